From an optimization exercise on the open Yosys and OpenROAD flow, aimed at small area; shortcuts taken in it are not production practice. Only simulation tests tie the RTL to the original design; equivalence was not proved. Runs are listed by start time; runs that overlapped did not see each other's results, and the first one shown may already differ from the original design. The series may have gaps, and a smaller design here may also do less where the tests do not look. Power figures rest on the tool's default switching activity, not on a simulated workload.

==> design.v <==
module optommp_parser (
    input  wire        clk,
    input  wire        rst,
    input  wire        req_valid,
    input  wire        req_write,
    input  wire        req_space,
    input  wire        req_size,
    input  wire [7:0]  req_addr,
    input  wire [31:0] req_wdata,
    output reg         rsp_valid,
    output reg  [31:0] rsp_rdata,
    output reg         rsp_err,
    output wire        irq
);
    localparam [31:0] BUF_CAP = 32'd64;
    localparam [31:0] ID_VALUE = 32'h4F4D4D50;
    localparam [7:0] A_CMD = 8'h00, A_STATUS = 8'h04, A_CTRL = 8'h08, A_BUF_LEN = 8'h0C,
                     A_ORC_OFF = 8'h10, A_MATCH_RES = 8'h14, A_MSGLEN_RES = 8'h18,
                     A_SUMMARY = 8'h1C, A_SUM_DEST_OFF = 8'h20, A_FIELD_COUNT = 8'h24,
                     A_CURSOR = 8'h28, A_DLEN_RD = 8'h2C, A_BLK_START = 8'h30,
                     A_BLK_INFO = 8'h34, A_BLK_COUNTS = 8'h38, A_VIEW_SEL = 8'h3C,
                     A_VIEW_DATA = 8'h40, A_ID = 8'h44;
    localparam [3:0] E_BADCMD = 4'h1, E_BUSY = 4'h2, E_ORC_SHORT = 4'h3,
                     E_BUFLEN = 4'h4, E_VIEW = 4'h5;
    localparam [2:0] PH_IDLE = 3'd0, PH_EXEC = 3'd1, PH_GATE = 3'd2, PH_HDR = 3'd3,
                     PH_BODY = 3'd4, PH_FINISH = 3'd5;
    localparam [3:0] K_DEST_ID = 4'd1, K_BOOT_ID = 4'd2, K_TLABEL = 4'd3, K_TCODE = 4'd4,
                     K_DEST_OFFSET = 4'd6, K_RCODE = 4'd8, K_DATA_LENGTH = 4'd9,
                     K_DATA_BLOCK = 4'd10;
    reg [511:0] bufm;                
    reg         busy, done, err;
    reg [3:0]   last_op, errcode;
    reg         irq_en;
    reg [31:0]  buf_len, orc_off;
    reg         match_res;
    reg [31:0]  msglen_res;
    reg         sum_valid, has_type, tcode_rsvd, has_dest;
    reg [3:0]   sum_tcode;
    reg [31:0]  sum_dest_off;
    reg [3:0]   field_count;
    reg [31:0]  cursor;
    reg [15:0]  dlen_rd;
    reg [31:0]  blk_start;
    reg         blk_valid;
    reg [15:0]  blk_len;
    reg         view_mode;
    reg [15:0]  view_index;
    reg [31:0]  view_data;
    reg [31:0]  slot_kind;
    reg [255:0] slot_start;
    reg [255:0] slot_len;
    reg [255:0] slot_value;
    reg [2:0]   phase;
    reg [3:0]   op_r;
    reg [2:0]   upc, prog;
    reg         detail_r;
    reg [31:0]  cur;
    reg [15:0]  dlen;
    integer i;
    function [7:0] rd8;
        input [511:0] b;
        input [31:0]  a;
        begin
            rd8 = b[{a[5:0], 3'b000} +: 8];
        end
    endfunction
    function [15:0] rd16;
        input [511:0] b;
        input [31:0]  a;
        begin
            rd16 = {rd8(b, a), rd8(b, a + 32'd1)};
        end
    endfunction
    function [31:0] rd32;
        input [511:0] b;
        input [31:0]  a;
        begin
            rd32 = {rd8(b, a), rd8(b, a + 32'd1), rd8(b, a + 32'd2), rd8(b, a + 32'd3)};
        end
    endfunction
    function [7:0] rom;
        input [2:0] p;
        input [2:0] u;
        begin
            rom = 8'h00;
            case (p)
                3'd0: case (u) 3'd0: rom = 8'h25; 3'd1: rom = 8'h60; 3'd2: rom = 8'h37; default: rom = 8'h00; endcase
                3'd1: case (u) 3'd0: rom = 8'h25; 3'd1: rom = 8'h60; 3'd2: rom = 8'h70; 3'd3: rom = 8'h52;
                               3'd4: rom = 8'h80; default: rom = 8'h00; endcase
                3'd2: case (u) 3'd0: rom = 8'h25; 3'd1: rom = 8'h40; default: rom = 8'h00; endcase
                3'd3: rom = 8'h00;
                3'd4: case (u) 3'd0: rom = 8'h25; 3'd1: rom = 8'h60; default: rom = 8'h00; endcase
                3'd5: case (u) 3'd0: rom = 8'h25; 3'd1: rom = 8'h60; 3'd2: rom = 8'h70; default: rom = 8'h00; endcase
                3'd6: case (u) 3'd0: rom = 8'h25; 3'd1: rom = 8'h40; 3'd2: rom = 8'h55; 3'd3: rom = 8'h37;
                               default: rom = 8'h00; endcase
                3'd7: case (u) 3'd0: rom = 8'h25; 3'd1: rom = 8'h40; 3'd2: rom = 8'h55; 3'd3: rom = 8'h70;
                               3'd4: rom = 8'h52; 3'd5: rom = 8'h80; default: rom = 8'h00; endcase
            endcase
        end
    endfunction
    wire [7:0] a = req_addr;
    reg reg_mapped;
    always @(*) begin
        case (a)
            A_CMD, A_STATUS, A_CTRL, A_BUF_LEN, A_ORC_OFF, A_MATCH_RES, A_MSGLEN_RES,
            A_SUMMARY, A_SUM_DEST_OFF, A_FIELD_COUNT, A_CURSOR, A_DLEN_RD, A_BLK_START,
            A_BLK_INFO, A_BLK_COUNTS, A_VIEW_SEL, A_VIEW_DATA, A_ID: reg_mapped = 1'b1;
            default: reg_mapped = (a >= 8'h80) && (a[1:0] == 2'b00);
        endcase
    end
    wire reg_ok = req_size && (a[1:0] == 2'b00) && reg_mapped;
    wire buf_ok = req_size ? ((a[1:0] == 2'b00) && ({24'd0, a} + 32'd4 <= BUF_CAP))
                           : ({24'd0, a} < BUF_CAP);
    wire admitted = req_space ? buf_ok : reg_ok;
    wire acc     = req_valid && admitted;
    wire wr      = acc && req_write;
    wire reg_wr  = wr && !req_space;
    wire buf_wr  = wr && req_space;
    reg [31:0] reg_rdata;
    always @(*) begin
        reg_rdata = 32'd0;
        if (a >= 8'h80) begin
            case (a[3:2])
                2'd0: reg_rdata = {28'd0, slot_kind[{a[6:4], 2'b00} +: 4]};
                2'd1: reg_rdata = slot_start[{a[6:4], 5'b00000} +: 32];
                2'd2: reg_rdata = slot_len[{a[6:4], 5'b00000} +: 32];
                2'd3: reg_rdata = slot_value[{a[6:4], 5'b00000} +: 32];
            endcase
        end else begin
            case (a)
                A_STATUS:       reg_rdata = {20'd0, errcode, last_op, 1'b0, err, done, busy};
                A_CTRL:         reg_rdata = {31'd0, irq_en};
                A_BUF_LEN:      reg_rdata = buf_len;
                A_ORC_OFF:      reg_rdata = orc_off;
                A_MATCH_RES:    reg_rdata = {31'd0, match_res};
                A_MSGLEN_RES:   reg_rdata = msglen_res;
                A_SUMMARY:      reg_rdata = {24'd0, sum_tcode, has_dest, tcode_rsvd, has_type, sum_valid};
                A_SUM_DEST_OFF: reg_rdata = sum_dest_off;
                A_FIELD_COUNT:  reg_rdata = {28'd0, field_count};
                A_CURSOR:       reg_rdata = cursor;
                A_DLEN_RD:      reg_rdata = {16'd0, dlen_rd};
                A_BLK_START:    reg_rdata = blk_start;
                A_BLK_INFO:     reg_rdata = {blk_valid, 15'd0, blk_len};
                A_BLK_COUNTS:   reg_rdata = {2'd0, blk_len[15:2], blk_len};
                A_VIEW_SEL:     reg_rdata = {view_mode, 15'd0, view_index};
                A_VIEW_DATA:    reg_rdata = view_data;
                A_ID:           reg_rdata = ID_VALUE;
                default:        reg_rdata = 32'd0;
            endcase
        end
    end
    wire [31:0] buf_rdata = req_size ? rd32(bufm, {24'd0, a}) : {24'd0, rd8(bufm, {24'd0, a})};
    wire [31:0] hdr_word  = rd32(bufm, 32'd0);
    wire        sig_tc_ok = (hdr_word[7:4] <= 4'd7) && (hdr_word[7:4] != 4'd3);
    wire        sig       = (buf_len >= 32'd4) && ((hdr_word & 32'hFFFF030F) == 32'd0) && sig_tc_ok;
    wire        orc_ok    = (orc_off <= buf_len) && (buf_len - orc_off >= 32'd4);
    wire [31:0] orc_avail = buf_len - orc_off;
    wire [7:0]  orc_b3    = rd8(bufm, orc_off + 32'd3);
    wire [3:0]  orc_t     = orc_b3[7:4];
    reg  [31:0] orc_base;
    always @(*) begin
        case (orc_t)
            4'd0, 4'd1, 4'd5, 4'd6, 4'd7: orc_base = 32'd16;
            4'd2, 4'd4:                   orc_base = 32'd12;
            default:                      orc_base = 32'd8;
        endcase
    end
    wire [31:0] orc_result = ((orc_t == 4'd1 || orc_t == 4'd7) && orc_avail >= 32'd14)
                             ? orc_base + {16'd0, rd16(bufm, orc_off + 32'd12)}
                             : orc_base;
    wire [15:0] hdr_d    = hdr_word[31:16];
    wire [3:0]  hdr_t    = hdr_word[7:4];
    wire        hdr_rsvd = (hdr_t == 4'd3) || (hdr_t >= 4'd8);
    wire [7:0]  uop     = rom(prog, upc);
    wire [3:0]  uop_opc = uop[7:4];
    wire [3:0]  uop_arg = uop[3:0];
    wire [31:0] cur2    = cur + 32'd2;
    wire [7:0]  cur_b   = rd8(bufm, cur);
    reg         emit;            
    reg [3:0]   emit_kind;
    reg [31:0]  emit_start, emit_len, emit_value;
    reg [31:0]  cur_next;
    always @(*) begin
        emit       = 1'b0;
        emit_kind  = 4'd0;
        emit_start = cur;
        emit_len   = 32'd0;
        emit_value = 32'd0;
        cur_next   = cur;
        case (uop_opc)
            4'h2: begin                                    
                emit       = (buf_len >= cur + 32'd2);
                emit_kind  = uop_arg;
                emit_len   = 32'd2;
                emit_value = {16'd0, rd16(bufm, cur)};
                cur_next   = cur + 32'd2;
            end
            4'h3: begin                                    
                emit       = (buf_len >= cur + 32'd4);
                emit_kind  = uop_arg;
                emit_len   = 32'd4;
                emit_value = rd32(bufm, cur);
                cur_next   = cur + 32'd4;
            end
            4'h4: begin                                    
                emit       = (buf_len >= cur + 32'd1);
                emit_kind  = K_RCODE;
                emit_len   = 32'd1;
                emit_value = {28'd0, cur_b[7:4]};
                cur_next   = cur + 32'd1;
            end
            4'h5: begin                                    
                cur_next   = cur + {28'd0, uop_arg};
            end
            4'h6: begin                                    
                emit       = (buf_len >= cur2 + 32'd4);
                emit_kind  = K_DEST_OFFSET;
                emit_start = cur2;
                emit_len   = 32'd4;
                emit_value = rd32(bufm, cur2);
                cur_next   = cur + 32'd6;
            end
            4'h7: begin                                    
                emit       = (buf_len >= cur + 32'd2);
                emit_kind  = K_DATA_LENGTH;
                emit_len   = 32'd2;
                emit_value = {16'd0, rd16(bufm, cur)};
                cur_next   = cur + 32'd2;
            end
            4'h8: begin                                    
                emit       = (buf_len >= cur + {16'd0, dlen});
                emit_kind  = K_DATA_BLOCK;
                emit_len   = {16'd0, dlen};
                emit_value = {16'd0, dlen};
            end
            default: ;                                     
        endcase
    end
    wire        vw_mode  = req_wdata[31];
    wire [15:0] vw_index = req_wdata[15:0];
    wire        view_hit = blk_valid && (vw_mode ? (vw_index < blk_len) : (vw_index < {2'd0, blk_len[15:2]}));
    wire [31:0] vw_data  = vw_mode ? {24'd0, rd8(bufm, blk_start + {16'd0, vw_index})}
                                   : rd32(bufm, blk_start + {14'd0, vw_index, 2'b00});
    reg        raise_host;
    reg [3:0]  raise_host_code;
    always @(*) begin
        raise_host = 1'b0;
        raise_host_code = 4'd0;
        if (wr) begin
            if (req_space) begin
                if (busy) begin raise_host = 1'b1; raise_host_code = E_BUSY; end
            end else begin
                case (a)
                    A_CMD: begin
                        if (busy) begin raise_host = 1'b1; raise_host_code = E_BUSY; end
                        else if (req_wdata[3:0] == 4'd0 || req_wdata[3:0] > 4'd3) begin
                            raise_host = 1'b1; raise_host_code = E_BADCMD;
                        end
                    end
                    A_BUF_LEN: begin
                        if (busy) begin raise_host = 1'b1; raise_host_code = E_BUSY; end
                        else if (req_wdata > BUF_CAP) begin raise_host = 1'b1; raise_host_code = E_BUFLEN; end
                    end
                    A_ORC_OFF: begin
                        if (busy) begin raise_host = 1'b1; raise_host_code = E_BUSY; end
                    end
                    A_VIEW_SEL: begin
                        if (busy) begin raise_host = 1'b1; raise_host_code = E_BUSY; end
                        else if (!view_hit) begin raise_host = 1'b1; raise_host_code = E_VIEW; end
                    end
                    default: ;
                endcase
            end
        end
    end
    wire raise_eng = (phase == PH_EXEC) && (op_r == 4'd2) && !orc_ok;
    reg        n_err;
    reg [3:0]  n_errcode;
    always @(*) begin
        n_err = err;
        n_errcode = errcode;
        if (reg_wr && a == A_STATUS && req_wdata[2]) begin
            n_err = 1'b0;
            n_errcode = 4'd0;
        end
        if (raise_host) begin
            if (!n_err) n_errcode = raise_host_code;
            n_err = 1'b1;
        end
        if (raise_eng) begin
            if (!n_err) n_errcode = E_ORC_SHORT;
            n_err = 1'b1;
        end
    end
    wire start_cmd = reg_wr && (a == A_CMD) && !busy && (req_wdata[3:0] >= 4'd1) && (req_wdata[3:0] <= 4'd3);
    assign irq = irq_en && (done || err);
    always @(posedge clk) begin
        if (!rst && buf_wr && !busy) begin
            if (req_size) begin
                bufm[{a[5:0], 3'b000} +: 8]        <= req_wdata[31:24];
                bufm[{a[5:0] + 6'd1, 3'b000} +: 8] <= req_wdata[23:16];
                bufm[{a[5:0] + 6'd2, 3'b000} +: 8] <= req_wdata[15:8];
                bufm[{a[5:0] + 6'd3, 3'b000} +: 8] <= req_wdata[7:0];
            end else begin
                bufm[{a[5:0], 3'b000} +: 8]        <= req_wdata[7:0];
            end
        end
    end
    always @(posedge clk) begin
        if (rst) begin
            rsp_valid <= 1'b0;
            rsp_rdata <= 32'd0;
            rsp_err   <= 1'b0;
            busy <= 1'b0; done <= 1'b0; err <= 1'b0;
            last_op <= 4'd0; errcode <= 4'd0;
            irq_en <= 1'b0;
            buf_len <= 32'd0; orc_off <= 32'd0;
            match_res <= 1'b0; msglen_res <= 32'd0;
            sum_valid <= 1'b0; has_type <= 1'b0; tcode_rsvd <= 1'b0; has_dest <= 1'b0;
            sum_tcode <= 4'd0; sum_dest_off <= 32'd0;
            field_count <= 4'd0; cursor <= 32'd0; dlen_rd <= 16'd0;
            blk_start <= 32'd0; blk_valid <= 1'b0; blk_len <= 16'd0;
            view_mode <= 1'b0; view_index <= 16'd0; view_data <= 32'd0;
            slot_kind <= 32'd0; slot_start <= 256'd0; slot_len <= 256'd0; slot_value <= 256'd0;
            phase <= PH_IDLE; op_r <= 4'd0; upc <= 3'd0; prog <= 3'd0;
            detail_r <= 1'b0; cur <= 32'd0; dlen <= 16'd0;
        end else begin
            rsp_valid <= req_valid;
            rsp_err   <= req_valid && !admitted;
            if (acc && !req_write)
                rsp_rdata <= req_space ? buf_rdata : reg_rdata;
            else
                rsp_rdata <= 32'd0;
            err     <= n_err;
            errcode <= n_errcode;
            if (reg_wr && a == A_STATUS && req_wdata[1])
                done <= 1'b0;
            if (reg_wr && a == A_CTRL)
                irq_en <= req_wdata[0];
            if (buf_wr && !busy)
                blk_valid <= 1'b0;
            if (reg_wr && a == A_BUF_LEN && !busy && req_wdata <= BUF_CAP) begin
                buf_len   <= req_wdata;
                blk_valid <= 1'b0;
            end
            if (reg_wr && a == A_ORC_OFF && !busy)
                orc_off <= req_wdata;
            if (reg_wr && a == A_VIEW_SEL && !busy) begin
                view_mode  <= vw_mode;
                view_index <= vw_index;
                view_data  <= view_hit ? vw_data : 32'd0;
            end
            if (start_cmd) begin
                busy    <= 1'b1;
                done    <= 1'b0;
                last_op <= req_wdata[3:0];
                op_r    <= req_wdata[3:0];
                if (req_wdata[3:0] == 4'd3) begin
                    detail_r <= req_wdata[4];
                    cur <= 32'd0; dlen <= 16'd0; upc <= 3'd0; prog <= 3'd0;
                    field_count <= 4'd0;
                    slot_kind <= 32'd0; slot_start <= 256'd0; slot_len <= 256'd0; slot_value <= 256'd0;
                    sum_valid <= 1'b0; has_type <= 1'b0; tcode_rsvd <= 1'b0; has_dest <= 1'b0;
                    sum_tcode <= 4'd0; sum_dest_off <= 32'd0;
                    blk_start <= 32'd0; blk_valid <= 1'b0; blk_len <= 16'd0;
                    view_data <= 32'd0;
                    phase <= PH_GATE;
                end else begin
                    phase <= PH_EXEC;
                end
            end
            case (phase)
                PH_EXEC: begin
                    if (op_r == 4'd1)
                        match_res <= sig;
                    else if (orc_ok)
                        msglen_res <= orc_result;
                    phase <= PH_FINISH;
                end
                PH_GATE: begin
                    sum_valid <= 1'b1;
                    phase <= (buf_len < 32'd12) ? PH_FINISH : PH_HDR;
                end
                PH_HDR: begin
                    if (detail_r) begin
                        slot_kind[3:0]     <= hdr_d[15] ? K_BOOT_ID : K_DEST_ID;
                        slot_start[31:0]   <= 32'd0;
                        slot_len[31:0]     <= 32'd2;
                        slot_value[31:0]   <= {17'd0, hdr_d[14:0]};
                        slot_kind[7:4]     <= K_TLABEL;
                        slot_start[63:32]  <= 32'd2;
                        slot_len[63:32]    <= 32'd1;
                        slot_value[63:32]  <= {26'd0, hdr_word[15:10]};
                        slot_kind[11:8]    <= K_TCODE;
                        slot_start[95:64]  <= 32'd3;
                        slot_len[95:64]    <= 32'd1;
                        slot_value[95:64]  <= {28'd0, hdr_t};
                        field_count        <= 4'd3;
                    end
                    cur        <= 32'd4;
                    has_type   <= 1'b1;
                    sum_tcode  <= hdr_t;
                    tcode_rsvd <= hdr_rsvd;
                    if (hdr_t == 4'd0 || hdr_t == 4'd1 || hdr_t == 4'd4 || hdr_t == 4'd5) begin
                        has_dest     <= 1'b1;
                        sum_dest_off <= rd32(bufm, 32'd8);
                    end
                    prog  <= hdr_rsvd ? 3'd3 : hdr_t[2:0];
                    upc   <= 3'd0;
                    phase <= PH_BODY;
                end
                PH_BODY: begin
                    if (uop_opc == 4'h0) begin
                        phase <= PH_FINISH;
                    end else begin
                        upc <= upc + 3'd1;
                        cur <= cur_next;
                    end
                    if (uop_opc == 4'h7)
                        dlen <= emit ? emit_value[15:0] : 16'd0;
                    if (emit && detail_r) begin
                        for (i = 0; i < 8; i = i + 1) begin
                            if (field_count == i) begin
                                slot_kind[4*i +: 4]   <= emit_kind;
                                slot_start[32*i +: 32] <= emit_start;
                                slot_len[32*i +: 32]   <= emit_len;
                                slot_value[32*i +: 32] <= emit_value;
                            end
                        end
                        field_count <= field_count + 4'd1;
                        if (uop_opc == 4'h8) begin
                            blk_start <= cur;
                            blk_len   <= dlen;
                            blk_valid <= 1'b1;
                        end
                    end
                end
                PH_FINISH: begin
                    if (op_r == 4'd3) begin
                        cursor  <= cur;
                        dlen_rd <= dlen;
                    end
                    busy  <= 1'b0;
                    done  <= 1'b1;
                    phase <= PH_IDLE;
                end
                default: ;
            endcase
        end
    end
endmodule
==> run.sh <==
#!/bin/bash
# synth_recipe.tcl (not shown) runs the flow's synth.tcl, then flattens the netlist and writes it again
# the make line also repeats each setting of config.mk as NAME=value (left out here)
make -C /OpenROAD-flow-scripts/flow DESIGN_CONFIG=/design/flow/config.mk WORK_HOME=/design/flow/orfs CLKGATE_MAP_FILE= SYNTH_SCRIPT=/design/flow/synth_recipe.tcl finish
==> config.mk <==
export PLATFORM = sky130hd
export DESIGN_NAME = optommp_parser
export DESIGN_NICKNAME = optommp_parser
export VERILOG_FILES = /design/flow/design.v
export SDC_FILE = /design/flow/constraint.sdc
export NUM_CORES = 8
export LEC_CHECK = 0
export CAP_MARGIN = 40
export CORE_MARGIN = 2
export CORE_UTILIZATION = 25
export PLACE_DENSITY = 0.35
export SLEW_MARGIN = 40
==> constraint.sdc <==
create_clock -name core_clock -period 12.0 [get_ports {clk}]
set_input_delay 2.4000 -clock core_clock [delete_from_list [all_inputs] [get_ports {clk}]]
set_output_delay 2.4000 -clock core_clock [all_outputs]
set_load 0.01 [all_outputs]
==> results of run 1 <==
==> final cells by class <==
cell class                 instances  share of cell area, %
inverter                         151                  0.294
clock inverter                   108                  0.605
timing repair buffer            1423                   5.98
multi-input combinational      14700                   63.9
clock buffer                     323                   3.35
sequential                      1688                   19.8
tap                             9180                   5.83
antenna                          230                  0.292
==> per-stage QoR <==
stage / hold WS, ns / setup slack (ns) / instance area [µm²] / utilization (%) / power (W)
5_1_grt: 0.466 / 2.24 / 197000 / 28.7 / 0.0213
4_1_cts: 0.446 / 2.92 / 196000 / 28.6 / 0.0208
3_5_place_dp: 0.437 / 2.90 / 188000 / 27.5 / 0.0133
6_report: 0.446 / 2.77 / 197000 / 28.8 / 0.0212
3_3_place_gp: 0.428 / 2.25 / 186000 / 27.2 / 0.0133
2_1_floorplan: 0.420 / 0.0157 / 172000 / - / 0.00969
==> Yosys cell counts, types with 478 or more instances <==
cell / instances
nor2_1: 2326
clkbuf_1: 2061
mux4_2: 2028
a21oi_1: 1852
nand2_1: 1418
dfxtp_1: 1176
mux2i_1: 979
o21ai_0: 648
a211oi_1: 644
edfxtp_1: 512
a31oi_1: 505
o22ai_1: 494
a22oi_1: 478
==> sequential cells by signal, summed over array words and instances, names as in the netlist, 256 cells and up <==
| signal | flops |
|---|---|
| bufm | 512 |
| slot_len | 256 |
| slot_start | 256 |
| slot_value | 256 |
==> final timing paths <==
kind,cells after the start,startpoint,to
min reg2reg,2,slot_start[187]$_SDFF_PP0_,slot_start[187]$_SDFF_PP0_
max,21,cur[2]$_SDFFE_PP0P_,slot_value[225]$_SDFF_PP0_
min,2,slot_start[187]$_SDFF_PP0_,slot_start[187]$_SDFF_PP0_
max reg2reg,21,cur[2]$_SDFFE_PP0P_,slot_value[225]$_SDFF_PP0_
==> per-layer routing <==
| layer | up-vias | track usage, % | share of wire, % |
|---|---|---|---|
| met5 | - | 0.376 | 0.058 |
| met4 | 66 | 31.7 | 11 |
| met3 | 4387 | 12.8 | 12 |
| met2 | 15600 | 52.2 | 41 |
| met1 | 96400 | 43.8 | 36 |
| li1 | 72100 | - | - |
==> cell usage in the layout (no fill, tap or decap), types with 277 or more instances in the layout <==
cell,count
mux2i_1,971
nand3_1,298
edfxtp_1,512
o22ai_1,489
o21ai_0,612
mux4_2,2028
buf_4,1256
ha_1,277
dfxtp_1,1156
a21oi_1,1832
nor2b_1,447
nand2_1,1364
a22oi_1,474
nor2_1,2140
a211oi_1,632
a31oi_1,502
==> critical path, stage by stage, from the launching register on <==
cell	delay (ns)
dfxtp_4	0.47
ha_1	0.58
nand3_1	0.44
nor3_1	0.71
nand2_1	0.34
nor2_1	0.34
nand2_1	0.11
xnor2_1	0.54
ha_1	0.25
nand4_1	0.14
nor4_1	0.67
nand2_1	0.22
a221oi_1	0.62
a211oi_1	0.20
o211ai_1	0.41
buf_4	0.25
o311a_1	0.53
and3b_2	0.73
nand2_4	0.52
buf_4	0.46
nor2_1	0.38
a22o_1	0.19
==> cell families after synthesis <==
logic type               synth area share [%]
AND/OR/NAND/NOR                          13.7
flip-flops                               22.7
AO/OA/AOI/OAI                            20.8
buffers and inverters                    6.02
adder cells (fa/ha/maj)                  2.17
multiplexers                             33.2
XOR/XNOR                                 1.41
==> power by group <==
part	internal, W	switching [W]
clock	0.00419	0.00328
sequential	0.00589	0.0000333
combinational	0.00221	0.00556
==> impl_results.md, run 1 <==
* Status: complete, no violations
* FF-to-FF setup slack at approximately 2.8 ns
* # DRC at 0
* Antenna violations before repair at 260
* Routed Antenna Nets at 0
* Leak pwr at approximately 63 nW
* Number of detailed-route iterations in the first pass at 8
* H-tree depth at 4
* Synthesis-to-finish area growth at 14.7%
* CP Class: flop to flop
* Mapped Cells at around 19k
* Relative slew slack at about 26%
* Global-route wire length before repair at 1720000 µm
* Crit start category: flop
* Mean routed wirelength per cell at 47.9 µm
* Clock tree buffer depth at 4
* Ys flop type: dfxtp_1
* Post-synthesis async set-or-reset flop share at 0%
* Synth top area cells: mux4_2 (27%), dfxtp_1 (14%), edfxtp_1 (8.9%)
* Crit path DAT at approximately 10 ns
* Clock latency on the worst-skew pair at between 1 and 1.5 ns
* Total Nets Final at about 19k
* I/O pins at 81
* Final GP Congestion at around 1.0
* F_max at 0.108 GHz
* Rows at 304
* Mapped Nets at 19.4k
* Starting Density at around 25%
* Total grt overflow at 0
* Post-synth cell types at ~110
* CTS Sinks at 1688
* Hold Fails Final Rpt at 0
* Setup Skew at ~0.12 ns
* Die X at around 830 µm
* Reg clk slew, reported paths at about 0.060 ns
* Die Span Y at between 800 and 900 µm
* Max-cap violations at 0
* Die Footprint at just under 700000 µm²
* DRT Wirelength at approximately 1300000 µm
* Synth top area share at 26.6%
* Total power per unit cell area at 107 nW/µm²
* Dpl cells at about 27k
* Fin. max-slew vios at 0
* Worst setup EP type: flop
* Least-Margin Pin Slew at roughly 1.1 ns
* Multi-input gate area at ~130000 µm²
* Tmin final at approximately 9 ns
* Worst hold path type: flop to flop
* Critical-path maximum fanout at 57
* GRT Overall Usage at a little over a third
* 1st-iter DRT viols at between 30k and 40k
* Number of CTS-inserted buffers at about 230
* YS warnings at 1
* CTS root buf: clkbuf_16
* Post_cts resized at 0
* Syn_area_per_cell at around 9.0 µm²
* Setup_tns at 0 ns
* Routed vias at 189k
* Layout cell share with drive strength beyond 1 at about 25%
* Final worst-path cycle share at about three quarters
* EDFF count, synth at 512
* Synthesis-stage register bit count at around 1.7k
* Final setup violation count at 0
* Post-CTS Setup Repair Bufs at 0
* Hpwl dp at 935000 µm
* I/O Buffers at 80
* RSZ-0062 raised after global routing: false
* Fillcell total at approximately 72k
* Synthesized area at between 150000 and 200000 µm²
* Register Area at a little under 40000 µm²
* Sequential share of the synthesized area at 22.7%
* Via density at slightly below 7
* Post-CTS Hold Buffers at 0
* Core area at roughly 690000 µm²
* Max VDD drop at ~0.00014 V
* Leading area contributor after synthesis: mux4_2
* Largest net degree at the start of global routing at about 190
* CP required at 12.97 ns
* Vias in the first global route at 169k
* TritonCTS clock tree: built
* Final non-filler cell total at approximately 28k
==> run 2, diff against run 1 <==
==> design.v (replaced) <==
module optommp_parser (
    input  wire        clk,
    input  wire        rst,
    input  wire        req_valid,
    input  wire        req_write,
    input  wire        req_space,
    input  wire        req_size,
    input  wire [7:0]  req_addr,
    input  wire [31:0] req_wdata,
    output reg         rsp_valid,
    output reg  [31:0] rsp_rdata,
    output reg         rsp_err,
    output wire        irq
);
    localparam [3:0] E_BADCMD = 4'h1, E_BUSY = 4'h2, E_ORC_SHORT = 4'h3,
                     E_BUFLEN = 4'h4, E_VIEW = 4'h5;
    reg [511:0] bufm;                
    reg         busy, busy_d, done, err;
    reg [1:0]   last_op;
    reg [2:0]   errcode;
    reg         irq_en;
    reg [6:0]   buf_len;
    reg [31:0]  orc_off;
    reg         match_res;
    reg [16:0]  msglen_res;
    reg         view_mode;
    reg [15:0]  view_index;
    reg [31:0]  view_data;
    reg         blk_valid;
    reg         orc_v, vs_v, vd_v, ml_v;
    reg         sv;                  
    reg         hv;                  
    reg         det;                 
    reg         s5;                  
    reg         s6;                  
    reg [3:0]   tc;                  
    reg [15:0]  dd;                  
    reg [5:0]   tl;                  
    reg [15:0]  src;                 
    reg [3:0]   rc;                  
    reg [31:0]  qa;                  
    reg [31:0]  qb;                  
    reg [1:0]   rk;                  
    reg [7:0]   ra;
    reg         vcap;                
    wire [7:0] a = req_addr;
    wire reg_mapped = (a[1:0] == 2'b00) && (a[7] || (a[6:0] <= 7'h44));
    wire reg_ok = req_size && reg_mapped;
    wire buf_ok = (a[7:6] == 2'b00) && (!req_size || a[1:0] == 2'b00);
    wire admitted = req_space ? buf_ok : reg_ok;
    wire acc    = req_valid && admitted;
    wire wr     = acc && req_write;
    wire reg_wr = wr && !req_space;
    wire buf_wr = wr && req_space;
    wire w_cmd    = reg_wr && (a[6:2] == 5'h00) && !a[7];
    wire w_status = reg_wr && (a == 8'h04);
    wire w_ctrl   = reg_wr && (a == 8'h08);
    wire w_buflen = reg_wr && (a == 8'h0C);
    wire w_orc    = reg_wr && (a == 8'h10);
    wire w_view   = reg_wr && (a == 8'h3C);
    wire [3:0] op = req_wdata[3:0];
    wire op_ok = (op == 4'd1) || (op == 4'd2) || (op == 4'd3);
    wire start = w_cmd && !busy && op_ok;
    wire buflen_ok = (req_wdata[31:7] == 25'd0) && (req_wdata[6:0] <= 7'd64);
    wire       o_small = !orc_v || (orc_off[31:6] == 26'd0);
    wire [5:0] o6      = orc_v ? orc_off[5:0] : 6'd0;
    wire [6:0] o_ext   = {1'b0, o6};
    wire       orc_ok  = o_small && (o_ext + 7'd4 <= buf_len);
    wire       orc_14  = o_small && (o_ext + 7'd14 <= buf_len);
    wire [5:0] blen6   = qb[21:16];
    wire       vw_mode = req_wdata[31];
    wire [15:0] vw_idx = req_wdata[15:0];
    wire       view_hit = blk_valid && (vw_idx[15:6] == 10'd0) &&
                          (vw_mode ? (vw_idx[5:0] < blen6) : (vw_idx[5:0] < {2'b00, blen6[5:2]}));
    reg        raise;
    reg [2:0]  raise_code;
    always @(*) begin
        raise = 1'b0;
        raise_code = 3'd0;
        if (buf_wr || w_cmd || w_buflen || w_orc || w_view) begin
            if (busy) begin
                raise = 1'b1; raise_code = E_BUSY[2:0];
            end else if (w_cmd && !op_ok) begin
                raise = 1'b1; raise_code = E_BADCMD[2:0];
            end else if (w_buflen && !buflen_ok) begin
                raise = 1'b1; raise_code = E_BUFLEN[2:0];
            end else if (w_view && !view_hit) begin
                raise = 1'b1; raise_code = E_VIEW[2:0];
            end else if (start && op == 4'd2 && !orc_ok) begin
                raise = 1'b1; raise_code = E_ORC_SHORT[2:0];
            end
        end
    end
    assign irq = irq_en && (done || err);
    wire bwe = !rst && buf_wr && !busy;
    wire [7:0] wd_lane [0:3];
    assign wd_lane[0] = req_size ? req_wdata[31:24] : req_wdata[7:0];
    assign wd_lane[1] = req_size ? req_wdata[23:16] : req_wdata[7:0];
    assign wd_lane[2] = req_size ? req_wdata[15:8]  : req_wdata[7:0];
    assign wd_lane[3] = req_wdata[7:0];
    wire [63:0] bwe_k;
    genvar k;
    generate
        for (k = 0; k < 64; k = k + 1) begin : g_bwe
            assign bwe_k[k] = bwe && (a[5:2] == k / 4) && (req_size || a[1:0] == k % 4);
        end
    endgenerate
    integer i;
    always @(posedge clk)
        for (i = 0; i < 64; i = i + 1)
            if (bwe_k[i]) bufm[8*i +: 8] <= wd_lane[i % 4];
    wire eng_ml = busy && (last_op == 2'd2);    
    wire [5:0] p0 = o6 + 6'd3;
    wire [5:0] p1 = o6 + 6'd12;
    wire [5:0] p2 = o6 + 6'd13;
    reg [3:0] wsel [0:3];
    reg [1:0] rot;
    integer j;
    always @(*) begin
        for (j = 0; j < 4; j = j + 1) begin
            if (vcap)
                wsel[j] = view_mode ? (4'd4 + view_index[5:2]) : (4'd4 + view_index[3:0]);
            else if (eng_ml)
                wsel[j] = (p1[1:0] == j) ? p1[5:2] : (p2[1:0] == j) ? p2[5:2] : p0[5:2];
            else
                wsel[j] = ra[5:2];
        end
        if (vcap)
            rot = view_mode ? view_index[1:0] : 2'd3;
        else if (eng_ml)
            rot = p2[1:0];
        else
            rot = (rk == 2'd3) ? ra[1:0] : 2'd3;
    end
    wire [7:0] lane [0:3];
    generate
        for (k = 0; k < 4; k = k + 1) begin : g_lane
            wire [127:0] col;
            genvar w;
            for (w = 0; w < 16; w = w + 1) begin : g_col
                assign col[8*w +: 8] = bufm[8*(4*w + k) +: 8];
            end
            assign lane[k] = col[{wsel[k], 3'b000} +: 8];
        end
    endgenerate
    wire [7:0] x0 = lane[rot];
    wire [7:0] x1 = lane[rot - 2'd1];
    wire [7:0] x2 = lane[rot - 2'd2];
    wire [31:0] rd_word = {lane[0], x2, x1, x0};
    wire [3:0] ml_t = x2[7:4];
    reg  [4:0] ml_base;
    always @(*) begin
        case (ml_t)
            4'd0, 4'd1, 4'd5, 4'd6, 4'd7: ml_base = 5'd16;
            4'd2, 4'd4:                   ml_base = 5'd12;
            default:                      ml_base = 5'd8;
        endcase
    end
    wire        ml_ext = ((ml_t == 4'd1) || (ml_t == 4'd7)) && orc_14;
    wire [16:0] ml_res = {12'd0, ml_base} + (ml_ext ? {1'b0, x1, x0} : 17'd0);
    function [7:0] bb;
        input integer n;
        begin
            bb = bufm[8*n +: 8];
        end
    endfunction
    wire [3:0]  d_t    = bb(3) >> 4;
    wire [15:0] d_n    = {bb(12), bb(13)};
    wire        d_l14  = (buf_len >= 7'd14);
    wire        d_l16  = (buf_len >= 7'd16);
    wire        d_dl   = (d_t == 4'd1) || (d_t == 4'd5) || (d_t == 4'd7);
    wire        d_blkt = (d_t == 4'd1) || (d_t == 4'd7);
    wire        d_fit  = d_l16 && (d_n[15:6] == 10'd0) && ({1'b0, d_n[5:0]} + 7'd16 <= buf_len);
    wire pv    = !tc[3] && (tc != 4'd3);                         
    wire dst   = (tc == 4'd0) || (tc == 4'd1) || (tc == 4'd4) || (tc == 4'd5);
    wire isdl  = (tc == 4'd1) || (tc == 4'd5) || (tc == 4'd7);
    wire isq   = (tc == 4'd0) || (tc == 4'd6);
    wire rsvd  = !pv;
    wire recs  = hv && det;
    wire p5    = pv && s5 && (isdl || isq);
    wire blkd  = recs && s6;
    wire [5:0]  blen = blkd ? qb[21:16] : 6'd0;
    wire [3:0]  fcount = recs ? (pv ? (4'd5 + {3'd0, p5} + {3'd0, s6}) : 4'd3) : 4'd0;
    reg  [4:0]  cursor_v;
    always @(*) begin
        case (tc)
            4'd0, 4'd1, 4'd6, 4'd7: cursor_v = 5'd16;
            4'd2:                   cursor_v = 5'd7;
            4'd4:                   cursor_v = 5'd12;
            4'd5:                   cursor_v = 5'd14;
            default:                cursor_v = 5'd4;
        endcase
    end
    reg [31:0] slot_rd;
    always @(*) begin
        slot_rd = 32'd0;
        case (ra[6:4])
            3'd0: case (ra[3:2])
                      2'd0: slot_rd = {28'd0, dd[15] ? 4'd2 : 4'd1};
                      2'd1: slot_rd = 32'd0;
                      2'd2: slot_rd = 32'd2;
                      2'd3: slot_rd = {17'd0, dd[14:0]};
                  endcase
            3'd1: case (ra[3:2])
                      2'd0: slot_rd = 32'd3;
                      2'd1: slot_rd = 32'd2;
                      2'd2: slot_rd = 32'd1;
                      2'd3: slot_rd = {26'd0, tl};
                  endcase
            3'd2: case (ra[3:2])
                      2'd0: slot_rd = 32'd4;
                      2'd1: slot_rd = 32'd3;
                      2'd2: slot_rd = 32'd1;
                      2'd3: slot_rd = {28'd0, tc};
                  endcase
            3'd3: if (pv) case (ra[3:2])
                      2'd0: slot_rd = 32'd5;
                      2'd1: slot_rd = 32'd4;
                      2'd2: slot_rd = 32'd2;
                      2'd3: slot_rd = {16'd0, src};
                  endcase
            3'd4: if (pv) case (ra[3:2])
                      2'd0: slot_rd = dst ? 32'd6 : 32'd8;
                      2'd1: slot_rd = dst ? 32'd8 : 32'd6;
                      2'd2: slot_rd = dst ? 32'd4 : 32'd1;
                      2'd3: slot_rd = dst ? qa : {28'd0, rc};
                  endcase
            3'd5: if (p5) case (ra[3:2])
                      2'd0: slot_rd = isq ? 32'd7 : 32'd9;
                      2'd1: slot_rd = 32'd12;
                      2'd2: slot_rd = isq ? 32'd4 : 32'd2;
                      2'd3: slot_rd = isq ? qb : {16'd0, qb[31:16]};
                  endcase
            3'd6: if (s6) case (ra[3:2])
                      2'd0: slot_rd = 32'd10;
                      2'd1: slot_rd = 32'd16;
                      2'd2: slot_rd = {26'd0, qb[21:16]};
                      2'd3: slot_rd = {26'd0, qb[21:16]};
                  endcase
            default: slot_rd = 32'd0;
        endcase
        if (!recs) slot_rd = 32'd0;
    end
    reg [31:0] reg_rd;
    always @(*) begin
        reg_rd = 32'd0;
        if (ra[7]) begin
            reg_rd = slot_rd;
        end else begin
            case (ra[6:2])
                5'h01: reg_rd = {20'd0, 1'b0, errcode, 2'b00, last_op, 1'b0, err, done && !busy_d, busy_d};
                5'h02: reg_rd = {31'd0, irq_en};
                5'h03: reg_rd = {25'd0, buf_len};
                5'h04: reg_rd = orc_v ? orc_off : 32'd0;
                5'h05: reg_rd = {31'd0, match_res};
                5'h06: reg_rd = ml_v ? {15'd0, msglen_res} : 32'd0;
                5'h07: reg_rd = {24'd0, hv ? tc : 4'd0, hv && dst, hv && rsvd, hv, sv};
                5'h08: reg_rd = (hv && dst) ? qa : 32'd0;
                5'h09: reg_rd = {28'd0, fcount};
                5'h0A: reg_rd = hv ? {27'd0, cursor_v} : 32'd0;
                5'h0B: reg_rd = (hv && isdl && s5) ? {16'd0, qb[31:16]} : 32'd0;
                5'h0C: reg_rd = {27'd0, blkd, 4'd0};
                5'h0D: reg_rd = {blk_valid, 25'd0, blen};
                5'h0E: reg_rd = {12'd0, blen[5:2], 10'd0, blen};
                5'h0F: reg_rd = vs_v ? {view_mode, 15'd0, view_index} : 32'd0;
                5'h10: reg_rd = vd_v ? view_data : 32'd0;
                5'h11: reg_rd = 32'h4F4D4D50;
                default: reg_rd = 32'd0;
            endcase
        end
    end
    always @(*) begin
        case (rk)
            2'd1:    rsp_rdata = reg_rd;
            2'd2:    rsp_rdata = rd_word;
            2'd3:    rsp_rdata = {24'd0, x0};
            default: rsp_rdata = 32'd0;
        endcase
    end
    always @(posedge clk) begin
        busy_d <= busy;
        ra     <= a;
        rk     <= (acc && !req_write) ? (req_space ? (req_size ? 2'd2 : 2'd3) : 2'd1) : 2'd0;
        rsp_err <= !admitted;
    end
    always @(posedge clk) begin
        if (rst) begin
            rsp_valid <= 1'b0;
            vcap <= 1'b0;
            busy <= 1'b0; done <= 1'b0; err <= 1'b0;
            last_op <= 2'd0; errcode <= 3'd0;
            irq_en <= 1'b0;
            buf_len <= 7'd0;
            match_res <= 1'b0;
            orc_v <= 1'b0; vs_v <= 1'b0; vd_v <= 1'b0; ml_v <= 1'b0;
            blk_valid <= 1'b0;
            sv <= 1'b0; hv <= 1'b0; det <= 1'b0;
        end else begin
            rsp_valid <= req_valid;
            vcap <= w_view && !busy && view_hit;
            if (w_status && req_wdata[2]) begin
                err <= 1'b0;
                errcode <= 3'd0;
            end else if (raise) begin
                err <= 1'b1;
                if (!err) errcode <= raise_code;
            end
            busy <= start;
            if (busy)
                done <= 1'b1;
            else if (start || (w_status && req_wdata[1]))
                done <= 1'b0;
            if (w_ctrl)
                irq_en <= req_wdata[0];
            if (bwe)
                blk_valid <= 1'b0;
            if (w_buflen && !busy && buflen_ok) begin
                buf_len   <= req_wdata[6:0];
                blk_valid <= 1'b0;
            end
            if (w_orc && !busy)
                orc_v <= 1'b1;
            if (w_view && !busy) begin
                vs_v <= 1'b1;
                if (!view_hit)
                    vd_v <= 1'b0;
            end
            if (vcap)
                vd_v <= 1'b1;
            if (eng_ml && orc_ok)
                ml_v <= 1'b1;
            if (start) begin
                last_op <= op[1:0];
                if (op == 4'd1)
                    match_res <= (buf_len >= 7'd4) && (bb(0) == 8'd0) && (bb(1) == 8'd0) &&
                                 (bb(2) & 8'h03) == 8'd0 && (bb(3) & 8'h0F) == 8'd0 &&
                                 !d_t[3] && (d_t != 4'd3);
                if (op == 4'd3) begin
                    sv  <= 1'b1;
                    hv  <= (buf_len >= 7'd12);
                    det <= req_wdata[4];
                    blk_valid <= req_wdata[4] && (buf_len >= 7'd12) && d_blkt && d_fit;
                    vd_v <= 1'b0;
                end
            end
        end
    end
    always @(posedge clk) begin
        if (!rst && w_orc && !busy)
            orc_off <= req_wdata;
        if (!rst && w_view && !busy) begin
            view_mode  <= vw_mode;
            view_index <= vw_idx;
        end
        if (!rst && vcap)
            view_data <= view_mode ? {24'd0, x0} : rd_word;
        if (!rst && eng_ml && orc_ok)
            msglen_res <= ml_res;
    end
    always @(posedge clk) begin
        if (!rst && start && op == 4'd3) begin
            tc  <= d_t;
            dd  <= {bb(0), bb(1)};
            tl  <= bb(2) >> 2;
            src <= {bb(4), bb(5)};
            rc  <= bb(6) >> 4;
            qa  <= {bb(8), bb(9), bb(10), bb(11)};
            qb  <= {bb(12), bb(13), bb(14), bb(15)};
            s5  <= d_dl ? d_l14 : d_l16;
            s6  <= d_blkt && d_fit;
        end
    end
endmodule
==> run 2 against run 1 <==
Against the previous run: still clean on timing, DRC and antenna; flip-flop and latch count is 927 lower; utilization is 0.88 points higher; critical path depth is 5 lower; sequential share of layout area is 33 points higher; worst setup slack worse by 0.50 ns; die area is 79% lower; critical path type is now flop to output pin; via count is 86% lower; register-to-register slack better by 1.0 ns; sequential power is 51% lower; non-clock buffer count is 1245 lower.
==> impl_results.md, run 2 <==
* Simple-Gate Fraction of Synth Area at 10.8% (-3.0 points)
* Most common cell after layout, fill and taps aside: edfxtp_1
* Number of detailed-route iterations in the first pass at 6 (-2)
* RSZ-0062 raised after global routing: false
* Die Footprint at 147000 µm² (-79%)
* CP required at 9.60 ns (-3.37 ns)
* Mapped Cells at 2791 (-85%)
* TritonCTS clock tree: built
* Commonest cells in the netlist: edfxtp_1 (722), nand2_1 (274), mux2i_1 (197)
* CTS Sinks at 761 (-55%)
* Placed cell area at 39400 µm² (-79%)
* Total power per unit cell area at 144 nW/µm² (+34%)
* Die Span Y at 383 µm (-54%)
* CP top delay family: compound AO/OA/AOI/OAI gates
* Main combinational cell family by area after synthesis: compound AO/OA/AOI/OAI gates
* Most frequent cells in the layout: edfxtp_1 (722), nand2_1 (272), mux2i_1 (196), nor2_1 (137), nand3_1 (103)
* Design area at 42500 µm² (-78%)
* Max-cap violations at 0 (unchanged)
* Synthesis-to-finish area growth at 18.1%
* Critical Path Source: orc_off[1]$_DFFE_PP_
* Die X at 383 µm (-54%)
* GRT Overall Usage at 22.4% (-14 points)
* Number of flip-flops in the largest register at 512 (unchanged)
* Ys flop type: edfxtp_1
* Crit path cell chain: nand2_1, inv_1, ha_1, nor3b_1, xnor2_1, a21oi_4, buf_4, mux2i_1, mux2i_1, a22oi_1, and3_1, mux2i_1, mux2i_1, inv_1, a22o_1, clkdlybuf4s50_1
* Rows at 139 (-54%)
* I/O pins at 81 (unchanged)
* Post-CTS Setup Repair Bufs at 0 (unchanged)
* Synth top area cells: edfxtp_1 (60%), mux2i_1 (5.5%), nand2_1 (2.9%)
* Leading area contributor after synthesis: edfxtp_1
* Reg clk slew, reported paths at 0.06 ns (about the same)
* HP Start: bufm[92]$_DFFE_PP_
* Core area at 143000 µm² (-79%)
* Syn_area_per_cell at 12.9 µm² (+43%)
* Fillcell total at 14.4k (-80%)
* Post_cts resized at 0 (unchanged)
* Multi-input gate area at 12800 µm² (-90%)
* Sequential share of the synthesized area at 62.5% (+40 points)
* Relative slew slack at 36.2% (+11 points)
* Starting Density at 25.1% (+0.031 points)
* Mean routed wirelength per cell at 34.3 µm (-28%)
* Total grt overflow at 0 (unchanged)
* Buffers & Inverters on Critical Path at 4 (+2)
* Crit start category: flop
* Max stage delay on crit path at 0.75 ns (+0.02 ns)
* # DRC at 0 (unchanged)
* CTS root buf: clkbuf_16
* Layout cell share with drive strength beyond 1 at 13.6% (-11 points)
* Routed Antenna Nets at 0 (unchanged)
* Tmin final at 9.73 ns (+0.504 ns)
* Antenna violations before repair at 8 (-97%)
* F_max at 0.103 GHz (-5.2%)
* Final GP Congestion at 0.922 (-11%)
* Setup Skew at 0.0353 ns (-0.0841 ns)
* Worst hold path type: flop to flop
* YS warnings at 2 (+1)
* Total Nets Final at 2980 (-84%)
* Global-route wire length before repair at 226000 µm (-87%)
* DRT Wirelength at 167000 µm (-87%)
* CP max stage cell: edfxtp_1
* Synth top area share at 60.3% (+34 points)
* Setup_tns at 0 ns (unchanged)
* Hold Crit Depth at 0 (-2)
* Leak pwr at 13.9 nW (-78%)
* Post-CTS Hold Buffers at 0 (unchanged)
* Synthesis-stage register bit count at 761 (-55%)
* Vias in the first global route at 25.7k (-85%)
* Routed vias at 26.2k (-86%)
* Clock latency on the worst-skew pair at 0.72 ns (-0.36 ns)
* Number of CTS-inserted buffers at 91 (-61%)
* R2r worst-path depth at 24 (+14%)
* EDFF count, synth at 722 (+41%)
* Post-synthesis async set-or-reset flop share at 0% (unchanged)
* CP Class: flop to output pin
* Hold Fails Final Rpt at 0 (unchanged)
* Max VDD drop at 0.000111 V (-20%)
* Most common cell in the netlist: edfxtp_1
* Clock tree buffer depth at 3 (-1)
* Hpwl dp at 123000 µm (-87%)
* Adder-cell share of the synthesized area at 1.41% (-0.75 points)
* Mux share of post-synthesis cell area at 7.83% (-25 points)
* Crit path DAT at 7.33 ns (-2.86 ns)
* Compound-Gate Fraction of Synth Area at 14.1% (-6.8 points)
* Reg2reg start: orc_off[1]$_DFFE_PP_
* Worst setup EP type: output pin
* Mapped Nets at 2877 (-85%)
* 1st-iter DRT viols at 3108 (-91%)
* Synthesized area at 35900 µm² (-79%)
* Xor/xnor share of the synthesized area at 0.560% (-0.85 points)
* Final worst-path cycle share at 81.1% (+4.2 points)
* Least-Margin Pin Slew at 0.946 ns (-0.167 ns)
* Register Area at 22500 µm² (-42%)
* Fin. max-slew vios at 0 (unchanged)
* Final setup violation count at 0 (unchanged)
* Critical-path maximum fanout at 25 (-56%)
* H-tree depth at 3 (-1)
* Via density at 5.38 (-21%)
* Post-synth cell types at 107 (+0.94%)
* Number of cells on the critical path at 16 (-24%)
* Largest net degree at the start of global routing at 57 (-71%)
* Status: complete, no violations
* I/O Buffers at 80 (unchanged)
* CP most frequent cell: mux2i_1
==> run 2: cell count changes in the layout (fill, tap and decap cells not counted), sizes merged, moves of 463 or more <==
cell    before  now
a211oi     645   24
a21oi     1853  102
a31oi      506   29
buf       1375   99
dfxtp     1176   39
mux2i      980  198
mux4      2028   21
nand2     1418  274
nor2      2326  186
o21ai      664  104
o22ai      494   31
==> run 2: cell type report <==
class	count	area share [%]
inverter	55	0.486
clock buffer	115	5.75
antenna	3	0.0177
tap	1903	5.61
multi-input combinational	1807	30.2
sequential	761	52.9
clock inverter	52	1.18
timing repair buffer	178	3.83
==> run 2: routing by layer <==
metal | track usage (%) | part of all wire [%] | vias to the layer above
met5 | 0 | 0 | -
met4 | 9.38 | 4.3 | 0
met3 | 3.60 | 6.6 | 207
li1 | - | - | 11200
met2 | 33.7 | 44 | 1157
met1 | 31.7 | 45 | 13600
==> run 2: cell families after synthesis <==
family	after synthesis
AO/OA/AOI/OAI	682
XOR/XNOR	23
adder cells (fa/ha/maj)	40
buffers and inverters	223
flip-flops	761
multiplexers	250
AND/OR/NAND/NOR	812
==> run 2: metrics by stage <==
stage	hold slack, ns	cells	power [W]	utilization (%)	setup WS, ns
2_1_floorplan	0.360	2791	0.00318	-	3.72
4_1_cts	0.449	4869	0.00618	29.6	2.22
6_report	0.450	4874	0.00613	29.7	2.27
3_3_place_gp	0.428	4693	0.00339	27.3	3.12
5_1_grt	0.461	4871	0.00630	29.7	2.02
3_5_place_dp	0.432	4702	0.00339	27.5	3.03
==> run 2: worst paths after layout <==
kind | slack (ns) | to
setup / recovery | 2.27 | rsp_rdata[3]
hold / removal | 0.45 | qa[4]$_DFFE_PP_
setup reg to reg | 3.77 | msglen_res[11]$_DFFE_PP_
hold reg to reg | 0.45 | qa[4]$_DFFE_PP_
==> run 2: power by group <==
part	internal [W]	switching [W]	leakage (nW)
registers	0.00291	0.00000455	6.70
logic	0.000119	0.000302	5.73
clock network	0.00160	0.00119	1.43
total	0.00463	0.00150	13.9
==> run 3, diff against run 2 <==
==> config.mk (replaced) <==
export PLATFORM = sky130hd
export DESIGN_NAME = optommp_parser
export DESIGN_NICKNAME = optommp_parser
export VERILOG_FILES = /design/flow/design.v
export SDC_FILE = /design/flow/constraint.sdc
export NUM_CORES = 8
export LEC_CHECK = 0
export CAP_MARGIN = 10
export CORE_MARGIN = 2
export CORE_UTILIZATION = 50
export CTS_BUF_LIST = sky130_fd_sc_hd__clkbuf_4 sky130_fd_sc_hd__clkbuf_8
export PLACE_DENSITY = 0.6
export SLEW_MARGIN = 10
==> run 3 against run 2 <==
Against the previous run: critical endpoint is now rsp_rdata[16]; non-clock buffer count is 31 lower; global-route usage rose by 16 points; critical path depth shrank 1; worst setup slack improved by 0.066 ns; wire length fell by 14%; combinational power is 6.7% lower; first-iteration DRC count up 35%; sequential share of layout area up 2.5 points; synthesized cell count is the same; sequential power about the same; utilization grew 27 points.
==> impl_results.md, run 3 <==
* Status: complete, no violations
* Routed Antenna Nets at 0 (unchanged)
* F_max at 0.103 GHz (+0.69%)
* Via density at 6.88 (+28%)
* Final GP Congestion at 1.01 (+9.2%)
* Sequential share of the synthesized area at 62.5% (unchanged)
* Total grt overflow at 0 (unchanged)
* Post_cts resized at 0 (unchanged)
* Number of flip-flops in the largest register at 512 (unchanged)
* Post-CTS Setup Repair Bufs at 0 (unchanged)
* Total Nets Final at 2990 (+0.34%)
* Number of detailed-route iterations in the first pass at 10 (+4)
* Fin. max-slew vios at 0 (unchanged)
* Vias in the first global route at 25.8k (+0.41%)
* Synth top area share at 60.3% (unchanged)
* Multi-input gate area at 12600 µm² (-1.9%)
* Largest net degree at the start of global routing at 68 (+19%)
* Leak pwr at 13.7 nW (-1.2%)
* Syn_area_per_cell at 12.9 µm² (unchanged)
* Commonest cells in the netlist: edfxtp_1 (722), nand2_1 (274), mux2i_1 (197)
* Tmin final at 9.67 ns (-0.0663 ns)
* Max stage delay on crit path at 0.85 ns (+0.10 ns)
* CP Class: flop to output pin
* DRT Wirelength at 143000 µm (-14%)
* Max VDD drop at 0.000137 V (+23%)
* WHS at 0.447 ns (-0.00315 ns)
* Post-CTS Hold Buffers at 0 (unchanged)
* Setup Skew at 0.0351 ns (-0.000147 ns)
* Ys flop type: edfxtp_1
* H-tree depth at 4 (+1)
* Relative slew slack at 9.34% (-27 points)
* Crit path DAT at 7.27 ns (-0.06 ns)
* Fillcell total at 5865 (-59%)
* # DRC at 0 (unchanged)
* Most common cell in the netlist: edfxtp_1
* FF-to-FF setup slack at 3.52 ns (-0.25 ns)
* Final setup violation count at 0 (unchanged)
* Clock tree buffer depth at 3 (unchanged)
* Critical-path maximum fanout at 18 (-28%)
* YS warnings at 2 (unchanged)
* Mean routed wirelength per cell at 36.2 µm (+5.5%)
* Reg2reg start: orc_off[1]$_DFFE_PP_
* Final non-filler cell total at 3957 (-19%)
* Worst r2r dst: msglen_res[11]$_DFFE_PP_
* CP most frequent cell: nand2_1
* Max-cap violations at 0 (unchanged)
* Leading area contributor after synthesis: edfxtp_1
* Hold Crit Depth at 1 (+1)
* Buffers & Inverters on Critical Path at 2 (-2)
* Total power per unit cell area at 144 nW/µm² (-0.36%)
* Crit path cell chain: nand2_1, inv_1, ha_1, nand2_1, o22a_1, a21oi_1, o31a_1, o21a_1, mux4_2, mux2_2, nand2_1, o21ai_0, mux2_2, o21ai_0, clkdlybuf4s50_1
* CP top delay family: compound AO/OA/AOI/OAI gates
* Die Footprint at 74000 µm² (-50%)
* CTS Sinks at 761 (unchanged)
* Most common cell after layout, fill and taps aside: edfxtp_1
* Global-route wire length before repair at 197000 µm (-13%)
* Dpl cells at 3719 (-21%)
* Synth top area cells: edfxtp_1 (60%), mux2i_1 (5.5%), nand2_1 (2.9%)
* I/O pins at 81 (unchanged)
* Setup_tns at 0 ns (unchanged)
* I/O Buffers at 80 (unchanged)
* EDFF count, synth at 722 (unchanged)
* Register Area at 22500 µm² (about the same)
* HP Start: ml_v$_SDFFE_PP0P_
* Hpwl dp at 102000 µm (-17%)
* Number of CTS-inserted buffers at 132 (+45%)
* CTS root buf: clkbuf_8
* 1st-iter DRT viols at 4205 (+35%)
* Post-synthesis async set-or-reset flop share at 0% (unchanged)
* CP max stage cell: o21a_1
* Layout cell share with drive strength beyond 1 at 13.1% (-0.55 points)
* Mapped Cells at 2791 (unchanged)
* Antenna violations before repair at 6 (-2)
* Routed vias at 27.2k (+3.8%)
* Hold Fails Final Rpt at 0 (unchanged)
* Worst setup EP type: output pin
* Starting Density at 50.4% (+25 points)
* Least-Margin Pin Slew at 1.35 ns (+0.399 ns)
* Clock latency on the worst-skew pair at 0.81 ns (+0.09 ns)
* Synthesis-to-finish area growth at 12.7%
* RSZ-0062 raised after global routing: false
* Final worst-path cycle share at 80.6% (-0.55 points)
* Most frequent cells in the layout: edfxtp_1 (722), nand2_1 (274), mux2i_1 (197), nor2_1 (182), clkbuf_8 (138)
* R2r worst-path depth at 23 (-4.2%)
* Synthesized area at 35900 µm² (unchanged)
* CP required at 9.60 ns (about the same)
* Synthesis-stage register bit count at 761 (unchanged)
* GRT Overall Usage at 38.4% (+16 points)
* Reg clk slew, reported paths at 0.06 ns (about the same)
* Die Span Y at 272 µm (-29%)
* Crit start category: flop
* Core area at 71400 µm² (-50%)
* Post-synth cell types at 107 (unchanged)
* TritonCTS clock tree: built
* Die X at 272 µm (-29%)
* Worst hold path type: flop to flop
* Rows at 98 (-29%)
* Mapped Nets at 2877 (unchanged)
* Hold endpoint: ml_v$_SDFFE_PP0P_
==> run 3: cell counts after synthesis <==
Identical to the previous run, type by type.
==> run 3: through the flow <==
| stage | power (W) | area, µm² | utilization, % | worst slack [ns] |
|---|---|---|---|---|
| 3_5_place_dp | 0.00335 | 37700 | 52.9 | 3.17 |
| 3_3_place_gp | 0.00335 | 37700 | 52.9 | 3.31 |
| 6_report | 0.00582 | 40500 | 56.8 | 2.33 |
| 2_1_floorplan | 0.00318 | 35900 | - | 3.72 |
| 5_1_grt | 0.00596 | 40500 | 56.8 | 1.89 |
| 4_1_cts | 0.00583 | 40500 | 56.7 | 2.28 |
==> run 3: final cells by class <==
type,count,area share [%]
Inverter,55,0.510
Multi-Input combinational cell,1807,31.1
Antenna cell,5,0.0309
Tap cell,950,2.93
Clock inverter,55,1.39
Sequential cell,761,55.4
Timing Repair Buffer,147,3.21
Clock buffer,177,5.41
==> run 3: how the worst max path moves through the flow <==
stage	startpoint	endpoint	slack [ns]	cells after the start
global route	orc_off[1]$_DFFE_PP_	rsp_rdata[16]	1.89	15
floorplan	req_addr[5]	dd[0]$_DFFE_PP_	3.72	11
finish	orc_off[1]$_DFFE_PP_	rsp_rdata[16]	2.33	15
detailed placement	orc_off[0]$_DFFE_PP_	rsp_rdata[15]	3.17	13
global placement	orc_off[1]$_DFFE_PP_	rsp_rdata[15]	3.31	14
CTS	orc_v$_SDFFE_PP0P_	rsp_rdata[15]	2.28	14
==> run 3: cell families after synthesis <==
| logic type | Yosys count | share of synthesized area [%] |
|---|---|---|
| mux | 250 | 7.83 |
| buf+inv | 223 | 2.85 |
| fa+ha+maj | 40 | 1.41 |
| compound gates | 682 | 14.1 |
| flops | 761 | 62.5 |
| simple gates | 812 | 10.8 |
| xor+xnor | 23 | 0.560 |
==> run 3: per-layer routing <==
layer  vias to the layer above  part of all wire, %  GRT usage [%]  wire (µm)
met2                      1963                   43           55.6      61000
met3                       390                   12           10.7      16800
met4                         6                  6.3           21.0       9020
met5                         -                0.028              0         40
li1                      11300                    -              -          -
met1                     13600                   39           52.6      56200
==> run 3: report_power, final <==
part / total, W / switching, W / internal, W
sequential: 0.00292 / 0.00000451 / 0.00291
clock: 0.00251 / 0.00113 / 0.00138
combinational: 0.000393 / 0.000280 / 0.000113
==> run 4, diff against run 3 <==
==> design.v (replaced) <==
module optommp_parser (
    input  wire        clk,
    input  wire        rst,
    input  wire        req_valid,
    input  wire        req_write,
    input  wire        req_space,
    input  wire        req_size,
    input  wire [7:0]  req_addr,
    input  wire [31:0] req_wdata,
    output reg         rsp_valid,
    output reg  [31:0] rsp_rdata,
    output reg         rsp_err,
    output wire        irq
);
    localparam [3:0] E_BADCMD = 4'h1, E_BUSY = 4'h2, E_ORC_SHORT = 4'h3,
                     E_BUFLEN = 4'h4, E_VIEW = 4'h5;
    reg [511:0] bufm;                
    reg         busy, busy_d, done, err;
    reg         ph;                  
    reg         ml_inc;              
    reg [1:0]   last_op;
    reg [2:0]   errcode;
    reg         irq_en;
    reg [6:0]   buf_len;
    reg [31:0]  orc_off;
    reg         match_res;
    reg [16:0]  msglen_res;
    reg         view_mode;
    reg [15:0]  view_index;
    reg [31:0]  view_data;
    reg         blk_valid;
    reg         orc_v, vs_v, vd_v, ml_v;
    reg         sv;                  
    reg         hv;                  
    reg         det;                 
    reg         s5;                  
    reg         s6;                  
    reg [3:0]   tc;                  
    reg [15:0]  dd;                  
    reg [5:0]   tl;                  
    reg [15:0]  src;                 
    reg [31:0]  qa;                  
    reg [31:0]  qb;                  
    reg [1:0]   rk;                  
    reg [7:0]   ra;
    reg         vcap;                
    wire [7:0] a = req_addr;
    wire reg_mapped = (a[1:0] == 2'b00) && (a[7] || (a[6:0] <= 7'h44));
    wire reg_ok = req_size && reg_mapped;
    wire buf_ok = (a[7:6] == 2'b00) && (!req_size || a[1:0] == 2'b00);
    wire admitted = req_space ? buf_ok : reg_ok;
    wire acc    = req_valid && admitted;
    wire wr     = acc && req_write;
    wire reg_wr = wr && !req_space;
    wire buf_wr = wr && req_space;
    wire w_cmd    = reg_wr && (a[6:2] == 5'h00) && !a[7];
    wire w_status = reg_wr && (a == 8'h04);
    wire w_ctrl   = reg_wr && (a == 8'h08);
    wire w_buflen = reg_wr && (a == 8'h0C);
    wire w_orc    = reg_wr && (a == 8'h10);
    wire w_view   = reg_wr && (a == 8'h3C);
    wire [3:0] op = req_wdata[3:0];
    wire op_ok = (op == 4'd1) || (op == 4'd2) || (op == 4'd3);
    wire start = w_cmd && !busy && op_ok;
    wire buflen_ok = (req_wdata[31:7] == 25'd0) && (req_wdata[6:0] <= 7'd64);
    wire       o_small = !orc_v || (orc_off[31:6] == 26'd0);
    wire [5:0] o6      = orc_v ? orc_off[5:0] : 6'd0;
    wire [7:0] o_room  = {1'b0, buf_len} - {2'b00, o6};      
    wire       orc_ok  = o_small && !o_room[7] && (o_room[6:2] != 5'd0);
    wire       orc_14  = o_small && !o_room[7] && (o_room[6:4] != 3'd0 || o_room[3:1] == 3'd7);
    wire [5:0] blen6   = qb[21:16];
    wire       vw_mode = req_wdata[31];
    wire [15:0] vw_idx = req_wdata[15:0];
    wire [5:0] vw_x    = vw_mode ? vw_idx[5:0] : {vw_idx[3:0], 2'b11};
    wire       view_hit = blk_valid && (vw_idx[15:6] == 10'd0) && (vw_mode || vw_idx[5:4] == 2'b00) &&
                          (vw_x < blen6);
    reg        raise;
    reg [2:0]  raise_code;
    always @(*) begin
        raise = 1'b0;
        raise_code = 3'd0;
        if (buf_wr || w_cmd || w_buflen || w_orc || w_view) begin
            if (busy) begin
                raise = 1'b1; raise_code = E_BUSY[2:0];
            end else if (w_cmd && !op_ok) begin
                raise = 1'b1; raise_code = E_BADCMD[2:0];
            end else if (w_buflen && !buflen_ok) begin
                raise = 1'b1; raise_code = E_BUFLEN[2:0];
            end else if (w_view && !view_hit) begin
                raise = 1'b1; raise_code = E_VIEW[2:0];
            end else if (start && op == 4'd2 && !orc_ok) begin
                raise = 1'b1; raise_code = E_ORC_SHORT[2:0];
            end
        end
    end
    assign irq = irq_en && (done || err);
    wire bwe = !rst && buf_wr && !busy;
    wire [7:0] wd_lane [0:3];
    assign wd_lane[0] = req_size ? req_wdata[31:24] : req_wdata[7:0];
    assign wd_lane[1] = req_size ? req_wdata[23:16] : req_wdata[7:0];
    assign wd_lane[2] = req_size ? req_wdata[15:8]  : req_wdata[7:0];
    assign wd_lane[3] = req_wdata[7:0];
    wire [63:0] bwe_k;
    genvar k;
    generate
        for (k = 0; k < 64; k = k + 1) begin : g_bwe
            assign bwe_k[k] = bwe && (a[5:2] == k / 4) && (req_size || a[1:0] == k % 4);
        end
    endgenerate
    integer i;
    always @(posedge clk)
        for (i = 0; i < 64; i = i + 1)
            if (bwe_k[i]) bufm[8*i +: 8] <= wd_lane[i % 4];
    wire eng_ml = busy && !ph && (last_op == 2'd2);    
    wire [3:0] mq  = o6[5:2];
    wire [1:0] mr  = o6[1:0];
    wire [3:0] mq1 = mq + 4'd1;
    wire [3:0] mq3 = mq + 4'd3;
    wire [3:0] mq4 = mq + 4'd4;
    wire [1:0] mrm = mr - 2'd1;
    wire [1:0] mrp = mr + 2'd1;
    reg [3:0] wsel [0:3];
    reg [1:0] rot;
    integer j;
    always @(*) begin
        for (j = 0; j < 4; j = j + 1) begin
            if (vcap)
                wsel[j] = view_mode ? (4'd4 + view_index[5:2]) : (4'd4 + view_index[3:0]);
            else if (eng_ml)
                wsel[j] = (mrm == j[1:0]) ? ((mr != 2'd0) ? mq1 : mq) : (j[1:0] < mr) ? mq4 : mq3;
            else
                wsel[j] = ra[5:2];
        end
        if (vcap)
            rot = view_mode ? view_index[1:0] : 2'd3;
        else if (eng_ml)
            rot = mrp;
        else
            rot = (rk == 2'd3) ? ra[1:0] : 2'd3;
    end
    wire [7:0] lane [0:3];
    genvar b, ww;
    generate
        for (k = 0; k < 4; k = k + 1) begin : g_lane
            wire [15:0] oh = 16'd1 << wsel[k];
            for (b = 0; b < 8; b = b + 1) begin : g_bit
                wire [15:0] d;
                for (ww = 0; ww < 16; ww = ww + 1) begin : g_d
                    assign d[ww] = bufm[8*(4*ww + k) + b];
                end
                omp_aor16 u_aor (.d(d), .s(oh), .y(lane[k][b]));
            end
        end
    endgenerate
    wire [3:0] oh_r0 = 4'd1 << rot;
    wire [3:0] oh_r1 = 4'd1 << mr;
    wire [3:0] oh_r2 = 4'd1 << mrm;
    wire [7:0] x0, x1;
    wire [7:0] x2;
    generate
        for (b = 0; b < 8; b = b + 1) begin : g_rot
            wire [3:0] d = {lane[3][b], lane[2][b], lane[1][b], lane[0][b]};
            omp_aor4 u_x0 (.d(d), .s(oh_r0), .y(x0[b]));
            omp_aor4 u_x1 (.d(d), .s(oh_r1), .y(x1[b]));
            if (b >= 4) begin : g_x2
                omp_aor4 u_x2 (.d(d), .s(oh_r2), .y(x2[b]));
            end else begin : g_x2z
                assign x2[b] = 1'b0;
            end
        end
    endgenerate
    wire [31:0] rd_word = {lane[0], lane[1], lane[2], x0};
    wire [3:0] ml_t = x2[7:4];
    reg  [4:0] ml_base;
    always @(*) begin
        case (ml_t)
            4'd0, 4'd1, 4'd5, 4'd6, 4'd7: ml_base = 5'd16;
            4'd2, 4'd4:                   ml_base = 5'd12;
            default:                      ml_base = 5'd8;
        endcase
    end
    wire        ml_ext = ((ml_t == 4'd1) || (ml_t == 4'd7)) && orc_14;
    wire [12:0] ml_hi  = msglen_res[16:4] + 13'd1;
    function [7:0] bb;
        input integer n;
        begin
            bb = bufm[8*n +: 8];
        end
    endfunction
    wire [3:0]  d_t    = bb(3) >> 4;
    wire [15:0] d_n    = {bb(12), bb(13)};
    wire        d_l14  = (buf_len >= 7'd14);
    wire        d_l16  = (buf_len >= 7'd16);
    wire        d_dl   = (d_t == 4'd1) || (d_t == 4'd5) || (d_t == 4'd7);
    wire        d_blkt = (d_t == 4'd1) || (d_t == 4'd7);
    wire        d_dst  = (d_t == 4'd0) || (d_t == 4'd1) || (d_t == 4'd4) || (d_t == 4'd5);
    wire [6:0]  d_room = buf_len - 7'd16;                    
    wire        d_fit  = d_l16 && (d_n[15:6] == 10'd0) && ({1'b0, d_n[5:0]} <= d_room);
    wire pv    = !tc[3] && (tc != 4'd3);
    wire dst   = (tc == 4'd0) || (tc == 4'd1) || (tc == 4'd4) || (tc == 4'd5);
    wire isdl  = (tc == 4'd1) || (tc == 4'd5) || (tc == 4'd7);
    wire isq   = (tc == 4'd0) || (tc == 4'd6);
    wire recs  = hv && det;
    wire p5    = pv && s5 && (isdl || isq);
    wire blkd  = recs && s6;
    wire [15:0] n = qb[31:16];
    wire rr = (rk == 2'd1);
    wire [5:0] w = ra[7:2];
    function sel; input [5:0] x; begin sel = rr && (w == x); end endfunction
    wire s_val0 = sel(6'd35) && recs;
    wire s_val1 = sel(6'd39) && recs;
    wire s_val2 = sel(6'd43) && recs;
    wire s_val3 = sel(6'd47) && recs && pv;
    wire s_val4 = sel(6'd51) && recs && pv;
    wire s_val5 = sel(6'd55) && recs && p5;
    wire s_len5 = sel(6'd54) && recs && p5;
    wire s_val6 = sel(6'd59) && recs && s6;
    wire s_len6 = sel(6'd58) && recs && s6;
    wire g_orc  = sel(6'h04) && orc_v;
    wire g_qa   = (sel(6'h08) && hv && dst) || (s_val4 && dst);
    wire g_rc   = s_val4 && !dst;
    wire g_qb   = s_val5 && isq;
    wire g_n    = (sel(6'h0B) && hv && isdl && s5) || (s_val5 && isdl) || s_val6 || s_len6 ||
                  (sel(6'h0D) && blkd) || (sel(6'h0E) && blkd);
    wire g_wc   = sel(6'h0E) && blkd;
    wire g_vd   = sel(6'h10) && vd_v;
    wire g_ml   = sel(6'h06) && ml_v;
    wire g_vs   = sel(6'h0F) && vs_v;
    wire g_dd   = s_val0;
    wire g_src  = s_val3;
    wire g_tl   = s_val1;
    wire g_tc   = s_val2;
    wire g_sum  = sel(6'h07);
    wire g_st   = sel(6'h01);
    wire g_bl   = sel(6'h03);
    reg [7:0] c;
    always @(*) begin
        c = 8'd0;
        if (rr) begin
            if (w[5]) begin
                if (recs) case (w[4:0])
                    5'd0:  c = dd[15] ? 8'd2 : 8'd1;
                    5'd2:  c = 8'd2;
                    5'd4:  c = 8'd3;  5'd5: c = 8'd2; 5'd6: c = 8'd1;
                    5'd8:  c = 8'd4;  5'd9: c = 8'd3; 5'd10: c = 8'd1;
                    5'd12: c = pv ? 8'd5 : 8'd0; 5'd13: c = pv ? 8'd4 : 8'd0; 5'd14: c = pv ? 8'd2 : 8'd0;
                    5'd16: c = pv ? (dst ? 8'd6 : 8'd8) : 8'd0;
                    5'd17: c = pv ? (dst ? 8'd8 : 8'd6) : 8'd0;
                    5'd18: c = pv ? (dst ? 8'd4 : 8'd1) : 8'd0;
                    5'd20: c = p5 ? (isq ? 8'd7 : 8'd9) : 8'd0;
                    5'd21: c = p5 ? 8'd12 : 8'd0;
                    5'd22: c = p5 ? (isq ? 8'd4 : 8'd2) : 8'd0;
                    5'd24: c = s6 ? 8'd10 : 8'd0;
                    5'd25: c = s6 ? 8'd16 : 8'd0;
                    default: c = 8'd0;
                endcase
            end else case (w[4:0])
                5'h02: c = {7'd0, irq_en};
                5'h05: c = {7'd0, match_res};
                5'h09: c = recs ? (pv ? (8'd5 + {7'd0, p5} + {7'd0, s6}) : 8'd3) : 8'd0;
                5'h0A: if (hv) case (tc)
                            4'd0, 4'd1, 4'd6, 4'd7: c = 8'd16;
                            4'd2: c = 8'd7; 4'd4: c = 8'd12; 4'd5: c = 8'd14;
                            default: c = 8'd4;
                       endcase
                5'h0C: c = blkd ? 8'd16 : 8'd0;
                default: c = 8'd0;
            endcase
        end
    end
    wire [31:0] regv =
          ({32{g_orc}} & orc_off)
        | ({32{g_qa}}  & qa)
        | ({32{g_rc}}  & {28'd0, qa[3:0]})
        | ({32{g_qb}}  & qb)
        | ({32{g_n}}   & {16'd0, n})
        | ({32{g_wc}}  & {12'd0, n[5:2], 16'd0})
        | ({32{g_vd}}  & view_data)
        | ({32{g_ml}}  & {15'd0, msglen_res})
        | ({32{g_vs}}  & {view_mode, 15'd0, view_index})
        | ({32{g_dd}}  & {17'd0, dd[14:0]})
        | ({32{g_src}} & {16'd0, src})
        | ({32{g_tl}}  & {26'd0, tl})
        | ({32{g_tc}}  & {28'd0, tc})
        | ({32{g_sum}} & {24'd0, hv ? tc : 4'd0, hv && dst, hv && !pv, hv, sv})
        | ({32{g_st}}  & {20'd0, 1'b0, errcode, 2'b00, last_op, 1'b0, err, done && !busy_d, busy_d})
        | ({32{g_bl}}  & {25'd0, buf_len})
        | ({32{sel(6'h0D)}} & {blk_valid, 31'd0})
        | ({32{sel(6'h11)}} & 32'h4F4D4D50)
        | {24'd0, c};
    wire sw = (rk == 2'd2);
    wire sb = rk[1];
    always @(*) rsp_rdata = regv | ({32{sw}} & {rd_word[31:8], 8'd0}) | ({32{sb}} & {24'd0, x0});
    always @(posedge clk) begin
        busy_d <= busy;
        ra     <= a;
        rk     <= (acc && !req_write) ? (req_space ? (req_size ? 2'd2 : 2'd3) : 2'd1) : 2'd0;
        rsp_err <= !admitted;
    end
    always @(posedge clk) begin
        if (rst) begin
            rsp_valid <= 1'b0;
            vcap <= 1'b0;
            busy <= 1'b0; ph <= 1'b0; done <= 1'b0; err <= 1'b0;
            last_op <= 2'd0; errcode <= 3'd0;
            irq_en <= 1'b0;
            buf_len <= 7'd0;
            match_res <= 1'b0;
            orc_v <= 1'b0; vs_v <= 1'b0; vd_v <= 1'b0; ml_v <= 1'b0;
            blk_valid <= 1'b0;
            sv <= 1'b0; hv <= 1'b0; det <= 1'b0;
        end else begin
            rsp_valid <= req_valid;
            vcap <= w_view && !busy && view_hit;
            if (w_status && req_wdata[2]) begin
                err <= 1'b0;
                errcode <= 3'd0;
            end else if (raise) begin
                err <= 1'b1;
                if (!err) errcode <= raise_code;
            end
            busy <= start || eng_ml;
            ph   <= eng_ml;
            if (busy && !eng_ml)
                done <= 1'b1;
            else if (start || (w_status && req_wdata[1]))
                done <= 1'b0;
            if (w_ctrl)
                irq_en <= req_wdata[0];
            if (bwe)
                blk_valid <= 1'b0;
            if (w_buflen && !busy && buflen_ok) begin
                buf_len   <= req_wdata[6:0];
                blk_valid <= 1'b0;
            end
            if (w_orc && !busy)
                orc_v <= 1'b1;
            if (w_view && !busy) begin
                vs_v <= 1'b1;
                if (!view_hit)
                    vd_v <= 1'b0;
            end
            if (vcap)
                vd_v <= 1'b1;
            if (eng_ml && orc_ok)
                ml_v <= 1'b1;
            if (start) begin
                last_op <= op[1:0];
                if (op == 4'd1)
                    match_res <= (buf_len >= 7'd4) && (bb(0) == 8'd0) && (bb(1) == 8'd0) &&
                                 (bb(2) & 8'h03) == 8'd0 && (bb(3) & 8'h0F) == 8'd0 &&
                                 !d_t[3] && (d_t != 4'd3);
                if (op == 4'd3) begin
                    sv  <= 1'b1;
                    hv  <= (buf_len >= 7'd12);
                    det <= req_wdata[4];
                    blk_valid <= req_wdata[4] && (buf_len >= 7'd12) && d_blkt && d_fit;
                    vd_v <= 1'b0;
                end
            end
        end
    end
    always @(posedge clk) begin
        if (!rst && w_orc && !busy)
            orc_off <= req_wdata;
        if (!rst && w_view && !busy) begin
            view_mode  <= vw_mode;
            view_index <= vw_idx;
        end
        if (!rst && vcap)
            view_data <= view_mode ? {24'd0, x0} : rd_word;
        if (!rst && eng_ml && orc_ok) begin
            msglen_res <= ml_ext ? {1'b0, x1, x0} : {12'd0, ml_base};
            ml_inc <= ml_ext;
        end
        if (!rst && busy && ph && orc_ok && ml_inc)
            msglen_res[16:4] <= ml_hi;
    end
    always @(posedge clk) begin
        if (!rst && start && op == 4'd3) begin
            tc  <= d_t;
            dd  <= {bb(0), bb(1)};
            tl  <= bb(2) >> 2;
            src <= {bb(4), bb(5)};
            qa[31:4] <= {bb(8), bb(9), bb(10), bb(11)} >> 4;
            qa[3:0]  <= d_dst ? bb(11) & 8'h0F : bb(6) >> 4;
            qb  <= {bb(12), bb(13), bb(14), bb(15)};
            s5  <= d_dl ? d_l14 : d_l16;
            s6  <= d_blkt && d_fit;
        end
    end
endmodule
module omp_aor16 (
    input  wire [15:0] d,
    input  wire [15:0] s,
    output wire        y
);
    assign y = |(d & s);
endmodule
module omp_aor4 (
    input  wire [3:0] d,
    input  wire [3:0] s,
    output wire       y
);
    assign y = |(d & s);
endmodule
==> flow/run.sh (new file) <==
#!/bin/bash
# Layout flow: the standard ORFS flow (standard.sh), except that synthesis
# maps the logic with an area-oriented ABC script (flow/abc.script) and the
# port buffers use a small buffer cell. Registers, their names and cell types
# are those of the standard synthesis (ABC only maps combinational logic).
set -euo pipefail
W=$PWD

# ORFS synth.tcl with its ABC call pointed at flow/abc.script
sed 's#log_cmd abc {\*}$abc_args#log_cmd abc {*}[lreplace $abc_args 1 1 '"$W"'/flow/abc.script]#' \
    "$FLOW_HOME/scripts/synth.tcl" > "$W/synth_area.tcl"
grep -q "flow/abc.script" "$W/synth_area.tcl"

# The standard flow's synthesis wrapper, sourcing the copy above
sed "s#source \$::env(SCRIPTS_DIR)/synth.tcl#source $W/synth_area.tcl#" synth_recipe.tcl > "$W/synth_recipe_area.tcl"
grep -q "synth_area.tcl" "$W/synth_recipe_area.tcl"

# standard.sh with the synthesis wrapper above and the port buffer cell
sed -e "s#SYNTH_SCRIPT=[^ ]*#SYNTH_SCRIPT=$W/synth_recipe_area.tcl 'BUFFER_PORTS_ARGS=-buffer_cell sky130_fd_sc_hd__buf_2'#" \
    standard.sh > "$W/standard_area.sh"
grep -q "synth_recipe_area.tcl" "$W/standard_area.sh"

bash "$W/standard_area.sh" > "$W/flow_make.log" 2>&1
==> flow/abc.script (new file) <==
strash
balance -l
resub -K 6 -l
rewrite -l
resub -K 6 -N 2 -l
refactor -l
resub -K 8 -l
balance -l
resub -K 8 -N 2 -l
rewrite -l
resub -K 10 -l
rewrite -z -l
resub -K 10 -N 2 -l
balance -l
resub -K 12 -l
refactor -z -l
resub -K 12 -N 2 -l
rewrite -z -l
balance -l
dch -f
amap -A 4 -F 4
topo
==> standard.sh (new file) <==
#!/bin/bash
# synth_recipe.tcl (not shown) runs the flow's synth.tcl, then flattens the netlist and writes it again
# the make line also repeats each setting of config.mk as NAME=value (left out here)
make -C /OpenROAD-flow-scripts/flow DESIGN_CONFIG=/design/flow/config.mk WORK_HOME=/design/flow/orfs CLKGATE_MAP_FILE= SYNTH_SCRIPT=/design/flow/synth_recipe.tcl "${@:-finish}"
--- a/config.mk
+++ b/config.mk
@@ -8,6 +8,8 @@
 export CAP_MARGIN = 10
 export CORE_MARGIN = 2
 export CORE_UTILIZATION = 50
-export CTS_BUF_LIST = sky130_fd_sc_hd__clkbuf_4 sky130_fd_sc_hd__clkbuf_8
+export CTS_BUF_LIST = sky130_fd_sc_hd__clkbuf_8
+export CTS_CLUSTER_DIAMETER = 60
+export CTS_CLUSTER_SIZE = 12
 export PLACE_DENSITY = 0.6
 export SLEW_MARGIN = 10
removed: run.sh
==> run 4 against run 3 <==
Against the previous run: synthesized cell count is 20% lower; first-iteration DRC count down 10%; register-to-register slack better by 0.99 ns; clock skew shrank 0.0041 ns; count of clock-buffer cells in the layout shrank 100; utilization fell by 0.34 points; die area fell by 13%; hold slack lost 0.0050 ns; cell count fell by 15%; largest cell class unchanged.
==> impl_results.md, run 4 <==
* GRT Overall Usage at 36.2% (-2.2 points)
* Buffers & Inverters on Critical Path at 4 (+2)
* Crit start category: flop
* Met2 Use GR at 52.3% (-3.2 points)
* EDFF count, synth at 719 (-0.42%)
* Critical-path maximum fanout at 19 (+1)
* Final GP Congestion at 1.02 (+1.4%)
* DRT Wirelength at 116000 µm (-19%)
* Antenna violations before repair at 8 (+2)
* CTS root buf: clkbuf_8
* Crit path DAT at 7.29 ns (+0.02 ns)
* Post_cts resized at 0 (unchanged)
* Most common cell in the netlist: edfxtp_1
* Routed vias at 23.2k (-15%)
* Mapped Nets at 2317 (-19%)
* Max stage delay on crit path at 0.72 ns (-0.13 ns)
* Adder-cell share of the synthesized area at 1.15% (-0.27 points)
* Clock latency on the worst-skew pair at 0.72 ns (-0.09 ns)
* Main combinational cell family by area after synthesis: compound AO/OA/AOI/OAI gates
* Max VDD drop at 0.000142 V (+3.7%)
* Starting Density at 50.5% (+0.17 points)
* Setup Skew at 0.0311 ns (-0.00408 ns)
* Final setup violation count at 0 (unchanged)
* GR met1 Demand/Resource at 52.7% (+0.16 points)
* Met3 Usage GRT at 8.57% (-2.2 points)
* Design area at 34800 µm² (-14%)
* Die X at 254 µm (-6.7%)
* Total grt overflow at 0 (unchanged)
* Synthesized area at 31200 µm² (-13%)
* FF-to-FF setup slack at 4.51 ns (+0.99 ns)
* Gr busiest metal: met1
* Setup_tns at 0 ns (unchanged)
* Via density at 6.88 (+0.11%)
* Post-synthesis async set-or-reset flop share at 0% (unchanged)
* Most common cell after layout, fill and taps aside: edfxtp_1
* Largest net degree at the start of global routing at 62 (-8.8%)
* I/O Buffers at 80 (unchanged)
* Register Area at 22400 µm² (-0.31%)
* Synth top area cells: edfxtp_1 (69%), nor2_1 (3.1%), dfxtp_1 (2.6%)
* Relative slew slack at 18.9% (+9.6 points)
* Post-CTS Hold Buffers at 0 (unchanged)
* Number of CTS-inserted buffers at 76 (-42%)
* Hold Fails Final Rpt at 0 (unchanged)
* CP max stage cell: clkinv_1
* Reg clk slew, reported paths at 0.09 ns (+0.03 ns)
* Leading area contributor after synthesis: edfxtp_1
* Die Span Y at 254 µm (-6.7%)
* Crit path cell chain: nand2_1, ha_1, clkinv_1, a221oi_1, nor2_1, o21ai_0, clkinv_1, nand3_1, nor2_1, a222oi_1, nand3_1, a2111oi_0, buf_4, o22ai_1, nor2_1, o211ai_1, buf_2
* Post-CTS Setup Repair Bufs at 0 (unchanged)
* Mean routed wirelength per cell at 34.6 µm (-4.4%)
* Total power per unit cell area at 137 nW/µm² (-4.5%)
* F_max at 0.103 GHz (-0.28%)
* Syn_area_per_cell at 13.9 µm² (+8.0%)
* # DRC at 0 (unchanged)
* I/O pins at 81 (unchanged)
* CTS Sinks at 759 (-0.26%)
* Clock network power share at 33.2% (-9.9 points)
* Core area at 61700 µm² (-14%)
* Global-route wire length before repair at 161000 µm (-18%)
* Synthesis-stage register bit count at 759 (-0.26%)
* Max-cap violations at 0 (unchanged)
* Layout Utilization at 56.4% (-0.34 points)
* Routed Antenna Nets at 0 (unchanged)
* Synth top area share at 69.2% (+8.9 points)
* Fillcell total at 5082 (-13%)
* Worst setup EP type: output pin
* Layout cell share with drive strength beyond 1 at 11.5% (-1.6 points)
* CP top delay family: compound AO/OA/AOI/OAI gates
* Final worst-path cycle share at 80.8% (+0.23 points)
* Int Power at 0.00366 W (-17%)
* Die Footprint at 64400 µm² (-13%)
* Status: complete, no violations
* Number of detailed-route iterations in the first pass at 8 (-2)
* Fin. max-slew vios at 0 (unchanged)
* Comb pwr share at 6.1% (-0.6 points)
* Commonest cells in the netlist: edfxtp_1 (719), nor2_1 (257), clkinv_1 (189)
* Switching share of total power at 23.5% (-0.81 points)
* Worst hold path type: flop to flop
* Ys flop type: edfxtp_1
* Compound-Gate Fraction of Synth Area at 15.3% (+1.2 points)
* Tmin final at 9.69 ns (+0.0274 ns)
* Post-synth cell types at 51 (-52%)
* Leak pwr at 11.1 nW (-19%)
* H-tree depth at 3 (-1)
* Reg power frac at 60.7% (+11 points)
* Final non-filler cell total at 3365 (-15%)
* Mux share of post-synthesis cell area at 0% (-7.8 points)
* RSZ-0062 raised after global routing: false
* Xor/xnor share of the synthesized area at 0% (-0.56 points)
* Number of flip-flops in the largest register at 512 (unchanged)
* Rows at 91 (-7.1%)
* Hpwl dp at 84600 µm (-17%)
* P_sw at 0.00112 W (-21%)
* Least-Margin Pin Slew at 1.21 ns (-0.133 ns)
* Synthesis-to-finish area growth at 11.6%
* YS warnings at 3 (+1)
* CP most frequent cell: nor2_1
* Total Nets Final at 2574 (-14%)
* Placed cell area at 33500 µm² (-11%)
* Most frequent cells in the layout: edfxtp_1 (719), nor2_1 (251), clkinv_1 (191), nand2_1 (107), a22oi_1 (103)
* Sequential share of the synthesized area at 71.8% (+9.3 points)
* TritonCTS clock tree: built
* Simple-Gate Fraction of Synth Area at 9.52% (-1.3 points)
* Dpl cells at 3259 (-12%)
* CP Class: flop to output pin
* Clock tree buffer depth at 3 (unchanged)
* CP required at 9.60 ns (about the same)
* Vias in the first global route at 21.7k (-16%)
* Mapped Cells at 2243 (-20%)
* Multi-input gate area at 8200 µm² (-35%)
* 1st-iter DRT viols at 3772 (-10%)
[run 4: cell types whose count changed in the layout (fill, tap and decap cells not counted), sizes merged, moves of 54 or more]
cell and change:
buf +112, nand2 -167, clkdlybuf4s50 -80, a22oi +54
clkinv +161, clkbuf -100, mux2i -198, nor2 +71
nand3 -59, a222oi +65
[run 4: routing by layer]
layer	vias up	part of all wire (%)
met5	-	0.046
met4	8	4.8
met3	271	11
met2	1566	43
met1	11700	41
li1	9663	-
[run 4: path summary, 6_finish.rpt]
path	from	endpoint	cells past startpoint
worst max-delay path	orc_off[1]$_DFFE_PP_	rsp_rdata[3]	17
worst min-delay path	bufm[123]$_DFFE_PP_	qb[3]$_DFFE_PP_	0
worst max register to register	orc_off[1]$_DFFE_PP_	msglen_res[13]$_DFFE_PP_	18
worst min register to register	bufm[123]$_DFFE_PP_	qb[3]$_DFFE_PP_	0
[run 4: through the flow]
stage          setup WS, ns  hold WS, ns  total power, W
2_1_floorplan          2.11        0.412         0.00308
3_3_place_gp           3.12        0.439         0.00324
3_5_place_dp           3.18        0.438         0.00325
4_1_cts                2.40        0.441         0.00478
5_1_grt                1.96        0.450         0.00489
6_report               2.31        0.442         0.00478
[run 4: area by class of cell]
type | count | area share, %
clock buffers | 77 | 3.04
flip-flops and latches | 759 | 64.3
diodes | 1 | 0.00719
clock inverters | 28 | 0.773
inverters | 189 | 2.04
repair buffers | 179 | 3.28
well taps | 837 | 3.01
multi-input cells | 1295 | 23.5
[run 4: cells by family after synthesis]
group / after synthesis
buf+inv: 189
fa+ha+maj: 28
simple gates: 633
compound gates: 634
flops: 759
[run 4: power groups by stage]
stage / sequential (W) / combinational, W / clock, W
after global routing: 0.00290 / 0.000306 / 0.00168
after detailed placement: 0.00296 / 0.000284 / 0
final: 0.00290 / 0.000293 / 0.00159
after CTS: 0.00290 / 0.000284 / 0.00160
after global placement: 0.00296 / 0.000281 / 0
after floorplan: 0.00296 / 0.000121 / 0
==> run 5, diff against run 4 <==
--- a/design.v
+++ b/design.v
@@ -127,7 +127,12 @@
             if (vcap)
                 wsel[j] = view_mode ? (4'd4 + view_index[5:2]) : (4'd4 + view_index[3:0]);
             else if (eng_ml)
-                wsel[j] = (mrm == j[1:0]) ? ((mr != 2'd0) ? mq1 : mq) : (j[1:0] < mr) ? mq4 : mq3;
+                case (j)
+                    0: wsel[j] = (mr == 2'd1) ? mq1 : (mr == 2'd3) ? mq4 : mq3;
+                    1: wsel[j] = (mr == 2'd2) ? mq1 : mq3;
+                    2: wsel[j] = (mr == 2'd3) ? mq1 : mq3;
+                    default: wsel[j] = (mr == 2'd0) ? mq : mq3;
+                endcase
             else
                 wsel[j] = ra[5:2];
         end
==> flow/run.sh (replaced) <==
#!/bin/bash
# Layout flow: the standard ORFS flow (standard.sh), except that
#  - synthesis maps the logic with an area-oriented ABC script (flow/abc.script);
#    registers, their names and cell types are those of the standard synthesis
#    (ABC only maps combinational logic);
#  - the port buffers use a small buffer cell;
#  - clock tree synthesis uses small clock buffers in small clusters, without
#    dummy loads.
set -euo pipefail
W=$PWD

# ORFS synth.tcl with its ABC call pointed at flow/abc.script
sed 's#log_cmd abc {\*}$abc_args#log_cmd abc {*}[lreplace $abc_args 1 1 '"$W"'/flow/abc.script]#' \
    "$FLOW_HOME/scripts/synth.tcl" > "$W/synth_area.tcl"
grep -q "flow/abc.script" "$W/synth_area.tcl"

# The standard flow's synthesis wrapper, sourcing the copy above
sed "s#source \$::env(SCRIPTS_DIR)/synth.tcl#source $W/synth_area.tcl#" synth_recipe.tcl > "$W/synth_recipe_area.tcl"
grep -q "synth_area.tcl" "$W/synth_recipe_area.tcl"

CTS="-sink_clustering_enable -repair_clock_nets -dont_use_dummy_load -buf_list sky130_fd_sc_hd__clkbuf_4 -sink_clustering_size 8 -sink_clustering_max_diameter 40"

# standard.sh with the synthesis wrapper above, the port buffer cell and the CTS arguments
sed -e "s#SYNTH_SCRIPT=[^ ]*#SYNTH_SCRIPT=$W/synth_recipe_area.tcl 'BUFFER_PORTS_ARGS=-buffer_cell sky130_fd_sc_hd__buf_2' 'CTS_ARGS=$CTS'#" \
    standard.sh > "$W/standard_area.sh"
grep -q "synth_recipe_area.tcl" "$W/standard_area.sh"

bash "$W/standard_area.sh" > "$W/flow_make.log" 2>&1
--- a/config.mk
+++ b/config.mk
@@ -8,8 +8,5 @@
 export CAP_MARGIN = 10
 export CORE_MARGIN = 2
 export CORE_UTILIZATION = 50
-export CTS_BUF_LIST = sky130_fd_sc_hd__clkbuf_8
-export CTS_CLUSTER_DIAMETER = 60
-export CTS_CLUSTER_SIZE = 12
 export PLACE_DENSITY = 0.6
 export SLEW_MARGIN = 10
==> run 5 against run 4 <==
Against the previous run: still clean on timing, DRC and antenna; count of clock-buffer cells in the layout increased by 40; power decreased by 5.9%; combinational power increased by 2%; clock power decreased by 18%; utilization decreased by 0.58 points; critical endpoint unchanged.
==> impl_results.md, run 5 <==
* Synth top area share at 69.1% (-0.083 points)
* I/O pins at 81 (unchanged)
* 1st-iter DRT viols at 4198 (+11%)
* DRT Wirelength at 120000 µm (+2.8%)
* Number of CTS-inserted buffers at 117 (+54%)
* Commonest cells in the netlist: edfxtp_1 (719), nor2_1 (254), clkinv_1 (195)
* Post-synth cell types at 51 (unchanged)
* Critical-path maximum fanout at 8 (-11)
* Hold endpoint: qa[19]$_DFFE_PP_
* Die Footprint at 64500 µm² (+0.12%)
* Clock latency on the worst-skew pair at 0.96 ns (+0.24 ns)
* Hold Fails Final Rpt at 0 (unchanged)
* F_max at 0.0979 GHz (-5.1%)
* Mean routed wirelength per cell at 35.4 µm (+2.3%)
* Rows at 91 (unchanged)
* GRT Overall Usage at 37.1% (+0.86 points)
* Critical Path Source: orc_v$_SDFFE_PP0P_
* I/O Buffers at 80 (unchanged)
* Least-Margin Pin Slew at 1.41 ns (+0.198 ns)
* TritonCTS clock tree: built
* Die Span Y at 254 µm (about the same)
* HP Start: bufm[75]$_DFFE_PP_
* Reg clk slew, reported paths at 0.09 ns (about the same)
* Via density at 6.97 (+1.3%)
* Synthesized area at 31200 µm² (+0.12%)
* Met1 WL at 47400 µm (about the same)
* Number of detailed-route iterations in the first pass at 9 (+1)
* Setup Skew at 0.138 ns (+0.107 ns)
* Max layer used: met5
* FF-to-FF setup slack at 3.49 ns (-1.02 ns)
* Mapped Nets at 2314 (-0.13%)
* CP top delay family: compound AO/OA/AOI/OAI gates
* Core area at 61700 µm² (unchanged)
* Worst setup EP type: output pin
* Max stage delay on crit path at 1.01 ns (+0.29 ns)
* Relative slew slack at 4.71% (-14 points)
* Leading area contributor after synthesis: edfxtp_1
* Status: complete, no violations
* Max VDD drop at 0.0000950 V (-33%)
* YS warnings at 3 (unchanged)
* Final setup violation count at 0 (unchanged)
* Post-CTS Setup Repair Bufs at 0 (unchanged)
* Final GP Congestion at 1.09 (+6.7%)
* CP most frequent cell: clkinv_1
* Most common cell after layout, fill and taps aside: edfxtp_1
* Fin. max-slew vios at 0 (unchanged)
* Tmin final at 10.22 ns (+0.523 ns)
* Routed Antenna Nets at 0 (unchanged)
* Most common cell in the netlist: edfxtp_1
* Routed vias at 23.6k (+1.8%)
* Hpwl dp at 87200 µm (+3.1%)
* Metal3 WL at 15000 µm (+13%)
* Synth top area cells: edfxtp_1 (69%), nor2_1 (3.1%), a222oi_1 (2.6%)
* Most frequent cells in the layout: edfxtp_1 (719), nor2_1 (248), clkinv_1 (195), clkbuf_4 (117), nand2_1 (112)
* RSZ-0062 raised after global routing: false
* Antenna violations before repair at 12 (+4)
* Total Nets Final at 2618 (+1.7%)
* Leak pwr at 11.0 nW (-0.90%)
* Starting Density at 50.6% (+0.061 points)
* Largest net degree at the start of global routing at 64 (+3.2%)
* CP Class: flop to output pin
* Mapped Cells at 2237 (-0.27%)
* Total grt overflow at 0 (unchanged)
* Post-synthesis async set-or-reset flop share at 0% (unchanged)
* Synthesis-stage register bit count at 759 (unchanged)
* Crit start category: flop
* Crit path DAT at 7.82 ns (+0.53 ns)
* Number of flip-flops in the largest register at 512 (unchanged)
* Layout cell share with drive strength beyond 1 at 12.6% (+1.1 points)
* Crit path cell chain: clkinv_1, nor2_1, clkinv_1, nor2_1, a21oi_1, a221oi_1, nor2_1, o21ai_0, clkinv_1, nand3_1, nor2_1, a222oi_1, nor4bb_1, clkinv_1, a222oi_1, o21ai_0, clkinv_1, o21ai_0, buf_2
* Post-CTS Hold Buffers at 0 (unchanged)
* CTS root buf: clkbuf_4
* Post_cts resized at 0 (unchanged)
* Worst r2r dst: msglen_res[5]$_DFFE_PP_
* Dpl cells at 3259 (unchanged)
* Fillcell total at 5192 (+2.2%)
* R2r worst-path depth at 21 (+3)
* Clock tree buffer depth at 3 (unchanged)
* CP required at 9.60 ns (about the same)
* Met2 routed WL at 51400 µm (+2.7%)
* CP max stage cell: o21ai_0
* Max-cap violations at 0 (unchanged)
* Worst hold path type: flop to flop
* Reg2reg start: orc_v$_SDFFE_PP0P_
* Synthesis-to-finish area growth at 10.4%
* Syn_area_per_cell at 14.0 µm² (+0.39%)
* Hold Crit Depth at 0 (unchanged)
* Total power per unit cell area at 131 nW/µm² (-4.9%)
* Vias in the first global route at 22.1k (+2.0%)
* Buffers & Inverters on Critical Path at 6 (+2)
* Final non-filler cell total at 3382 (+0.51%)
* # DRC at 0 (unchanged)
* Die X at 254 µm (about the same)
* Ys flop type: edfxtp_1
* Global-route wire length before repair at 165000 µm (+2.4%)
* Setup_tns at 0 ns (unchanged)
* H-tree depth at 3 (unchanged)
* Final worst-path cycle share at 85.1% (+4.4 points)
* CTS Sinks at 759 (unchanged)
* EDFF count, synth at 719 (unchanged)
* Sequential share of the synthesized area at 71.7% (-0.086 points)
==> run 5: cell count changes in the layout (fill, tap and decap cells not counted), moves of 6 or more <==
cell      before  now
a221oi_1      59   65
a22o_1        71   80
buf_4         99  105
clkbuf_4       0  117
clkbuf_8      77    0
inv_1         12    0
nor3_1        48   39
nor4_1        47   60
o22ai_1       62   24
==> run 5: report_power, final <==
group	switching (W)	internal (W)	leakage, nW
clock	0.000854	0.000442	0.538
combinational	0.000226	0.0000740	3.67
sequential	0.00000395	0.00290	6.82
==> run 5: worst max-delay path by stage <==
| stage | cells past startpoint | slack [ns] | to |
|---|---|---|---|
| finish | 19 | 1.78 | rsp_rdata[3] |
| global route | 19 | 1.33 | rsp_rdata[3] |
| CTS | 19 | 1.97 | rsp_rdata[3] |
| detailed placement | 19 | 2.90 | rsp_rdata[3] |
| global placement | 19 | 2.99 | rsp_rdata[4] |
| floorplan | 12 | 2.22 | dd[0]$_DFFE_PP_ |
==> run 5: final cells by class <==
cell class	count	area, µm²	share of cell area, %
inverter	195	732	2.12
tap	837	1050	3.04
timing repair buffer	185	1190	3.45
antenna	6	15.0	0.0436
sequential	759	22400	65.0
clock buffer	117	878	2.55
multi-input combinational	1283	8210	23.8
==> run 5: kinds of logic after synthesis <==
group,share of synthesized area (%)
flip-flops,71.7
AND/OR/NAND/NOR,9.71
AO/OA/AOI/OAI,15.0
buffers and inverters,2.34
adder cells (fa/ha/maj),1.27
==> run 5: layer usage <==
layer | track usage [%] | vias up
met1 | 52.7 | 11800
met3 | 9.94 | 290
met5 | 0 | -
met4 | 17.2 | 4
li1 | - | 9762
met2 | 53.3 | 1760
==> run 5: metrics by stage <==
| stage | power (W) | hold slack [ns] | setup slack (ns) | area (µm²) | utilization, % |
|---|---|---|---|---|---|
| 5_1_grt | 0.00461 | 0.468 | 1.33 | 34400 | 55.8 |
| 3_3_place_gp | 0.00325 | 0.444 | 2.99 | 33600 | 54.4 |
| 4_1_cts | 0.00450 | 0.456 | 1.97 | 34400 | 55.8 |
| 2_1_floorplan | 0.00309 | 0.414 | 2.22 | 31200 | - |
| 6_report | 0.00450 | 0.458 | 1.78 | 34500 | 55.8 |
| 3_5_place_dp | 0.00325 | 0.440 | 2.90 | 33600 | 54.4 |
==> run 6, diff against run 5 <==
--- a/design.v
+++ b/design.v
@@ -16,8 +16,6 @@
                      E_BUFLEN = 4'h4, E_VIEW = 4'h5;
     reg [511:0] bufm;                
     reg         busy, busy_d, done, err;
-    reg         ph;                  
-    reg         ml_inc;              
     reg [1:0]   last_op;
     reg [2:0]   errcode;
     reg         irq_en;
@@ -111,12 +109,12 @@
     always @(posedge clk)
         for (i = 0; i < 64; i = i + 1)
             if (bwe_k[i]) bufm[8*i +: 8] <= wd_lane[i % 4];
-    wire eng_ml = busy && !ph && (last_op == 2'd2);    
-    wire [3:0] mq  = o6[5:2];
-    wire [1:0] mr  = o6[1:0];
-    wire [3:0] mq1 = mq + 4'd1;
-    wire [3:0] mq3 = mq + 4'd3;
-    wire [3:0] mq4 = mq + 4'd4;
+    wire eng_ml = busy && !busy_d && (last_op == 2'd2);    
+    wire [3:0] mq3 = ra[5:2];
+    wire [1:0] mr  = ra[1:0];
+    wire [3:0] mq1 = mq3 - 4'd2;
+    wire [3:0] mq  = mq3 - 4'd3;
+    wire [3:0] mq4 = mq3 + 4'd1;
     wire [1:0] mrm = mr - 2'd1;
     wire [1:0] mrp = mr + 2'd1;
     reg [3:0] wsel [0:3];
@@ -124,9 +122,7 @@
     integer j;
     always @(*) begin
         for (j = 0; j < 4; j = j + 1) begin
-            if (vcap)
-                wsel[j] = view_mode ? (4'd4 + view_index[5:2]) : (4'd4 + view_index[3:0]);
-            else if (eng_ml)
+            if (eng_ml)
                 case (j)
                     0: wsel[j] = (mr == 2'd1) ? mq1 : (mr == 2'd3) ? mq4 : mq3;
                     1: wsel[j] = (mr == 2'd2) ? mq1 : mq3;
@@ -136,12 +132,10 @@
             else
                 wsel[j] = ra[5:2];
         end
-        if (vcap)
-            rot = view_mode ? view_index[1:0] : 2'd3;
-        else if (eng_ml)
+        if (eng_ml)
             rot = mrp;
         else
-            rot = (rk == 2'd3) ? ra[1:0] : 2'd3;
+            rot = (rk == 2'd2) ? 2'd3 : ra[1:0];
     end
     wire [7:0] lane [0:3];
     genvar b, ww;
@@ -185,7 +179,7 @@
         endcase
     end
     wire        ml_ext = ((ml_t == 4'd1) || (ml_t == 4'd7)) && orc_14;
-    wire [12:0] ml_hi  = msglen_res[16:4] + 13'd1;
+    wire [12:0] ml_hi  = {1'b0, msglen_res[15:4]} + 13'd1;
     function [7:0] bb;
         input integer n;
         begin
@@ -298,7 +292,8 @@
     always @(*) rsp_rdata = regv | ({32{sw}} & {rd_word[31:8], 8'd0}) | ({32{sb}} & {24'd0, x0});
     always @(posedge clk) begin
         busy_d <= busy;
-        ra     <= a;
+        ra     <= w_view ? {2'b00, 4'd4 + (vw_mode ? vw_idx[5:2] : vw_idx[3:0]), vw_mode ? vw_idx[1:0] : 2'd3} :
+                  w_cmd  ? {2'b00, o6[5:2] + 4'd3, o6[1:0]} : a;
         rk     <= (acc && !req_write) ? (req_space ? (req_size ? 2'd2 : 2'd3) : 2'd1) : 2'd0;
         rsp_err <= !admitted;
     end
@@ -306,7 +301,7 @@
         if (rst) begin
             rsp_valid <= 1'b0;
             vcap <= 1'b0;
-            busy <= 1'b0; ph <= 1'b0; done <= 1'b0; err <= 1'b0;
+            busy <= 1'b0; done <= 1'b0; err <= 1'b0;
             last_op <= 2'd0; errcode <= 3'd0;
             irq_en <= 1'b0;
             buf_len <= 7'd0;
@@ -325,7 +320,6 @@
                 if (!err) errcode <= raise_code;
             end
             busy <= start || eng_ml;
-            ph   <= eng_ml;
             if (busy && !eng_ml)
                 done <= 1'b1;
             else if (start || (w_status && req_wdata[1]))
@@ -375,10 +369,9 @@
         if (!rst && vcap)
             view_data <= view_mode ? {24'd0, x0} : rd_word;
         if (!rst && eng_ml && orc_ok) begin
-            msglen_res <= ml_ext ? {1'b0, x1, x0} : {12'd0, ml_base};
-            ml_inc <= ml_ext;
+            msglen_res <= ml_ext ? {1'b1, x1, x0} : {12'd0, ml_base};
         end
-        if (!rst && busy && ph && orc_ok && ml_inc)
+        if (!rst && busy && busy_d && orc_ok && msglen_res[16])
             msglen_res[16:4] <= ml_hi;
     end
     always @(posedge clk) begin
==> run 6 against run 5 <==
Against the previous run: combinational power rose by 8.3%; sequential power about the same; count of clock-buffer cells in the layout grew 2; synthesized area decreased by 0.80%; clock power barely moved; clock skew shrank 0.013 ns; hold slack worse by 0.00056 ns; wire length shrank 1.3%; worst setup slack improved by 0.038 ns; largest cell class unchanged.
==> impl_results.md, run 6 <==
* Core area at 61500 µm² (-0.37%)
* Hold Fails Final Rpt at 0 (unchanged)
* CTS root buf: clkbuf_4
* Least-Margin Pin Slew at 1.33 ns (-0.0829 ns)
* EDFF count, synth at 718 (-0.14%)
* Die Span Y at 253 µm (-0.39%)
* Reg clk slew, reported paths at 0.09 ns (about the same)
* Max VDD drop at 0.0000873 V (-8.1%)
* Critical Path Source: busy$_SDFF_PP0_
* H-tree depth at 3 (unchanged)
* Ys flop type: edfxtp_1
* Crit path cell chain: clkinv_1, nor4_1, buf_4, clkinv_1, nor2_1, clkinv_1, o22ai_1, clkinv_1, nor4_1, buf_4, a22oi_1, nand4_1, nor4bb_1, buf_4, clkinv_1, a222oi_1, o21ai_0, clkinv_1, o221ai_1, buf_2
* Leading area contributor after synthesis: edfxtp_1
* Synthesis-stage register bit count at 757 (-0.26%)
* Sequential share of the synthesized area at 72.1% (+0.41 points)
* R2r worst-path depth at 24 (+14%)
* Mapped Cells at 2199 (-1.7%)
* Placed cell area at 33100 µm² (-1.3%)
* Tmin final at 10.18 ns (-0.0380 ns)
* Critical Path Sink: rsp_rdata[4]
* Synthesis-to-finish area growth at 9.92%
* Post-synth cell types at 52 (+2.0%)
* Leak pwr at 10.8 nW (-1.7%)
* Most common cell in the netlist: edfxtp_1
* Max stage delay on crit path at 0.94 ns (-0.07 ns)
* Largest net degree at the start of global routing at 60 (-6.3%)
* Mean routed wirelength per cell at 36.0 µm (+1.8%)
* 1st-iter DRT viols at 4119 (-1.9%)
* Vias in the first global route at 21.8k (-1.3%)
* Max-cap violations at 0 (unchanged)
* Commonest cells in the netlist: edfxtp_1 (718), nor2_1 (249), clkinv_1 (195)
* Most common cell after layout, fill and taps aside: edfxtp_1
* Final setup violation count at 0 (unchanged)
* Starting Density at 50.4% (-0.22 points)
* Clock latency on the worst-skew pair at 0.96 ns (about the same)
* Total grt overflow at 0 (unchanged)
* RSZ-0062 raised after global routing: false
* Setup_tns at 0 ns (unchanged)
* YS warnings at 3 (unchanged)
* Synth top area cells: edfxtp_1 (70%), a22oi_1 (3.4%), nor2_1 (3.0%)
* Synth top area share at 69.6% (+0.46 points)
* Number of CTS-inserted buffers at 119 (+1.7%)
* Post_cts resized at 0 (unchanged)
* Clock tree buffer depth at 3 (unchanged)
* # DRC at 0 (unchanged)
* Worst setup EP type: output pin
* CP required at 9.60 ns (about the same)
* GRT Overall Usage at 37.0% (-0.12 points)
* Synthesized area at 31000 µm² (-0.80%)
* Worst r2r dst: msglen_res[7]$_DFFE_PP_
* I/O pins at 81 (unchanged)
* Final worst-path cycle share at 84.8% (-0.32 points)
* Post-CTS Setup Repair Bufs at 0 (unchanged)
* Design area at 34100 µm² (-1.2%)
* CP max stage cell: o22ai_1
* Crit start category: flop
* Die X at 253 µm (-0.39%)
* TritonCTS clock tree: built
* Layout cell share with drive strength beyond 1 at 12.5% (-0.11 points)
* Layout Utilization at 55.4% (-0.46 points)
* Post-synthesis async set-or-reset flop share at 0% (unchanged)
* CP Class: flop to output pin
* CTS Sinks at 757 (-0.26%)
* F_max at 0.0982 GHz (+0.37%)
* Number of detailed-route iterations in the first pass at 9 (unchanged)
* Syn_area_per_cell at 14.1 µm² (+0.92%)
* Total Nets Final at 2567 (-1.9%)
* DRT Wirelength at 118000 µm (-1.3%)
* Mapped Nets at 2282 (-1.4%)
* I/O Buffers at 80 (unchanged)
* Most frequent cells in the layout: edfxtp_1 (718), nor2_1 (247), clkinv_1 (194), a22oi_1 (139), clkbuf_4 (119)
* Antenna violations before repair at 9 (-3)
* Relative slew slack at 10.9% (+6.2 points)
* Die Footprint at 64000 µm² (-0.79%)
* Status: complete, no violations
* Via density at 7.05 (+1.2%)
* Global-route wire length before repair at 163000 µm (-1.3%)
* Final GP Congestion at 1.05 (-3.9%)
* Routed Antenna Nets at 0 (unchanged)
* Routed vias at 23.1k (-1.9%)
* Fin. max-slew vios at 0 (unchanged)
* WHS at 0.457 ns (-0.000555 ns)
* Rows at 91 (unchanged)
* Hpwl dp at 87200 µm (about the same)
* FF-to-FF setup slack at 4.13 ns (+0.64 ns)
* Setup Skew at 0.125 ns (-0.0130 ns)
* Post-CTS Hold Buffers at 0 (unchanged)
* Crit path DAT at 7.78 ns (-0.04 ns)
* CP most frequent cell: clkinv_1
* Number of flip-flops in the largest register at 512 (unchanged)
* Worst hold path type: flop to flop
* Total power per unit cell area at 132 nW/µm² (+1.3%)
* Critical-path maximum fanout at 10 (+2)
* Reg2reg start: busy$_SDFF_PP0_
run 6: cell types whose count changed after synthesis, sizes merged, moves of 10 or more:
cell   before  now
nor4       65   51
a22o       80   30
o21ai      97   87
nand2     112  100
nand3      48   63
nor3       42   31
a22oi     101  139
o22ai      24   46
run 6: layout make-up:
| class | instances | area (µm²) |
|---|---|---|
| fillers | 5098 | 27400 |
| flip-flops and latches | 757 | 22300 |
| multi-input cells | 1245 | 8030 |
| repair buffers | 166 | 1040 |
| well taps | 790 | 988 |
| clock buffers | 119 | 893 |
| inverters | 195 | 734 |
| diodes | 7 | 17.5 |
run 6: cell families (layout without fill, tap and decap cells):
| logic type | count (synthesis) | in the layout | synth area share (%) |
|---|---|---|---|
| DFF | 757 | 757 | 72.1 |
| adders and majority gates | 37 | 37 | 1.52 |
| and+or+nand+nor | 601 | 601 | 9.14 |
| buffers and inverters | 197 | 480 | 2.39 |
| other | 0 | 7 | 0 |
| AOI/OAI and AO/OA | 607 | 607 | 14.8 |
run 6: metal layers:
layer / up-vias / wire length, µm / GRT usage (%)
met1: 11400 / 45000 / 51.3
met4: 10 / 6830 / 18.3
met3: 339 / 14100 / 8.71
li1: 9592 / - / -
met2: 1781 / 52000 / 55.0
met5: - / 60 / 0
run 6: worst min path at each step:
stage | startpoint | endpoint | cells past startpoint
2_1_floorplan | bufm[86]$_DFFE_PP_ | qa[14]$_DFFE_PP_ | 0
3_3_place_gp | bufm[121]$_DFFE_PP_ | qb[1]$_DFFE_PP_ | 0
3_5_place_dp | bufm[93]$_DFFE_PP_ | qa[5]$_DFFE_PP_ | 0
4_1_cts | bufm[124]$_DFFE_PP_ | qb[4]$_DFFE_PP_ | 0
5_1_grt | bufm[94]$_DFFE_PP_ | qa[6]$_DFFE_PP_ | 0
6_report | bufm[124]$_DFFE_PP_ | qb[4]$_DFFE_PP_ | 0
run 6: critical path, delay by kind of cell (launching register included):
family                 cells  cell delay (ns)
and+or+nand+nor            5             1.91
AOI/OAI and AO/OA          5             1.74
buffers and inverters     10             2.60
DFF                        1             0.59
run 6: metrics by stage:
step / total power, W / setup slack (ns) / std cells
after floorplan: 0.00309 / 4.83 / 2199
after global placement: 0.00327 / 3.28 / 3152
after detailed placement: 0.00327 / 3.23 / 3152
after CTS: 0.00451 / 2.20 / 3271
after global routing: 0.00463 / 1.62 / 3277
final: 0.00450 / 1.82 / 3279
run 6: power by group:
group	internal [W]	switching [W]
sequential	0.00289	0.00000250
combinational	0.0000786	0.000246
clock	0.000449	0.000833
total	0.00342	0.00108
==> run 7, diff against run 6 <==
--- a/design.v
+++ b/design.v
@@ -109,7 +109,7 @@
     always @(posedge clk)
         for (i = 0; i < 64; i = i + 1)
             if (bwe_k[i]) bufm[8*i +: 8] <= wd_lane[i % 4];
-    wire eng_ml = busy && !busy_d && (last_op == 2'd2);    
+    wire eng_ml = busy && (last_op == 2'd2);    
     wire [3:0] mq3 = ra[5:2];
     wire [1:0] mr  = ra[1:0];
     wire [3:0] mq1 = mq3 - 4'd2;
@@ -179,7 +179,7 @@
         endcase
     end
     wire        ml_ext = ((ml_t == 4'd1) || (ml_t == 4'd7)) && orc_14;
-    wire [12:0] ml_hi  = {1'b0, msglen_res[15:4]} + 13'd1;
+    wire [12:0] ml_hi  = {1'b0, x1, x0[7:4]} + 13'd1;
     function [7:0] bb;
         input integer n;
         begin
@@ -319,8 +319,8 @@
                 err <= 1'b1;
                 if (!err) errcode <= raise_code;
             end
-            busy <= start || eng_ml;
-            if (busy && !eng_ml)
+            busy <= start;
+            if (busy)
                 done <= 1'b1;
             else if (start || (w_status && req_wdata[1]))
                 done <= 1'b0;
@@ -369,10 +369,8 @@
         if (!rst && vcap)
             view_data <= view_mode ? {24'd0, x0} : rd_word;
         if (!rst && eng_ml && orc_ok) begin
-            msglen_res <= ml_ext ? {1'b1, x1, x0} : {12'd0, ml_base};
+            msglen_res <= ml_ext ? {ml_hi, x0[3:0]} : {12'd0, ml_base};
         end
-        if (!rst && busy && busy_d && orc_ok && msglen_res[16])
-            msglen_res[16:4] <= ml_hi;
     end
     always @(posedge clk) begin
         if (!rst && start && op == 4'd3) begin
--- a/flow/run.sh
+++ b/flow/run.sh
@@ -21,7 +21,7 @@
 CTS="-sink_clustering_enable -repair_clock_nets -dont_use_dummy_load -buf_list sky130_fd_sc_hd__clkbuf_4 -sink_clustering_size 8 -sink_clustering_max_diameter 40"
 
 # standard.sh with the synthesis wrapper above, the port buffer cell and the CTS arguments
-sed -e "s#SYNTH_SCRIPT=[^ ]*#SYNTH_SCRIPT=$W/synth_recipe_area.tcl 'BUFFER_PORTS_ARGS=-buffer_cell sky130_fd_sc_hd__buf_2' 'CTS_ARGS=$CTS'#" \
+sed -e "s#SYNTH_SCRIPT=[^ ]*#SYNTH_SCRIPT=$W/synth_recipe_area.tcl 'BUFFER_PORTS_ARGS=-buffer_cell sky130_fd_sc_hd__buf_1' 'CTS_ARGS=$CTS'#" \
     standard.sh > "$W/standard_area.sh"
 grep -q "synth_recipe_area.tcl" "$W/standard_area.sh"
 
==> run 7 against run 6 <==
Against the previous run: sequential share of layout area is 0.24 points higher; power is 0.33% higher; hold slack worse by 0.037 ns; count of clock-buffer cells in the layout stayed put; cell count hardly changed; utilization is 0.21 points lower; clock skew is 0.046 ns lower; critical path type unchanged; largest power group unchanged.
==> impl_results.md, run 7 <==
* Status: complete, no violations
* Hpwl dp at 86200 µm (-1.1%)
* # DRC at 0 (unchanged)
* Via density at 7.03 (-0.27%)
* Final worst slack at 2.49 ns (+0.672 ns)
* Dpl cells at 3153 (+0.032%)
* Routed vias at 23.0k (-0.36%)
* Most common cell after layout, fill and taps aside: edfxtp_1
* Crit path DAT at 7.11 ns (-0.67 ns)
* Post-synthesis async set-or-reset flop share at 0% (unchanged)
* Number of detailed-route iterations in the first pass at 10 (+1)
* Die Span Y at 253 µm (about the same)
* Relative slew slack at 14.4% (+3.5 points)
* Final GP Congestion at 1.01 (-3.7%)
* Total grt overflow at 0 (unchanged)
* Hold Fails Final Rpt at 0 (unchanged)
* FF-to-FF setup slack at 4.33 ns (+0.20 ns)
* 1st-iter DRT viols at 3943 (-4.3%)
* Synthesis-to-finish area growth at 9.52%
* Buffers & Inverters on Critical Path at 4 (-6)
* Max stage delay on crit path at 0.83 ns (-0.11 ns)
* Number of cells on the critical path at 15 (-25%)
* H-tree depth at 3 (unchanged)
* Mapped Cells at 2196 (-0.14%)
* Worst r2r dst: msglen_res[4]$_DFFE_PP_
* CTS Sinks at 757 (unchanged)
* Commonest cells in the netlist: edfxtp_1 (718), nor2_1 (260), clkinv_1 (181)
* Worst hold path type: flop to flop
* CP top delay family: compound AO/OA/AOI/OAI gates
* Die X at 253 µm (about the same)
* Synth top area share at 69.6% (about the same)
* Largest net degree at the start of global routing at 65 (+8.3%)
* Setup Skew at 0.0791 ns (-0.0460 ns)
* Critical Path Sink: rsp_rdata[6]
* Most frequent cells in the layout: edfxtp_1 (718), nor2_1 (257), clkinv_1 (181), a22oi_1 (134), clkbuf_4 (119)
* Core area at 61500 µm² (unchanged)
* Sequential share of the synthesized area at 72.1% (about the same)
* Starting Density at 50.4% (about the same)
* I/O Buffers at 80 (unchanged)
* Mean routed wirelength per cell at 36.1 µm (+0.15%)
* Setup_tns at 0 ns (unchanged)
* Syn_area_per_cell at 14.1 µm² (+0.13%)
* CTS root buf: clkbuf_4
* Least-Margin Pin Slew at 1.27 ns (-0.0532 ns)
* Synth top area cells: edfxtp_1 (70%), a22oi_1 (3.2%), nor2_1 (3.2%)
* Max-cap violations at 0 (unchanged)
* Reg clk slew, reported paths at 0.08 ns (about the same)
* Post-CTS Hold Buffers at 0 (unchanged)
* Critical Path Source: ra[2]$_DFF_P_
* Clock latency on the worst-skew pair at 0.93 ns (-0.03 ns)
* Ys flop type: edfxtp_1
* CP required at 9.60 ns (about the same)
* Antenna violations before repair at 5 (-4)
* Fin. max-slew vios at 0 (unchanged)
* Mapped Nets at 2280 (-0.088%)
* Register Area at 22300 µm² (unchanged)
* Vias in the first global route at 21.7k (-0.42%)
* Post-CTS Setup Repair Bufs at 0 (unchanged)
* Synthesis-stage register bit count at 757 (unchanged)
* Tmin final at 9.51 ns (-0.672 ns)
* Clock tree buffer depth at 3 (unchanged)
* CP max stage cell: dfxtp_1
* Number of CTS-inserted buffers at 119 (unchanged)
* Fillcell total at 5173 (+1.5%)
* Post-synth cell types at 57 (+9.6%)
* Final worst-path cycle share at 79.2% (-5.6 points)
* CP most frequent cell: clkinv_1
* Routed Antenna Nets at 0 (unchanged)
* Leading area contributor after synthesis: edfxtp_1
* Leak pwr at 10.4 nW (-4.2%)
* Total Nets Final at 2568 (+0.039%)
* Total power per unit cell area at 133 nW/µm² (+0.70%)
* Final setup violation count at 0 (unchanged)
* Multi-input gate area at 8040 µm² (+0.14%)
* Global-route wire length before repair at 164000 µm (+0.42%)
* Reg2reg start: ra[2]$_DFF_P_
* EDFF count, synth at 718 (unchanged)
* Number of flip-flops in the largest register at 512 (unchanged)
* Max VDD drop at 0.000106 V (+22%)
* GRT Overall Usage at 37.0% (+0.073 points)
* Power Total at 0.00452 W (+0.33%)
* Crit path cell chain: clkinv_1, ha_1, o21ai_0, a31oi_1, clkinv_1, nand3_1, nor2_1, a22o_1, a2111oi_0, nand3_1, nor2_1, o21ai_0, clkinv_1, o221ai_1, buf_1
* YS warnings at 3 (unchanged)
* Synthesized area at 31000 µm² (about the same)
* Post-placement setup slack at 3.67 ns (+0.441 ns)
* Post_cts resized at 0 (unchanged)
* TritonCTS clock tree: built
* Layout cell share with drive strength beyond 1 at 9.15% (-3.4 points)
* HP Start: bufm[112]$_DFFE_PP_
* Die Footprint at 64000 µm² (about the same)
* Final non-filler cell total at 3276 (-0.091%)
* Critical-path maximum fanout at 16 (+6)
* Most common cell in the netlist: edfxtp_1
* Layout Utilization at 55.2% (-0.21 points)
* Rows at 91 (unchanged)
* Worst setup EP type: output pin
* R2r worst-path depth at 18 (-25%)
* RSZ-0062 raised after global routing: false
* I/O pins at 81 (unchanged)
* CP Class: flop to output pin
* Crit start category: flop
* DRT Wirelength at 118000 µm (about the same)
* F_max at 0.105 GHz (+7.1%)
-- run 7: per-layer routing --
layer  track usage (%)  vias to the layer above  part of all wire (%)
met5                 0                        -                 0.014
met2              54.5                     1683                    44
li1                  -                     9540                     -
met1              53.0                    11500                    39
met3              8.45                      276                    12
met4              16.2                        2                   4.9
-- run 7: final cells by class --
type,instances,share of cell area (%)
Inverter,181,2.00
Timing Repair Buffer,169,2.85
Multi-Input combinational cell,1256,23.7
Tap cell,790,2.91
Clock buffer,119,2.63
Sequential cell,757,65.9
Antenna cell,4,0.0295
-- run 7: cell families (layout without fill, tap and decap cells) --
family | Yosys count | in the layout | share of synthesized area (%)
compound gates | 595 | 595 | 14.7
other cells | 0 | 4 | 0
flops | 757 | 757 | 72.1
simple gates | 623 | 623 | 9.38
fa+ha+maj | 38 | 38 | 1.56
buf+inv | 183 | 469 | 2.22
-- run 7: how the worst min path moves through the flow --
stage / endpoint / slack [ns] / cells after the start
floorplan: qb[0]$_DFFE_PP_ / 0.43 / 0
global placement: qa[27]$_DFFE_PP_ / 0.44 / 0
detailed placement: qa[27]$_DFFE_PP_ / 0.44 / 0
CTS: qb[8]$_DFFE_PP_ / 0.44 / 0
global route: tl[5]$_DFFE_PP_ / 0.45 / 0
finish: qb[8]$_DFFE_PP_ / 0.42 / 0
-- run 7: where the power goes --
group | internal (W) | switching (W) | total (W)
clock | 0.000449 | 0.000843 | 0.00129
combinational | 0.0000810 | 0.000245 | 0.000326
sequential | 0.00289 | 0.00000589 | 0.00290
-- run 7: per-stage QoR --
stage,hold WS [ns],area (µm²)
floorplan,0.425,31000
global placement,0.442,33000
detailed placement,0.444,33000
CTS,0.439,33900
global route,0.446,33900
finish,0.421,33900
==> run 8, diff against run 7 <==
--- a/flow/run.sh
+++ b/flow/run.sh
@@ -18,7 +18,7 @@
 sed "s#source \$::env(SCRIPTS_DIR)/synth.tcl#source $W/synth_area.tcl#" synth_recipe.tcl > "$W/synth_recipe_area.tcl"
 grep -q "synth_area.tcl" "$W/synth_recipe_area.tcl"
 
-CTS="-sink_clustering_enable -repair_clock_nets -dont_use_dummy_load -buf_list sky130_fd_sc_hd__clkbuf_4 -sink_clustering_size 8 -sink_clustering_max_diameter 40"
+CTS="-sink_clustering_enable -repair_clock_nets -dont_use_dummy_load -buf_list sky130_fd_sc_hd__clkbuf_4 -sink_clustering_size 9 -sink_clustering_max_diameter 50"
 
 # standard.sh with the synthesis wrapper above, the port buffer cell and the CTS arguments
 sed -e "s#SYNTH_SCRIPT=[^ ]*#SYNTH_SCRIPT=$W/synth_recipe_area.tcl 'BUFFER_PORTS_ARGS=-buffer_cell sky130_fd_sc_hd__buf_1' 'CTS_ARGS=$CTS'#" \
==> run 8 against run 7 <==
Against the previous run: utilization down 0.22 points; clock skew up 0.011 ns; synthesized cell count unchanged; clock power down 5%; non-clock buffer count unchanged; worst setup slack about the same; largest cell class unchanged; largest power group unchanged.
==> impl_results.md, run 8 <==
* Relative slew slack at 15.8% (+1.4 points)
* Tmin final at 9.51 ns (+0.000390 ns)
* CP required at 9.60 ns (about the same)
* Total grt overflow at 0 (unchanged)
* Worst setup EP type: output pin
* Final GP Congestion at 1.01 (unchanged)
* Core area at 61500 µm² (unchanged)
* Die X at 253 µm (unchanged)
* Antenna violations before repair at 8 (+3)
* I/O pins at 81 (unchanged)
* Final worst-path cycle share at 79.2% (about the same)
* Hold Fails Final Rpt at 0 (unchanged)
* Setup_tns at 0 ns (unchanged)
* H-tree depth at 3 (unchanged)
* Clock latency on the worst-skew pair at 0.90 ns (-0.03 ns)
* Hpwl dp at 86200 µm (unchanged)
* Setup Skew at 0.0897 ns (+0.0106 ns)
* Commonest cells in the netlist: edfxtp_1 (718), nor2_1 (260), clkinv_1 (181)
* Rows at 91 (unchanged)
* Fin. max-slew vios at 0 (unchanged)
* Largest net degree at the start of global routing at 65 (unchanged)
* Critical Path Sink: rsp_rdata[6]
* Synthesis-stage register bit count at 757 (unchanged)
* Mapped Nets at 2280 (unchanged)
* Post-synthesis async set-or-reset flop share at 0% (unchanged)
* Leading area contributor after synthesis: edfxtp_1
* Final setup violation count at 0 (unchanged)
* Total power per unit cell area at 132 nW/µm² (-1.2%)
* GRT Overall Usage at 37.0% (about the same)
* Most frequent cells in the layout: edfxtp_1 (718), nor2_1 (257), clkinv_1 (181), a22oi_1 (134), nand2_1 (107)
* Max VDD drop at 0.0000940 V (-12%)
* Reg clk slew, reported paths at 0.09 ns (about the same)
* Post-synth cell types at 57 (unchanged)
* EDFF count, synth at 718 (unchanged)
* TritonCTS clock tree: built
* Synthesis-to-finish area growth at 9.08%
* Status: complete, no violations
* Mapped Cells at 2196 (unchanged)
* Number of detailed-route iterations in the first pass at 10 (unchanged)
* Least-Margin Pin Slew at 1.26 ns (-0.0168 ns)
* YS warnings at 3 (unchanged)
* Clock tree buffer depth at 3 (unchanged)
* Register Area at 22300 µm² (unchanged)
* Post-CTS Hold Buffers at 0 (unchanged)
* F_max at 0.105 GHz (about the same)
* Layout cell share with drive strength beyond 1 at 8.48% (-0.66 points)
* Number of CTS-inserted buffers at 101 (-15%)
* Crit path DAT at 7.11 ns (about the same)
* Number of flip-flops in the largest register at 512 (unchanged)
* Critical Path Source: ra[2]$_DFF_P_
* Critical-path maximum fanout at 16 (unchanged)
* Syn_area_per_cell at 14.1 µm² (unchanged)
* Fillcell total at 5168 (-0.097%)
* CTS Sinks at 757 (unchanged)
* Most common cell after layout, fill and taps aside: edfxtp_1
* Synthesized area at 31000 µm² (unchanged)
* Worst r2r dst: msglen_res[4]$_DFFE_PP_
* HP Start: bufm[74]$_DFFE_PP_
* Via density at 7.04 (about the same)
* Mean routed wirelength per cell at 36.3 µm (+0.77%)
* RSZ-0062 raised after global routing: false
* 1st-iter DRT viols at 3980 (+0.94%)
* Sequential share of the synthesized area at 72.1% (unchanged)
* Ys flop type: edfxtp_1
* Vias in the first global route at 21.6k (-0.49%)
* Leak pwr at 10.3 nW (-0.80%)
* Post_cts resized at 0 (unchanged)
* FF-to-FF setup slack at 4.36 ns (+0.03 ns)
* Crit start category: flop
* Total Nets Final at 2550 (-0.70%)
* Routed Antenna Nets at 0 (unchanged)
* Routed vias at 22.9k (-0.46%)
* Die Footprint at 64000 µm² (unchanged)
* Worst hold path type: flop to flop
* Global-route wire length before repair at 164000 µm (about the same)
* DRT Wirelength at 118000 µm (+0.22%)
* Synth top area share at 69.6% (unchanged)
* Max-cap violations at 0 (unchanged)
* Reg2reg start: ra[2]$_DFF_P_
* Multi-input gate area at 8040 µm² (unchanged)
* Synth top area cells: edfxtp_1 (70%), a22oi_1 (3.2%), nor2_1 (3.2%)
* # DRC at 0 (unchanged)
* Post-CTS Setup Repair Bufs at 0 (unchanged)
* CTS root buf: clkbuf_4
* Starting Density at 50.4% (unchanged)
* Most common cell in the netlist: edfxtp_1
* CP Class: flop to output pin
* I/O Buffers at 80 (unchanged)
* R2r worst-path depth at 18 (unchanged)
* WHS at 0.426 ns (+0.00560 ns)
* Die Span Y at 253 µm (unchanged)
==> run 8: cell counts after synthesis <==
No cell type changed its count.
==> run 8: final cells by class <==
class	count	share of cell area (%)
Antenna cell	4	0.0296
Clock buffer	101	2.24
Timing Repair Buffer	169	2.87
Tap cell	790	2.93
Inverter	181	2.01
Sequential cell	757	66.1
Multi-Input combinational cell	1256	23.8
==> run 8: cell families after synthesis <==
group                      Yosys count  synth area share (%)
AOI/OAI and AO/OA                  595                  14.7
adders and majority gates           38                  1.56
buffers and inverters              183                  2.22
DFF                                757                  72.1
and+or+nand+nor                    623                  9.38
==> run 8: metal layers <==
layer,vias to the layer above,part of all wire [%],GRT usage (%)
met5,-,0.036,0
met4,6,4.9,16.5
met3,277,12,8.98
met2,1631,44,54.8
met1,11500,39,52.3
li1,9499,-,-
==> run 8: worst min path at each step <==
stage                                  end  cells after the start
after global routing      qa[18]$_DFFE_PP_                      0
after detailed placement  qa[27]$_DFFE_PP_                      0
after floorplan            qb[0]$_DFFE_PP_                      0
after global placement    qa[27]$_DFFE_PP_                      0
after CTS                 qa[18]$_DFFE_PP_                      0
final                     qa[18]$_DFFE_PP_                      0
==> run 8: report_power, final <==
| part | leakage, nW | total, W | switching, W | internal (W) |
|---|---|---|---|---|
| clock network | 0.465 | 0.00122 | 0.000835 | 0.000384 |
| logic | 3.22 | 0.000326 | 0.000245 | 0.0000810 |
| registers | 6.63 | 0.00290 | 0.00000595 | 0.00289 |
==> run 8: metrics by stage <==
| stage | cell area (µm²) | utilization, % | total power (W) | std cells | setup WS [ns] |
|---|---|---|---|---|---|
| after CTS | 33800 | 54.9 | 0.00444 | 3254 | 2.67 |
| after detailed placement | 33000 | 53.7 | 0.00327 | 3153 | 3.67 |
| after global routing | 33800 | 54.9 | 0.00456 | 3256 | 2.18 |
| after global placement | 33000 | 53.7 | 0.00327 | 3153 | 3.77 |
| after floorplan | 31000 | - | 0.00310 | 2196 | 1.71 |
| final | 33800 | 55.0 | 0.00444 | 3258 | 2.49 |
==> run 8: critical path: stages, from the launching register on <==
cell and delay, ns:
dfxtp_1 0.87, clkinv_1 0.79, ha_1 0.59, o21ai_0 0.10
a31oi_1 0.74, clkinv_1 0.41, nand3_1 0.21, nor2_1 0.17
a22o_1 0.23, a2111oi_0 0.41, nand3_1 0.12, nor2_1 0.61
o21ai_0 0.46, clkinv_1 0.11, o221ai_1 0.18, buf_1 0.20
==> run 9, diff against run 8 <==
--- a/design.v
+++ b/design.v
@@ -295,7 +295,7 @@
         ra     <= w_view ? {2'b00, 4'd4 + (vw_mode ? vw_idx[5:2] : vw_idx[3:0]), vw_mode ? vw_idx[1:0] : 2'd3} :
                   w_cmd  ? {2'b00, o6[5:2] + 4'd3, o6[1:0]} : a;
         rk     <= (acc && !req_write) ? (req_space ? (req_size ? 2'd2 : 2'd3) : 2'd1) : 2'd0;
-        rsp_err <= !admitted;
+        rsp_err <= req_valid && !admitted;
     end
     always @(posedge clk) begin
         if (rst) begin
@@ -334,13 +334,13 @@
             end
             if (w_orc && !busy)
                 orc_v <= 1'b1;
+            if (vcap)
+                vd_v <= 1'b1;
             if (w_view && !busy) begin
                 vs_v <= 1'b1;
                 if (!view_hit)
                     vd_v <= 1'b0;
             end
-            if (vcap)
-                vd_v <= 1'b1;
             if (eng_ml && orc_ok)
                 ml_v <= 1'b1;
             if (start) begin
--- a/flow/run.sh
+++ b/flow/run.sh
@@ -18,7 +18,7 @@
 sed "s#source \$::env(SCRIPTS_DIR)/synth.tcl#source $W/synth_area.tcl#" synth_recipe.tcl > "$W/synth_recipe_area.tcl"
 grep -q "synth_area.tcl" "$W/synth_recipe_area.tcl"
 
-CTS="-sink_clustering_enable -repair_clock_nets -dont_use_dummy_load -buf_list sky130_fd_sc_hd__clkbuf_4 -sink_clustering_size 9 -sink_clustering_max_diameter 50"
+CTS="-sink_clustering_enable -repair_clock_nets -dont_use_dummy_load -buf_list sky130_fd_sc_hd__clkbuf_4 -sink_clustering_size 8 -sink_clustering_max_diameter 40"
 
 # standard.sh with the synthesis wrapper above, the port buffer cell and the CTS arguments
 sed -e "s#SYNTH_SCRIPT=[^ ]*#SYNTH_SCRIPT=$W/synth_recipe_area.tcl 'BUFFER_PORTS_ARGS=-buffer_cell sky130_fd_sc_hd__buf_1' 'CTS_ARGS=$CTS'#" \
==> run 9 against run 8 <==
Against the previous run: synthesized area hardly changed; non-clock buffer count up 1; combinational power up 2%; sequential share of layout area is 0.35 points lower; worst setup slack worse by 0.25 ns; power increased by 1.9%; hold slack lost 0.0016 ns; wire length down 1.3%; die area hardly changed; clock skew rose by 0.073 ns.
==> impl_results.md, run 9 <==
* Status: complete, no violations
* Synthesis-to-finish area growth at 9.75%
* Most common cell after layout, fill and taps aside: edfxtp_1
* Die Footprint at 63900 µm² (about the same)
* Crit path DAT at 7.36 ns (+0.25 ns)
* Fillcell total at 5106 (-1.2%)
* Number of detailed-route iterations in the first pass at 8 (-2)
* Max-cap violations at 0 (unchanged)
* Synthesis-stage register bit count at 757 (unchanged)
* TritonCTS clock tree: built
* Synth top area cells: edfxtp_1 (70%), a22oi_1 (3.2%), nor2_1 (3.0%)
* Core area at 61500 µm² (unchanged)
* CTS Sinks at 757 (unchanged)
* Post-synthesis async set-or-reset flop share at 0% (unchanged)
* Mean routed wirelength per cell at 35.7 µm (-1.8%)
* Total Nets Final at 2564 (+0.55%)
* FF-to-FF setup slack at 4.37 ns (about the same)
* Final non-filler cell total at 3274 (+0.49%)
* Max VDD drop at 0.0000773 V (-18%)
* F_max at 0.102 GHz (-2.6%)
* YS warnings at 3 (unchanged)
* Synthesized area at 30900 µm² (about the same)
* I/O Buffers at 80 (unchanged)
* DRT Wirelength at 117000 µm (-1.3%)
* Leak pwr at 10.4 nW (+1.0%)
* Total power per unit cell area at 133 nW/µm² (+1.4%)
* Die Span Y at 253 µm (about the same)
* I/O pins at 81 (unchanged)
* CP required at 9.60 ns (about the same)
* H-tree depth at 3 (unchanged)
* Rows at 91 (unchanged)
* Via density at 7.04 (about the same)
* Sequential share of the synthesized area at 72.2% (about the same)
* Global-route wire length before repair at 162000 µm (-1.3%)
* Number of flip-flops in the largest register at 512 (unchanged)
* EDFF count, synth at 718 (unchanged)
* Syn_area_per_cell at 14.1 µm² (+0.14%)
* Tmin final at 9.76 ns (+0.254 ns)
* Reg clk slew, reported paths at 0.09 ns (about the same)
* Worst hold path type: flop to flop
* Final GP Congestion at 1.03 (+2.1%)
* Commonest cells in the netlist: edfxtp_1 (718), nor2_1 (248), clkinv_1 (181)
* Clock latency on the worst-skew pair at 0.97 ns (+0.07 ns)
* Most frequent cells in the layout: edfxtp_1 (718), nor2_1 (244), clkinv_1 (181), a22oi_1 (132), clkbuf_4 (119)
* Leading area contributor after synthesis: edfxtp_1
* CTS root buf: clkbuf_4
* # DRC at 0 (unchanged)
* Largest net degree at the start of global routing at 45 (-31%)
* Synth top area share at 69.7% (about the same)
* Final worst-path cycle share at 81.4% (+2.1 points)
* Routed Antenna Nets at 0 (unchanged)
* CP Class: flop to output pin
* Worst setup EP type: output pin
* Total grt overflow at 0 (unchanged)
* Ys flop type: edfxtp_1
* Hpwl dp at 85300 µm (-1.0%)
* Crit start category: flop
* Relative slew slack at 17.9% (+2.0 points)
* Post-CTS Hold Buffers at 0 (unchanged)
* Critical-path maximum fanout at 12 (-4)
* Setup_tns at 0 ns (unchanged)
* Post_cts resized at 0 (unchanged)
* Antenna violations before repair at 6 (-2)
* Most common cell in the netlist: edfxtp_1
* RSZ-0062 raised after global routing: false
* Vias in the first global route at 21.5k (-0.43%)
* Number of CTS-inserted buffers at 119 (+18%)
* Fin. max-slew vios at 0 (unchanged)
* Die X at 253 µm (about the same)
* GRT Overall Usage at 36.6% (-0.48 points)
* Least-Margin Pin Slew at 1.22 ns (-0.0369 ns)
* 1st-iter DRT viols at 4205 (+5.7%)
* Final setup violation count at 0 (unchanged)
* Dpl cells at 3149 (-0.13%)
* Layout cell share with drive strength beyond 1 at 9.73% (+1.2 points)
* Starting Density at 50.3% (about the same)
* Mapped Cells at 2191 (-0.23%)
* Mapped Nets at 2275 (-0.22%)
* Post-synth cell types at 53 (-7.0%)
* Post-CTS Setup Repair Bufs at 0 (unchanged)
* Clock tree buffer depth at 3 (unchanged)
* Hold Fails Final Rpt at 0 (unchanged)
* Routed vias at 23.0k (+0.43%)
* Setup Skew at 0.163 ns (+0.0733 ns)
==> run 9: power by group <==
group	total, W	internal (W)	leakage, nW	switching, W
Sequential	0.00290	0.00289	6.63	0.00000594
Combinational	0.000331	0.0000807	3.24	0.000251
Clock	0.00130	0.000450	0.548	0.000851
==> run 9: layer usage <==
layer	GRT usage, %	routed length, µm	vias to the layer above
met4	16.0	5670	4
met1	52.1	46300	11500
met3	8.93	14100	284
met5	0	23	-
li1	-	-	9524
met2	53.6	50800	1740
==> run 9: cells by family (layout without fill, tap and decap cells) <==
family                   after synthesis  in the layout  share of synthesized area (%)
AO/OA/AOI/OAI                        598            598                           14.7
adder cells (fa/ha/maj)               38             38                           1.56
AND/OR/NAND/NOR                      615            615                           9.38
buffers and inverters                183            470                           2.22
flip-flops                           757            757                           72.2
other                                  0              6                              0
==> run 9: path summary, 6_finish.rpt <==
path / start / endpoint / depth (start not counted)
setup reg to reg: busy$_SDFF_PP0_ / msglen_res[15]$_SDFFCE_PN0P_ / 20
hold reg to reg: bufm[95]$_DFFE_PP_ / qa[7]$_DFFE_PP_ / 0
setup / recovery: busy$_SDFF_PP0_ / rsp_rdata[2] / 17
hold / removal: bufm[95]$_DFFE_PP_ / qa[7]$_DFFE_PP_ / 0
==> run 9: critical path, stage by stage (launching register included) <==
cell	delay, ns
dfxtp_1	0.58
nand2_1	0.10
nor2_1	0.52
clkinv_1	0.40
nor2_1	0.47
a21oi_1	0.13
a31oi_1	0.79
clkinv_1	0.55
nor4_1	1.06
buf_4	0.28
a22o_1	0.12
a221oi_1	0.04
nand3_1	0.17
nor2_1	0.17
o221ai_1	0.35
clkinv_1	0.28
o2111ai_1	0.28
buf_1	0.19
==> run 9: area by class of cell <==
| class | instances | area, µm² | share of cell area (%) |
|---|---|---|---|
| antenna | 6 | 15.0 | 0.0442 |
| timing repair buffer | 170 | 976 | 2.87 |
| tap | 790 | 988 | 2.91 |
| sequential | 757 | 22300 | 65.8 |
| clock buffer | 119 | 893 | 2.63 |
| multi-input combinational | 1251 | 8080 | 23.8 |
| inverter | 181 | 679 | 2.00 |
==> run 9: through the flow <==
| step | area, µm² | power (W) | hold slack, ns | util [%] | setup slack [ns] |
|---|---|---|---|---|---|
| after floorplan | 30900 | 0.00310 | 0.415 | - | 1.57 |
| after detailed placement | 33100 | 0.00328 | 0.440 | 53.8 | 3.42 |
| after global routing | 34000 | 0.00465 | 0.449 | 55.2 | 2.04 |
| final | 34000 | 0.00453 | 0.425 | 55.2 | 2.24 |
| after CTS | 33900 | 0.00453 | 0.421 | 55.2 | 2.48 |
| after global placement | 33100 | 0.00328 | 0.439 | 53.8 | 3.55 |
==> run 10, diff against run 9 <==
--- a/design.v
+++ b/design.v
@@ -212,7 +212,6 @@
     wire s_val3 = sel(6'd47) && recs && pv;
     wire s_val4 = sel(6'd51) && recs && pv;
     wire s_val5 = sel(6'd55) && recs && p5;
-    wire s_len5 = sel(6'd54) && recs && p5;
     wire s_val6 = sel(6'd59) && recs && s6;
     wire s_len6 = sel(6'd58) && recs && s6;
     wire g_orc  = sel(6'h04) && orc_v;
@@ -391,12 +390,22 @@
     input  wire [15:0] s,
     output wire        y
 );
-    assign y = |(d & s);
+    wire [15:0] t = d & s;
+    wire y0 = ~(t[0] | t[1] | t[2]);
+    wire y1 = ~(t[3] | t[4] | t[5]);
+    wire y2 = ~(t[6] | t[7] | t[8]);
+    wire y3 = ~(t[9] | t[10] | t[11]);
+    wire y4 = ~(t[12] | t[13] | t[14]);
+    wire y5 = ~t[15];
+    assign y = ~(y0 & y1 & y2) | ~(y3 & y4 & y5);
 endmodule
 module omp_aor4 (
     input  wire [3:0] d,
     input  wire [3:0] s,
     output wire       y
 );
-    assign y = |(d & s);
+    wire [3:0] t = d & s;
+    wire y0 = ~(t[0] | t[1] | t[2]);
+    wire y1 = ~t[3];
+    assign y = ~(y0 & y1);
 endmodule
==> flow/run.sh (replaced) <==
#!/bin/bash
# Layout flow: the standard ORFS flow (standard.sh), except that
#  - synthesis keeps the small AND-OR selector modules (omp_aor*) apart and
#    maps them with a structure-preserving ABC script (flow/abc_aor.script),
#    and maps the rest of the logic with an area-oriented ABC script
#    (flow/abc.script); the design is flattened afterwards as usual.
#    Registers, their names and cell types are those of the standard
#    synthesis (ABC only maps combinational logic);
#  - the port buffers use a small buffer cell;
#  - clock tree synthesis uses small clock buffers in small clusters, without
#    dummy loads.
set -euo pipefail
W=$PWD

# ORFS synth.tcl with its ABC call replaced by the two calls above
sed 's#log_cmd abc {\*}$abc_args#log_cmd abc {*}[lreplace $abc_args 1 1 '"$W"'/flow/abc_aor.script] omp_aor16 omp_aor4\n  log_cmd abc {*}[lreplace $abc_args 1 1 '"$W"'/flow/abc.script] optommp_parser#' \
    "$FLOW_HOME/scripts/synth.tcl" > "$W/synth_area.tcl"
grep -q "flow/abc.script" "$W/synth_area.tcl"
grep -q "flow/abc_aor.script" "$W/synth_area.tcl"

# The standard flow's synthesis wrapper, sourcing the copy above
sed "s#source \$::env(SCRIPTS_DIR)/synth.tcl#source $W/synth_area.tcl#" synth_recipe.tcl > "$W/synth_recipe_area.tcl"
grep -q "synth_area.tcl" "$W/synth_recipe_area.tcl"

CTS="-sink_clustering_enable -repair_clock_nets -dont_use_dummy_load -buf_list sky130_fd_sc_hd__clkbuf_4 -sink_clustering_size 8 -sink_clustering_max_diameter 40"

# standard.sh with the synthesis wrapper above, the kept modules, the port buffer cell and the CTS arguments
sed -e "s#SYNTH_SCRIPT=[^ ]*#SYNTH_SCRIPT=$W/synth_recipe_area.tcl 'SYNTH_KEEP_MODULES=omp_aor16 omp_aor4' 'BUFFER_PORTS_ARGS=-buffer_cell sky130_fd_sc_hd__buf_1' 'CTS_ARGS=$CTS'#" \
    standard.sh > "$W/standard_area.sh"
grep -q "synth_recipe_area.tcl" "$W/standard_area.sh"

bash "$W/standard_area.sh" > "$W/flow_make.log" 2>&1
==> flow/abc_aor.script (new file) <==
strash
amap
topo
==> run 10 against run 9 <==
Against the previous run: flip-flop and latch count unchanged; global-route usage shrank 2.6 points; critical path depth up 3; non-clock buffer count down 39; wire length decreased by 7.8%; clock skew down 0.040 ns; utilization down 0.24 points; synthesized cell count fell by 1.9%; synthesized area down 1.1%; critical endpoint is now rsp_rdata[1].
==> impl_results.md, run 10 <==
* R2r worst-path depth at 19 (-5.0%)
* Post-synth cell types at 53 (unchanged)
* 1st-iter DRT viols at 4274 (+1.6%)
* Reg clk slew, reported paths at 0.08 ns (about the same)
* Tmin final at 9.80 ns (+0.0372 ns)
* I/O pins at 81 (unchanged)
* Via density at 6.96 (-1.0%)
* Ys flop type: edfxtp_1
* Global-route wire length before repair at 151000 µm (-6.4%)
* Most common cell in the netlist: edfxtp_1
* Setup Skew at 0.123 ns (-0.0401 ns)
* I/O Buffers at 80 (unchanged)
* Number of flip-flops in the largest register at 512 (unchanged)
* Mapped Cells at 2150 (-1.9%)
* Most common cell after layout, fill and taps aside: edfxtp_1
* Max-cap violations at 0 (unchanged)
* Layout cell share with drive strength beyond 1 at 7.85% (-1.9 points)
* Leak pwr at 10.4 nW (-0.55%)
* Post_cts resized at 0 (unchanged)
* WHS at 0.460 ns (+0.0348 ns)
* Crit path DAT at 7.40 ns (+0.04 ns)
* Leading area contributor after synthesis: edfxtp_1
* Switching share of total power at 23.9% (-0.55 points)
* Final worst-path cycle share at 81.7% (+0.31 points)
* F_max at 0.102 GHz (-0.38%)
* Routed Antenna Nets at 0 (unchanged)
* Relative slew slack at 14.5% (-3.3 points)
* Int Power at 0.00340 W (-0.62%)
* HP Start: busy$_SDFF_PP0_
* Starting Density at 50.6% (+0.31 points)
* Synthesized area at 30600 µm² (-1.1%)
* Clock network power share at 28.6% (about the same)
* Crit path cell chain: clkinv_1, ha_1, clkinv_1, o22ai_1, clkinv_1, nand3_1, nor2_1, a222oi_1, nand2_1, a21oi_1, nand4_1, a222oi_1, nand2_1, a221oi_1, o21ai_0, a2111oi_0, o2111ai_1, a21oi_1, o21ai_0, buf_1
* Synth top area cells: edfxtp_1 (70%), a222oi_1 (6.8%), nor2_1 (3.0%)
* Number of CTS-inserted buffers at 117 (-1.7%)
* Synthesis-to-finish area growth at 8.62%
* Sequential share of the synthesized area at 73.0% (+0.77 points)
* TritonCTS clock tree: built
* Total grt overflow at 0 (unchanged)
* CTS Sinks at 757 (unchanged)
* Vias in the first global route at 21.0k (-2.2%)
* Least-Margin Pin Slew at 1.25 ns (+0.0290 ns)
* H-tree depth at 3 (unchanged)
* CTS root buf: clkbuf_4
* Hold Crit Depth at 0 (unchanged)
* Reg power frac at 64.8% (+0.8 points)
* Worst hold path type: flop to flop
* RSZ-0062 raised after global routing: false
* Status: complete, no violations
* Commonest cells in the netlist: edfxtp_1 (718), nor2_1 (247), a222oi_1 (209)
* Setup_tns at 0 ns (unchanged)
* Core area at 60500 µm² (-1.6%)
* Critical-path maximum fanout at 11 (-1)
* Rows at 90 (-1.1%)
* Synth top area share at 70.4% (+0.74 points)
* Die X at 251 µm (-0.52%)
* YS warnings at 3 (unchanged)
* Hold Fails Final Rpt at 0 (unchanged)
* Post-CTS Hold Buffers at 0 (unchanged)
* Worst r2r dst: msglen_res[13]$_SDFFCE_PN0P_
* GRT Overall Usage at 34.0% (-2.6 points)
* Post-CTS Setup Repair Bufs at 0 (unchanged)
* Total Nets Final at 2478 (-3.4%)
* Mapped Nets at 2230 (-2.0%)
* CP Class: flop to output pin
* Post-synthesis async set-or-reset flop share at 0% (unchanged)
* Reg2reg start: ra[0]$_DFF_P_
* Final non-filler cell total at 3181 (-2.8%)
* Synthesis-stage register bit count at 757 (unchanged)
* Total power per unit cell area at 134 nW/µm² (+0.75%)
* Fin. max-slew vios at 0 (unchanged)
* CP required at 9.60 ns (about the same)
* Dpl cells at 3060 (-2.8%)
* Power Total at 0.00447 W (-1.3%)
* Mean routed wirelength per cell at 33.9 µm (-5.1%)
* Crit start category: flop
* Clock tree buffer depth at 3 (unchanged)
* Comb pwr share at 6.6% (-0.7 points)
* Hold endpoint: busy_d$_DFF_P_
* Worst setup EP type: output pin
* Die Footprint at 63200 µm² (-1.0%)
* Max stage delay on crit path at 0.81 ns (-0.25 ns)
* Final GP Congestion at 1.05 (+2.2%)
* Number of detailed-route iterations in the first pass at 12 (+4)
* Most frequent cells in the layout: edfxtp_1 (718), nor2_1 (245), a222oi_1 (209), clkinv_1 (196), nand2_1 (155)
* Final setup violation count at 0 (unchanged)
* Max VDD drop at 0.0000773 V (about the same)
* FF-to-FF setup slack at 5.06 ns (+0.69 ns)
* Clock latency on the worst-skew pair at 0.97 ns (about the same)
* Antenna violations before repair at 9 (+3)
* DRT Wirelength at 108000 µm (-7.8%)
* CP max stage cell: o22ai_1
* Hpwl dp at 77800 µm (-8.8%)
* Syn_area_per_cell at 14.2 µm² (+0.84%)
* Die Span Y at 251 µm (-0.52%)
* Largest net degree at the start of global routing at 55 (+22%)
* EDFF count, synth at 718 (unchanged)
* CP most frequent cell: clkinv_1
* # DRC at 0 (unchanged)
* P_sw at 0.00107 W (-3.6%)
* Routed vias at 22.1k (-3.9%)
run 10: cell count changes after synthesis, sizes merged, moves of 9 or more:
cell,previous run,this run
o21ai,86,72
clkinv,181,196
o211ai,8,23
nand2,101,155
a221oi,46,34
a22o,42,5
a21oi,58,77
a22oi,132,14
o221ai,27,10
a222oi,92,209
nor2b,4,17
nor3,41,32
nor4,55,22
nand4,34,43
run 10: power by group through the flow:
stage | Clock, W | Sequential (W) | Combinational [W]
6_report | 0.00128 | 0.00290 | 0.000295
5_1_grt | 0.00140 | 0.00290 | 0.000310
4_1_cts | 0.00130 | 0.00290 | 0.000286
3_5_place_dp | 0 | 0.00296 | 0.000284
3_3_place_gp | 0 | 0.00296 | 0.000281
2_1_floorplan | 0 | 0.00296 | 0.000139
run 10: worst max-delay path, delay by kind of cell (launching register included):
family	cells	cell delay [ns]
compound gates	10	3.39
fa+ha+maj	1	0.44
buf+inv	4	1.06
flops	1	0.57
simple gates	5	1.00
run 10: cell families (layout without fill, tap and decap cells):
group                      count (synthesis)  count (layout)  share of synthesized area (%)
AOI/OAI and AO/OA                        543             543                           14.1
buffers and inverters                    198             444                           2.43
DFF                                      757             757                           73.0
other                                      0               3                              0
adders and majority gates                 34              34                           1.41
and+or+nand+nor                          618             618                           9.06
run 10: per-module statistics from Yosys, one instance, submodules excluded:
module | cells | times used | flops+latches
omp_aor4 | 3 | 20 | 0
optommp_parser | 1834 | 1 | 757
omp_aor16 | 8 | 32 | 0
run 10: how the worst max path moves through the flow:
stage               depth (start not counted)             from         endpoint
finish                                     20    ra[4]$_DFF_P_     rsp_rdata[1]
global route                               21    ra[1]$_DFF_P_     rsp_rdata[1]
CTS                                        21    ra[0]$_DFF_P_     rsp_rdata[1]
detailed placement                         20    ra[4]$_DFF_P_     rsp_rdata[1]
global placement                           23  busy$_SDFF_PP0_     rsp_rdata[1]
floorplan                                  14      req_addr[4]  dd[0]$_DFFE_PP_
run 10: final cells by class:
| type | count | area, µm² |
|---|---|---|
| fillers | 4958 | 27200 |
| clock buffers | 117 | 878 |
| multi-input cells | 1195 | 7640 |
| repair buffers | 131 | 683 |
| flip-flops and latches | 757 | 22300 |
| well taps | 782 | 978 |
| diodes | 3 | 7.51 |
| inverters | 196 | 736 |
run 10: layer usage:
layer,vias to the layer above,track usage [%],wire [µm]
li1,9338,-,-
met2,1606,51.5,48400
met5,-,0,62
met4,10,16.8,6030
met1,10900,46.5,41100
met3,303,7.88,12200
run 10: stage by stage:
step	setup slack, ns	instance area [µm²]	util [%]
detailed placement	3.56	32400	53.5
global placement	3.65	32400	53.5
floorplan	2.35	30600	-
finish	2.20	33300	55.0
global route	1.87	33300	55.0
CTS	2.52	33200	55.0

-- afterwards: timing with drivers on the ports --
The results above use ideal ports. As a check the final layouts listed here were re-extracted and re-timed, cells and wires unchanged.
Step 1, drivers: a clkbuf_16 drives clk and a buf_2 each remaining input, both assumed.
Step 2 moves the port delays by t, midway between the first and last clock arrival at a register: inputs arrive t later, outputs are due t later. That takes back most of the time a late clock gives input paths.
Three values: ideal, step 1, step 2; two values: the first two.
| run | t (ns) | setup WS [ns] | clock arrival spread, ns |
|---|---|---|---|
| run 1 | 1.177 | 2.771 / 2.771 / 2.771 | 0.121 / 0.121 |
| run 2 | 0.784 | 2.266 / 2.185 / 2.969 | 0.037 / 0.038 |
| run 3 | 0.851 | 2.333 / 2.270 / 3.120 | 0.042 / 0.043 |
| run 4 | 0.766 | 2.305 / 2.243 / 3.008 | 0.034 / 0.035 |
| run 5 | 0.951 | 1.782 / 1.724 / 2.675 | 0.138 / 0.138 |
| run 6 | 0.961 | 1.820 / 1.760 / 2.721 | 0.140 / 0.140 |
| run 7 | 0.940 | 2.492 / 2.436 / 3.376 | 0.094 / 0.093 |
| run 8 | 0.924 | 2.492 / 2.435 / 3.359 | 0.107 / 0.106 |
| run 9 | 0.945 | 2.238 / 2.183 / 3.127 | 0.164 / 0.163 |
| run 10 | 0.966 | 2.200 / 2.146 / 3.112 | 0.125 / 0.126 |
After both steps every run listed still meets setup and hold.
